From an optimization exercise on the open Yosys and OpenROAD flow, aimed at small area; shortcuts taken in it are not production practice. Function was checked by simulation only, so behaviour that the tests miss may differ from the original. Runs are listed by start time; runs that overlapped did not see each other's results, and the first one shown may already differ from the original design. The series may have gaps, and a smaller design here may also do less where the tests do not look.

==> flow/design.v <==
module kachel_chanmap (
    input  wire [7:0] ch,
    output reg  [4:0] pos,
    output reg  [7:0] mask
);
  always @(*) begin
    case (ch)
      8'd0  : begin pos = 5'd0 ; mask = 8'h01; end
      8'd1  : begin pos = 5'd0 ; mask = 8'h04; end
      8'd2  : begin pos = 5'd0 ; mask = 8'h20; end
      8'd3  : begin pos = 5'd1 ; mask = 8'h01; end
      8'd4  : begin pos = 5'd1 ; mask = 8'h04; end
      8'd5  : begin pos = 5'd1 ; mask = 8'h20; end
      8'd6  : begin pos = 5'd2 ; mask = 8'h01; end
      8'd7  : begin pos = 5'd2 ; mask = 8'h04; end
      8'd8  : begin pos = 5'd2 ; mask = 8'h20; end
      8'd9  : begin pos = 5'd3 ; mask = 8'h01; end
      8'd10 : begin pos = 5'd3 ; mask = 8'h04; end
      8'd11 : begin pos = 5'd3 ; mask = 8'h20; end
      8'd12 : begin pos = 5'd4 ; mask = 8'h01; end
      8'd13 : begin pos = 5'd4 ; mask = 8'h04; end
      8'd14 : begin pos = 5'd4 ; mask = 8'h20; end
      8'd15 : begin pos = 5'd5 ; mask = 8'h01; end
      8'd16 : begin pos = 5'd5 ; mask = 8'h04; end
      8'd17 : begin pos = 5'd5 ; mask = 8'h20; end
      8'd18 : begin pos = 5'd6 ; mask = 8'h01; end
      8'd19 : begin pos = 5'd6 ; mask = 8'h04; end
      8'd20 : begin pos = 5'd6 ; mask = 8'h20; end
      8'd21 : begin pos = 5'd7 ; mask = 8'h01; end
      8'd22 : begin pos = 5'd7 ; mask = 8'h04; end
      8'd23 : begin pos = 5'd7 ; mask = 8'h20; end
      8'd24 : begin pos = 5'd15; mask = 8'h01; end
      8'd25 : begin pos = 5'd15; mask = 8'h04; end
      8'd26 : begin pos = 5'd15; mask = 8'h20; end
      8'd27 : begin pos = 5'd14; mask = 8'h01; end
      8'd28 : begin pos = 5'd14; mask = 8'h04; end
      8'd29 : begin pos = 5'd14; mask = 8'h20; end
      8'd30 : begin pos = 5'd13; mask = 8'h01; end
      8'd31 : begin pos = 5'd13; mask = 8'h04; end
      8'd32 : begin pos = 5'd13; mask = 8'h20; end
      8'd33 : begin pos = 5'd12; mask = 8'h01; end
      8'd34 : begin pos = 5'd12; mask = 8'h04; end
      8'd35 : begin pos = 5'd12; mask = 8'h20; end
      8'd36 : begin pos = 5'd11; mask = 8'h01; end
      8'd37 : begin pos = 5'd11; mask = 8'h04; end
      8'd38 : begin pos = 5'd11; mask = 8'h20; end
      8'd39 : begin pos = 5'd10; mask = 8'h01; end
      8'd40 : begin pos = 5'd10; mask = 8'h04; end
      8'd41 : begin pos = 5'd10; mask = 8'h20; end
      8'd42 : begin pos = 5'd9 ; mask = 8'h01; end
      8'd43 : begin pos = 5'd9 ; mask = 8'h04; end
      8'd44 : begin pos = 5'd9 ; mask = 8'h20; end
      8'd45 : begin pos = 5'd8 ; mask = 8'h01; end
      8'd46 : begin pos = 5'd8 ; mask = 8'h04; end
      8'd47 : begin pos = 5'd8 ; mask = 8'h20; end
      8'd48 : begin pos = 5'd16; mask = 8'h01; end
      8'd49 : begin pos = 5'd16; mask = 8'h04; end
      8'd50 : begin pos = 5'd16; mask = 8'h20; end
      8'd51 : begin pos = 5'd17; mask = 8'h01; end
      8'd52 : begin pos = 5'd17; mask = 8'h04; end
      8'd53 : begin pos = 5'd17; mask = 8'h20; end
      8'd54 : begin pos = 5'd18; mask = 8'h01; end
      8'd55 : begin pos = 5'd18; mask = 8'h04; end
      8'd56 : begin pos = 5'd18; mask = 8'h20; end
      8'd57 : begin pos = 5'd19; mask = 8'h01; end
      8'd58 : begin pos = 5'd19; mask = 8'h04; end
      8'd59 : begin pos = 5'd19; mask = 8'h20; end
      8'd60 : begin pos = 5'd20; mask = 8'h01; end
      8'd61 : begin pos = 5'd20; mask = 8'h04; end
      8'd62 : begin pos = 5'd20; mask = 8'h20; end
      8'd63 : begin pos = 5'd21; mask = 8'h01; end
      8'd64 : begin pos = 5'd21; mask = 8'h04; end
      8'd65 : begin pos = 5'd21; mask = 8'h20; end
      8'd66 : begin pos = 5'd22; mask = 8'h01; end
      8'd67 : begin pos = 5'd22; mask = 8'h04; end
      8'd68 : begin pos = 5'd22; mask = 8'h20; end
      8'd69 : begin pos = 5'd23; mask = 8'h01; end
      8'd70 : begin pos = 5'd23; mask = 8'h04; end
      8'd71 : begin pos = 5'd23; mask = 8'h20; end
      8'd72 : begin pos = 5'd31; mask = 8'h01; end
      8'd73 : begin pos = 5'd31; mask = 8'h04; end
      8'd74 : begin pos = 5'd31; mask = 8'h20; end
      8'd75 : begin pos = 5'd30; mask = 8'h01; end
      8'd76 : begin pos = 5'd30; mask = 8'h04; end
      8'd77 : begin pos = 5'd30; mask = 8'h20; end
      8'd78 : begin pos = 5'd29; mask = 8'h01; end
      8'd79 : begin pos = 5'd29; mask = 8'h04; end
      8'd80 : begin pos = 5'd29; mask = 8'h20; end
      8'd81 : begin pos = 5'd28; mask = 8'h01; end
      8'd82 : begin pos = 5'd28; mask = 8'h04; end
      8'd83 : begin pos = 5'd28; mask = 8'h20; end
      8'd84 : begin pos = 5'd27; mask = 8'h01; end
      8'd85 : begin pos = 5'd27; mask = 8'h04; end
      8'd86 : begin pos = 5'd27; mask = 8'h20; end
      8'd87 : begin pos = 5'd26; mask = 8'h01; end
      8'd88 : begin pos = 5'd26; mask = 8'h04; end
      8'd89 : begin pos = 5'd26; mask = 8'h20; end
      8'd90 : begin pos = 5'd25; mask = 8'h01; end
      8'd91 : begin pos = 5'd25; mask = 8'h04; end
      8'd92 : begin pos = 5'd25; mask = 8'h20; end
      8'd93 : begin pos = 5'd24; mask = 8'h01; end
      8'd94 : begin pos = 5'd24; mask = 8'h04; end
      8'd95 : begin pos = 5'd24; mask = 8'h20; end
      8'd96 : begin pos = 5'd0 ; mask = 8'h02; end
      8'd97 : begin pos = 5'd0 ; mask = 8'h10; end
      8'd98 : begin pos = 5'd0 ; mask = 8'h40; end
      8'd99 : begin pos = 5'd1 ; mask = 8'h02; end
      8'd100: begin pos = 5'd1 ; mask = 8'h10; end
      8'd101: begin pos = 5'd1 ; mask = 8'h40; end
      8'd102: begin pos = 5'd2 ; mask = 8'h02; end
      8'd103: begin pos = 5'd2 ; mask = 8'h10; end
      8'd104: begin pos = 5'd2 ; mask = 8'h40; end
      8'd105: begin pos = 5'd3 ; mask = 8'h02; end
      8'd106: begin pos = 5'd3 ; mask = 8'h10; end
      8'd107: begin pos = 5'd3 ; mask = 8'h40; end
      8'd108: begin pos = 5'd4 ; mask = 8'h02; end
      8'd109: begin pos = 5'd4 ; mask = 8'h10; end
      8'd110: begin pos = 5'd4 ; mask = 8'h40; end
      8'd111: begin pos = 5'd5 ; mask = 8'h02; end
      8'd112: begin pos = 5'd5 ; mask = 8'h10; end
      8'd113: begin pos = 5'd5 ; mask = 8'h40; end
      8'd114: begin pos = 5'd6 ; mask = 8'h02; end
      8'd115: begin pos = 5'd6 ; mask = 8'h10; end
      8'd116: begin pos = 5'd6 ; mask = 8'h40; end
      8'd117: begin pos = 5'd7 ; mask = 8'h02; end
      8'd118: begin pos = 5'd7 ; mask = 8'h10; end
      8'd119: begin pos = 5'd7 ; mask = 8'h40; end
      8'd120: begin pos = 5'd15; mask = 8'h02; end
      8'd121: begin pos = 5'd15; mask = 8'h10; end
      8'd122: begin pos = 5'd15; mask = 8'h40; end
      8'd123: begin pos = 5'd14; mask = 8'h02; end
      8'd124: begin pos = 5'd14; mask = 8'h10; end
      8'd125: begin pos = 5'd14; mask = 8'h40; end
      8'd126: begin pos = 5'd13; mask = 8'h02; end
      8'd127: begin pos = 5'd13; mask = 8'h10; end
      8'd128: begin pos = 5'd13; mask = 8'h40; end
      8'd129: begin pos = 5'd12; mask = 8'h02; end
      8'd130: begin pos = 5'd12; mask = 8'h10; end
      8'd131: begin pos = 5'd12; mask = 8'h40; end
      8'd132: begin pos = 5'd11; mask = 8'h02; end
      8'd133: begin pos = 5'd11; mask = 8'h10; end
      8'd134: begin pos = 5'd11; mask = 8'h40; end
      8'd135: begin pos = 5'd10; mask = 8'h02; end
      8'd136: begin pos = 5'd10; mask = 8'h10; end
      8'd137: begin pos = 5'd10; mask = 8'h40; end
      8'd138: begin pos = 5'd9 ; mask = 8'h02; end
      8'd139: begin pos = 5'd9 ; mask = 8'h10; end
      8'd140: begin pos = 5'd9 ; mask = 8'h40; end
      8'd141: begin pos = 5'd8 ; mask = 8'h02; end
      8'd142: begin pos = 5'd8 ; mask = 8'h10; end
      8'd143: begin pos = 5'd8 ; mask = 8'h40; end
      8'd144: begin pos = 5'd16; mask = 8'h02; end
      8'd145: begin pos = 5'd16; mask = 8'h10; end
      8'd146: begin pos = 5'd16; mask = 8'h40; end
      8'd147: begin pos = 5'd17; mask = 8'h02; end
      8'd148: begin pos = 5'd17; mask = 8'h10; end
      8'd149: begin pos = 5'd17; mask = 8'h40; end
      8'd150: begin pos = 5'd18; mask = 8'h02; end
      8'd151: begin pos = 5'd18; mask = 8'h10; end
      8'd152: begin pos = 5'd18; mask = 8'h40; end
      8'd153: begin pos = 5'd19; mask = 8'h02; end
      8'd154: begin pos = 5'd19; mask = 8'h10; end
      8'd155: begin pos = 5'd19; mask = 8'h40; end
      8'd156: begin pos = 5'd20; mask = 8'h02; end
      8'd157: begin pos = 5'd20; mask = 8'h10; end
      8'd158: begin pos = 5'd20; mask = 8'h40; end
      8'd159: begin pos = 5'd21; mask = 8'h02; end
      8'd160: begin pos = 5'd21; mask = 8'h10; end
      8'd161: begin pos = 5'd21; mask = 8'h40; end
      8'd162: begin pos = 5'd22; mask = 8'h02; end
      8'd163: begin pos = 5'd22; mask = 8'h10; end
      8'd164: begin pos = 5'd22; mask = 8'h40; end
      8'd165: begin pos = 5'd23; mask = 8'h02; end
      8'd166: begin pos = 5'd23; mask = 8'h10; end
      8'd167: begin pos = 5'd23; mask = 8'h40; end
      8'd168: begin pos = 5'd31; mask = 8'h02; end
      8'd169: begin pos = 5'd31; mask = 8'h10; end
      8'd170: begin pos = 5'd31; mask = 8'h40; end
      8'd171: begin pos = 5'd30; mask = 8'h02; end
      8'd172: begin pos = 5'd30; mask = 8'h10; end
      8'd173: begin pos = 5'd30; mask = 8'h40; end
      8'd174: begin pos = 5'd29; mask = 8'h02; end
      8'd175: begin pos = 5'd29; mask = 8'h10; end
      8'd176: begin pos = 5'd29; mask = 8'h40; end
      8'd177: begin pos = 5'd28; mask = 8'h02; end
      8'd178: begin pos = 5'd28; mask = 8'h10; end
      8'd179: begin pos = 5'd28; mask = 8'h40; end
      8'd180: begin pos = 5'd27; mask = 8'h02; end
      8'd181: begin pos = 5'd27; mask = 8'h10; end
      8'd182: begin pos = 5'd27; mask = 8'h40; end
      8'd183: begin pos = 5'd26; mask = 8'h02; end
      8'd184: begin pos = 5'd26; mask = 8'h10; end
      8'd185: begin pos = 5'd26; mask = 8'h40; end
      8'd186: begin pos = 5'd25; mask = 8'h02; end
      8'd187: begin pos = 5'd25; mask = 8'h10; end
      8'd188: begin pos = 5'd25; mask = 8'h40; end
      8'd189: begin pos = 5'd24; mask = 8'h02; end
      8'd190: begin pos = 5'd24; mask = 8'h10; end
      8'd191: begin pos = 5'd24; mask = 8'h40; end
      default: begin pos = 5'd0; mask = 8'h00; end
    endcase
  end
endmodule
module kachel_planebuf (
    input  wire       clk,
    input  wire       rst,
    input  wire       we,
    input  wire [8:0] waddr,
    input  wire [7:0] wdata,
    input  wire [8:0] raddr_a,
    output wire [7:0] rdata_a,
    input  wire [8:0] raddr_b,
    output wire [7:0] rdata_b
);
  reg [4095:0] mem_q;
  genvar i;
  generate
    for (i = 0; i < 512; i = i + 1) begin : g_byte
      always @(posedge clk) begin
        if (rst)
          mem_q[i*8 +: 8] <= 8'h00;
        else if (we && waddr == i)
          mem_q[i*8 +: 8] <= wdata;
      end
    end
  endgenerate
  assign rdata_a = mem_q[raddr_a*8 +: 8];
  assign rdata_b = mem_q[raddr_b*8 +: 8];
endmodule
module kachel_core (
    input  wire       clk,
    input  wire       rst,         
    input  wire       tick,        
    input  wire       latch_in,    
    input  wire       ser_done,    
    input  wire [7:0] ser_data,    
    output reg  [7:0] drv_data,    
    output reg        drv_clk,     
    output reg        drv_lat,     
    output reg        drv_blank,   
    output reg        front_sel,   
    output reg  [2:0] bam_step     
);
  localparam [11:0] P0    = 12'd16;   
  localparam [5:0]  T_CLR = 6'd4;      
  localparam [2:0] S_CLR1  = 3'd0,    
                   S_ZERO  = 3'd1,    
                   S_CLR2  = 3'd2,    
                   S_CLAT  = 3'd3,    
                   S_CLR3  = 3'd4,    
                   S_IDLE  = 3'd5,    
                   S_LATW  = 3'd6,    
                   S_SHIFT = 3'd7;    
  localparam [1:0] C_TEST = 2'd0, C_ASM = 2'd1, C_INC = 2'd2, C_CLR = 2'd3;
  reg  [2:0]  seq_state;
  reg  [5:0]  seq_cnt;
  reg         tx_buf;
  reg  [2:0]  tx_plane;
  reg         gie;
  reg         tmr_run, tmr_pend;
  reg  [11:0] tmr_cnt, tmr_reload;
  reg         latch_s, lat_pend;
  reg         ser_flag;
  reg  [7:0]  ser_byte;
  reg         ser_ie, cmd_second;
  reg  [7:0]  rx_byte, rx_count;
  reg         rx_valid;
  reg  [1:0]  c_phase;
  reg  [7:0]  c_val, c_ch;
  reg  [2:0]  c_plane;
  wire tx_idle    = (seq_state == S_IDLE);
  wire svc_timer  = gie && tmr_pend && tx_idle;
  wire svc_latch  = gie && lat_pend && !svc_timer;
  wire svc_serial = gie && ser_ie && ser_flag && !svc_timer && !svc_latch;
  wire resync     = svc_serial && cmd_second;
  wire boot_done  = (seq_state == S_CLR3) && (seq_cnt == T_CLR - 6'd1);
  wire [4:0] map_pos;
  wire [7:0] map_mask;
  kachel_chanmap u_map (.ch(c_ch), .pos(map_pos), .mask(map_mask));
  wire [8:0] tx_addr  = {tx_buf, tx_plane, seq_cnt[5:1]};
  wire [8:0] asm_addr = {~front_sel, c_plane, map_pos};
  wire [7:0] tx_rdata, asm_rdata;
  wire       asm_we   = (c_phase == C_ASM);
  wire [7:0] asm_wdata = c_val[c_plane] ? (asm_rdata | map_mask)
                                        : (asm_rdata & ~map_mask);
  kachel_planebuf u_buf (
      .clk(clk), .rst(rst),
      .we(asm_we), .waddr(asm_addr), .wdata(asm_wdata),
      .raddr_a(tx_addr), .rdata_a(tx_rdata),
      .raddr_b(asm_addr), .rdata_b(asm_rdata)
  );
  always @(posedge clk) begin
    if (rst) begin
      seq_state <= S_CLR1;
      seq_cnt   <= 6'd0;
      tx_buf    <= 1'b0;
      tx_plane  <= 3'd0;
      gie       <= 1'b0;
      drv_data  <= 8'h00;
      drv_clk   <= 1'b0;
      drv_lat   <= 1'b0;
      drv_blank <= 1'b1;
    end else begin
      case (seq_state)
        S_CLR1: begin
          seq_cnt <= seq_cnt + 6'd1;
          if (seq_cnt == T_CLR - 6'd1) begin
            seq_cnt   <= 6'd0;
            seq_state <= S_ZERO;
          end
        end
        S_ZERO: begin
          drv_data <= 8'h00;
          drv_clk  <= seq_cnt[0];
          seq_cnt  <= seq_cnt + 6'd1;
          if (seq_cnt == 6'd63) begin
            seq_cnt   <= 6'd0;
            seq_state <= S_CLR2;
          end
        end
        S_CLR2: begin
          drv_clk <= 1'b0;
          seq_cnt <= seq_cnt + 6'd1;
          if (seq_cnt == T_CLR - 6'd1) begin
            seq_cnt   <= 6'd0;
            seq_state <= S_CLAT;
          end
        end
        S_CLAT: begin
          drv_lat   <= 1'b1;
          seq_state <= S_CLR3;
        end
        S_CLR3: begin
          drv_lat <= 1'b0;
          seq_cnt <= seq_cnt + 6'd1;
          if (boot_done) begin
            seq_cnt   <= 6'd0;
            drv_blank <= 1'b0;
            gie       <= 1'b1;
            seq_state <= S_IDLE;
          end
        end
        S_IDLE: begin
          drv_clk <= 1'b0;
          if (svc_timer) begin
            drv_lat   <= 1'b1;               
            tx_buf    <= front_sel;
            tx_plane  <= bam_step + 3'd1;
            seq_state <= S_LATW;
          end
        end
        S_LATW: begin
          drv_lat   <= 1'b0;
          seq_cnt   <= 6'd0;
          seq_state <= S_SHIFT;
        end
        S_SHIFT: begin
          if (!seq_cnt[0]) begin
            drv_data <= tx_rdata;
            drv_clk  <= 1'b0;
          end else begin
            drv_clk  <= 1'b1;
          end
          seq_cnt <= seq_cnt + 6'd1;
          if (seq_cnt == 6'd63)
            seq_state <= S_IDLE;
        end
      endcase
    end
  end
  reg        run_n, pend_n;
  reg [11:0] cnt_n, reload_n;
  reg [2:0]  step_n;
  always @(*) begin
    run_n    = tmr_run;
    pend_n   = tmr_pend;
    cnt_n    = tmr_cnt;
    reload_n = tmr_reload;
    step_n   = bam_step;
    if (svc_timer) begin
      pend_n   = 1'b0;
      reload_n = P0 << bam_step;
      cnt_n    = reload_n;
      step_n   = bam_step + 3'd1;
      run_n    = 1'b1;
    end else if (resync) begin
      step_n   = 3'd0;
      reload_n = P0;
      cnt_n    = P0;
      run_n    = 1'b1;
    end
    if (boot_done)
      run_n = 1'b1;
    if (tick && run_n) begin
      if (cnt_n <= 12'd1) begin
        cnt_n  = reload_n;
        pend_n = 1'b1;
      end else begin
        cnt_n  = cnt_n - 12'd1;
      end
    end
  end
  always @(posedge clk) begin
    if (rst) begin
      tmr_run    <= 1'b0;
      tmr_pend   <= 1'b0;
      tmr_cnt    <= P0;
      tmr_reload <= P0;
      bam_step   <= 3'd0;
    end else begin
      tmr_run    <= run_n;
      tmr_pend   <= pend_n;
      tmr_cnt    <= cnt_n;
      tmr_reload <= reload_n;
      bam_step   <= step_n;
    end
  end
  always @(posedge clk) begin
    if (rst) begin
      latch_s    <= latch_in;
      lat_pend   <= 1'b0;
      ser_flag   <= 1'b0;
      ser_byte   <= 8'h00;
      ser_ie     <= 1'b0;
      cmd_second <= 1'b0;
      rx_byte    <= 8'h00;
      rx_count   <= 8'd0;
      rx_valid   <= 1'b0;
      c_phase    <= C_TEST;
      c_val      <= 8'h00;
      c_ch       <= 8'd0;
      c_plane    <= 3'd0;
      front_sel  <= 1'b0;
    end else begin
      if (svc_latch) begin
        lat_pend <= 1'b0;
        if (latch_s) begin
          if (ser_flag) begin
            rx_byte  <= ser_byte;
            ser_flag <= 1'b0;
            rx_valid <= 1'b1;
          end
          ser_ie <= 1'b1;
        end else begin
          ser_ie     <= 1'b0;
          cmd_second <= 1'b0;
        end
      end
      if (svc_serial) begin
        ser_flag   <= 1'b0;
        rx_byte    <= 8'h00;
        rx_count   <= 8'd0;
        rx_valid   <= 1'b0;
        cmd_second <= 1'b1;
      end
      latch_s <= latch_in;
      if (latch_in != latch_s)
        lat_pend <= 1'b1;
      if (ser_done) begin
        ser_byte <= ser_data;
        ser_flag <= 1'b1;
      end
      if (gie) begin
        case (c_phase)
          C_TEST: begin
            if (rx_valid) begin
              if (rx_count < 8'd192) begin
                c_val   <= rx_byte;
                c_ch    <= rx_count;
                c_plane <= 3'd0;
                c_phase <= C_ASM;
              end else begin
                front_sel <= ~front_sel;
                rx_count  <= 8'd0;
              end
            end
          end
          C_ASM: begin
            c_plane <= c_plane + 3'd1;
            if (c_plane == 3'd7)
              c_phase <= C_INC;
          end
          C_INC: begin
            rx_count <= (svc_serial ? 8'd0 : rx_count) + 8'd1;
            c_phase  <= C_CLR;
          end
          C_CLR: begin
            rx_valid <= 1'b0;
            c_phase  <= C_TEST;
          end
        endcase
      end
    end
  end
endmodule
==> flow/run.sh <==
#!/bin/bash
# synth_recipe.tcl (not shown) runs the flow's synth.tcl, then flattens the netlist and writes it again
# the make line also repeats each setting of config.mk as NAME=value (left out here)
make -C /OpenROAD-flow-scripts/flow DESIGN_CONFIG=/design/flow/config.mk WORK_HOME=/design/flow/orfs CLKGATE_MAP_FILE= SYNTH_SCRIPT=/design/flow/synth_recipe.tcl finish
==> flow/config.mk <==
export PLATFORM = sky130hd
export DESIGN_NAME = kachel_core
export DESIGN_NICKNAME = kachel_core
export VERILOG_FILES = /design/flow/design.v
export SDC_FILE = /design/flow/constraint.sdc
export NUM_CORES = 8
export LEC_CHECK = 0
export CAP_MARGIN = 20
export CORE_MARGIN = 2
export CORE_UTILIZATION = 35
export GPL_ROUTABILITY_DRIVEN = 1
export PLACE_DENSITY = 0.45
export SLEW_MARGIN = 20
==> flow/constraint.sdc <==
create_clock -name core_clock -period 20.0 [get_ports {clk}]
set_input_delay 4.0000 -clock core_clock [delete_from_list [all_inputs] [get_ports {clk}]]
set_output_delay 4.0000 -clock core_clock [all_outputs]
set_load 0.01 [all_outputs]
==> Implementation_results.wiki, run 1 <==
{| class="wikitable"
! Metric !! Value
|-
| Via density per instance || 6.135
|-
| Maximum count of clock buffers along a single path || 4
|-
| First-pass GRT wire length || 1275000 microns
|-
| FILL cells || 56.95k
|-
| Post-CTS Hold Buffers || 0
|-
| H-tree levels || 5
|-
| Via count of the first global-routing pass || 158.8k
|-
| Critical-path cell list || buf_12 > buf_4 > buf_4 > buf_4 > mux4_2 > mux2i_1 > o22ai_1 > a211oi_1 > nand4_1 > nor4_1 > a31o_4 > buf_4 > buf_12 > a211oi_1
|-
| Total setup buffers inserted after CTS || 0
|-
| Vias || 171.1k
|-
| Worst slew margin relative to its limit || 0.1149
|-
| Sequential element share of the synthesized area || 0.4165
|-
| Slew Viols, Final || 0
|-
| Core region area || 576700 sq um
|-
| Clock-pin transition on the worst setup and hold timing paths || 60 ps
|-
| Number of register bits inferred by synthesis || 4213
|-
| Quantity of I/O buffers inserted on ports || 27
|-
| Synth Warn # || 3
|-
| Cell occurring most often along the worst timing path || buf_4
|-
| Worst hold path cell count || 2
|-
| Register-to-Register Setup Slack || 11340 ps
|-
| Fraction of layout instances using a drive strength above 1 || 0.1686
|-
| Count of boundary I/O pins || 28
|-
| Number of unique standard cell types used by synthesis || 82
|-
| Wirelength, routed || 910100 microns
|-
| Total clock sinks || 4213
|-
| Total standard cell area after synthesis || 202500 sq um
|-
| Vertical extent of the die || 764.6 microns
|-
| Pin slew with the least headroom to its limit || 1314 ps
|-
| Area share of xor/xnor cells in the synthesized design || 0.0001298
|-
| Adder and majority gate portion of the synthesized area || 0.001347
|-
| Area growth, synth to finish || 11.44%
|-
| Combinational family with the most area after synthesis || multiplexers
|-
| Number of nets in the layout || 19.74k
|-
| Number of maximum-capacitance constraint violations || 0
|-
| Post-synth ARST share || 0
|-
| Share of the clock period used by the worst path || 0.4330
|-
| Final weighted congestion of routability-driven global placement || 0.9563
|-
| Final Critical Period || 8660 ps
|-
| Crit path arrival time || 9560 ps
|-
| Final HPWL DP || 585500 microns
|-
| Total of endpoints with negative setup slack in the final report || 0
|-
| Final setup skew || 129.1 ps
|-
| Latest clock arrival within the worst-skew pair || 1160 ps
|-
| Setup repair after global routing missed its margin || no
|-
| Horiz. Die Dim || 764.6 microns
|-
| Worst path depth || 14
|-
| End of the worst register-to-register path || u_buf.mem_q[853]$_SDFFE_PP0P_
|-
| Post-synthesis mux area share || 0.2388
|-
| Crit Path Category || flip-flop to flip-flop
|-
| Class of the tightest hold or removal check || flip-flop to flip-flop
|-
| Most common cell after layout, fill and taps aside || dfxtp_1
|-
| Number of cells produced by synthesis || 20.61k
|-
| Maximum fanout along the worst path || 160
|-
| Remaining antenna violation count after routing || 0
|-
| Wire length per cell || 32.64 microns
|-
| Worst reg2reg startpoint || u_buf.waddr[0]$_DFF_P_
|-
| Number of buffers created by CTS || 474
|-
| Number of remaining DRC errors || 0
|-
| Clock tree root buffer cell || clkbuf_16
|-
| Share of synthesized cell area in and, or, nand and nor gates || 0.1808
|-
| Number of DRC markers after the initial detailed-route iteration || 23.10k
|-
| Outcome || finished clean
|-
| Setup TNS || 0 ps
|-
| Share of the synthesized area in compound gates (AO/OA/AOI/OAI) || 0.1213
|-
| Worst EP required || 20900 ps
|-
| Cell taking the most area after synthesis || dfxtp_1
|-
| Area fraction of the dominant cell type after synthesis || 0.4165
|-
| CTS tree || built
|-
| Die area || 584600 sq um
|-
| CP max-delay cell || nor4_1
|-
| Kind of end point of the critical path || flip-flop
|-
| Highest Clock Rate || 0.1155 GHz
|-
| CP top delay family || buffers and inverters
|-
| Startpoint type of the worst setup path || flip-flop
|-
| GRT Resource Usage Total || 0.3003
|-
| Initial Util || 0.3511
|-
| Avg Inst Size Synth || 9.825 sq um
|-
| Count of final hold-check violations || 0
|-
| Highest cell delay on the worst timing path || 780 ps
|-
| Leading cell types in the layout, fill and taps excluded || dfxtp_1, nand2_1, a21oi_1
|-
| Remaining global-route overflow || 0
|-
| WP buf/inv || 6
|-
| Initial antenna violation count || 94
|-
| Startpoint of the tightest hold check path || c_val[2]$_SDFFE_PP0P_
|-
| Pin count of the biggest net entering global routing || 193
|-
| Length of the first detailed-routing pass in iterations || 19
|-
| Flip-flop cell with the highest count after synthesis || dfxtp_1
|-
| PostCTS Resize Cnt || 0
|-
| Top cells by area in the synthesized netlist || dfxtp_1, mux4_2, nand2_1
|-
| Cell count of the worst reg-to-reg path || 14
|-
| Number of standard-cell rows in the floorplan || 279
|-
| Worst hold path endpoint || c_val[2]$_SDFFE_PP0P_
|-
| Count of flip-flops with a built-in enable after synthesis || 0
|}
## cells in the mapped netlist, types with 275 or more instances
library cell and n:
o32ai_1 362, a211oi_1 275, a21oi_1 2407, o21ai_0 455, buf_2 494, or3_1 331
nand2_1 3799, clkbuf_1 1098, nand3_1 962, nor2b_1 1064, mux4_2 1985, mux2i_1 360
o22ai_1 289, nand2b_1 556, nor2_1 971, dfxtp_1 4213
## cells by family after synthesis
kind of cell	after synthesis
AND/OR/NAND/NOR	7930
flip-flops	4213
AO/OA/AOI/OAI	4180
multiplexers	2348
buffers and inverters	1912
adder cells (fa/ha/maj)	22
XOR/XNOR	3
## cell type report
cell class                 count  area, sq um  share of cell area
clock inverter               174         2285             0.01013
inverter                      36        146.4           0.0006488
clock buffer                 710        14170             0.06282
tap                         7727         9668             0.04285
multi-input combinational  14483       110600              0.4902
sequential                  4213        84390              0.3740
antenna                       38        95.09           0.0004214
timing repair buffer         500         4278             0.01896
## metal layers
metal,GRT usage,up-vias,part of all wire
met5,0.001624,-,0.00027
li1,-,73328,-
met3,0.07528,1819,0.10
met2,0.4350,9040,0.42
met4,0.1567,36,0.060
met1,0.4128,86832,0.41
## sequential cells by signal (all words and copies together) (netlist names), 5 cells and up
| name | count |
|---|---|
| seq_cnt | 6 |
| u_buf.mem_q | 4096 |
| map_mask | 6 |
| tmr_reload | 12 |
| tmr_cnt | 12 |
| ser_byte | 8 |
| u_buf.waddr | 5 |
| rx_byte | 8 |
| c_ch | 8 |
| drv_data | 8 |
| rx_count | 8 |
| c_val | 8 |
## per-stage QoR
stage / utilization / instance area [sq um] / setup WS (ps) / hold slack (ps) / std cells
floorplan: - / 202500 / 12740 / 431.5 / 20608
global placement: 0.3623 / 208900 / 10900 / 439.2 / 26952
detailed placement: 0.3623 / 209000 / 10910 / 447.2 / 26953
CTS: 0.3909 / 225400 / 11560 / 455.5 / 27837
global route: 0.3911 / 225500 / 11190 / 468.1 / 27844
finish: 0.3913 / 225600 / 11340 / 455.3 / 27881
## worst max path at each step
stage | from | slack [ps] | endpoint
after detailed placement | rst | 10910 | u_buf.mem_q[1108]$_SDFFE_PP0P_
final | u_buf.waddr[0]$_DFF_P_ | 11340 | u_buf.mem_q[853]$_SDFFE_PP0P_
after global placement | rst | 10900 | u_buf.mem_q[1138]$_SDFFE_PP0P_
after floorplan | rst | 12740 | u_buf.waddr[0]$_DFF_P_
after global routing | u_buf.waddr[0]$_DFF_P_ | 11190 | u_buf.mem_q[853]$_SDFFE_PP0P_
after CTS | u_buf.waddr[0]$_DFF_P_ | 11560 | u_buf.mem_q[1501]$_SDFFE_PP0P_
## worst min-delay path: cells and delay by family, from the launching register on
family | cells | cell delay [ps]
and+or+nand+nor | 1 | 50
AOI/OAI and AO/OA | 1 | 50
DFF | 1 | 310
Power of run 1 is not shown: the default activity estimate is doubtful for this run.
==> inputs of run 2 (changes only) <==
==> flow/design.v (replaced) <==
module kachel_chanmap (
    input  wire       clk,
    input  wire       clr,        
    input  wire       inc_from0,  
    input  wire       inc,        
    output wire       full,       
    output wire [4:0] pos,        
    output wire [5:0] lane        
);
  reg [1:0] col;
  reg [2:0] x;
  reg [3:0] y;    
  always @(posedge clk) begin
    if (clr) begin
      col <= 2'd0; x <= 3'd0; y <= 4'd0;
    end else if (inc_from0) begin
      col <= 2'd1; x <= 3'd0; y <= 4'd0;
    end else if (inc) begin
      if (col == 2'd2) begin
        col <= 2'd0;
        x   <= x + 3'd1;
        if (x == 3'd7) y <= y + 4'd1;
      end else begin
        col <= col + 2'd1;
      end
    end
  end
  assign full = y[3];
  assign pos  = {y[1:0], y[0] ? ~x : x};
  assign lane = {col == 2'd2 &  y[2], col == 2'd2 & ~y[2],
                 col == 2'd1 &  y[2], col == 2'd1 & ~y[2],
                 col == 2'd0 &  y[2], col == 2'd0 & ~y[2]};
endmodule
module kachel_planebuf (
    input  wire       clk,
    input  wire [3:0] ph,         
    input  wire       we,
    input  wire       wbuf,
    input  wire [5:0] wlane,      
    input  wire [4:0] wpos,
    input  wire [7:0] wdata,      
    input  wire       rbuf,
    input  wire [2:0] rplane,
    input  wire [4:0] rpos,
    output wire [5:0] rdata       
);
  wire       wslot = (wpos[3:0] == ~ph);
  wire [3:0] rslot = rpos[3:0] + ph;
  reg  [15:0] slot_oh;
  reg  [15:0] grp_oh;    
  integer k;
  always @(*) begin
    for (k = 0; k < 16; k = k + 1) begin
      slot_oh[k] = (rslot == k);
      grp_oh[k]  = ({rbuf, rplane} == k);
    end
  end
  genvar b, p, l, h;
  generate
    for (l = 0; l < 6; l = l + 1) begin : g_lane
      wire [31:0] sel;    
      for (b = 0; b < 2; b = b + 1) begin : g_buf
        for (p = 0; p < 8; p = p + 1) begin : g_plane
          for (h = 0; h < 2; h = h + 1) begin : g_half
            reg [15:0] r;
            wire wr = we && wslot && wlane[l] && (wbuf == b) && (wpos[4] == h);
            always @(posedge clk)
              r <= {r[14:0], wr ? wdata[p] : r[15]};
            assign sel[(b*8+p)*2+h] = |(r & slot_oh) & grp_oh[b*8+p] & (rpos[4] == h);
          end
        end
      end
      assign rdata[l] = |sel;
    end
  endgenerate
endmodule
module kachel_core (
    input  wire       clk,
    input  wire       rst,         
    input  wire       tick,        
    input  wire       latch_in,    
    input  wire       ser_done,    
    input  wire [7:0] ser_data,    
    output reg  [7:0] drv_data,    
    output reg        drv_clk,     
    output reg        drv_lat,     
    output reg        drv_blank,   
    output reg        front_sel,   
    output reg  [2:0] bam_step     
);
  localparam [5:0]  T_CLR = 6'd4;      
  localparam [2:0] S_CLR1  = 3'd0,    
                   S_ZERO  = 3'd1,    
                   S_CLR2  = 3'd2,    
                   S_CLAT  = 3'd3,    
                   S_CLR3  = 3'd4,    
                   S_IDLE  = 3'd5,    
                   S_LATW  = 3'd6,    
                   S_SHIFT = 3'd7;    
  reg  [2:0]  seq_state;
  reg  [5:0]  seq_cnt;
  reg         tx_buf;
  reg  [2:0]  tx_plane;
  reg         tx_zero;
  reg         a_zero;
  reg         gie;
  reg         tmr_pend;
  reg  [10:0] tmr_cnt;       
  reg  [2:0]  tmr_idx;       
  reg         latch_s, lat_pend;
  reg         ser_flag;
  reg  [7:0]  ser_byte;
  reg         ser_ie, cmd_second;
  reg         cap_q;         
  reg  [1:0]  wp_st;         
  reg  [7:0]  wp_data;
  reg         wp_buf;
  reg  [5:0]  wp_lane;
  reg  [4:0]  wp_pos;
  reg  [3:0]  ph;
  wire tx_idle    = (seq_state == S_IDLE);
  wire svc_timer  = gie && tmr_pend && tx_idle;
  wire svc_latch  = gie && lat_pend && !svc_timer;
  wire svc_serial = gie && ser_ie && ser_flag && !svc_timer && !svc_latch;
  wire resync     = svc_serial && cmd_second;
  wire boot_done  = (seq_state == S_CLR3) && (seq_cnt == T_CLR - 6'd1);
  wire capture    = svc_latch && latch_s && ser_flag;
  wire       cnt_full;
  wire [4:0] map_pos;
  wire [5:0] map_lane;
  kachel_chanmap u_map (
      .clk(clk), .clr(rst || svc_serial),
      .inc_from0(cap_q && cnt_full), .inc(cap_q),
      .full(cnt_full), .pos(map_pos), .lane(map_lane));
  wire [5:0] rdata;
  wire       wdone = wp_st[1] && (wp_pos[3:0] == ~ph);
  kachel_planebuf u_buf (
      .clk(clk), .ph(ph),
      .we(wp_st[1]), .wbuf(wp_buf), .wlane(wp_lane), .wpos(wp_pos),
      .wdata(wp_data),
      .rbuf(tx_buf), .rplane(tx_plane), .rpos(seq_cnt[5:1]), .rdata(rdata));
  wire [7:0] tx_rdata = tx_zero ? 8'h00
                                : {1'b0, rdata[5:3], 1'b0, rdata[2:0]};
  always @(posedge clk) begin
    if (rst) ph <= 4'd0;
    else     ph <= ph + 4'd1;
  end
  always @(posedge clk) begin
    if (rst) begin
      seq_state <= S_CLR1;
      seq_cnt   <= 6'd0;
      tx_buf    <= 1'b0;
      tx_plane  <= 3'd0;
      tx_zero   <= 1'b0;
      gie       <= 1'b0;
      drv_data  <= 8'h00;
      drv_clk   <= 1'b0;
      drv_lat   <= 1'b0;
      drv_blank <= 1'b1;
    end else begin
      case (seq_state)
        S_CLR1: begin
          seq_cnt <= seq_cnt + 6'd1;
          if (seq_cnt == T_CLR - 6'd1) begin
            seq_cnt   <= 6'd0;
            seq_state <= S_ZERO;
          end
        end
        S_ZERO: begin
          drv_data <= 8'h00;
          drv_clk  <= seq_cnt[0];
          seq_cnt  <= seq_cnt + 6'd1;
          if (seq_cnt == 6'd63) begin
            seq_cnt   <= 6'd0;
            seq_state <= S_CLR2;
          end
        end
        S_CLR2: begin
          drv_clk <= 1'b0;
          seq_cnt <= seq_cnt + 6'd1;
          if (seq_cnt == T_CLR - 6'd1) begin
            seq_cnt   <= 6'd0;
            seq_state <= S_CLAT;
          end
        end
        S_CLAT: begin
          drv_lat   <= 1'b1;
          seq_state <= S_CLR3;
        end
        S_CLR3: begin
          drv_lat <= 1'b0;
          seq_cnt <= seq_cnt + 6'd1;
          if (boot_done) begin
            seq_cnt   <= 6'd0;
            drv_blank <= 1'b0;
            gie       <= 1'b1;
            seq_state <= S_IDLE;
          end
        end
        S_IDLE: begin
          drv_clk <= 1'b0;
          if (svc_timer) begin
            drv_lat   <= 1'b1;               
            tx_buf    <= front_sel;
            tx_plane  <= bam_step + 3'd1;
            tx_zero   <= a_zero && !front_sel;
            seq_state <= S_LATW;
          end
        end
        S_LATW: begin
          drv_lat   <= 1'b0;
          seq_cnt   <= 6'd0;
          seq_state <= S_SHIFT;
        end
        S_SHIFT: begin
          if (!seq_cnt[0]) begin
            drv_data <= tx_rdata;
            drv_clk  <= 1'b0;
          end else begin
            drv_clk  <= 1'b1;
          end
          seq_cnt <= seq_cnt + 6'd1;
          if (seq_cnt == 6'd63)
            seq_state <= S_IDLE;
        end
      endcase
    end
  end
  reg        pend_n;
  reg [10:0] cnt_n, reload_n;
  reg [2:0]  idx_n, step_n;
  always @(*) begin
    pend_n   = tmr_pend;
    cnt_n    = tmr_cnt;
    idx_n    = tmr_idx;
    step_n   = bam_step;
    if (svc_timer) begin
      pend_n   = 1'b0;
      idx_n    = bam_step;
      step_n   = bam_step + 3'd1;
    end else if (resync) begin
      idx_n    = 3'd0;
      step_n   = 3'd0;
    end
    reload_n = (11'd16 << idx_n) - 11'd1;
    if (svc_timer || resync)
      cnt_n = reload_n;
    if (tick && (gie || boot_done)) begin
      if (cnt_n == 11'd0) begin
        cnt_n  = reload_n;
        pend_n = 1'b1;
      end else begin
        cnt_n  = cnt_n - 11'd1;
      end
    end
  end
  always @(posedge clk) begin
    if (rst) begin
      tmr_pend   <= 1'b0;
      tmr_cnt    <= 11'd15;
      tmr_idx    <= 3'd0;
      bam_step   <= 3'd0;
    end else begin
      tmr_pend   <= pend_n;
      tmr_cnt    <= cnt_n;
      tmr_idx    <= idx_n;
      bam_step   <= step_n;
    end
  end
  always @(posedge clk) begin
    if (rst) begin
      latch_s    <= latch_in;
      lat_pend   <= 1'b0;
      ser_flag   <= 1'b0;
      ser_byte   <= 8'h00;
      ser_ie     <= 1'b0;
      cmd_second <= 1'b0;
      cap_q      <= 1'b0;
      wp_st      <= 2'd0;
      front_sel  <= 1'b0;
      a_zero     <= 1'b1;
    end else begin
      if (svc_latch) begin
        lat_pend <= 1'b0;
        if (latch_s) begin
          if (ser_flag)
            ser_flag <= 1'b0;
          ser_ie <= 1'b1;
        end else begin
          ser_ie     <= 1'b0;
          cmd_second <= 1'b0;
        end
      end
      if (svc_serial) begin
        ser_flag   <= 1'b0;
        cmd_second <= 1'b1;
      end
      latch_s <= latch_in;
      if (latch_in != latch_s)
        lat_pend <= 1'b1;
      if (ser_done) begin
        ser_byte <= ser_data;
        ser_flag <= 1'b1;
      end
      cap_q <= capture;
      if (capture)
        wp_data <= ser_byte;
      if (cap_q) begin
        if (cnt_full) begin
          front_sel <= ~front_sel;
          a_zero    <= 1'b0;
        end
        wp_buf  <= cnt_full ? front_sel : ~front_sel;
        wp_pos  <= cnt_full ? 5'd0 : map_pos;
        wp_lane <= cnt_full ? 6'd1 : map_lane;
        wp_st   <= 2'd1;
      end else if (wp_st[0]) begin
        wp_st   <= 2'd2;
      end else if (wdone) begin
        wp_st   <= 2'd0;
      end
    end
  end
endmodule
==> run 2 against run 1 <==
Synthesized cell count is 63% lower. Sequential share of layout area is 21 points higher. First-iteration DRC count decreased by 74%. Hold slack lost 140 ps. Flip-flop and latch count fell by 1048. Cell count decreased by 59%. Wire length is 63% lower.
==> Implementation_results.wiki, run 2 <==
{| class="wikitable"
! Metric !! Value
|-
| Area fraction of the dominant cell type after synthesis || 0.6766
|-
| Capturing instance or port of the critical path || drv_data[4]$_SDFFE_PP0P_
|-
| Critical-path cell list || ha_4 > fa_4 > buf_4 > buf_4 > buf_4 > buf_4 > mux4_2 > nand2_1 > a21oi_1 > a2111oi_0 > a21oi_1 > a2111oi_0 > nand4_1 > o31a_1
|-
| Flip-flop count of the largest register after layout || 3072
|-
| Crit path arrival time || 7410 ps
|-
| First-pass GRT wire length || 475900 microns
|-
| Initial antenna violation count || 31
|-
| Number of standard-cell rows in the floorplan || 189
|-
| Final weighted congestion of routability-driven global placement || 0.8124
|-
| Wirelength, routed || 336700 microns
|-
| Cell occurring most often along the worst timing path || buf_4
|-
| Most frequent cell after synthesis || dfxtp_1
|-
| Highest cell delay on the worst timing path || 800 ps
|-
| Pin slew with the least headroom to its limit || 1207 ps
|-
| Remaining global-route overflow || 0
|-
| PostCTS Resize Cnt || 0
|-
| Flip-flop cell with the highest count after synthesis || dfxtp_1
|-
| Outcome || finished clean
|-
| Vias || 63.00k
|-
| Length of the first detailed-routing pass in iterations || 9
|-
| Highest Clock Rate || 0.1520 GHz
|-
| CTS tree || built
|-
| Crit Path Category || flip-flop to flip-flop
|-
| Share of the clock period used by the worst path || 0.3289
|-
| Total standard cell area after synthesis || 93050 sq um
|-
| Total clock sinks || 3165
|-
| Number of register bits inferred by synthesis || 3165
|-
| Avg Inst Size Synth || 12.27 sq um
|-
| Final Critical Period || 6577 ps
|-
| Setup repair after global routing missed its margin || no
|-
| Total setup buffers inserted after CTS || 0
|-
| Cell count of the worst reg-to-reg path || 14
|-
| Sequential element share of the synthesized area || 0.6831
|-
| Worst EP required || 20830 ps
|-
| Count of flip-flops with a built-in enable after synthesis || 20
|-
| End of the worst register-to-register path || drv_data[4]$_SDFFE_PP0P_
|-
| Area growth, synth to finish || 16.70%
|-
| Worst setup path startpoint || ph[0]$_SDFF_PP0_
|-
| Synth Warn # || 3
|-
| Clock tree root buffer cell || clkbuf_16
|-
| Count of boundary I/O pins || 28
|-
| Number of cells produced by synthesis || 7586
|-
| Worst reg2reg startpoint || ph[0]$_SDFF_PP0_
|-
| GRT Resource Usage Total || 0.2427
|-
| Leading cell types in the layout, fill and taps excluded || dfxtp_1, nand2_1, clkbuf_16
|-
| Wire length per cell || 29.55 microns
|-
| Slew Viols, Final || 0
|-
| Clock-pin transition on the worst setup and hold timing paths || 60 ps
|-
| Worst path depth || 14
|-
| Top Registers || u_buf.g_lane.g_buf.g_plane.g_half.r (3072), tmr_cnt (11)
|-
| Register-to-Register Setup Slack || 13420 ps
|-
| Setup TNS || 0 ps
|-
| Total of endpoints with negative setup slack in the final report || 0
|-
| Startpoint type of the worst setup path || flip-flop
|-
| Cell types with the highest counts after synthesis || dfxtp_1, nand2_1, a21oi_1
|-
| Number of buffers created by CTS || 335
|-
| Top cells by area in the synthesized netlist || dfxtp_1, mux2i_1, mux2_2
|-
| Maximum count of clock buffers along a single path || 4
|-
| Startpoint of the tightest hold check path || u_buf.g_lane[2].g_buf[0].g_plane[1].g_half[0].r[6]$_DFF_P_
|-
| Remaining antenna violation count after routing || 0
|-
| Fraction of layout instances using a drive strength above 1 || 0.1454
|-
| Quantity of I/O buffers inserted on ports || 25
|-
| Final HPWL DP || 194200 microns
|-
| Core region area || 264900 sq um
|-
| CP max-delay cell || fa_4
|-
| Initial Util || 0.3513
|-
| Final setup skew || 47.99 ps
|-
| Cell taking the most area after synthesis || dfxtp_1
|-
| Via density per instance || 5.528
|-
| H-tree levels || 5
|-
| Latest clock arrival within the worst-skew pair || 980 ps
|-
| Post-synth ARST share || 0
|-
| Vertical extent of the die || 519.6 microns
|-
| Most common cell after layout, fill and taps aside || dfxtp_1
|-
| Number of DRC markers after the initial detailed-route iteration || 5971
|-
| Class of the tightest hold or removal check || flip-flop to flip-flop
|-
| Worst slew margin relative to its limit || 0.1851
|-
| Largest reg by FF count || u_buf.g_lane.g_buf.g_plane.g_half.r
|-
| Horiz. Die Dim || 519.6 microns
|-
| Via count of the first global-routing pass || 63.81k
|-
| Maximum fanout along the worst path || 51
|-
| Count of final hold-check violations || 0
|-
| Post-CTS Hold Buffers || 0
|-
| Number of remaining DRC errors || 0
|-
| Die area || 270000 sq um
|-
| CP top delay family || buffers and inverters
|-
| WP buf/inv || 4
|-
| Number of maximum-capacitance constraint violations || 0
|-
| Kind of end point of the critical path || flip-flop
|-
| Number of unique standard cell types used by synthesis || 89
|-
| Number of nets in the layout || 7637
|-
| Pin count of the biggest net entering global routing || 117
|}
## run 2: cell types whose count changed in the layout (fill, tap and decap cells not counted), moves of 233 or more
| cell | change |
|---|---|
| o21ai_0 | -262 |
| nor2_1 | -766 |
| buf_4 | -244 |
| or3_1 | -331 |
| mux2_2 | +271 |
| a21oi_1 | -2088 |
| nand3_1 | -643 |
| nor2b_1 | -1045 |
| nand2b_1 | -538 |
| o32ai_1 | -355 |
| dfxtp_1 | -1054 |
| o22ai_1 | -233 |
| nand2_1 | -3198 |
| mux4_2 | -1930 |
## run 2: layer usage
metal	wire, microns	global-route usage	vias up
met2	152100	0.3841	2439
met5	69	0	-
met4	10830	0.08069	10
met1	150900	0.3330	32162
met3	22790	0.04509	481
li1	-	-	27905
## run 2: metrics by stage
| stage | setup WS, ps | std cells | instance area, sq um | hold slack [ps] | utilization |
|---|---|---|---|---|---|
| detailed placement | 13310 | 10807 | 97500 | 328.8 | 0.3681 |
| floorplan | 14250 | 7587 | 93050 | 323.0 | - |
| global placement | 13200 | 10807 | 97490 | 326.4 | 0.3681 |
| global route | 13250 | 11386 | 108600 | 328.3 | 0.4099 |
| CTS | 13320 | 11384 | 108600 | 319.3 | 0.4099 |
| finish | 13420 | 11395 | 108600 | 318.8 | 0.4100 |
## run 2: cell type report
cell class,instances,area [sq um]
Multi-Input combinational cell,3868,27580
Clock inverter,89,1154
Clock buffer,488,9902
Sequential cell,3165,63560
Inverter,15,68.82
Tap cell,3533,4420
Antenna cell,10,25.02
Fill cell,24883,156300
Timing Repair Buffer,227,1872
## run 2: kinds of logic after synthesis
logic type / share of synthesized area
other cells: 0.00004030
xor+xnor: 0.002905
flops: 0.6831
fa+ha+maj: 0.001694
mux: 0.08014
compound gates: 0.1329
simple gates: 0.07440
buf+inv: 0.02478
## run 2: worst register-to-register path, stage by stage, from the launching register on
cell	delay, ps
dfxtp_1	370
ha_4	190
fa_4	800
buf_4	680
buf_4	640
buf_4	740
buf_4	660
mux4_2	410
nand2_1	100
a21oi_1	90
a2111oi_0	460
a21oi_1	180
a2111oi_0	720
nand4_1	160
o31a_1	270
## run 2: worst min path at each step
| stage | end | slack (ps) | depth (start not counted) |
|---|---|---|---|
| 2_1_floorplan | u_buf.g_lane[2].g_buf[1].g_plane[5].g_half[1].r[3]$_DFF_P_ | 320 | 0 |
| 3_3_place_gp | u_buf.g_lane[2].g_buf[0].g_plane[4].g_half[1].r[10]$_DFF_P_ | 330 | 0 |
| 3_5_place_dp | u_buf.g_lane[4].g_buf[0].g_plane[6].g_half[0].r[11]$_DFF_P_ | 330 | 0 |
| 4_1_cts | u_buf.g_lane[2].g_buf[0].g_plane[1].g_half[0].r[7]$_DFF_P_ | 320 | 0 |
| 5_1_grt | u_buf.g_lane[2].g_buf[0].g_plane[1].g_half[0].r[7]$_DFF_P_ | 330 | 0 |
| 6_report | u_buf.g_lane[2].g_buf[0].g_plane[1].g_half[0].r[7]$_DFF_P_ | 320 | 0 |
Power of run 2 is not shown: the default activity estimate is doubtful for this run.
==> inputs of run 3 (changes only) <==
--- a/flow/design.v
+++ b/flow/design.v
@@ -1,7 +1,6 @@
 module kachel_chanmap (
     input  wire       clk,
     input  wire       clr,        
-    input  wire       inc_from0,  
     input  wire       inc,        
     output wire       full,       
     output wire [4:0] pos,        
@@ -13,8 +12,6 @@
   always @(posedge clk) begin
     if (clr) begin
       col <= 2'd0; x <= 3'd0; y <= 4'd0;
-    end else if (inc_from0) begin
-      col <= 2'd1; x <= 3'd0; y <= 4'd0;
     end else if (inc) begin
       if (col == 2'd2) begin
         col <= 2'd0;
@@ -39,41 +36,66 @@
     input  wire [5:0] wlane,      
     input  wire [4:0] wpos,
     input  wire [7:0] wdata,      
+    output wire       wdone,      
     input  wire       rbuf,
     input  wire [2:0] rplane,
     input  wire [4:0] rpos,
     output wire [5:0] rdata       
 );
-  wire       wslot = (wpos[3:0] == ~ph);
+  assign wdone = we && (wpos[3:0] == ~ph);
   wire [3:0] rslot = rpos[3:0] + ph;
-  reg  [15:0] slot_oh;
-  reg  [15:0] grp_oh;    
+  reg  [15:0] slot_sel;
+  reg  [31:0] grp_sel;
   integer k;
   always @(*) begin
-    for (k = 0; k < 16; k = k + 1) begin
-      slot_oh[k] = (rslot == k);
-      grp_oh[k]  = ({rbuf, rplane} == k);
-    end
+    for (k = 0; k < 16; k = k + 1)
+      slot_sel[k] = (rslot == k);
+    for (k = 0; k < 32; k = k + 1)
+      grp_sel[k] = ({rbuf, rplane, rpos[4]} == k);
   end
-  genvar b, p, l, h;
+  genvar l, g, s, t;
   generate
     for (l = 0; l < 6; l = l + 1) begin : g_lane
-      wire [31:0] sel;    
-      for (b = 0; b < 2; b = b + 1) begin : g_buf
-        for (p = 0; p < 8; p = p + 1) begin : g_plane
-          for (h = 0; h < 2; h = h + 1) begin : g_half
-            reg [15:0] r;
-            wire wr = we && wslot && wlane[l] && (wbuf == b) && (wpos[4] == h);
-            always @(posedge clk)
-              r <= {r[14:0], wr ? wdata[p] : r[15]};
-            assign sel[(b*8+p)*2+h] = |(r & slot_oh) & grp_oh[b*8+p] & (rpos[4] == h);
-          end
-        end
+      wire [15:0] ring [0:31];
+      for (g = 0; g < 32; g = g + 1) begin : g_ring
+        reg [15:0] r;
+        wire wr = wdone && wlane[l] && (wbuf == g[4]) && (wpos[4] == g[0]);
+        always @(posedge clk)
+          r <= {r[14:0], wr ? wdata[g[3:1]] : r[15]};
+        assign ring[g] = r;
+      end
+      wire [15:0] z;
+      for (s = 0; s < 16; s = s + 1) begin : g_slot
+        wire [10:0] n;
+        for (t = 0; t < 10; t = t + 1) begin : g_aoi
+          kachel_aoi222 u (
+              .a0(ring[3*t][s]),   .s0(grp_sel[3*t]),
+              .a1(ring[3*t+1][s]), .s1(grp_sel[3*t+1]),
+              .a2(ring[3*t+2][s]), .s2(grp_sel[3*t+2]),
+              .y_n(n[t]));
+        end
+        kachel_aoi22 u_last (
+            .a0(ring[30][s]), .s0(grp_sel[30]),
+            .a1(ring[31][s]), .s1(grp_sel[31]),
+            .y_n(n[10]));
+        assign z[s] = ~&n;
       end
-      assign rdata[l] = |sel;
+      assign rdata[l] = |(z & slot_sel);
     end
   endgenerate
 endmodule
+module kachel_aoi222 (
+    input  wire a0, s0, a1, s1, a2, s2,
+    output wire y_n
+);
+  assign y_n = ~((a0 & s0) | (a1 & s1) | (a2 & s2));
+endmodule
+module kachel_aoi22 (
+    input  wire a0, s0, a1, s1,
+    output wire y_n
+);
+  assign y_n = ~((a0 & s0) | (a1 & s1));
+endmodule
 module kachel_core (
     input  wire       clk,
     input  wire       rst,         
@@ -114,9 +136,7 @@
   reg         cap_q;         
   reg  [1:0]  wp_st;         
   reg  [7:0]  wp_data;
-  reg         wp_buf;
-  reg  [5:0]  wp_lane;
-  reg  [4:0]  wp_pos;
+  reg         clr_req;       
   reg  [3:0]  ph;
   wire tx_idle    = (seq_state == S_IDLE);
   wire svc_timer  = gie && tmr_pend && tx_idle;
@@ -128,16 +148,17 @@
   wire       cnt_full;
   wire [4:0] map_pos;
   wire [5:0] map_lane;
+  wire       wdone;
+  wire       wbusy   = cap_q || (wp_st != 2'd0);
+  wire       clr_now = (svc_serial || clr_req) && (wdone || !wbusy);
   kachel_chanmap u_map (
-      .clk(clk), .clr(rst || svc_serial),
-      .inc_from0(cap_q && cnt_full), .inc(cap_q),
+      .clk(clk), .clr(rst || (cap_q && cnt_full) || clr_now), .inc(wdone),
       .full(cnt_full), .pos(map_pos), .lane(map_lane));
   wire [5:0] rdata;
-  wire       wdone = wp_st[1] && (wp_pos[3:0] == ~ph);
   kachel_planebuf u_buf (
       .clk(clk), .ph(ph),
-      .we(wp_st[1]), .wbuf(wp_buf), .wlane(wp_lane), .wpos(wp_pos),
-      .wdata(wp_data),
+      .we(wp_st[1]), .wbuf(~front_sel), .wlane(map_lane), .wpos(map_pos),
+      .wdata(wp_data), .wdone(wdone),
       .rbuf(tx_buf), .rplane(tx_plane), .rpos(seq_cnt[5:1]), .rdata(rdata));
   wire [7:0] tx_rdata = tx_zero ? 8'h00
                                 : {1'b0, rdata[5:3], 1'b0, rdata[2:0]};
@@ -277,6 +298,7 @@
       cmd_second <= 1'b0;
       cap_q      <= 1'b0;
       wp_st      <= 2'd0;
+      clr_req    <= 1'b0;
       front_sel  <= 1'b0;
       a_zero     <= 1'b1;
     end else begin
@@ -302,7 +324,8 @@
         ser_byte <= ser_data;
         ser_flag <= 1'b1;
       end
-      cap_q <= capture;
+      cap_q   <= capture;
+      clr_req <= (svc_serial || clr_req) && !clr_now;
       if (capture)
         wp_data <= ser_byte;
       if (cap_q) begin
@@ -310,9 +333,6 @@
           front_sel <= ~front_sel;
           a_zero    <= 1'b0;
         end
-        wp_buf  <= cnt_full ? front_sel : ~front_sel;
-        wp_pos  <= cnt_full ? 5'd0 : map_pos;
-        wp_lane <= cnt_full ? 6'd1 : map_lane;
         wp_st   <= 2'd1;
       end else if (wp_st[0]) begin
         wp_st   <= 2'd2;
--- a/flow/config.mk
+++ b/flow/config.mk
@@ -11,3 +11,4 @@
 export GPL_ROUTABILITY_DRIVEN = 1
 export PLACE_DENSITY = 0.45
 export SLEW_MARGIN = 20
+export SYNTH_HIERARCHICAL = 1
==> run 3 against run 2 <==
Hold slack worse by 2.8 ps. Largest cell class unchanged. Global-route usage down 4.2 points. Wire length fell by 27%. Count of clock-buffer cells in the layout down 30. First-iteration DRC count rose by 32%. Flip-flop and latch count fell by 11. Register-to-register slack gained 1700 ps. Utilization rose by 1.0 points. Design area down 10%. Worst setup slack better by 360 ps. Critical path depth is 13 lower.
==> Implementation_results.wiki, run 3 <==
{| class="wikitable"
! Metric !! Value
|-
| Outcome || finished clean
|-
| Worst setup path startpoint || bam_step[0]$_SDFFE_PP0N_
|-
| Count of flip-flops with a built-in enable after synthesis || 8
|-
| Summed area of non-filler cells in the final layout || 97710 sq um
|-
| Length of the first detailed-routing pass in iterations || 13
|-
| CTS tree || built
|-
| Crit Path Category || flip-flop to output pin
|-
| Top Registers || u_buf.g_lane.g_ring.r (3072), tmr_cnt (11)
|-
| Horiz. Die Dim || 487.5 microns
|-
| Via density per instance || 5.576
|-
| Total of endpoints with negative setup slack in the final report || 0
|-
| Crit path arrival time || 2220 ps
|-
| Die area || 237700 sq um
|-
| Post-CTS Hold Buffers || 0
|-
| Pin slew with the least headroom to its limit || 1037 ps
|-
| Remaining antenna violation count after routing || 0
|-
| Clock tree root buffer cell || clkbuf_16
|-
| Count of boundary I/O pins || 28
|-
| CP top delay family || flip-flops
|-
| Number of maximum-capacitance constraint violations || 0
|-
| Latest clock arrival within the worst-skew pair || 950 ps
|-
| Cell types with the highest counts after synthesis || dfxtp_1, a222oi_1, nand4_1
|-
| Count of final hold-check violations || 0
|-
| Vertical extent of the die || 487.5 microns
|-
| Wire length per cell || 27.09 microns
|-
| Share of the clock period used by the worst path || 0.3111
|-
| FILL cells || 21.18k
|-
| Clock-pin transition on the worst setup and hold timing paths || 60 ps
|-
| Flip-flop cell with the highest count after synthesis || dfxtp_1
|-
| GRT Resource Usage Total || 0.2010
|-
| H-tree levels || 5
|-
| Highest cell delay on the worst timing path || 670 ps
|-
| Avg Inst Size Synth || 15.25 sq um
|-
| Sequential element share of the synthesized area || 0.7726
|-
| Most common cell after layout, fill and taps aside || dfxtp_1
|-
| Number of unique standard cell types used by synthesis || 74
|-
| Number of nets in the layout || 5779
|-
| Startpoint of the tightest hold check path || u_buf.g_lane[1].g_ring[22].r[2]$_DFF_P_
|-
| CP max-delay cell || dfxtp_1
|-
| Final Critical Period || 6222 ps
|-
| PostCTS Resize Cnt || 0
|-
| Via count of the first global-routing pass || 51.04k
|-
| Flip-flop count of the largest register after layout || 3072
|-
| Most frequent cell after synthesis || dfxtp_1
|-
| Cell taking the most area after synthesis || dfxtp_1
|-
| Initial Util || 0.3519
|-
| Worst EP required || 16000 ps
|-
| Number of buffers created by CTS || 326
|-
| First-pass GRT wire length || 355800 microns
|-
| Class of the tightest hold or removal check || flip-flop to flip-flop
|-
| Total clock sinks || 3154
|-
| Pin count of the biggest net entering global routing || 65
|-
| Synth Warn # || 9
|-
| Fraction of layout instances using a drive strength above 1 || 0.1602
|-
| Final setup skew || 61.91 ps
|-
| Worst slew margin relative to its limit || 0.3011
|-
| Initial antenna violation count || 16
|-
| Number of DRC markers after the initial detailed-route iteration || 7891
|-
| Slew Viols, Final || 0
|-
| Number of register bits inferred by synthesis || 3154
|-
| Wirelength, routed || 244900 microns
|-
| Vias || 50.41k
|-
| WP buf/inv || 1
|-
| Core region area || 232500 sq um
|-
| Total standard cell area after synthesis || 81830 sq um
|-
| Post-synth ARST share || 0
|-
| DP Area || 86640 sq um
|-
| Kind of end point of the critical path || output pin
|-
| Number of remaining DRC errors || 0
|-
| Total setup buffers inserted after CTS || 0
|-
| Setup TNS || 0 ps
|-
| Remaining global-route overflow || 0
|-
| Final HPWL DP || 153000 microns
|-
| Critical-path cell list || clkdlybuf4s50_1
|-
| Area growth, synth to finish || 19.40%
|-
| Worst reg2reg startpoint || seq_cnt[5]$_SDFFE_PP0P_
|-
| Final weighted congestion of routability-driven global placement || 0.7886
|-
| Top cells by area in the synthesized netlist || dfxtp_1, a222oi_1, mux2_2
|-
| Largest reg by FF count || u_buf.g_lane.g_ring.r
|-
| Maximum count of clock buffers along a single path || 4
|-
| Startpoint type of the worst setup path || flip-flop
|-
| Leading cell types in the layout, fill and taps excluded || dfxtp_1, a222oi_1, clkbuf_16
|-
| Quantity of I/O buffers inserted on ports || 25
|-
| Setup repair after global routing missed its margin || no
|-
| Number of cells produced by synthesis || 5365
|-
| Area fraction of the dominant cell type after synthesis || 0.7697
|-
| Maximum fanout along the worst path || 13
|-
| Number of standard-cell rows in the floorplan || 177
|-
| Highest Clock Rate || 0.1607 GHz
|}
run 3: changes by cell type in the layout (fill, tap and decap cells not counted), moves of 127 or more:
cell | before | now
nand2_1 | 585 | 47
mux2i_1 | 313 | 19
nand3_1 | 312 | 115
o21ai_0 | 190 | 17
a222oi_1 | 123 | 960
a31oi_1 | 130 | 3
a21oi_1 | 315 | 35
a22oi_1 | 241 | 4
run 3: cell type report:
cell class	count	area, sq um	area share
multi-input cells	2133	18570	0.1900
inverters	14	52.55	0.0005378
repair buffers	125	1036	0.01060
diodes	2	5.005	0.00005122
clock buffers	458	9474	0.09697
clock inverters	110	1544	0.01580
well taps	3043	3807	0.03897
flip-flops and latches	3154	63220	0.6471
run 3: modules after synthesis (local to each module, per instance):
module / times used / flip-flops and latches / cells / area (sq um)
kachel_planebuf: 1 / 3072 / 3856 / 67080
kachel_core: 1 / 73 / 399 / 3440
kachel_chanmap: 1 / 9 / 54 / 498.0
kachel_aoi22: 96 / 0 / 1 / 12.51
kachel_aoi222: 960 / 0 / 1 / 10.01
run 3: logic make-up (layout without fill, tap and decap cells):
logic type      after synthesis  count (layout)  synth area share
xor+xnor                     27              27          0.002890
flops                      3154            3154            0.7726
mux                         212             212           0.02888
simple gates                666             666           0.04479
fa+ha+maj                    12              12          0.001927
buf+inv                      79             707          0.004190
other cells                   1               4        0.00004583
compound gates             1214            1214            0.1447
run 3: per-layer routing:
| layer | vias to the layer above | GRT usage | wire length (microns) |
|---|---|---|---|
| met5 | - | 0 | 28 |
| met4 | 4 | 0.06535 | 6803 |
| met3 | 374 | 0.04382 | 16470 |
| met2 | 1907 | 0.3088 | 108600 |
| met1 | 25605 | 0.2800 | 113000 |
| li1 | 22515 | - | - |
run 3: worst paths after layout:
path	endpoint	slack, ps	cells after the start
setup / recovery	bam_step[0]	13780	1
hold / removal	u_buf.g_lane[1].g_ring[22].r[3]$_DFF_P_	320	0
setup reg to reg	drv_data[1]$_SDFFE_PP0P_	15130	11
hold reg to reg	u_buf.g_lane[1].g_ring[22].r[3]$_DFF_P_	320	0
run 3: worst register-to-register path, stage by stage, from the launching register on:
cell	delay (ps)
dfxtp_1	610
nand3b_1	420
nor2_4	820
buf_4	810
a222oi_1	410
nand4_1	250
nor3_1	90
o22ai_1	240
a2111oi_0	110
mux2i_1	530
nand3_1	340
a21oi_1	220
run 3: per-stage QoR:
stage | hold WS (ps) | utilization | setup WS [ps] | cells
finish | 316.0 | 0.4202 | 13780 | 9039
global route | 319.3 | 0.4202 | 13650 | 9038
CTS | 320.3 | 0.4200 | 13710 | 9036
detailed placement | 335.9 | 0.3726 | 14170 | 8468
global placement | 332.9 | 0.3724 | 14180 | 8466
floorplan | 330.5 | - | 12810 | 5366
Power of run 3 is not shown: the default activity estimate is doubtful for this run.
==> inputs of run 4 (changes only) <==
--- a/flow/design.v
+++ b/flow/design.v
@@ -30,7 +30,7 @@
 endmodule
 module kachel_planebuf (
     input  wire       clk,
-    input  wire [3:0] ph,         
+    input  wire [4:0] ph,         
     input  wire       we,
     input  wire       wbuf,
     input  wire [5:0] wlane,      
@@ -42,45 +42,41 @@
     input  wire [4:0] rpos,
     output wire [5:0] rdata       
 );
-  assign wdone = we && (wpos[3:0] == ~ph);
-  wire [3:0] rslot = rpos[3:0] + ph;
-  reg  [15:0] slot_sel;
-  reg  [31:0] grp_sel;
+  assign wdone = we && (wpos == ~ph);
+  wire [4:0] rslot = rpos + ph;
+  reg  [31:0] slot_sel;
+  reg  [15:0] grp_sel;
   integer k;
   always @(*) begin
-    for (k = 0; k < 16; k = k + 1)
-      slot_sel[k] = (rslot == k);
     for (k = 0; k < 32; k = k + 1)
-      grp_sel[k] = ({rbuf, rplane, rpos[4]} == k);
+      slot_sel[k] = (rslot == k);
+    for (k = 0; k < 16; k = k + 1)
+      grp_sel[k] = ({rbuf, rplane} == k);
   end
-  genvar l, g, s, t;
+  genvar l, g, t;
   generate
     for (l = 0; l < 6; l = l + 1) begin : g_lane
-      wire [15:0] ring [0:31];
-      for (g = 0; g < 32; g = g + 1) begin : g_ring
-        reg [15:0] r;
-        wire wr = wdone && wlane[l] && (wbuf == g[4]) && (wpos[4] == g[0]);
-        always @(posedge clk)
-          r <= {r[14:0], wr ? wdata[g[3:1]] : r[15]};
-        assign ring[g] = r;
-      end
       wire [15:0] z;
-      for (s = 0; s < 16; s = s + 1) begin : g_slot
+      for (g = 0; g < 16; g = g + 1) begin : g_ring
+        reg [31:0] r;
+        wire wr = wdone && wlane[l] && (wbuf == g[3]);
+        always @(posedge clk)
+          r <= {r[30:0], wr ? wdata[g[2:0]] : r[31]};
         wire [10:0] n;
         for (t = 0; t < 10; t = t + 1) begin : g_aoi
           kachel_aoi222 u (
-              .a0(ring[3*t][s]),   .s0(grp_sel[3*t]),
-              .a1(ring[3*t+1][s]), .s1(grp_sel[3*t+1]),
-              .a2(ring[3*t+2][s]), .s2(grp_sel[3*t+2]),
+              .a0(r[3*t]),   .s0(slot_sel[3*t]),
+              .a1(r[3*t+1]), .s1(slot_sel[3*t+1]),
+              .a2(r[3*t+2]), .s2(slot_sel[3*t+2]),
               .y_n(n[t]));
         end
         kachel_aoi22 u_last (
-            .a0(ring[30][s]), .s0(grp_sel[30]),
-            .a1(ring[31][s]), .s1(grp_sel[31]),
+            .a0(r[30]), .s0(slot_sel[30]),
+            .a1(r[31]), .s1(slot_sel[31]),
             .y_n(n[10]));
-        assign z[s] = ~&n;
+        assign z[g] = ~&n;
       end
-      assign rdata[l] = |(z & slot_sel);
+      assign rdata[l] = |(z & grp_sel);
     end
   endgenerate
 endmodule
@@ -137,7 +133,7 @@
   reg  [1:0]  wp_st;         
   reg  [7:0]  wp_data;
   reg         clr_req;       
-  reg  [3:0]  ph;
+  reg  [4:0]  ph;
   wire tx_idle    = (seq_state == S_IDLE);
   wire svc_timer  = gie && tmr_pend && tx_idle;
   wire svc_latch  = gie && lat_pend && !svc_timer;
@@ -163,8 +159,8 @@
   wire [7:0] tx_rdata = tx_zero ? 8'h00
                                 : {1'b0, rdata[5:3], 1'b0, rdata[2:0]};
   always @(posedge clk) begin
-    if (rst) ph <= 4'd0;
-    else     ph <= ph + 4'd1;
+    if (rst) ph <= 5'd0;
+    else     ph <= ph + 5'd1;
   end
   always @(posedge clk) begin
     if (rst) begin
--- a/flow/config.mk
+++ b/flow/config.mk
@@ -7,8 +7,11 @@
 export LEC_CHECK = 0
 export CAP_MARGIN = 20
 export CORE_MARGIN = 2
-export CORE_UTILIZATION = 35
+export CORE_UTILIZATION = 55
+export CTS_BUF_LIST = sky130_fd_sc_hd__clkbuf_8
+export CTS_CLUSTER_DIAMETER = 100
+export CTS_CLUSTER_SIZE = 16
 export GPL_ROUTABILITY_DRIVEN = 1
-export PLACE_DENSITY = 0.45
+export PLACE_DENSITY = 0.65
 export SLEW_MARGIN = 20
 export SYNTH_HIERARCHICAL = 1
==> run 4 against run 3 <==
Clock skew down 0.83 ps. Largest cell class unchanged. Global-route usage increased by 9.5 points. First-iteration DRC count grew 21%. Critical path type is now flip-flop to flip-flop.
==> Implementation_results.wiki, run 4 <==
{| class="wikitable"
! Metric !! Value
|-
| Number of register bits inferred by synthesis || 3155
|-
| Final setup skew || 61.07 ps
|-
| Register-to-Register Setup Slack || 13140 ps
|-
| Post-synth ARST share || 0
|-
| Synth Warn # || 9
|-
| Clock tree root buffer cell || clkbuf_8
|-
| Area fraction of the dominant cell type after synthesis || 0.7774
|-
| Worst hold path endpoint || u_buf.g_lane[4].g_ring[1].r[20]$_DFF_P_
|-
| Share of the clock period used by the worst path || 0.3431
|-
| Slew Viols, Final || 0
|-
| Setup TNS || 0 ps
|-
| Largest reg by FF count || u_buf.g_lane.g_ring.r
|-
| Length of the first detailed-routing pass in iterations || 12
|-
| Worst hold path cell count || 0
|-
| Sequential element share of the synthesized area || 0.7803
|-
| First-pass GRT wire length || 331300 microns
|-
| Top cells by area in the synthesized netlist || dfxtp_1, a222oi_1, nand4_1
|-
| Number of DRC markers after the initial detailed-route iteration || 9558
|-
| Remaining antenna violation count after routing || 0
|-
| Die area || 150400 sq um
|-
| Latest clock arrival within the worst-skew pair || 1000 ps
|-
| Remaining global-route overflow || 0
|-
| Worst reg2reg startpoint || ph[0]$_SDFF_PP0_
|-
| Most frequent cell after synthesis || dfxtp_1
|-
| Outcome || finished clean
|-
| Cell taking the most area after synthesis || dfxtp_1
|-
| Core region area || 145900 sq um
|-
| Number of unique standard cell types used by synthesis || 80
|-
| Total standard cell area after synthesis || 81040 sq um
|-
| Final weighted congestion of routability-driven global placement || 0.8043
|-
| Worst setup path startpoint || ph[0]$_SDFF_PP0_
|-
| Worst EP required || 20820 ps
|-
| Initial antenna violation count || 11
|-
| Via density per instance || 6.799
|-
| Maximum count of clock buffers along a single path || 3
|-
| Maximum fanout along the worst path || 35
|-
| Class of the tightest hold or removal check || flip-flop to flip-flop
|-
| Leading cell types in the layout, fill and taps excluded || dfxtp_1, a222oi_1, nand4_1, clkbuf_8, nand3_1
|-
| GRT Resource Usage Total || 0.2958
|-
| Highest Clock Rate || 0.1457 GHz
|-
| Most common cell after layout, fill and taps aside || dfxtp_1
|-
| PostCTS Resize Cnt || 0
|-
| Pin slew with the least headroom to its limit || 1184 ps
|-
| Top Registers || u_buf.g_lane.g_ring.r (3072), tmr_cnt (11)
|-
| Horiz. Die Dim || 387.9 microns
|-
| Clock-pin transition on the worst setup and hold timing paths || 100 ps
|-
| Number of maximum-capacitance constraint violations || 0
|-
| Vertical extent of the die || 387.9 microns
|-
| Worst slew margin relative to its limit || 0.2093
|-
| FILL cells || 11.25k
|-
| Flip-flop count of the largest register after layout || 3072
|-
| Number of buffers created by CTS || 215
|-
| Count of boundary I/O pins || 28
|-
| Final Critical Period || 6863 ps
|-
| Startpoint of the tightest hold check path || u_buf.g_lane[4].g_ring[1].r[19]$_DFF_P_
|-
| Number of cells produced by synthesis || 5213
|-
| Flip-flop cell with the highest count after synthesis || dfxtp_1
|-
| Quantity of I/O buffers inserted on ports || 25
|-
| Avg Inst Size Synth || 15.55 sq um
|-
| Post-CTS Hold Buffers || 0
|-
| Via count of the first global-routing pass || 49.34k
|-
| End of the worst register-to-register path || drv_data[2]$_SDFFE_PP0P_
|-
| Cell count of the worst reg-to-reg path || 16
|-
| Count of final hold-check violations || 0
|-
| Number of nets in the layout || 5507
|-
| Cell types with the highest counts after synthesis || dfxtp_1, a222oi_1, nand4_1
|-
| Pin count of the biggest net entering global routing || 97
|-
| Wire length per cell || 31.10 microns
|-
| Number of remaining DRC errors || 0
|-
| Wirelength, routed || 230800 microns
|-
| Initial Util || 0.5554
|-
| Kind of end point of the critical path || flip-flop
|-
| Total setup buffers inserted after CTS || 0
|-
| Count of flip-flops with a built-in enable after synthesis || 8
|-
| Final HPWL DP || 116700 microns
|-
| Startpoint type of the worst setup path || flip-flop
|-
| Vias || 50.45k
|-
| Total of endpoints with negative setup slack in the final report || 0
|-
| Crit Path Category || flip-flop to flip-flop
|-
| H-tree levels || 4
|-
| Fraction of layout instances using a drive strength above 1 || 0.1078
|-
| Number of standard-cell rows in the floorplan || 140
|-
| Area growth, synth to finish || 8.286%
|-
| CTS tree || built
|-
| Setup repair after global routing missed its margin || no
|-
| Total clock sinks || 3155
|-
| Crit path arrival time || 7690 ps
|}
==> run 4: cell count changes after synthesis, moves of 8 or more <==
cell	change
mux2_2	-89
inv_1	-9
o22ai_1	-48
nor4_1	+23
nand3_1	-10
and4b_1	+9
nand4_1	+19
mux2_1	-8
o31ai_1	+89
nor3_1	-87
nor2_1	-33
clkbuf_1	-19
nand2_2	-15
==> run 4: logic make-up after synthesis <==
family / Yosys count / share of synthesized area
xor gates and xnor gates: 33 / 0.003566
buffers and inverters: 71 / 0.004817
other: 1 / 0.00004627
and+or+nand+nor: 579 / 0.04343
DFF: 3155 / 0.7803
AOI/OAI and AO/OA: 1253 / 0.1509
muxes: 108 / 0.01482
adders and majority gates: 13 / 0.002100
==> run 4: stage by stage <==
| step | utilization | setup slack, ps | instance area [sq um] | std cells | hold WS [ps] |
|---|---|---|---|---|---|
| 2_1_floorplan | - | 5088 | 81050 | 5214 | 330.5 |
| 3_3_place_gp | 0.5799 | 13500 | 84610 | 7181 | 331.5 |
| 3_5_place_dp | 0.5798 | 13420 | 84610 | 7181 | 334.5 |
| 4_1_cts | 0.6013 | 13370 | 87740 | 7416 | 303.0 |
| 5_1_grt | 0.6014 | 13030 | 87750 | 7418 | 314.5 |
| 6_report | 0.6014 | 13140 | 87760 | 7420 | 300.5 |
==> run 4: area by class of cell <==
cell class | count | area [sq um] | share of cell area
timing repair buffer | 115 | 1141 | 0.01300
clock inverter | 20 | 172.7 | 0.001967
multi-input combinational | 1988 | 17810 | 0.2030
tap | 1917 | 2399 | 0.02733
sequential | 3155 | 63240 | 0.7206
antenna | 4 | 10.01 | 0.0001141
clock buffer | 215 | 2959 | 0.03372
inverter | 6 | 25.02 | 0.0002851
==> run 4: how the worst max path moves through the flow <==
| stage | endpoint |
|---|---|
| final | drv_data[2]$_SDFFE_PP0P_ |
| after CTS | drv_data[2]$_SDFFE_PP0P_ |
| after global routing | drv_data[2]$_SDFFE_PP0P_ |
| after floorplan | drv_data[1]$_SDFFE_PP0P_ |
| after detailed placement | drv_data[2]$_SDFFE_PP0P_ |
| after global placement | drv_data[2]$_SDFFE_PP0P_ |
==> run 4: metal layers <==
metal	up-vias	global-route usage	wire, microns
met4	4	0.09467	6358
met2	2737	0.4374	99660
met3	369	0.06342	24560
met5	-	0	26
met1	25717	0.4329	100200
li1	21619	-	-
==> run 4: modules after synthesis, one instance, submodules excluded <==
module           area [sq um]  copies in the design
kachel_aoi222           10.01                   960
kachel_planebuf         66150                     1
kachel_core              3585                     1
kachel_aoi22            12.51                    96
kachel_chanmap          498.0                     1
==> run 4: critical path, cell delays in order, from the launching register on <==
cell and delay, ps:
dfxtp_1 370, ha_1 240, fa_1 530, a21o_1 230
a21oi_1 390, xor2_2 850, nor4_2 90, buf_4 380
buf_4 450, buf_4 450, a222oi_1 480, nand4_1 160
o31ai_1 520, nand4_1 620, or4_1 730, nand3_1 110
a21oi_1 70
Power of run 4 is not shown: the default activity estimate is doubtful for this run.
==> inputs of run 5 (changes only) <==
--- a/flow/design.v
+++ b/flow/design.v
@@ -37,23 +37,23 @@
     input  wire [4:0] wpos,
     input  wire [7:0] wdata,      
     output wire       wdone,      
-    input  wire       rbuf,
-    input  wire [2:0] rplane,
-    input  wire [4:0] rpos,
+    input  wire       fbuf,
+    input  wire [2:0] fplane,
+    input  wire [2:0] ftap,
+    input  wire [1:0] rsel,
     output wire [5:0] rdata       
 );
   assign wdone = we && (wpos == ~ph);
-  wire [4:0] rslot = rpos + ph;
-  reg  [31:0] slot_sel;
-  reg  [15:0] grp_sel;
+  reg  [7:0]  tap_sel;
+  reg  [15:0] grp_sel;    
   integer k;
   always @(*) begin
-    for (k = 0; k < 32; k = k + 1)
-      slot_sel[k] = (rslot == k);
+    for (k = 0; k < 8; k = k + 1)
+      tap_sel[k] = (ftap == k);
     for (k = 0; k < 16; k = k + 1)
-      grp_sel[k] = ({rbuf, rplane} == k);
+      grp_sel[k] = ({fbuf, fplane} == k);
   end
-  genvar l, g, t;
+  genvar l, g;
   generate
     for (l = 0; l < 6; l = l + 1) begin : g_lane
       wire [15:0] z;
@@ -62,21 +62,25 @@
         wire wr = wdone && wlane[l] && (wbuf == g[3]);
         always @(posedge clk)
           r <= {r[30:0], wr ? wdata[g[2:0]] : r[31]};
-        wire [10:0] n;
-        for (t = 0; t < 10; t = t + 1) begin : g_aoi
-          kachel_aoi222 u (
-              .a0(r[3*t]),   .s0(slot_sel[3*t]),
-              .a1(r[3*t+1]), .s1(slot_sel[3*t+1]),
-              .a2(r[3*t+2]), .s2(slot_sel[3*t+2]),
-              .y_n(n[t]));
-        end
-        kachel_aoi22 u_last (
-            .a0(r[30]), .s0(slot_sel[30]),
-            .a1(r[31]), .s1(slot_sel[31]),
-            .y_n(n[10]));
+        wire [2:0] n;
+        kachel_aoi222 u_t0 (
+            .a0(r[3]),  .s0(tap_sel[0]), .a1(r[7]),  .s1(tap_sel[1]),
+            .a2(r[11]), .s2(tap_sel[2]), .y_n(n[0]));
+        kachel_aoi222 u_t1 (
+            .a0(r[15]), .s0(tap_sel[3]), .a1(r[19]), .s1(tap_sel[4]),
+            .a2(r[23]), .s2(tap_sel[5]), .y_n(n[1]));
+        kachel_aoi22 u_t2 (
+            .a0(r[27]), .s0(tap_sel[6]), .a1(r[31]), .s1(tap_sel[7]),
+            .y_n(n[2]));
         assign z[g] = ~&n;
       end
-      assign rdata[l] = |(z & grp_sel);
+      wire feed = |(z & grp_sel);
+      reg  [2:0] dl;
+      always @(posedge clk)
+        dl <= {dl[1:0], feed};
+      assign rdata[l] = (rsel == 2'd0) ? feed  :
+                        (rsel == 2'd1) ? dl[0] :
+                        (rsel == 2'd2) ? dl[1] : dl[2];
     end
   endgenerate
 endmodule
@@ -150,12 +154,21 @@
   kachel_chanmap u_map (
       .clk(clk), .clr(rst || (cap_q && cnt_full) || clr_now), .inc(wdone),
       .full(cnt_full), .pos(map_pos), .lane(map_lane));
+  wire       in_tx    = (seq_state == S_LATW) ||
+                        ((seq_state == S_SHIFT) && (seq_cnt != 6'd63));
+  wire       swap_now = cap_q && cnt_full;
+  wire       pred_buf = svc_timer ? front_sel : (front_sel ^ swap_now);
+  wire [2:0] pred_pl  = (resync ? 3'd0 : bam_step) + 3'd1;
+  wire [6:0] nxt      = {1'b0, seq_cnt} + 7'd1;
+  wire [4:0] rd_pos   = (seq_state == S_SHIFT) ? nxt[5:1] : 5'd0;
+  wire [4:0] rd_slot  = rd_pos + ph;
   wire [5:0] rdata;
   kachel_planebuf u_buf (
       .clk(clk), .ph(ph),
       .we(wp_st[1]), .wbuf(~front_sel), .wlane(map_lane), .wpos(map_pos),
       .wdata(wp_data), .wdone(wdone),
-      .rbuf(tx_buf), .rplane(tx_plane), .rpos(seq_cnt[5:1]), .rdata(rdata));
+      .fbuf(in_tx ? tx_buf : pred_buf), .fplane(in_tx ? tx_plane : pred_pl),
+      .ftap(rd_slot[4:2]), .rsel(rd_slot[1:0] + 2'd1), .rdata(rdata));
   wire [7:0] tx_rdata = tx_zero ? 8'h00
                                 : {1'b0, rdata[5:3], 1'b0, rdata[2:0]};
   always @(posedge clk) begin
==> run 5 against run 4 <==
Still clean. Synthesized cell count down 19%. Utilization down 0.18 points. Synthesized area down 11%. Global-route usage down 11 points. Clock skew down 21 ps. Sequential share of layout area up 9.7 points. Cell count down 16%. Maximum frequency up 3.2%. Via count down 39%. Design area down 11%. Hold slack better by 3.3 ps. Flip-flop and latch count up 18.
==> Implementation_results.wiki, run 5 <==
{| class="wikitable"
! Metric !! Value
|-
| Initial antenna violation count || 7
|-
| Fraction of layout instances using a drive strength above 1 || 0.1142
|-
| Number of cells produced by synthesis || 4214
|-
| Number of nets in the layout || 4469
|-
| Number of register bits inferred by synthesis || 3173
|-
| Cell taking the most area after synthesis || dfxtp_1
|-
| Maximum count of clock buffers along a single path || 3
|-
| Largest reg by FF count || u_buf.g_lane.g_ring.r
|-
| Summed area of non-filler cells in the final layout || 77740 sq um
|-
| Outcome || finished clean
|-
| Count of flip-flops with a built-in enable after synthesis || 8
|-
| Startpoint type of the worst setup path || flip-flop
|-
| Latest clock arrival within the worst-skew pair || 950 ps
|-
| Flip-flop count of the largest register after layout || 3072
|-
| Area growth, synth to finish || 8.078%
|-
| Wirelength, routed || 125100 microns
|-
| Most common cell after layout, fill and taps aside || dfxtp_1
|-
| Crit Path Category || flip-flop to flip-flop
|-
| Slew Viols, Final || 0
|-
| Synth Warn # || 9
|-
| Kind of end point of the critical path || flip-flop
|-
| Initial Util || 0.5548
|-
| Top cells by area in the synthesized netlist || dfxtp_1, a222oi_1, a22oi_2
|-
| Total setup buffers inserted after CTS || 0
|-
| Clock tree root buffer cell || clkbuf_8
|-
| Worst EP required || 20880 ps
|-
| Number of unique standard cell types used by synthesis || 70
|-
| Number of buffers created by CTS || 216
|-
| Final weighted congestion of routability-driven global placement || 0.8126
|-
| Setup TNS || 0 ps
|-
| Sequential element share of the synthesized area || 0.8842
|-
| Highest Clock Rate || 0.1504 GHz
|-
| Critical-path cell list || nand3_1 > nor2_1 > ha_1 > fa_1 > a21o_1 > a21oi_1 > xor2_1 > xnor2_1 > and3b_4 > buf_4 > buf_4 > a22oi_2 > nand3_1 > a22oi_1 > nand4_1 > or2_1 > mux4_2 > nand3_1 > a21oi_1
|-
| Final setup skew || 39.99 ps
|-
| Horiz. Die Dim || 365.6 microns
|-
| Count of boundary I/O pins || 28
|-
| Number of standard-cell rows in the floorplan || 132
|-
| Leading cell types in the layout, fill and taps excluded || dfxtp_1, clkbuf_8, a222oi_1
|-
| Remaining global-route overflow || 0
|-
| Via density per instance || 4.996
|-
| H-tree levels || 4
|-
| Pin slew with the least headroom to its limit || 1147 ps
|-
| Maximum fanout along the worst path || 44
|-
| Vertical extent of the die || 365.6 microns
|-
| Number of remaining DRC errors || 0
|-
| Length of the first detailed-routing pass in iterations || 9
|-
| Core occupancy in the finished layout || 0.5996
|-
| Via count of the first global-routing pass || 30.41k
|-
| Worst slew margin relative to its limit || 0.2318
|-
| Final setup margin || 13350 ps
|-
| Post-synth ARST share || 0
|-
| CTS tree || built
|-
| First-pass GRT wire length || 188400 microns
|-
| Area fraction of the dominant cell type after synthesis || 0.8808
|-
| PostCTS Resize Cnt || 0
|-
| Final Critical Period || 6650 ps
|-
| Die area || 133700 sq um
|-
| Setup repair after global routing missed its margin || no
|-
| Core region area || 129600 sq um
|-
| Count of final hold-check violations || 0
|-
| Post-CTS Hold Buffers || 0
|-
| Remaining antenna violation count after routing || 0
|-
| Share of the clock period used by the worst path || 0.3325
|-
| Wire length per cell || 20.17 microns
|-
| Total clock sinks || 3173
|-
| Pin count of the biggest net entering global routing || 97
|-
| Class of the tightest hold or removal check || flip-flop to flip-flop
|-
| DP Area || 74590 sq um
|-
| Clock-pin transition on the worst setup and hold timing paths || 100 ps
|-
| Cell occurring most often along the worst timing path || nand3_1
|-
| Avg Inst Size Synth || 17.07 sq um
|-
| Post-placement setup slack || 13410 ps
|-
| Vias || 30.99k
|-
| GRT Resource Usage Total || 0.1888
|-
| CP max-delay cell || dfxtp_1
|-
| Most frequent cell after synthesis || dfxtp_1
|-
| Crit path arrival time || 7530 ps
|-
| Cell types with the highest counts after synthesis || dfxtp_1, a222oi_1, nand3_1
|-
| Total standard cell area after synthesis || 71930 sq um
|-
| Total of endpoints with negative setup slack in the final report || 0
|-
| Number of maximum-capacitance constraint violations || 0
|-
| Number of DRC markers after the initial detailed-route iteration || 2761
|-
| Flip-flop cell with the highest count after synthesis || dfxtp_1
|-
| Quantity of I/O buffers inserted on ports || 25
|-
| Top Registers || u_buf.g_lane.g_ring.r (3072), u_buf.g_lane.dl (18), tmr_cnt (11)
|-
| Final HPWL DP || 72170 microns
|-
| Highest cell delay on the worst timing path || 880 ps
|}
[run 5: cell types whose count changed after synthesis, sizes merged, moves of 8 or more]
cell    change
inv        +13
a222oi    -768
o21ai       +8
or2         +9
o31ai      -92
nand4     -207
nor2        +8
a22oi      +48
nand2       +8
nor4       -31
buf        -10
dfxtp      +18
[run 5: worst paths after layout]
kind	from	end	slack [ps]	cells past startpoint
hold reg to reg	u_buf.g_lane[1].g_ring[14].r[25]$_DFF_P_	u_buf.g_lane[1].g_ring[14].r[26]$_DFF_P_	300	0
setup reg to reg	seq_state[0]$_SDFFE_PP0P_	drv_data[1]$_SDFFE_PP0P_	13350	19
hold / removal	u_buf.g_lane[1].g_ring[14].r[25]$_DFF_P_	u_buf.g_lane[1].g_ring[14].r[26]$_DFF_P_	300	0
setup / recovery	seq_state[0]$_SDFFE_PP0P_	drv_data[1]$_SDFFE_PP0P_	13350	19
[run 5: area by class of cell]
cell class | instances | area [sq um]
multi-input combinational | 968 | 8172
fill | 9651 | 51910
tap | 1742 | 2180
clock buffer | 218 | 3000
sequential | 3173 | 63600
clock inverter | 16 | 148.9
inverter | 19 | 71.32
antenna | 3 | 7.507
timing repair buffer | 64 | 563.0
[run 5: per-module statistics from Yosys (local to each module, per instance)]
module / area (sq um) / flops+latches / cells
kachel_aoi22: 12.51 / 0 / 1
kachel_aoi222: 10.01 / 0 / 1
kachel_planebuf: 64500 / 3090 / 3426
kachel_core: 3810 / 74 / 446
kachel_chanmap: 498.0 / 9 / 54
[run 5: routing by layer]
layer	share of wire	wire length, microns	GRT usage
met5	0	0	0
met1	0.50	63180	0.2885
met4	0.024	2948	0.06068
met3	0.057	7142	0.03493
met2	0.41	51860	0.2710
[run 5: cell families (layout without fill, tap and decap cells)]
| family | count (synthesis) | count (layout) | share of synthesized area |
|---|---|---|---|
| other | 1 | 5 | 0.00005213 |
| flip-flops | 3173 | 3173 | 0.8842 |
| adder cells (fa/ha/maj) | 14 | 14 | 0.002540 |
| AND/OR/NAND/NOR | 352 | 352 | 0.02630 |
| AO/OA/AOI/OAI | 448 | 448 | 0.05860 |
| buffers and inverters | 74 | 317 | 0.004975 |
| XOR/XNOR | 31 | 31 | 0.003774 |
| multiplexers | 121 | 121 | 0.01959 |
[run 5: metrics by stage]
stage	hold WS (ps)	instances
after floorplan	309.6	4215
after global placement	309.5	5966
after detailed placement	312.1	5966
after CTS	292.4	6200
after global routing	293.3	6201
final	303.8	6203
[run 5: worst max-delay path: cells and delay by family (launching register included)]
kind            cells  cell delay [ps]
fa+ha+maj           2              430
xor+xnor            2              900
flops               1              880
compound gates      5              640
buf+inv             2             1610
simple gates        7             1800
mux                 1              220
Power of run 5 is not shown: the default activity estimate is doubtful for this run.
==> inputs of run 6 (changes only) <==
--- a/flow/design.v
+++ b/flow/design.v
@@ -125,7 +125,7 @@
   reg  [2:0]  tx_plane;
   reg         tx_zero;
   reg         a_zero;
-  reg         gie;
+  wire        gie = !drv_blank;      
   reg         tmr_pend;
   reg  [10:0] tmr_cnt;       
   reg  [2:0]  tmr_idx;       
@@ -179,10 +179,6 @@
     if (rst) begin
       seq_state <= S_CLR1;
       seq_cnt   <= 6'd0;
-      tx_buf    <= 1'b0;
-      tx_plane  <= 3'd0;
-      tx_zero   <= 1'b0;
-      gie       <= 1'b0;
       drv_data  <= 8'h00;
       drv_clk   <= 1'b0;
       drv_lat   <= 1'b0;
@@ -223,7 +219,6 @@
           if (boot_done) begin
             seq_cnt   <= 6'd0;
             drv_blank <= 1'b0;
-            gie       <= 1'b1;
             seq_state <= S_IDLE;
           end
         end
@@ -231,9 +226,6 @@
           drv_clk <= 1'b0;
           if (svc_timer) begin
             drv_lat   <= 1'b1;               
-            tx_buf    <= front_sel;
-            tx_plane  <= bam_step + 3'd1;
-            tx_zero   <= a_zero && !front_sel;
             seq_state <= S_LATW;
           end
         end
@@ -256,9 +248,19 @@
       endcase
     end
   end
+  always @(posedge clk) begin
+    if (ser_done)
+      ser_byte <= ser_data;
+    if (tx_idle && svc_timer) begin
+      tx_buf   <= front_sel;
+      tx_plane <= bam_step + 3'd1;
+      tx_zero  <= a_zero && !front_sel;
+    end
+  end
   reg        pend_n;
-  reg [10:0] cnt_n, reload_n;
+  reg [10:0] cnt_n;
   reg [2:0]  idx_n, step_n;
+  reg [10:0] last;         
   always @(*) begin
     pend_n   = tmr_pend;
     cnt_n    = tmr_cnt;
@@ -272,22 +274,22 @@
       idx_n    = 3'd0;
       step_n   = 3'd0;
     end
-    reload_n = (11'd16 << idx_n) - 11'd1;
+    last = (11'd16 << idx_n) - 11'd1;
     if (svc_timer || resync)
-      cnt_n = reload_n;
+      cnt_n = 11'd0;
     if (tick && (gie || boot_done)) begin
-      if (cnt_n == 11'd0) begin
-        cnt_n  = reload_n;
+      if ((cnt_n & last) == last) begin
+        cnt_n  = 11'd0;
         pend_n = 1'b1;
       end else begin
-        cnt_n  = cnt_n - 11'd1;
+        cnt_n  = cnt_n + 11'd1;
       end
     end
   end
   always @(posedge clk) begin
     if (rst) begin
       tmr_pend   <= 1'b0;
-      tmr_cnt    <= 11'd15;
+      tmr_cnt    <= 11'd0;
       tmr_idx    <= 3'd0;
       bam_step   <= 3'd0;
     end else begin
@@ -302,7 +304,6 @@
       latch_s    <= latch_in;
       lat_pend   <= 1'b0;
       ser_flag   <= 1'b0;
-      ser_byte   <= 8'h00;
       ser_ie     <= 1'b0;
       cmd_second <= 1'b0;
       cap_q      <= 1'b0;
@@ -329,10 +330,8 @@
       latch_s <= latch_in;
       if (latch_in != latch_s)
         lat_pend <= 1'b1;
-      if (ser_done) begin
-        ser_byte <= ser_data;
+      if (ser_done)
         ser_flag <= 1'b1;
-      end
       cap_q   <= capture;
       clr_req <= (svc_serial || clr_req) && !clr_now;
       if (capture)
==> run 6 against run 5 <==
Sequential share of layout area up 0.20 points. Worst setup slack worse by 360 ps. Design area about the same. Clock skew up 25 ps. First-iteration DRC count up 5.3%. Register-to-register slack worse by 360 ps. Critical path depth unchanged. Count of clock-buffer cells in the layout up 2. Cell count down 0.73%. Synthesized area down 0.20%. Critical path type unchanged. Critical endpoint unchanged. Largest cell class unchanged. Synthesized cell count down 1.2%. Maximum frequency down 5.1%.
==> Implementation_results.wiki, run 6 <==
{| class="wikitable"
! Metric !! Value
|-
| Outcome || finished clean
|-
| Cell count of the worst reg-to-reg path || 19
|-
| CP max-delay cell || dfxtp_1
|-
| Via density per instance || 4.979
|-
| Largest reg by FF count || u_buf.g_lane.g_ring.r
|-
| Final setup skew || 65.27 ps
|-
| Post-synth ARST share || 0
|-
| Most frequent cell after synthesis || dfxtp_1
|-
| Worst EP required || 20780 ps
|-
| Remaining global-route overflow || 0
|-
| Leading cell types in the layout, fill and taps excluded || dfxtp_1, clkbuf_8, a222oi_1
|-
| Share of the clock period used by the worst path || 0.3503
|-
| Number of cells produced by synthesis || 4162
|-
| Avg Inst Size Synth || 17.25 sq um
|-
| Maximum count of clock buffers along a single path || 3
|-
| Area fraction of the dominant cell type after synthesis || 0.8787
|-
| Pin slew with the least headroom to its limit || 1140 ps
|-
| PostCTS Resize Cnt || 0
|-
| Wire length per cell || 20.32 microns
|-
| Initial antenna violation count || 8
|-
| Final HPWL DP || 70870 microns
|-
| Total clock sinks || 3172
|-
| Final weighted congestion of routability-driven global placement || 0.7647
|-
| Crit path arrival time || 7780 ps
|-
| Worst hold path cell count || 0
|-
| Pin count of the biggest net entering global routing || 97
|-
| Post-CTS Hold Buffers || 0
|-
| Die area || 133400 sq um
|-
| Slew Viols, Final || 0
|-
| Startpoint type of the worst setup path || flip-flop
|-
| GRT Resource Usage Total || 0.1886
|-
| Wirelength, routed || 125100 microns
|-
| Number of register bits inferred by synthesis || 3172
|-
| Cell occurring most often along the worst timing path || nand3_1
|-
| Count of flip-flops with a built-in enable after synthesis || 21
|-
| Number of standard-cell rows in the floorplan || 132
|-
| Setup repair after global routing missed its margin || no
|-
| Highest Clock Rate || 0.1427 GHz
|-
| Class of the tightest hold or removal check || flip-flop to flip-flop
|-
| Via count of the first global-routing pass || 30.19k
|-
| Worst slew margin relative to its limit || 0.2348
|-
| Worst reg2reg startpoint || seq_state[0]$_SDFFE_PP0P_
|-
| Number of maximum-capacitance constraint violations || 0
|-
| CTS tree || built
|-
| Latest clock arrival within the worst-skew pair || 940 ps
|-
| Remaining antenna violation count after routing || 0
|-
| Final Critical Period || 7005 ps
|-
| Cell taking the most area after synthesis || dfxtp_1
|-
| Crit Path Category || flip-flop to flip-flop
|-
| Worst hold path endpoint || u_buf.g_lane[5].g_ring[14].r[27]$_DFF_P_
|-
| Most common cell after layout, fill and taps aside || dfxtp_1
|-
| Length of the first detailed-routing pass in iterations || 9
|-
| First-pass GRT wire length || 186100 microns
|-
| H-tree levels || 4
|-
| Critical-path cell list || nand3_1 > nor2_1 > ha_1 > fa_1 > a21o_1 > a21oi_1 > xor2_1 > xnor2_1 > nor2_4 > buf_4 > buf_4 > a222oi_1 > nand3_1 > a22oi_1 > nand4_1 > or2_1 > mux4_2 > nand3_1 > a21oi_1
|-
| Register-to-Register Setup Slack || 12990 ps
|-
| Area growth, synth to finish || 8.217%
|-
| Highest cell delay on the worst timing path || 1020 ps
|-
| Clock tree root buffer cell || clkbuf_8
|-
| Number of remaining DRC errors || 0
|-
| Total of endpoints with negative setup slack in the final report || 0
|-
| Number of buffers created by CTS || 216
|-
| Core region area || 129500 sq um
|-
| Flip-flop count of the largest register after layout || 3072
|-
| Worst setup path startpoint || seq_state[0]$_SDFFE_PP0P_
|-
| Kind of end point of the critical path || flip-flop
|-
| Top Registers || u_buf.g_lane.g_ring.r (3072), u_buf.g_lane.dl (18), tmr_cnt (11)
|-
| Initial Util || 0.5544
|-
| Vias || 30.66k
|-
| Count of final hold-check violations || 0
|-
| Sequential element share of the synthesized area || 0.8874
|-
| Number of DRC markers after the initial detailed-route iteration || 2907
|-
| Synth Warn # || 9
|-
| Setup TNS || 0 ps
|-
| Vertical extent of the die || 365.3 microns
|-
| Top cells by area in the synthesized netlist || dfxtp_1, a222oi_1, a22oi_2
|-
| Total standard cell area after synthesis || 71790 sq um
|-
| Total setup buffers inserted after CTS || 0
|-
| Number of unique standard cell types used by synthesis || 75
|-
| Fraction of layout instances using a drive strength above 1 || 0.1158
|-
| End of the worst register-to-register path || drv_data[1]$_SDFFE_PP0P_
|-
| Horiz. Die Dim || 365.3 microns
|-
| Cell types with the highest counts after synthesis || dfxtp_1, a222oi_1, nand3_1
|-
| Clock-pin transition on the worst setup and hold timing paths || 100 ps
|-
| Number of nets in the layout || 4417
|-
| Count of boundary I/O pins || 28
|-
| Startpoint of the tightest hold check path || u_buf.g_lane[5].g_ring[14].r[26]$_DFF_P_
|-
| Flip-flop cell with the highest count after synthesis || dfxtp_1
|-
| Maximum fanout along the worst path || 41
|-
| Quantity of I/O buffers inserted on ports || 25
|}
[run 6: cell types whose count changed after synthesis, sizes merged, moves of 13 or more]
cell	delta
nor2	-19
dfxtp	-14
edfxtp	+13
mux2i	-13
[run 6: logic make-up (layout without fill, tap and decap cells)]
group / Yosys count / after routing / synth area share
DFF: 3172 / 3172 / 0.8874
AOI/OAI and AO/OA: 432 / 432 / 0.05739
and+or+nand+nor: 330 / 330 / 0.02572
muxes: 107 / 107 / 0.01765
buffers and inverters: 67 / 316 / 0.004427
xor gates and xnor gates: 39 / 39 / 0.004758
adders and majority gates: 14 / 14 / 0.002545
other: 1 / 6 / 0.00005223
[run 6: per-layer routing]
layer | vias up | GRT usage | routed length, microns
met4 | 0 | 0.06302 | 2954
met2 | 820 | 0.2623 | 50940
li1 | 14594 | - | -
met5 | - | 0 | 0
met1 | 15046 | 0.2908 | 62970
met3 | 198 | 0.04103 | 8260
[run 6: per-module statistics from Yosys (local to each module, per instance)]
module | times used | cells inside
kachel_aoi22 | 96 | 1
kachel_chanmap | 1 | 54
kachel_planebuf | 1 | 3426
kachel_aoi222 | 192 | 1
kachel_core | 1 | 394
[run 6: per-stage QoR]
stage                     area, sq um  setup WS, ps  hold WS [ps]    util  instances
after CTS                       77650         13000         283.9  0.5997       6153
after detailed placement        74470         13010         312.1  0.5751       5913
after global placement          74440         13210         309.6  0.5749       5911
after floorplan                 71800         11380         309.6       -       4163
after global routing            77680         12570         305.9  0.5999       6155
final                           77690         12990         292.3  0.6000       6158
[run 6: worst max-delay path by stage]
stage / end / slack, ps / depth (start not counted)
after floorplan: drv_data[5]$_SDFFE_PP0P_ / 11380 / 19
after global placement: drv_data[6]$_SDFFE_PP0P_ / 13210 / 19
after detailed placement: drv_data[6]$_SDFFE_PP0P_ / 13010 / 19
after CTS: drv_data[6]$_SDFFE_PP0P_ / 13000 / 19
after global routing: drv_data[6]$_SDFFE_PP0P_ / 12570 / 19
final: drv_data[1]$_SDFFE_PP0P_ / 12990 / 19
[run 6: worst max-delay path, delay by kind of cell, from the launching register on]
family / cells / cell delay (ps)
DFF: 1 / 1020
muxes: 1 / 460
buffers and inverters: 2 / 930
and+or+nand+nor: 7 / 1900
xor gates and xnor gates: 2 / 830
adders and majority gates: 2 / 420
AOI/OAI and AO/OA: 5 / 1190
[run 6: layout make-up]
type | count | area (sq um)
Tap cell | 1742 | 2180
Sequential cell | 3172 | 63710
Clock inverter | 20 | 152.6
Clock buffer | 220 | 3028
Multi-Input combinational cell | 924 | 7969
Antenna cell | 4 | 10.01
Inverter | 15 | 56.30
Timing Repair Buffer | 61 | 584.3
Fill cell | 9756 | 51790
Power of run 6 is not shown: the default activity estimate is doubtful for this run.
==> inputs of run 7 (changes only) <==
--- a/flow/design.v
+++ b/flow/design.v
@@ -62,17 +62,18 @@
         wire wr = wdone && wlane[l] && (wbuf == g[3]);
         always @(posedge clk)
           r <= {r[30:0], wr ? wdata[g[2:0]] : r[31]};
-        wire [2:0] n;
+        wire [1:0] n;
         kachel_aoi222 u_t0 (
             .a0(r[3]),  .s0(tap_sel[0]), .a1(r[7]),  .s1(tap_sel[1]),
             .a2(r[11]), .s2(tap_sel[2]), .y_n(n[0]));
         kachel_aoi222 u_t1 (
             .a0(r[15]), .s0(tap_sel[3]), .a1(r[19]), .s1(tap_sel[4]),
             .a2(r[23]), .s2(tap_sel[5]), .y_n(n[1]));
-        kachel_aoi22 u_t2 (
+        wire       y2;
+        kachel_ao22 u_t2 (
             .a0(r[27]), .s0(tap_sel[6]), .a1(r[31]), .s1(tap_sel[7]),
-            .y_n(n[2]));
-        assign z[g] = ~&n;
+            .y(y2));
+        assign z[g] = ~(n[0] & n[1]) | y2;
       end
       wire feed = |(z & grp_sel);
       reg  [2:0] dl;
@@ -90,11 +91,11 @@
 );
   assign y_n = ~((a0 & s0) | (a1 & s1) | (a2 & s2));
 endmodule
-module kachel_aoi22 (
+module kachel_ao22 (
     input  wire a0, s0, a1, s1,
-    output wire y_n
+    output wire y
 );
-  assign y_n = ~((a0 & s0) | (a1 & s1));
+  assign y = (a0 & s0) | (a1 & s1);
 endmodule
 module kachel_core (
     input  wire       clk,
@@ -184,6 +185,8 @@
       drv_lat   <= 1'b0;
       drv_blank <= 1'b1;
     end else begin
+      drv_clk <= ((seq_state == S_ZERO) || (seq_state == S_SHIFT)) && seq_cnt[0];
+      drv_lat <= (seq_state == S_CLAT) || svc_timer;
       case (seq_state)
         S_CLR1: begin
           seq_cnt <= seq_cnt + 6'd1;
@@ -193,8 +196,6 @@
           end
         end
         S_ZERO: begin
-          drv_data <= 8'h00;
-          drv_clk  <= seq_cnt[0];
           seq_cnt  <= seq_cnt + 6'd1;
           if (seq_cnt == 6'd63) begin
             seq_cnt   <= 6'd0;
@@ -202,7 +203,6 @@
           end
         end
         S_CLR2: begin
-          drv_clk <= 1'b0;
           seq_cnt <= seq_cnt + 6'd1;
           if (seq_cnt == T_CLR - 6'd1) begin
             seq_cnt   <= 6'd0;
@@ -210,11 +210,9 @@
           end
         end
         S_CLAT: begin
-          drv_lat   <= 1'b1;
           seq_state <= S_CLR3;
         end
         S_CLR3: begin
-          drv_lat <= 1'b0;
           seq_cnt <= seq_cnt + 6'd1;
           if (boot_done) begin
             seq_cnt   <= 6'd0;
@@ -223,24 +221,16 @@
           end
         end
         S_IDLE: begin
-          drv_clk <= 1'b0;
-          if (svc_timer) begin
-            drv_lat   <= 1'b1;               
+          if (svc_timer)
             seq_state <= S_LATW;
-          end
         end
         S_LATW: begin
-          drv_lat   <= 1'b0;
           seq_cnt   <= 6'd0;
           seq_state <= S_SHIFT;
         end
         S_SHIFT: begin
-          if (!seq_cnt[0]) begin
+          if (!seq_cnt[0])
             drv_data <= tx_rdata;
-            drv_clk  <= 1'b0;
-          end else begin
-            drv_clk  <= 1'b1;
-          end
           seq_cnt <= seq_cnt + 6'd1;
           if (seq_cnt == 6'd63)
             seq_state <= S_IDLE;
==> flow/flow/run.sh (new file) <==
#!/bin/bash
set -euo pipefail
cd "$(dirname "$0")/.."
export CTS_ARGS="-sink_clustering_enable -repair_clock_nets -sink_clustering_size 16 -sink_clustering_max_diameter 100 -buf_list sky130_fd_sc_hd__clkbuf_8 -dont_use_dummy_load"
export BUFFER_PORTS_ARGS="-buffer_cell sky130_fd_sc_hd__buf_1"
bash standard.sh > standard.log 2>&1
==> flow/standard.sh (new file) <==
#!/bin/bash
# synth_recipe.tcl (not shown) runs the flow's synth.tcl, then flattens the netlist and writes it again
# the make line also repeats each setting of config.mk as NAME=value (left out here)
make -C /OpenROAD-flow-scripts/flow DESIGN_CONFIG=/design/flow/config.mk WORK_HOME=/design/flow/orfs CLKGATE_MAP_FILE= SYNTH_SCRIPT=/design/flow/synth_recipe.tcl "${@:-finish}"
--- a/flow/config.mk
+++ b/flow/config.mk
@@ -8,9 +8,6 @@
 export CAP_MARGIN = 20
 export CORE_MARGIN = 2
 export CORE_UTILIZATION = 55
-export CTS_BUF_LIST = sky130_fd_sc_hd__clkbuf_8
-export CTS_CLUSTER_DIAMETER = 100
-export CTS_CLUSTER_SIZE = 16
 export GPL_ROUTABILITY_DRIVEN = 1
 export PLACE_DENSITY = 0.65
 export SLEW_MARGIN = 20
removed: flow/run.sh
==> run 7 against run 6 <==
Clock skew up 3.8 ps. First-iteration DRC count about the same. Maximum frequency up 11%. Hold slack worse by 13 ps. Global-route usage up 0.18 points. Non-clock buffer count up 5. Register-to-register slack better by 680 ps. Cell count up 0.67%. Flip-flop and latch count unchanged. Wire length up 0.94%. Utilization down 0.45 points. Still clean on timing, DRC and antenna.
==> Implementation_results.wiki, run 7 <==
{| class="wikitable"
! Metric !! Value
|-
| Wirelength, routed || 126300 microns
|-
| Clock-pin transition on the worst setup and hold timing paths || 100 ps
|-
| Vias || 30.79k
|-
| First-pass GRT wire length || 188200 microns
|-
| Total setup buffers inserted after CTS || 0
|-
| Number of nets in the layout || 4484
|-
| Post-synth ARST share || 0
|-
| Number of cells produced by synthesis || 4209
|-
| DP Area || 74020 sq um
|-
| Via count of the first global-routing pass || 30.22k
|-
| Number of standard-cell rows in the floorplan || 132
|-
| Latest clock arrival within the worst-skew pair || 940 ps
|-
| Largest reg by FF count || u_buf.g_lane.g_ring.r
|-
| Slew Viols, Final || 0
|-
| Final Critical Period || 6326 ps
|-
| Final HPWL DP || 72340 microns
|-
| Worst slew margin relative to its limit || 0.2562
|-
| Total standard cell area after synthesis || 71490 sq um
|-
| Avg Inst Size Synth || 16.99 sq um
|-
| Leading cell types in the layout, fill and taps excluded || dfxtp_1, clkbuf_8, a222oi_1
|-
| Number of DRC markers after the initial detailed-route iteration || 2908
|-
| CTS tree || built
|-
| Worst EP required || 20820 ps
|-
| Via density per instance || 4.967
|-
| Top Registers || u_buf.g_lane.g_ring.r (3072), u_buf.g_lane.dl (18), tmr_cnt (11)
|-
| Number of maximum-capacitance constraint violations || 0
|-
| Post-CTS Hold Buffers || 0
|-
| Core region area || 129300 sq um
|-
| Setup repair after global routing missed its margin || no
|-
| Highest Clock Rate || 0.1581 GHz
|-
| Vertical extent of the die || 364.5 microns
|-
| Most frequent cell after synthesis || dfxtp_1
|-
| Number of remaining DRC errors || 0
|-
| Cell taking the most area after synthesis || dfxtp_1
|-
| Outcome || finished clean
|-
| Pin count of the biggest net entering global routing || 84
|-
| Highest cell delay on the worst timing path || 780 ps
|-
| Initial Util || 0.5528
|-
| Share of the clock period used by the worst path || 0.3163
|-
| Startpoint type of the worst setup path || flip-flop
|-
| Count of boundary I/O pins || 28
|-
| CP max-delay cell || and3b_4
|-
| Area fraction of the dominant cell type after synthesis || 0.8823
|-
| Kind of end point of the critical path || flip-flop
|-
| Setup TNS || 0 ps
|-
| FILL cells || 9706
|-
| Top cells by area in the synthesized netlist || dfxtp_1, a222oi_1, mux2_2
|-
| Final setup skew || 69.06 ps
|-
| Count of final hold-check violations || 0
|-
| Class of the tightest hold or removal check || flip-flop to flip-flop
|-
| Remaining antenna violation count after routing || 0
|-
| Die area || 132900 sq um
|-
| Crit Path Category || flip-flop to flip-flop
|-
| Sequential element share of the synthesized area || 0.8912
|-
| Area growth, synth to finish || 7.723%
|-
| Total clock sinks || 3172
|-
| Cell types with the highest counts after synthesis || dfxtp_1, a222oi_1, nand2_1
|-
| Horiz. Die Dim || 364.5 microns
|-
| Flip-flop cell with the highest count after synthesis || dfxtp_1
|-
| Crit path arrival time || 7140 ps
|-
| Wire length per cell || 20.38 microns
|-
| Number of register bits inferred by synthesis || 3172
|-
| Flip-flop count of the largest register after layout || 3072
|-
| Number of unique standard cell types used by synthesis || 76
|-
| Number of buffers created by CTS || 216
|-
| Core occupancy in the finished layout || 0.5955
|-
| Clock tree root buffer cell || clkbuf_8
|-
| Post-placement setup slack || 13790 ps
|-
| Total of endpoints with negative setup slack in the final report || 0
|-
| H-tree levels || 4
|-
| Most common cell after layout, fill and taps aside || dfxtp_1
|-
| Synth Warn # || 9
|-
| Maximum count of clock buffers along a single path || 3
|-
| Initial antenna violation count || 15
|-
| Count of flip-flops with a built-in enable after synthesis || 21
|-
| Critical-path cell list || ha_1 > and3_1 > ha_1 > fa_1 > a21o_1 > a21oi_1 > xor2_1 > xnor2_1 > and3b_4 > buf_4 > buf_4 > a222oi_1 > nand2_1 > o21ai_0 > nand4_1 > or4_1 > mux4_2 > nand3b_1 > a21oi_1
|-
| Final setup margin || 13670 ps
|-
| PostCTS Resize Cnt || 0
|-
| Remaining global-route overflow || 0
|-
| Pin slew with the least headroom to its limit || 1116 ps
|-
| Length of the first detailed-routing pass in iterations || 7
|-
| Fraction of layout instances using a drive strength above 1 || 0.09122
|-
| Maximum fanout along the worst path || 35
|-
| GRT Resource Usage Total || 0.1903
|-
| Summed area of non-filler cells in the final layout || 77010 sq um
|-
| Quantity of I/O buffers inserted on ports || 25
|-
| Final weighted congestion of routability-driven global placement || 0.7691
|}
==> run 7: per-stage QoR <==
| stage | cells | hold WS, ps |
|---|---|---|
| after detailed placement | 5977 | 312.1 |
| after global routing | 6197 | 285.9 |
| after CTS | 6193 | 272.9 |
| after floorplan | 4210 | 309.6 |
| after global placement | 5977 | 309.6 |
| final | 6199 | 279.0 |
==> run 7: cell families after synthesis <==
group | synth area share
xor+xnor | 0.004165
simple gates | 0.02566
fa+ha+maj | 0.003255
other cells | 0.00005245
flops | 0.8912
buf+inv | 0.003658
compound gates | 0.05390
mux | 0.01815
==> run 7: final cells by class <==
type / count / area [sq um] / share of cell area
Sequential cell: 3172 / 63710 / 0.8273
Multi-Input combinational cell: 979 / 7640 / 0.09920
Clock buffer: 216 / 2973 / 0.03860
Tap cell: 1742 / 2180 / 0.02830
Timing Repair Buffer: 66 / 427.9 / 0.005556
Inverter: 18 / 67.56 / 0.0008773
Antenna cell: 6 / 15.01 / 0.0001950
==> run 7: critical path: cells and delay by family, from the launching register on <==
family	cells	cell delay (ps)
AND/OR/NAND/NOR	6	1480
buffers and inverters	2	1270
AO/OA/AOI/OAI	5	930
adder cells (fa/ha/maj)	3	910
XOR/XNOR	2	870
flip-flops	1	440
multiplexers	1	240
==> run 7: layer usage <==
layer / vias up / global-route usage / share of wire
li1: 14694 / - / -
met1: 15154 / 0.2890 / 0.51
met2: 726 / 0.2770 / 0.42
met3: 216 / 0.03316 / 0.049
met4: 2 / 0.06134 / 0.024
met5: - / 0 / 0.00010
==> run 7: modules after synthesis, one instance, submodules excluded <==
module           flops+latches  cells inside  area [sq um]
kachel_chanmap               9            54         498.0
kachel_ao22                  0             1         8.758
kachel_core                 73           386          3664
kachel_planebuf           3090          3481         64570
kachel_aoi222                0             1         10.01
==> run 7: path summary, 6_finish.rpt <==
path | slack (ps) | end | startpoint | depth (start not counted)
max | 13670 | drv_data[6]$_SDFFE_PP0P_ | seq_cnt[0]$_SDFFE_PP0P_ | 19
min | 280 | u_buf.g_lane[1].g_ring[15].r[21]$_DFF_P_ | u_buf.g_lane[1].g_ring[15].r[20]$_DFF_P_ | 0
max reg2reg | 13670 | drv_data[6]$_SDFFE_PP0P_ | seq_cnt[0]$_SDFFE_PP0P_ | 19
min reg2reg | 280 | u_buf.g_lane[1].g_ring[15].r[21]$_DFF_P_ | u_buf.g_lane[1].g_ring[15].r[20]$_DFF_P_ | 0
Power of run 7 is not shown: the default activity estimate is doubtful for this run.
==> inputs of run 8 (changes only) <==
==> flow/run.sh (new file) <==
#!/bin/bash
# synth_recipe.tcl (not shown) runs the flow's synth.tcl, then flattens the netlist and writes it again
# the make line also repeats each setting of config.mk as NAME=value (left out here)
make -C /OpenROAD-flow-scripts/flow DESIGN_CONFIG=/design/flow/config.mk WORK_HOME=/design/flow/orfs CLKGATE_MAP_FILE= SYNTH_SCRIPT=/design/flow/synth_recipe.tcl finish
--- a/flow/config.mk
+++ b/flow/config.mk
@@ -8,6 +8,9 @@
 export CAP_MARGIN = 20
 export CORE_MARGIN = 2
 export CORE_UTILIZATION = 55
+export CTS_BUF_LIST = sky130_fd_sc_hd__clkbuf_8
+export CTS_CLUSTER_DIAMETER = 100
+export CTS_CLUSTER_SIZE = 16
 export GPL_ROUTABILITY_DRIVEN = 1
 export PLACE_DENSITY = 0.65
 export SLEW_MARGIN = 20
removed: flow/flow/run.sh
removed: flow/standard.sh
==> run 8 against run 7 <==
Flip-flop and latch count unchanged. Non-clock buffer count increased by 3. Wire length increased by 0.19%. Still clean. Critical path depth did not move. Count of clock-buffer cells in the layout did not move. First-iteration DRC count fell by 3.9%. Via count decreased by 0.30%. Critical path type unchanged. Worst setup slack lost 270 ps.
==> Implementation_results.wiki, run 8 <==
{| class="wikitable"
! Metric !! Value
|-
| Final setup skew || 54.17 ps
|-
| Leading cell types in the layout, fill and taps excluded || dfxtp_1, clkbuf_8, a222oi_1
|-
| Slew Viols, Final || 0
|-
| Pin count of the biggest net entering global routing || 50
|-
| Number of buffers created by CTS || 216
|-
| Worst EP required || 20760 ps
|-
| Cell taking the most area after synthesis || dfxtp_1
|-
| Vertical extent of the die || 364.5 microns
|-
| First-pass GRT wire length || 185600 microns
|-
| Outcome || finished clean
|-
| Area growth, synth to finish || 8.204%
|-
| Top cells by area in the synthesized netlist || dfxtp_1, a222oi_1, mux2_2
|-
| Horiz. Die Dim || 364.5 microns
|-
| DP Area || 74170 sq um
|-
| Final HPWL DP || 73390 microns
|-
| Cell types with the highest counts after synthesis || dfxtp_1, a222oi_1, nand2_1
|-
| Number of register bits inferred by synthesis || 3172
|-
| Initial Util || 0.5528
|-
| Number of remaining DRC errors || 0
|-
| Worst hold path cell count || 0
|-
| Number of cells produced by synthesis || 4209
|-
| PostCTS Resize Cnt || 0
|-
| Total clock sinks || 3172
|-
| Core occupancy in the finished layout || 0.5982
|-
| Final weighted congestion of routability-driven global placement || 0.7644
|-
| Startpoint type of the worst setup path || flip-flop
|-
| Flip-flop cell with the highest count after synthesis || dfxtp_1
|-
| Pin slew with the least headroom to its limit || 1187 ps
|-
| Cell count of the worst reg-to-reg path || 19
|-
| Count of boundary I/O pins || 28
|-
| Initial antenna violation count || 13
|-
| Number of unique standard cell types used by synthesis || 76
|-
| Class of the tightest hold or removal check || flip-flop to flip-flop
|-
| Remaining antenna violation count after routing || 0
|-
| Quantity of I/O buffers inserted on ports || 25
|-
| Vias || 30.70k
|-
| Crit Path Category || flip-flop to flip-flop
|-
| Number of DRC markers after the initial detailed-route iteration || 2795
|-
| Most common cell after layout, fill and taps aside || dfxtp_1
|-
| Highest Clock Rate || 0.1516 GHz
|-
| Post-CTS Hold Buffers || 0
|-
| Most frequent cell after synthesis || dfxtp_1
|-
| Total setup buffers inserted after CTS || 0
|-
| Total of endpoints with negative setup slack in the final report || 0
|-
| Largest reg by FF count || u_buf.g_lane.g_ring.r
|-
| Count of flip-flops with a built-in enable after synthesis || 21
|-
| Core region area || 129300 sq um
|-
| Avg Inst Size Synth || 16.99 sq um
|-
| Count of final hold-check violations || 0
|-
| Number of maximum-capacitance constraint violations || 0
|-
| Final Critical Period || 6595 ps
|-
| Synth Warn # || 9
|-
| Remaining global-route overflow || 0
|-
| Via density per instance || 4.932
|-
| Latest clock arrival within the worst-skew pair || 920 ps
|-
| Wirelength, routed || 126500 microns
|-
| Length of the first detailed-routing pass in iterations || 8
|-
| Share of the clock period used by the worst path || 0.3297
|-
| GRT Resource Usage Total || 0.1895
|-
| Area fraction of the dominant cell type after synthesis || 0.8823
|-
| Sequential element share of the synthesized area || 0.8912
|-
| Setup repair after global routing missed its margin || no
|-
| Post-synth ARST share || 0
|-
| Crit path arrival time || 7360 ps
|-
| Maximum fanout along the worst path || 44
|-
| Number of nets in the layout || 4487
|-
| H-tree levels || 4
|-
| Kind of end point of the critical path || flip-flop
|-
| Clock-pin transition on the worst setup and hold timing paths || 100 ps
|-
| Post-placement setup slack || 13510 ps
|-
| Clock tree root buffer cell || clkbuf_8
|-
| Via count of the first global-routing pass || 29.73k
|-
| Worst slew margin relative to its limit || 0.2090
|-
| Setup TNS || 0 ps
|-
| Wire length per cell || 20.33 microns
|-
| Flip-flop count of the largest register after layout || 3072
|-
| Top Registers || u_buf.g_lane.g_ring.r (3072), u_buf.g_lane.dl (18), tmr_cnt (11)
|-
| CTS tree || built
|-
| Number of standard-cell rows in the floorplan || 132
|-
| Summed area of non-filler cells in the final layout || 77360 sq um
|-
| Die area || 132900 sq um
|-
| Maximum count of clock buffers along a single path || 3
|-
| Total standard cell area after synthesis || 71490 sq um
|-
| Fraction of layout instances using a drive strength above 1 || 0.09473
|-
| Final setup margin || 13410 ps
|}
[run 8: Yosys stat by module (local to each module, per instance)]
module	copies in the design	cells	flops+latches	area (sq um)
kachel_aoi222	192	1	0	10.01
kachel_planebuf	1	3481	3090	64570
kachel_chanmap	1	54	9	498.0
kachel_ao22	96	1	0	8.758
kachel_core	1	386	73	3664
[run 8: per-stage QoR]
step	cells	hold WS, ps
global placement	5980	309.5
global route	6221	291.9
CTS	6218	277.3
finish	6224	296.5
detailed placement	5980	312.1
floorplan	4210	309.6
[run 8: critical path, cell delays in order, from the launching register on]
cell      delay (ps)
dfxtp_1          450
ha_1             280
and3_1           180
ha_1             210
fa_1             430
a21o_1           180
a21oi_1          160
xor2_1           100
xnor2_1          700
nor2_4           260
buf_4            480
buf_4            520
a222oi_1         410
nand2_1          100
o21ai_0          510
nand4_1          240
or4_1            540
mux4_2           470
nand3b_1         100
a21oi_1           80
[run 8: layer usage]
layer | routed length, microns | track usage | vias to the layer above
li1 | - | - | 14707
met1 | 63100 | 0.2888 | 15073
met2 | 53220 | 0.2754 | 735
met3 | 7772 | 0.03805 | 182
met4 | 2437 | 0.05088 | 2
met5 | 15 | 0 | -
[run 8: kinds of logic (layout without fill, tap and decap cells)]
logic type | after synthesis | in the layout | synth area share
flops | 3172 | 3172 | 0.8912
simple gates | 342 | 342 | 0.02566
fa+ha+maj | 18 | 18 | 0.003255
xor+xnor | 34 | 34 | 0.004165
other cells | 1 | 8 | 0.00005245
buf+inv | 59 | 325 | 0.003658
compound gates | 473 | 473 | 0.05390
mux | 110 | 110 | 0.01815
[run 8: area by class of cell]
cell class | count | area (sq um)
Timing Repair Buffer | 69 | 575.6
Multi-Input combinational cell | 979 | 7634
Sequential cell | 3172 | 63710
Antenna cell | 6 | 15.01
Clock inverter | 22 | 202.7
Tap cell | 1742 | 2180
Fill cell | 9657 | 51960
Clock buffer | 216 | 2973
Inverter | 18 | 67.56
[run 8: worst paths after layout]
| path | slack (ps) | startpoint | end |
|---|---|---|---|
| min | 300 | u_buf.g_lane[0].g_ring[5].r[21]$_DFF_P_ | u_buf.g_lane[0].g_ring[5].r[22]$_DFF_P_ |
| max | 13410 | seq_cnt[0]$_SDFFE_PP0P_ | drv_data[4]$_SDFFE_PP0P_ |
| max reg2reg | 13410 | seq_cnt[0]$_SDFFE_PP0P_ | drv_data[4]$_SDFFE_PP0P_ |
| min reg2reg | 300 | u_buf.g_lane[0].g_ring[5].r[21]$_DFF_P_ | u_buf.g_lane[0].g_ring[5].r[22]$_DFF_P_ |
Power of run 8 is not shown: the default activity estimate is doubtful for this run.
==> inputs of run 9 (changes only) <==
--- a/flow/design.v
+++ b/flow/design.v
@@ -53,29 +53,30 @@
     for (k = 0; k < 16; k = k + 1)
       grp_sel[k] = ({fbuf, fplane} == k);
   end
-  genvar l, g;
+  genvar l, g, i, t;
   generate
     for (l = 0; l < 6; l = l + 1) begin : g_lane
-      wire [15:0] z;
+      wire [31:0] ring [0:15];
       for (g = 0; g < 16; g = g + 1) begin : g_ring
         reg [31:0] r;
         wire wr = wdone && wlane[l] && (wbuf == g[3]);
         always @(posedge clk)
           r <= {r[30:0], wr ? wdata[g[2:0]] : r[31]};
-        wire [1:0] n;
-        kachel_aoi222 u_t0 (
-            .a0(r[3]),  .s0(tap_sel[0]), .a1(r[7]),  .s1(tap_sel[1]),
-            .a2(r[11]), .s2(tap_sel[2]), .y_n(n[0]));
-        kachel_aoi222 u_t1 (
-            .a0(r[15]), .s0(tap_sel[3]), .a1(r[19]), .s1(tap_sel[4]),
-            .a2(r[23]), .s2(tap_sel[5]), .y_n(n[1]));
-        wire       y2;
-        kachel_ao22 u_t2 (
-            .a0(r[27]), .s0(tap_sel[6]), .a1(r[31]), .s1(tap_sel[7]),
-            .y(y2));
-        assign z[g] = ~(n[0] & n[1]) | y2;
+        assign ring[g] = r;
       end
-      wire feed = |(z & grp_sel);
+      wire [7:0] z;
+      for (i = 0; i < 8; i = i + 1) begin : g_tap
+        wire [4:0] n;
+        for (t = 0; t < 5; t = t + 1) begin : g_aoi
+          kachel_aoi222 u (
+              .a0(ring[3*t][4*i+3]),   .s0(grp_sel[3*t]),
+              .a1(ring[3*t+1][4*i+3]), .s1(grp_sel[3*t+1]),
+              .a2(ring[3*t+2][4*i+3]), .s2(grp_sel[3*t+2]),
+              .y_n(n[t]));
+        end
+        assign z[i] = ~&n | (ring[15][4*i+3] & grp_sel[15]);
+      end
+      wire feed = |(z & tap_sel);
       reg  [2:0] dl;
       always @(posedge clk)
         dl <= {dl[1:0], feed};
@@ -91,12 +92,6 @@
 );
   assign y_n = ~((a0 & s0) | (a1 & s1) | (a2 & s2));
 endmodule
-module kachel_ao22 (
-    input  wire a0, s0, a1, s1,
-    output wire y
-);
-  assign y = (a0 & s0) | (a1 & s1);
-endmodule
 module kachel_core (
     input  wire       clk,
     input  wire       rst,         
==> flow/flow/run.sh (new file) <==
#!/bin/bash
set -euo pipefail
cd "$(dirname "$0")/.."
export CTS_ARGS="-sink_clustering_enable -repair_clock_nets -sink_clustering_size 18 -sink_clustering_max_diameter 100 -buf_list sky130_fd_sc_hd__clkbuf_8 -dont_use_dummy_load"
export BUFFER_PORTS_ARGS="-buffer_cell sky130_fd_sc_hd__buf_1"
bash standard.sh > standard.log 2>&1
==> flow/standard.sh (new file) <==
#!/bin/bash
# synth_recipe.tcl (not shown) runs the flow's synth.tcl, then flattens the netlist and writes it again
# the make line also repeats each setting of config.mk as NAME=value (left out here)
make -C /OpenROAD-flow-scripts/flow DESIGN_CONFIG=/design/flow/config.mk WORK_HOME=/design/flow/orfs CLKGATE_MAP_FILE= SYNTH_SCRIPT=/design/flow/synth_recipe.tcl "${@:-finish}"
==> flow/config.mk (replaced) <==
export PLATFORM = sky130hd
export DESIGN_NAME = kachel_core
export DESIGN_NICKNAME = kachel_core
export VERILOG_FILES = /design/flow/design.v
export SDC_FILE = /design/flow/constraint.sdc
export NUM_CORES = 8
export LEC_CHECK = 0
export CAP_MARGIN = 20
export CORE_MARGIN = 2
export CORE_UTILIZATION = 65
export GPL_ROUTABILITY_DRIVEN = 1
export PLACE_DENSITY = 0.85
export SLEW_MARGIN = 20
export SYNTH_HIERARCHICAL = 1
removed: flow/run.sh
==> run 9 against run 8 <==
Non-clock buffer count is 25 lower. Largest cell class unchanged. Still clean. Utilization rose by 9.7 points. Register-to-register slack gained 140 ps. Wire length is 9.7% higher. Design area down 2.2%. Flip-flop and latch count stayed put.
==> Implementation_results.wiki, run 9 <==
{| class="wikitable"
! Metric !! Value
|-
| Outcome || finished clean
|-
| Kind of end point of the critical path || flip-flop
|-
| Initial antenna violation count || 4
|-
| Most frequent cell after synthesis || dfxtp_1
|-
| Post-synth ARST share || 0
|-
| Pin count of the biggest net entering global routing || 49
|-
| Wire length per cell || 24.19 microns
|-
| Total standard cell area after synthesis || 71070 sq um
|-
| Area growth, synth to finish || 6.396%
|-
| Number of register bits inferred by synthesis || 3172
|-
| Vertical extent of the die || 334.7 microns
|-
| Number of cells in the design after placement || 5540
|-
| Crit path arrival time || 7210 ps
|-
| Core region area || 108700 sq um
|-
| Fraction of layout instances using a drive strength above 1 || 0.08426
|-
| Area share of xor/xnor cells in the synthesized design || 0.003574
|-
| Number of cells produced by synthesis || 4131
|-
| Top Registers || u_buf.g_lane.g_ring.r (3072), u_buf.g_lane.dl (18), tmr_cnt (11)
|-
| Final HPWL DP || 82310 microns
|-
| Slew Viols, Final || 0
|-
| Quantity of I/O buffers inserted on ports || 25
|-
| Wirelength, routed || 138800 microns
|-
| Worst EP required || 20760 ps
|-
| Die area || 112000 sq um
|-
| Latest clock arrival within the worst-skew pair || 920 ps
|-
| Clock tree root buffer cell || clkbuf_8
|-
| Final weighted congestion of routability-driven global placement || 0.8293
|-
| Final setup skew || 75.91 ps
|-
| Top cells by area in the synthesized netlist || dfxtp_1, a222oi_1, mux2_2
|-
| Number of buffers created by CTS || 194
|-
| Total clock sinks || 3172
|-
| Number of maximum-capacitance constraint violations || 0
|-
| PostCTS Resize Cnt || 0
|-
| Vias || 31.75k
|-
| Pin slew with the least headroom to its limit || 1158 ps
|-
| Maximum count of clock buffers along a single path || 3
|-
| Clock-pin transition on the worst setup and hold timing paths || 100 ps
|-
| H-tree levels || 4
|-
| Area fraction of the dominant cell type after synthesis || 0.8875
|-
| Synth Warn # || 9
|-
| First-pass GRT wire length || 203400 microns
|-
| Number of remaining DRC errors || 0
|-
| Adder and majority gate portion of the synthesized area || 0.003274
|-
| Initial Util || 0.6538
|-
| Maximum fanout along the worst path || 48
|-
| Number of nets in the layout || 4353
|-
| Remaining antenna violation count after routing || 0
|-
| Cell taking the most area after synthesis || dfxtp_1
|-
| GRT Resource Usage Total || 0.2465
|-
| Largest reg by FF count || u_buf.g_lane.g_ring.r
|-
| Class of the tightest hold or removal check || flip-flop to flip-flop
|-
| Final standard cell count with taps included and fillers excluded || 5735
|-
| Count of final hold-check violations || 0
|-
| Flip-flop count of the largest register after layout || 3072
|-
| Combinational family with the most area after synthesis || compound AO/OA/AOI/OAI gates
|-
| Horiz. Die Dim || 334.7 microns
|-
| Sequential element share of the synthesized area || 0.8964
|-
| Setup repair after global routing missed its margin || no
|-
| Setup TNS || 0 ps
|-
| Startpoint type of the worst setup path || flip-flop
|-
| Number of unique standard cell types used by synthesis || 69
|-
| Total setup buffers inserted after CTS || 0
|-
| Avg Inst Size Synth || 17.20 sq um
|-
| Remaining global-route overflow || 0
|-
| Total of endpoints with negative setup slack in the final report || 0
|-
| Number of DRC markers after the initial detailed-route iteration || 3574
|-
| Flip-flop cell with the highest count after synthesis || dfxtp_1
|-
| Share of the clock period used by the worst path || 0.3228
|-
| Worst slew margin relative to its limit || 0.2282
|-
| Number of standard-cell rows in the floorplan || 121
|-
| Most common cell after layout, fill and taps aside || dfxtp_1
|-
| Post-synthesis mux area share || 0.01826
|-
| Via count of the first global-routing pass || 32.61k
|-
| Post-CTS Hold Buffers || 0
|-
| Length of the first detailed-routing pass in iterations || 8
|-
| Highest Clock Rate || 0.1549 GHz
|-
| Share of the synthesized area in compound gates (AO/OA/AOI/OAI) || 0.05045
|-
| CTS tree || built
|-
| Crit Path Category || flip-flop to flip-flop
|-
| Via density per instance || 5.537
|-
| Cell types with the highest counts after synthesis || dfxtp_1, a222oi_1, mux2_2
|-
| Share of synthesized cell area in and, or, nand and nor gates || 0.02371
|-
| Count of flip-flops with a built-in enable after synthesis || 21
|-
| Final Critical Period || 6456 ps
|-
| Count of boundary I/O pins || 28
|-
| Leading cell types in the layout, fill and taps excluded || dfxtp_1, a222oi_1, clkbuf_8
|}
-- run 9: critical path, cell delays in order, from the launching register on --
cell and delay (ps):
dfxtp_1 410, inv_1 90, ha_1 260, nand4b_2 240, inv_2 220, nor3_1 450
nand2_1 120, and2_1 200, ha_1 210, xor2_1 160, a21oi_1 620, nand2b_1 420
nor3_2 70, buf_4 410, a222oi_1 430, nand3_1 220, a211oi_1 360, o22ai_1 170
or4_4 590, mux4_2 470, nand3b_1 110, a21oi_1 70
-- run 9: kinds of logic (layout without fill, tap and decap cells) --
family / after synthesis / count (layout)
adder cells (fa/ha/maj): 18 / 18
AND/OR/NAND/NOR: 328 / 328
XOR/XNOR: 29 / 29
AO/OA/AOI/OAI: 408 / 408
other: 1 / 3
multiplexers: 110 / 110
flip-flops: 3172 / 3172
buffers and inverters: 65 / 253
-- run 9: final timing paths --
kind | end | slack (ps) | from | cells past startpoint
setup / recovery | drv_data[4]$_SDFFE_PP0P_ | 13540 | seq_state[1]$_SDFFE_PP0P_ | 21
hold / removal | u_buf.g_lane[2].g_ring[3].r[27]$_DFF_P_ | 280 | u_buf.g_lane[2].g_ring[3].r[26]$_DFF_P_ | 0
setup reg to reg | drv_data[4]$_SDFFE_PP0P_ | 13540 | seq_state[1]$_SDFFE_PP0P_ | 21
hold reg to reg | u_buf.g_lane[2].g_ring[3].r[27]$_DFF_P_ | 280 | u_buf.g_lane[2].g_ring[3].r[26]$_DFF_P_ | 0
-- run 9: layout make-up --
class,count,area [sq um]
antenna,1,2.502
sequential,3172,63710
timing repair buffer,44,237.7
inverter,15,56.30
multi-input combinational,895,7172
clock buffer,194,2670
fill,6197,33080
tap,1414,1769
-- run 9: per-layer routing --
layer / routed length [microns] / part of all wire / track usage
met5: 46 / 0.00033 / 0
met4: 7985 / 0.058 / 0.1396
met3: 10220 / 0.074 / 0.04805
met2: 64360 / 0.46 / 0.3911
met1: 56150 / 0.40 / 0.3203
-- run 9: modules after synthesis, one instance, submodules excluded --
module / flops+latches / area (sq um)
kachel_planebuf: 3090 / 64510
kachel_aoi222: 0 / 10.01
kachel_chanmap: 9 / 498.0
kachel_core: 73 / 3659
-- run 9: metrics by stage --
stage	worst slack (ps)	hold slack, ps	util	cell area, sq um
6_report	13540	278.1	0.6957	75620
5_1_grt	13190	281.5	0.6957	75620
2_1_floorplan	13250	309.6	-	71080
3_5_place_dp	13750	312.1	0.6711	72950
4_1_cts	13610	265.5	0.6956	75620
3_3_place_gp	14080	309.6	0.6711	72950
Power of run 9 is not shown: the default activity estimate is doubtful for this run.
==> inputs of run 10 (changes only) <==
==> flow/flow/run.sh (replaced) <==
#!/bin/bash
set -euo pipefail
cd "$(dirname "$0")/.."
export CTS_ARGS="-sink_clustering_enable -repair_clock_nets -sink_clustering_size 18 -sink_clustering_max_diameter 40 -buf_list sky130_fd_sc_hd__clkbuf_8 -dont_use_dummy_load"
export BUFFER_PORTS_ARGS="-buffer_cell sky130_fd_sc_hd__buf_1"
bash standard.sh > standard.log 2>&1
==> run 10 against run 9 <==
Wire length down 0.36%. Highest routed layer is now met4. Synthesized area unchanged. Still clean. Cell count increased by 0.21%. Worst setup slack worse by 150 ps. Via count is 0.22% lower. Critical path type unchanged. Hold slack got worse by 33 ps. Non-clock buffer count stayed put. Global-route usage about the same.
==> Implementation_results.wiki, run 10 <==
{| class="wikitable"
! Metric !! Value
|-
| First-pass GRT wire length || 202900 microns
|-
| Number of DRC markers after the initial detailed-route iteration || 3577
|-
| Number of buffers created by CTS || 206
|-
| Crit path arrival time || 7380 ps
|-
| Most frequent cell after synthesis || dfxtp_1
|-
| Number of register bits inferred by synthesis || 3172
|-
| Top Registers || u_buf.g_lane.g_ring.r (3072), u_buf.g_lane.dl (18), tmr_cnt (11)
|-
| DP Area || 72950 sq um
|-
| Startpoint of the tightest hold check path || u_buf.g_lane[0].g_ring[12].r[9]$_DFF_P_
|-
| Leading cell types in the layout, fill and taps excluded || dfxtp_1, a222oi_1, clkbuf_8
|-
| H-tree levels || 4
|-
| Latest clock arrival within the worst-skew pair || 930 ps
|-
| End of the worst register-to-register path || drv_data[4]$_SDFFE_PP0P_
|-
| Synth Warn # || 9
|-
| Initial Util || 0.6538
|-
| CP max-delay cell || a21oi_1
|-
| Remaining global-route overflow || 0
|-
| Sequential element share of the synthesized area || 0.8964
|-
| Setup TNS || 0 ps
|-
| Total of endpoints with negative setup slack in the final report || 0
|-
| Highest cell delay on the worst timing path || 600 ps
|-
| Horiz. Die Dim || 334.7 microns
|-
| Die area || 112000 sq um
|-
| Final Critical Period || 6610 ps
|-
| Remaining antenna violation count after routing || 0
|-
| Final weighted congestion of routability-driven global placement || 0.8293
|-
| Number of cells produced by synthesis || 4131
|-
| Crit Path Category || flip-flop to flip-flop
|-
| Initial antenna violation count || 3
|-
| Flip-flop cell with the highest count after synthesis || dfxtp_1
|-
| Count of boundary I/O pins || 28
|-
| Most common cell after layout, fill and taps aside || dfxtp_1
|-
| Worst hold path endpoint || u_buf.g_lane[0].g_ring[12].r[10]$_DFF_P_
|-
| Post-CTS Hold Buffers || 0
|-
| Wirelength, routed || 138300 microns
|-
| Via count of the first global-routing pass || 32.61k
|-
| Number of unique standard cell types used by synthesis || 69
|-
| PostCTS Resize Cnt || 0
|-
| Worst hold path cell count || 0
|-
| Kind of end point of the critical path || flip-flop
|-
| Post-synth ARST share || 0
|-
| Fraction of layout instances using a drive strength above 1 || 0.08680
|-
| Count of flip-flops with a built-in enable after synthesis || 21
|-
| Final setup skew || 128.8 ps
|-
| GRT Resource Usage Total || 0.2461
|-
| Number of nets in the layout || 4365
|-
| Area fraction of the dominant cell type after synthesis || 0.8875
|-
| Maximum fanout along the worst path || 48
|-
| Register-to-Register Setup Slack || 13390 ps
|-
| Slew Viols, Final || 0
|-
| Count of final hold-check violations || 0
|-
| Total clock sinks || 3172
|-
| Quantity of I/O buffers inserted on ports || 25
|-
| Pin slew with the least headroom to its limit || 1169 ps
|-
| Vias || 31.68k
|-
| Sum of met3 wire segment lengths after detailed routing || 10430 microns
|-
| Avg Inst Size Synth || 17.20 sq um
|-
| Number of standard-cell rows in the floorplan || 121
|-
| Cell types with the highest counts after synthesis || dfxtp_1, a222oi_1, mux2_2
|-
| Maximum count of clock buffers along a single path || 3
|-
| Total standard cell area after synthesis || 71070 sq um
|-
| Setup repair after global routing missed its margin || no
|-
| Via density per instance || 5.513
|-
| Share of the clock period used by the worst path || 0.3305
|-
| Area growth, synth to finish || 6.628%
|-
| Uppermost layer routed || met4
|-
| Number of maximum-capacitance constraint violations || 0
|-
| Length of the first detailed-routing pass in iterations || 9
|-
| Worst slew margin relative to its limit || 0.2208
|-
| Summed area of non-filler cells in the final layout || 75780 sq um
|-
| Cell taking the most area after synthesis || dfxtp_1
|-
| Total setup buffers inserted after CTS || 0
|-
| Cell count of the worst reg-to-reg path || 21
|-
| Top cells by area in the synthesized netlist || dfxtp_1, a222oi_1, mux2_2
|-
| Startpoint type of the worst setup path || flip-flop
|-
| WP buf/inv || 3
|-
| Highest Clock Rate || 0.1513 GHz
|-
| Largest reg by FF count || u_buf.g_lane.g_ring.r
|-
| Class of the tightest hold or removal check || flip-flop to flip-flop
|-
| Worst reg2reg startpoint || seq_state[1]$_SDFFE_PP0P_
|-
| Metal1 wirelength || 56190 microns
|-
| Final HPWL DP || 82310 microns
|-
| CTS tree || built
|-
| Flip-flop count of the largest register after layout || 3072
|-
| Wire length per cell || 24.06 microns
|-
| Core region area || 108700 sq um
|-
| Vertical extent of the die || 334.7 microns
|-
| Pin count of the biggest net entering global routing || 49
|-
| Worst EP required || 20770 ps
|-
| Wire length on met2 || 64500 microns
|-
| Critical-path cell list || inv_1 > ha_1 > nand4b_2 > inv_2 > nor3_1 > nand2_1 > and2_1 > ha_1 > xor2_1 > a21oi_1 > nand2b_1 > nor3_2 > buf_4 > a222oi_1 > nand3_1 > a211oi_1 > o22ai_1 > or4_4 > mux4_2 > nand3b_1 > a21oi_1
|-
| Number of remaining DRC errors || 0
|-
| CP top delay family || simple AND/OR/NAND/NOR gates
|-
| Clock tree root buffer cell || clkbuf_8
|-
| Outcome || finished clean
|-
| Clock-pin transition on the worst setup and hold timing paths || 110 ps
|}
-- run 10: metal layers --
| metal | GRT usage | up-vias |
|---|---|---|
| met5 | 0 | - |
| met2 | 0.3948 | 1335 |
| met1 | 0.3201 | 15599 |
| li1 | - | 14392 |
| met4 | 0.1293 | 0 |
| met3 | 0.04771 | 357 |
-- run 10: worst max-delay path by stage --
stage	cells after the start	to	slack [ps]	startpoint
finish	21	drv_data[4]$_SDFFE_PP0P_	13390	seq_state[1]$_SDFFE_PP0P_
detailed placement	21	drv_data[0]$_SDFFE_PP0P_	13750	seq_state[1]$_SDFFE_PP0P_
global placement	21	drv_data[6]$_SDFFE_PP0P_	14080	seq_state[1]$_SDFFE_PP0P_
floorplan	18	drv_data[0]$_SDFFE_PP0P_	13250	seq_state[1]$_SDFFE_PP0P_
global route	21	drv_data[4]$_SDFFE_PP0P_	13150	seq_state[1]$_SDFFE_PP0P_
CTS	21	drv_data[4]$_SDFFE_PP0P_	13600	seq_state[1]$_SDFFE_PP0P_
-- run 10: kinds of logic (layout without fill, tap and decap cells) --
group / count (synthesis) / after routing / synth area share
simple gates: 328 / 328 / 0.02371
flops: 3172 / 3172 / 0.8964
compound gates: 408 / 408 / 0.05045
fa+ha+maj: 18 / 18 / 0.003274
buf+inv: 65 / 265 / 0.004260
mux: 110 / 110 / 0.01826
xor+xnor: 29 / 29 / 0.003574
other cells: 1 / 3 / 0.00005276
-- run 10: area by class of cell --
| type | count | area [sq um] |
|---|---|---|
| antenna | 1 | 2.502 |
| clock buffer | 206 | 2835 |
| fill | 6202 | 32920 |
| inverter | 15 | 56.30 |
| multi-input combinational | 895 | 7172 |
| sequential | 3172 | 63710 |
| tap | 1414 | 1769 |
| timing repair buffer | 44 | 237.7 |
-- run 10: stage by stage --
step / std cells / setup slack [ps] / hold slack, ps / util
floorplan: 4132 / 13250 / 309.6 / -
global placement: 5540 / 14080 / 309.6 / 0.6711
detailed placement: 5540 / 13750 / 312.1 / 0.6711
CTS: 5746 / 13600 / 241.7 / 0.6972
global route: 5747 / 13150 / 249.8 / 0.6972
finish: 5747 / 13390 / 245.3 / 0.6972
-- run 10: Yosys stat by module, one instance, submodules excluded --
module           cells  area [sq um]
kachel_chanmap      54         498.0
kachel_core        394          3659
kachel_aoi222        1         10.01
kachel_planebuf   3443         64510
Power of run 10 is not shown: the default activity estimate is doubtful for this run.
==> inputs of run 11 (changes only) <==
==> flow/flow/run.sh (replaced) <==
#!/bin/bash
set -euo pipefail
cd "$(dirname "$0")/.."
W=$(pwd)

# synthesis script: ORFS's synth.tcl with the ABC script swapped, sourced by
# a copy of synth_recipe.tcl
sed "s#^source \$::env(SCRIPTS_DIR)/synth_preamble.tcl\$#&\nset abc_args [lreplace \$abc_args 1 1 $W/flow/abc_area.script]#" \
  "$FLOW_HOME/scripts/synth.tcl" > "$W/synth_area.tcl"
grep -q "abc_area.script" "$W/synth_area.tcl"
sed "s#source \$::env(SCRIPTS_DIR)/synth.tcl#source $W/synth_area.tcl#" \
  "$W/synth_recipe.tcl" > "$W/synth_recipe_area.tcl"
grep -q "synth_area.tcl" "$W/synth_recipe_area.tcl"
sed "s#SYNTH_SCRIPT=[^ ]*#SYNTH_SCRIPT=$W/synth_recipe_area.tcl#" \
  "$W/standard.sh" > "$W/standard_area.sh"
grep -q "synth_recipe_area.tcl" "$W/standard_area.sh"

export CTS_ARGS="-sink_clustering_enable -repair_clock_nets -sink_clustering_size 18 -sink_clustering_max_diameter 40 -buf_list sky130_fd_sc_hd__clkbuf_8 -dont_use_dummy_load"
export BUFFER_PORTS_ARGS="-buffer_cell sky130_fd_sc_hd__buf_1"
bash "$W/standard_area.sh" > "$W/standard.log" 2>&1
==> flow/flow/abc_area.script (new file) <==
strash
dc2
dch -f
amap
topo
strash
dch -f
amap
topo
==> run 11 against run 10 <==
Register-to-register slack better by 160 ps. Still clean. Non-clock buffer count up 6. Critical endpoint is now drv_data[0]$_SDFFE_PP0P_. Count of clock-buffer cells in the layout unchanged. Wire length up 3.5%.
==> Implementation_results.wiki, run 11 <==
{| class="wikitable"
! Metric !! Value
|-
| Setup repair after global routing missed its margin || no
|-
| Maximum count of clock buffers along a single path || 3
|-
| Outcome || finished clean
|-
| Worst hold margin || 274.4 ps
|-
| Crit path arrival time || 7210 ps
|-
| Pin count of the biggest net entering global routing || 49
|-
| Total standard cell area after synthesis || 70170 sq um
|-
| Final weighted congestion of routability-driven global placement || 0.8442
|-
| Post-CTS Hold Buffers || 0
|-
| Count of final hold-check violations || 0
|-
| Number of unique standard cell types used by synthesis || 40
|-
| Number of cells produced by synthesis || 4209
|-
| Flip-flop count of the largest register after layout || 3072
|-
| Most frequent cell after synthesis || dfxtp_1
|-
| Horiz. Die Dim || 332.6 microns
|-
| Remaining global-route overflow || 0
|-
| Busiest layer in global routing || met2
|-
| Worst slew margin relative to its limit || 0.1561
|-
| Area fraction of the dominant cell type after synthesis || 0.8990
|-
| Fraction of layout instances using a drive strength above 1 || 0.05761
|-
| Number of standard-cell rows in the floorplan || 120
|-
| Avg Inst Size Synth || 16.67 sq um
|-
| Initial Util || 0.6554
|-
| Initial antenna violation count || 11
|-
| Class of the tightest hold or removal check || flip-flop to flip-flop
|-
| GR Util met3 || 0.05160
|-
| Highest Clock Rate || 0.1550 GHz
|-
| Pin slew with the least headroom to its limit || 1258 ps
|-
| Via count of the first global-routing pass || 34.26k
|-
| Grt met2 use || 0.4093
|-
| Total clock sinks || 3172
|-
| PostCTS Resize Cnt || 0
|-
| Quantity of I/O buffers inserted on ports || 25
|-
| Crit Path Category || flip-flop to flip-flop
|-
| Remaining antenna violation count after routing || 0
|-
| Most common cell after layout, fill and taps aside || dfxtp_1
|-
| Sequential element share of the synthesized area || 0.9080
|-
| CTS tree || built
|-
| Wirelength, routed || 143000 microns
|-
| Total of endpoints with negative setup slack in the final report || 0
|-
| Count of flip-flops with a built-in enable after synthesis || 21
|-
| GRT Resource Usage Total || 0.2555
|-
| Cell taking the most area after synthesis || dfxtp_1
|-
| Share of the clock period used by the worst path || 0.3225
|-
| H-tree levels || 4
|-
| Count of boundary I/O pins || 28
|-
| Global Route met1 Usage || 0.3366
|-
| Number of remaining DRC errors || 0
|-
| Post-synth ARST share || 0
|-
| Leading cell types in the layout, fill and taps excluded || dfxtp_1, a222oi_1, clkbuf_8
|-
| Area growth, synth to finish || 7.149%
|-
| Number of DRC markers after the initial detailed-route iteration || 4190
|-
| Kind of end point of the critical path || flip-flop
|-
| Die area || 110600 sq um
|-
| Number of cells in the design after placement || 5657
|-
| Maximum fanout along the worst path || 48
|-
| First-pass GRT wire length || 209900 microns
|-
| Vias || 33.02k
|-
| Number of register bits inferred by synthesis || 3172
|-
| Length of the first detailed-routing pass in iterations || 13
|-
| Final setup skew || 78.10 ps
|-
| Wire length per cell || 24.38 microns
|-
| Number of buffers created by CTS || 206
|-
| Cell types with the highest counts after synthesis || dfxtp_1, a222oi_1, nor2_1
|-
| Largest reg by FF count || u_buf.g_lane.g_ring.r
|-
| Flip-flop cell with the highest count after synthesis || dfxtp_1
|-
| Clock-pin transition on the worst setup and hold timing paths || 100 ps
|-
| Worst EP required || 20760 ps
|-
| Final Critical Period || 6451 ps
|-
| Total setup buffers inserted after CTS || 0
|-
| Top cells by area in the synthesized netlist || dfxtp_1, a222oi_1, nor2_1
|-
| Setup TNS || 0 ps
|-
| Core region area || 107100 sq um
|-
| Number of maximum-capacitance constraint violations || 0
|-
| Clock tree root buffer cell || clkbuf_8
|-
| Number of nets in the layout || 4494
|-
| Final HPWL DP || 84390 microns
|-
| Synth Warn # || 9
|-
| Core occupancy in the finished layout || 0.7023
|-
| Top Registers || u_buf.g_lane.g_ring.r (3072), u_buf.g_lane.dl (18), tmr_cnt (11)
|-
| Vertical extent of the die || 332.6 microns
|-
| Latest clock arrival within the worst-skew pair || 910 ps
|-
| Startpoint type of the worst setup path || flip-flop
|-
| Via density per instance || 5.627
|-
| Final standard cell count with taps included and fillers excluded || 5868
|-
| Slew Viols, Final || 0
|}
==> run 11: critical path, cell delays in order (launching register included) <==
cell and delay (ps):
dfxtp_1 400, ha_1 210, clkinv_1 130, nor3_1 320, clkinv_1 140, nor3_1 260, clkinv_1 130, a22oi_1 420
clkinv_1 270, o21ai_0 390, clkinv_1 160, nand2_1 340, nor2_4 70, buf_4 420, a222oi_1 530, nand2_1 100
a21oi_1 180, a41oi_1 250, a2111oi_0 760, nand2_1 350, nand2_1 170, o21ai_0 90, a22oi_1 180, nor2_1 70
==> run 11: area by class of cell <==
class | count | area, sq um
Antenna cell | 4 | 10.01
Clock buffer | 206 | 2835
Fill cell | 5854 | 31870
Inverter | 69 | 259.0
Multi-Input combinational cell | 964 | 6331
Sequential cell | 3172 | 63710
Tap cell | 1403 | 1755
Timing Repair Buffer | 50 | 281.5
==> run 11: stage by stage <==
step | instance area (sq um) | worst slack, ps
3_5_place_dp | 72310 | 14050
2_1_floorplan | 70170 | 14670
3_3_place_gp | 72300 | 14290
6_report | 75180 | 13550
5_1_grt | 75180 | 13280
4_1_cts | 75150 | 13790
==> run 11: Yosys stat by module (local to each module, per instance) <==
| module | flops+latches | cells inside | times used | area [sq um] |
|---|---|---|---|---|
| kachel_planebuf | 3090 | 3548 | 1 | 64130 |
| kachel_chanmap | 9 | 57 | 1 | 442.9 |
| kachel_core | 73 | 364 | 1 | 3197 |
| kachel_aoi222 | 0 | 1 | 240 | 10.01 |
==> run 11: logic make-up (layout without fill, tap and decap cells) <==
logic type	after synthesis	after routing	share of synthesized area
adders and majority gates	18	18	0.003317
buffers and inverters	74	325	0.004173
DFF	3172	3172	0.9080
other	1	6	0.00005344
and+or+nand+nor	401	401	0.02377
AOI/OAI and AO/OA	543	543	0.06070
==> run 11: routing by layer <==
layer / wire (microns) / part of all wire / up-vias
met5: 57 / 0.00040 / -
met4: 6739 / 0.047 / 8
met3: 12200 / 0.085 / 461
met2: 66640 / 0.47 / 1647
met1: 57400 / 0.40 / 16199
li1: - / - / 14704
==> run 11: final timing paths <==
path	cells after the start	end	startpoint	slack, ps
worst max-delay path	23	drv_data[0]$_SDFFE_PP0P_	seq_cnt[1]$_SDFFE_PP0P_	13550
worst min-delay path	0	u_buf.g_lane[1].g_ring[12].r[27]$_DFF_P_	u_buf.g_lane[1].g_ring[12].r[26]$_DFF_P_	270
worst max register to register	23	drv_data[0]$_SDFFE_PP0P_	seq_cnt[1]$_SDFFE_PP0P_	13550
worst min register to register	0	u_buf.g_lane[1].g_ring[12].r[27]$_DFF_P_	u_buf.g_lane[1].g_ring[12].r[26]$_DFF_P_	270
Power of run 11 is not shown: the default activity estimate is doubtful for this run.
==> inputs of run 12 (changes only) <==
--- a/flow/design.v
+++ b/flow/design.v
@@ -130,9 +130,10 @@
   reg  [7:0]  ser_byte;
   reg         ser_ie, cmd_second;
   reg         cap_q;         
-  reg  [1:0]  wp_st;         
-  reg  [7:0]  wp_data;
+  reg         w_pend;        
+  reg         w_done;        
   reg         clr_req;       
+  reg         fresh;         
   reg  [4:0]  ph;
   wire tx_idle    = (seq_state == S_IDLE);
   wire svc_timer  = gie && tmr_pend && tx_idle;
@@ -144,11 +145,14 @@
   wire       cnt_full;
   wire [4:0] map_pos;
   wire [5:0] map_lane;
-  wire       wdone;
-  wire       wbusy   = cap_q || (wp_st != 2'd0);
-  wire       clr_now = (svc_serial || clr_req) && (wdone || !wbusy);
+  wire       wpass;                  
+  wire       wreq     = (lat_pend && latch_s && ser_flag) || w_pend;
+  wire       ser_load = ser_done && !(svc_latch ? latch_s : ser_ie);
+  wire       w_end    = w_pend && !cap_q && (w_done || wpass);
+  wire       rx_clear = svc_serial && !fresh;
+  wire       clr_now  = (rx_clear || clr_req) && (w_end || !w_pend);
   kachel_chanmap u_map (
-      .clk(clk), .clr(rst || (cap_q && cnt_full) || clr_now), .inc(wdone),
+      .clk(clk), .clr(rst || (cap_q && cnt_full) || clr_now), .inc(w_end),
       .full(cnt_full), .pos(map_pos), .lane(map_lane));
   wire       in_tx    = (seq_state == S_LATW) ||
                         ((seq_state == S_SHIFT) && (seq_cnt != 6'd63));
@@ -161,8 +165,8 @@
   wire [5:0] rdata;
   kachel_planebuf u_buf (
       .clk(clk), .ph(ph),
-      .we(wp_st[1]), .wbuf(~front_sel), .wlane(map_lane), .wpos(map_pos),
-      .wdata(wp_data), .wdone(wdone),
+      .we(wreq), .wbuf(~(front_sel ^ cnt_full)), .wlane(map_lane),
+      .wpos(map_pos), .wdata(ser_byte), .wdone(wpass),
       .fbuf(in_tx ? tx_buf : pred_buf), .fplane(in_tx ? tx_plane : pred_pl),
       .ftap(rd_slot[4:2]), .rsel(rd_slot[1:0] + 2'd1), .rdata(rdata));
   wire [7:0] tx_rdata = tx_zero ? 8'h00
@@ -234,7 +238,7 @@
     end
   end
   always @(posedge clk) begin
-    if (ser_done)
+    if (ser_load)
       ser_byte <= ser_data;
     if (tx_idle && svc_timer) begin
       tx_buf   <= front_sel;
@@ -292,8 +296,10 @@
       ser_ie     <= 1'b0;
       cmd_second <= 1'b0;
       cap_q      <= 1'b0;
-      wp_st      <= 2'd0;
+      w_pend     <= 1'b0;
+      w_done     <= 1'b0;
       clr_req    <= 1'b0;
+      fresh      <= 1'b0;
       front_sel  <= 1'b0;
       a_zero     <= 1'b1;
     end else begin
@@ -318,20 +324,20 @@
       if (ser_done)
         ser_flag <= 1'b1;
       cap_q   <= capture;
-      clr_req <= (svc_serial || clr_req) && !clr_now;
-      if (capture)
-        wp_data <= ser_byte;
-      if (cap_q) begin
-        if (cnt_full) begin
-          front_sel <= ~front_sel;
-          a_zero    <= 1'b0;
-        end
-        wp_st   <= 2'd1;
-      end else if (wp_st[0]) begin
-        wp_st   <= 2'd2;
-      end else if (wdone) begin
-        wp_st   <= 2'd0;
+      clr_req <= (rx_clear || clr_req) && !clr_now;
+      if (boot_done)
+        fresh <= 1'b1;
+      else if (ph == 5'd23)
+        fresh <= 1'b0;
+      if (cap_q && cnt_full) begin
+        front_sel <= ~front_sel;
+        a_zero    <= 1'b0;
       end
+      if (capture)
+        w_pend <= 1'b1;
+      else if (w_end)
+        w_pend <= 1'b0;
+      w_done <= wreq && !w_end && !ser_load && (w_done || wpass);
     end
   end
 endmodule
==> run 12 against run 11 <==
Count of clock-buffer cells in the layout stayed put. Cell count stayed put. Utilization is 0.066 points lower. Non-clock buffer count is 1 lower. Maximum frequency is 17% lower. Hold slack worse by 24 ps. Still clean. Synthesized area is 0.24% lower.
==> Implementation_results.wiki, run 12 <==
{| class="wikitable"
! Metric !! Value
|-
| Outcome || finished clean
|-
| Number of buffers created by CTS || 206
|-
| Count of flip-flops with a built-in enable after synthesis || 13
|-
| Final HPWL DP || 89300 microns
|-
| Crit path arrival time || 8590 ps
|-
| Summed area of non-filler cells in the final layout || 75010 sq um
|-
| Latest clock arrival within the worst-skew pair || 900 ps
|-
| Highest Clock Rate || 0.1291 GHz
|-
| Number of register bits inferred by synthesis || 3165
|-
| Clock tree root buffer cell || clkbuf_8
|-
| Post-synth ARST share || 0
|-
| Pin slew with the least headroom to its limit || 1220 ps
|-
| Setup TNS || 0 ps
|-
| Wirelength, routed || 150200 microns
|-
| Top Registers || u_buf.g_lane.g_ring.r (3072), u_buf.g_lane.dl (18), tmr_cnt (11)
|-
| Uppermost layer routed || met5
|-
| H-tree levels || 4
|-
| Worst EP required || 20840 ps
|-
| Total setup buffers inserted after CTS || 0
|-
| Remaining global-route overflow || 0
|-
| Slew Viols, Final || 0
|-
| Leading cell types in the layout, fill and taps excluded || dfxtp_1, a222oi_1, clkbuf_8
|-
| Core region area || 106900 sq um
|-
| FILL cells || 5803
|-
| Share of synthesized cell area in and, or, nand and nor gates || 0.02363
|-
| CTS tree || built
|-
| Startpoint type of the worst setup path || flip-flop
|-
| Cell taking the most area after synthesis || dfxtp_1
|-
| Most frequent cell after synthesis || dfxtp_1
|-
| Via count of the first global-routing pass || 34.33k
|-
| Number of standard-cell rows in the floorplan || 120
|-
| Fraction of layout instances using a drive strength above 1 || 0.05716
|-
| Die area || 110300 sq um
|-
| PostCTS Resize Cnt || 0
|-
| Maximum count of clock buffers along a single path || 3
|-
| Share of the clock period used by the worst path || 0.3872
|-
| Via density per instance || 5.703
|-
| Synth Warn # || 9
|-
| Total standard cell area after synthesis || 70000 sq um
|-
| Setup repair after global routing missed its margin || no
|-
| Sum of met3 wire segment lengths after detailed routing || 13510 microns
|-
| Number of unique standard cell types used by synthesis || 40
|-
| Worst slew margin relative to its limit || 0.1844
|-
| Most common cell after layout, fill and taps aside || dfxtp_1
|-
| Remaining antenna violation count after routing || 0
|-
| GRT Resource Usage Total || 0.2670
|-
| Number of cells produced by synthesis || 4209
|-
| DP Area || 72140 sq um
|-
| Post-placement setup slack || 13190 ps
|-
| Number of maximum-capacitance constraint violations || 0
|-
| Cell types with the highest counts after synthesis || dfxtp_1, a222oi_1, nor2_1
|-
| Number of remaining DRC errors || 0
|-
| Final setup margin || 12260 ps
|-
| Kind of end point of the critical path || flip-flop
|-
| Combinational family with the most area after synthesis || compound AO/OA/AOI/OAI gates
|-
| Wire length per cell || 25.60 microns
|-
| Quantity of I/O buffers inserted on ports || 25
|-
| Area fraction of the dominant cell type after synthesis || 0.9014
|-
| Total of endpoints with negative setup slack in the final report || 0
|-
| Post-CTS Hold Buffers || 0
|-
| Vias || 33.47k
|-
| Sequential element share of the synthesized area || 0.9070
|-
| Final weighted congestion of routability-driven global placement || 0.8735
|-
| Length of the first detailed-routing pass in iterations || 10
|-
| Count of boundary I/O pins || 28
|-
| Total clock sinks || 3165
|-
| Initial antenna violation count || 7
|-
| First-pass GRT wire length || 217200 microns
|-
| Pin count of the biggest net entering global routing || 49
|-
| Final setup skew || 115.9 ps
|-
| Largest reg by FF count || u_buf.g_lane.g_ring.r
|-
| Initial Util || 0.6548
|-
| Crit Path Category || flip-flop to flip-flop
|-
| Post-synthesis mux area share || 0
|-
| Number of nets in the layout || 4494
|-
| Class of the tightest hold or removal check || flip-flop to flip-flop
|-
| Final Critical Period || 7743 ps
|-
| Top cells by area in the synthesized netlist || dfxtp_1, a222oi_1, nor2_1
|-
| Maximum fanout along the worst path || 32
|-
| Wire length on met2 || 70010 microns
|-
| Horiz. Die Dim || 332.2 microns
|-
| Clock-pin transition on the worst setup and hold timing paths || 100 ps
|-
| Avg Inst Size Synth || 16.63 sq um
|-
| Adder and majority gate portion of the synthesized area || 0.003325
|-
| Metal1 wirelength || 59470 microns
|-
| Vertical extent of the die || 332.2 microns
|-
| Share of the synthesized area in compound gates (AO/OA/AOI/OAI) || 0.06150
|-
| Flip-flop count of the largest register after layout || 3072
|-
| Number of DRC markers after the initial detailed-route iteration || 4497
|-
| Count of final hold-check violations || 0
|-
| Flip-flop cell with the highest count after synthesis || dfxtp_1
|-
| Area share of xor/xnor cells in the synthesized design || 0
|-
| Area growth, synth to finish || 7.149%
|}
==> run 12: kinds of logic (layout without fill, tap and decap cells) <==
family,after synthesis,count (layout)
AND/OR/NAND/NOR,397,397
flip-flops,3165,3165
adder cells (fa/ha/maj),18,18
AO/OA/AOI/OAI,548,548
buffers and inverters,80,331
other,1,6
==> run 12: modules after synthesis (local to each module, per instance) <==
module           cells inside  times used
kachel_aoi222               1         240
kachel_core               364           1
kachel_planebuf          3548           1
kachel_chanmap             57           1
==> run 12: critical path, cell delays in order, from the launching register on <==
cell	delay, ps
dfxtp_1	400
clkinv_1	150
ha_1	240
clkinv_1	60
nor2_1	50
nand3_1	230
clkinv_1	420
nor4_1	690
and2_0	310
nor2b_1	110
ha_1	220
nand2_1	60
o21ai_0	110
o21ai_0	690
nand2_1	480
nor2_4	770
buf_4	590
a222oi_1	230
and3_1	240
a41oi_1	510
a2111oi_0	210
nand2_1	290
nand2_1	100
o21ai_0	160
a32oi_1	170
nor2_1	130
==> run 12: cell type report <==
cell class / instances / area (sq um) / area share
flip-flops and latches: 3165 / 63490 / 0.8465
clock buffers: 206 / 2835 / 0.03780
multi-input cells: 965 / 6356 / 0.08474
repair buffers: 49 / 274.0 / 0.003653
inverters: 76 / 285.3 / 0.003803
diodes: 4 / 10.01 / 0.0001334
well taps: 1403 / 1755 / 0.02340
==> run 12: worst paths after layout <==
path | slack [ps] | from | cells after the start | end
worst max register to register | 12260 | seq_state[1]$_SDFFE_PP0P_ | 25 | drv_data[2]$_SDFFE_PP0P_
worst min register to register | 250 | u_buf.g_lane[1].g_ring[12].r[9]$_DFF_P_ | 0 | u_buf.g_lane[1].g_ring[12].r[10]$_DFF_P_
worst max-delay path | 12260 | seq_state[1]$_SDFFE_PP0P_ | 25 | drv_data[2]$_SDFFE_PP0P_
worst min-delay path | 250 | u_buf.g_lane[1].g_ring[12].r[9]$_DFF_P_ | 0 | u_buf.g_lane[1].g_ring[12].r[10]$_DFF_P_
==> run 12: per-stage QoR <==
| step | cells | hold WS [ps] | util |
|---|---|---|---|
| CTS | 5864 | 241.5 | 0.7014 |
| floorplan | 4210 | 309.6 | - |
| global route | 5867 | 260.2 | 0.7016 |
| global placement | 5658 | 309.5 | 0.6749 |
| finish | 5868 | 250.9 | 0.7016 |
| detailed placement | 5658 | 312.1 | 0.6749 |
==> run 12: routing by layer <==
layer,up-vias,global-route usage
li1,14695,-
met1,16395,0.3519
met2,1918,0.4262
met3,458,0.05436
met4,2,0.1291
met5,-,0
Power of run 12 is not shown: the default activity estimate is doubtful for this run.
==> inputs of run 13 (changes only) <==
==> flow/run.sh (new file) <==
#!/bin/bash
# synth_recipe.tcl (not shown) runs the flow's synth.tcl, then flattens the netlist and writes it again
# the make line also repeats each setting of config.mk as NAME=value (left out here)
make -C /OpenROAD-flow-scripts/flow DESIGN_CONFIG=/design/flow/config.mk WORK_HOME=/design/flow/orfs CLKGATE_MAP_FILE= SYNTH_SCRIPT=/design/flow/synth_recipe.tcl finish
--- a/flow/config.mk
+++ b/flow/config.mk
@@ -8,6 +8,9 @@
 export CAP_MARGIN = 20
 export CORE_MARGIN = 2
 export CORE_UTILIZATION = 65
+export CTS_BUF_LIST = sky130_fd_sc_hd__clkbuf_8
+export CTS_CLUSTER_DIAMETER = 100
+export CTS_CLUSTER_SIZE = 16
 export GPL_ROUTABILITY_DRIVEN = 1
 export PLACE_DENSITY = 0.85
 export SLEW_MARGIN = 20
removed: flow/flow/run.sh
removed: flow/flow/abc_area.script
removed: flow/standard.sh
==> run 13 against run 12 <==
Global-route usage shrank 2.4 points. Utilization is essentially flat. Sequential share of layout area shrank 1.2 points. Cell count shrank 1.6%. Wire length shrank 9.5%. Critical path type unchanged. Clock skew shrank 74 ps. Maximum frequency grew 26%. Hold slack gained 50 ps. Via count shrank 5.4%. Critical path depth shrank 8. Non-clock buffer count shrank 5. Largest cell class unchanged. Worst setup slack gained 1600 ps.
==> Implementation_results.wiki, run 13 <==
{| class="wikitable"
! Metric !! Value
|-
| Number of cells in the design after placement || 5534
|-
| Final standard cell count with taps included and fillers excluded || 5776
|-
| Number of nets in the layout || 4368
|-
| Startpoint type of the worst setup path || flip-flop
|-
| Crit path arrival time || 6930 ps
|-
| Clock-pin transition on the worst setup and hold timing paths || 100 ps
|-
| Number of standard-cell rows in the floorplan || 121
|-
| Total clock sinks || 3165
|-
| GRT Resource Usage Total || 0.2431
|-
| Most frequent cell after synthesis || dfxtp_1
|-
| Final HPWL DP || 79790 microns
|-
| Wire length per cell || 23.54 microns
|-
| Initial antenna violation count || 7
|-
| Top cells by area in the synthesized netlist || dfxtp_1, a222oi_1, mux2_2
|-
| Core region area || 108600 sq um
|-
| Final Critical Period || 6140 ps
|-
| Worst EP required || 20790 ps
|-
| Vertical extent of the die || 334.3 microns
|-
| Via count of the first global-routing pass || 33.10k
|-
| Worst reg2reg startpoint || seq_cnt[0]$_SDFFE_PP0P_
|-
| Cell count of the worst reg-to-reg path || 17
|-
| Leading cell types in the layout, fill and taps excluded || dfxtp_1, a222oi_1, clkbuf_8
|-
| Clock tree root buffer cell || clkbuf_8
|-
| Count of final hold-check violations || 0
|-
| Setup TNS || 0 ps
|-
| Number of cells produced by synthesis || 4125
|-
| Flip-flop cell with the highest count after synthesis || dfxtp_1
|-
| Vias || 31.66k
|-
| Quantity of I/O buffers inserted on ports || 25
|-
| CTS tree || built
|-
| Top Registers || u_buf.g_lane.g_ring.r (3072), u_buf.g_lane.dl (18), tmr_cnt (11)
|-
| Kind of end point of the critical path || flip-flop
|-
| Number of DRC markers after the initial detailed-route iteration || 3397
|-
| Number of unique standard cell types used by synthesis || 76
|-
| Horiz. Die Dim || 334.3 microns
|-
| Crit Path Category || flip-flop to flip-flop
|-
| Maximum fanout along the worst path || 48
|-
| Cell occurring most often along the worst timing path || a21oi_1
|-
| Total standard cell area after synthesis || 70910 sq um
|-
| Count of flip-flops with a built-in enable after synthesis || 13
|-
| Highest cell delay on the worst timing path || 640 ps
|-
| Avg Inst Size Synth || 17.19 sq um
|-
| Post-synth ARST share || 0
|-
| WP buf/inv || 1
|-
| Pin count of the biggest net entering global routing || 49
|-
| Sequential element share of the synthesized area || 0.8953
|-
| End of the worst register-to-register path || drv_data[0]$_SDFFE_PP0P_
|-
| Cell types with the highest counts after synthesis || dfxtp_1, a222oi_1, mux2_2
|-
| Pin slew with the least headroom to its limit || 1065 ps
|-
| H-tree levels || 4
|-
| Worst hold path cell count || 0
|-
| Total of endpoints with negative setup slack in the final report || 0
|-
| Post-placement setup slack || 14010 ps
|-
| Flip-flop count of the largest register after layout || 3072
|-
| Worst hold margin || 300.9 ps
|-
| Slew Viols, Final || 0
|-
| Number of register bits inferred by synthesis || 3165
|-
| Remaining global-route overflow || 0
|-
| Remaining antenna violation count after routing || 0
|-
| Share of the clock period used by the worst path || 0.3070
|-
| Total setup buffers inserted after CTS || 0
|-
| Highest Clock Rate || 0.1629 GHz
|-
| CP max-delay cell || or4_4
|-
| Setup repair after global routing missed its margin || no
|-
| Outcome || finished clean
|-
| Class of the tightest hold or removal check || flip-flop to flip-flop
|-
| Largest reg by FF count || u_buf.g_lane.g_ring.r
|-
| Latest clock arrival within the worst-skew pair || 920 ps
|-
| First-pass GRT wire length || 201100 microns
|-
| Post-CTS Hold Buffers || 0
|-
| Worst slew margin relative to its limit || 0.2902
|-
| Most common cell after layout, fill and taps aside || dfxtp_1
|-
| Register-to-Register Setup Slack || 13860 ps
|-
| Startpoint of the tightest hold check path || u_buf.g_lane[2].g_ring[7].r[22]$_DFF_P_
|-
| Initial Util || 0.6533
|-
| Final weighted congestion of routability-driven global placement || 0.8290
|-
| Final setup margin || 13860 ps
|-
| Fraction of layout instances using a drive strength above 1 || 0.09220
|-
| Area growth, synth to finish || 7.358%
|-
| Count of boundary I/O pins || 28
|-
| Cell taking the most area after synthesis || dfxtp_1
|-
| CP top delay family || compound AO/OA/AOI/OAI gates
|-
| Area fraction of the dominant cell type after synthesis || 0.8898
|-
| Wirelength, routed || 136000 microns
|-
| Number of remaining DRC errors || 0
|-
| Final setup skew || 42.31 ps
|-
| Synth Warn # || 9
|-
| Number of buffers created by CTS || 215
|-
| Length of the first detailed-routing pass in iterations || 7
|-
| PostCTS Resize Cnt || 0
|-
| Via density per instance || 5.481
|-
| Worst hold path endpoint || u_buf.g_lane[2].g_ring[7].r[23]$_DFF_P_
|-
| Die area || 111800 sq um
|-
| Critical-path cell list || ha_1 > and4_1 > a21boi_0 > o21ai_1 > nor2_1 > a21oi_1 > nand2b_1 > nor2_4 > buf_4 > a222oi_1 > nand3_1 > a211oi_1 > o22ai_1 > or4_4 > mux4_2 > nand3b_1 > a21oi_1
|-
| Number of maximum-capacitance constraint violations || 0
|-
| Maximum count of clock buffers along a single path || 3
|}
run 13: cells by family after synthesis:
family | share of synthesized area
flops | 0.8953
compound gates | 0.05154
simple gates | 0.02368
mux | 0.01817
buf+inv | 0.003988
xor+xnor | 0.003952
fa+ha+maj | 0.003282
other cells | 0.00005288
run 13: worst max path at each step:
stage,start,endpoint,slack [ps],depth (start not counted)
after detailed placement,seq_cnt[0]$_SDFFE_PP0P_,drv_data[0]$_SDFFE_PP0P_,14010,17
after CTS,drv_data[1]$_SDFFE_PP0P_,drv_data[1],13850,1
final,seq_cnt[0]$_SDFFE_PP0P_,drv_data[0]$_SDFFE_PP0P_,13860,17
after global routing,seq_cnt[0]$_SDFFE_PP0P_,drv_data[6]$_SDFFE_PP0P_,13680,17
after floorplan,seq_cnt[0]$_SDFFE_PP0P_,drv_data[0]$_SDFFE_PP0P_,13420,15
after global placement,seq_cnt[0]$_SDFFE_PP0P_,drv_data[6]$_SDFFE_PP0P_,14380,17
run 13: metrics by stage:
| stage | instance area (sq um) | utilization |
|---|---|---|
| 2_1_floorplan | 70920 | - |
| 3_3_place_gp | 72940 | 0.6720 |
| 3_5_place_dp | 72940 | 0.6720 |
| 4_1_cts | 76120 | 0.7012 |
| 5_1_grt | 76130 | 0.7013 |
| 6_report | 76130 | 0.7013 |
run 13: layout make-up:
class | count | area, sq um
multi-input cells | 900 | 7259
clock inverters | 25 | 212.7
flip-flops and latches | 3165 | 63490
inverters | 11 | 41.29
clock buffers | 215 | 2959
fillers | 6110 | 32420
well taps | 1414 | 1769
repair buffers | 44 | 392.9
diodes | 2 | 5.005
run 13: per-layer routing:
layer / vias up / GRT usage / wire, microns
met2: 1246 / 0.4002 / 65870
met4: 2 / 0.1149 / 5837
met5: - / 0 / 12
met3: 322 / 0.04766 / 9432
met1: 15693 / 0.3114 / 54830
li1: 14394 / - / -
run 13: Yosys stat by module, one instance, submodules excluded:
module           cells inside  cell area, sq um  flops+latches
kachel_core               388              3498             66
kachel_planebuf          3443             64510           3090
kachel_chanmap             54             498.0              9
kachel_aoi222               1             10.01              0
Power of run 13 is not shown: the default activity estimate is doubtful for this run.
==> inputs of run 14 (changes only) <==
--- a/flow/design.v
+++ b/flow/design.v
@@ -119,12 +119,11 @@
   reg  [5:0]  seq_cnt;
   reg         tx_buf;
   reg  [2:0]  tx_plane;
-  reg         tx_zero;
   reg         a_zero;
   wire        gie = !drv_blank;      
   reg         tmr_pend;
   reg  [10:0] tmr_cnt;       
-  reg  [2:0]  tmr_idx;       
+  reg         tmr_p0;        
   reg         latch_s, lat_pend;
   reg         ser_flag;
   reg  [7:0]  ser_byte;
@@ -169,6 +168,7 @@
       .wpos(map_pos), .wdata(ser_byte), .wdone(wpass),
       .fbuf(in_tx ? tx_buf : pred_buf), .fplane(in_tx ? tx_plane : pred_pl),
       .ftap(rd_slot[4:2]), .rsel(rd_slot[1:0] + 2'd1), .rdata(rdata));
+  wire       tx_zero  = a_zero && !tx_buf;
   wire [7:0] tx_rdata = tx_zero ? 8'h00
                                 : {1'b0, rdata[5:3], 1'b0, rdata[2:0]};
   always @(posedge clk) begin
@@ -243,7 +243,6 @@
     if (tx_idle && svc_timer) begin
       tx_buf   <= front_sel;
       tx_plane <= bam_step + 3'd1;
-      tx_zero  <= a_zero && !front_sel;
     end
   end
   reg        pend_n;
@@ -253,7 +252,7 @@
   always @(*) begin
     pend_n   = tmr_pend;
     cnt_n    = tmr_cnt;
-    idx_n    = tmr_idx;
+    idx_n    = tmr_p0 ? 3'd0 : bam_step - 3'd1;    
     step_n   = bam_step;
     if (svc_timer) begin
       pend_n   = 1'b0;
@@ -279,12 +278,12 @@
     if (rst) begin
       tmr_pend   <= 1'b0;
       tmr_cnt    <= 11'd0;
-      tmr_idx    <= 3'd0;
+      tmr_p0     <= 1'b1;
       bam_step   <= 3'd0;
     end else begin
       tmr_pend   <= pend_n;
       tmr_cnt    <= cnt_n;
-      tmr_idx    <= idx_n;
+      tmr_p0     <= resync || (tmr_p0 && !svc_timer);
       bam_step   <= step_n;
     end
   end
@@ -331,7 +330,8 @@
         fresh <= 1'b0;
       if (cap_q && cnt_full) begin
         front_sel <= ~front_sel;
-        a_zero    <= 1'b0;
+        if (front_sel)
+          a_zero  <= 1'b0;
       end
       if (capture)
         w_pend <= 1'b1;
==> flow/flow/run.sh (new file) <==
#!/bin/bash
set -euo pipefail
cd "$(dirname "$0")/.."
W=$(pwd)

# synthesis script: ORFS's synth.tcl with the ABC script swapped, sourced by
# a copy of synth_recipe.tcl
sed "s#^source \$::env(SCRIPTS_DIR)/synth_preamble.tcl\$#&\nset abc_args [lreplace \$abc_args 1 1 $W/flow/abc_area.script]#" \
  "$FLOW_HOME/scripts/synth.tcl" > "$W/synth_area.tcl"
grep -q "abc_area.script" "$W/synth_area.tcl"
sed "s#source \$::env(SCRIPTS_DIR)/synth.tcl#source $W/synth_area.tcl#" \
  "$W/synth_recipe.tcl" > "$W/synth_recipe_area.tcl"
grep -q "synth_area.tcl" "$W/synth_recipe_area.tcl"
sed "s#SYNTH_SCRIPT=[^ ]*#SYNTH_SCRIPT=$W/synth_recipe_area.tcl#" \
  "$W/standard.sh" > "$W/standard_area.sh"
grep -q "synth_recipe_area.tcl" "$W/standard_area.sh"

export CTS_ARGS="-sink_clustering_enable -repair_clock_nets -sink_clustering_size 18 -sink_clustering_max_diameter 40 -buf_list sky130_fd_sc_hd__clkbuf_8 -dont_use_dummy_load"
export BUFFER_PORTS_ARGS="-buffer_cell sky130_fd_sc_hd__buf_1"
bash "$W/standard_area.sh" > "$W/standard.log" 2>&1
==> flow/flow/abc_area.script (new file) <==
strash
dc2
dch -f
amap
topo
strash
dch -f
amap
topo
==> flow/standard.sh (new file) <==
#!/bin/bash
# synth_recipe.tcl (not shown) runs the flow's synth.tcl, then flattens the netlist and writes it again
# the make line also repeats each setting of config.mk as NAME=value (left out here)
make -C /OpenROAD-flow-scripts/flow DESIGN_CONFIG=/design/flow/config.mk WORK_HOME=/design/flow/orfs CLKGATE_MAP_FILE= SYNTH_SCRIPT=/design/flow/synth_recipe.tcl "${@:-finish}"
--- a/flow/config.mk
+++ b/flow/config.mk
@@ -8,9 +8,6 @@
 export CAP_MARGIN = 20
 export CORE_MARGIN = 2
 export CORE_UTILIZATION = 65
-export CTS_BUF_LIST = sky130_fd_sc_hd__clkbuf_8
-export CTS_CLUSTER_DIAMETER = 100
-export CTS_CLUSTER_SIZE = 16
 export GPL_ROUTABILITY_DRIVEN = 1
 export PLACE_DENSITY = 0.85
 export SLEW_MARGIN = 20
removed: flow/run.sh
==> run 14 against run 13 <==
Non-clock buffer count rose by 10. Wire length increased by 10%. Design area is 1.4% lower. Cell count rose by 1.9%. First-iteration DRC count up 37%. Sequential share of layout area grew 1.1 points. Register-to-register slack got worse by 1400 ps. Synthesized cell count grew 2.3%. Critical path type unchanged. Largest cell class unchanged. Highest routed layer unchanged.
==> Implementation_results.wiki, run 14 <==
{| class="wikitable"
! Metric !! Value
|-
| Crit path arrival time || 8330 ps
|-
| Pin slew with the least headroom to its limit || 1257 ps
|-
| Crit Path Category || flip-flop to flip-flop
|-
| Startpoint type of the worst setup path || flip-flop
|-
| Clock tree root buffer cell || clkbuf_8
|-
| Maximum count of clock buffers along a single path || 3
|-
| GRT Resource Usage Total || 0.2677
|-
| Share of the clock period used by the worst path || 0.3769
|-
| Number of cells produced by synthesis || 4220
|-
| Highest cell delay on the worst timing path || 550 ps
|-
| Largest reg by FF count || u_buf.g_lane.g_ring.r
|-
| Worst reg2reg startpoint || seq_state[1]$_SDFFE_PP0P_
|-
| Area fraction of the dominant cell type after synthesis || 0.9013
|-
| Core region area || 106900 sq um
|-
| Cell taking the most area after synthesis || dfxtp_1
|-
| Total setup buffers inserted after CTS || 0
|-
| Highest Clock Rate || 0.1327 GHz
|-
| Final setup margin || 12460 ps
|-
| Worst hold path endpoint || u_buf.g_lane[4].g_ring[8].r[13]$_DFF_P_
|-
| Top cells by area in the synthesized netlist || dfxtp_1, a222oi_1, nor2_1
|-
| Most common cell after layout, fill and taps aside || dfxtp_1
|-
| Number of nets in the layout || 4514
|-
| Vias || 33.56k
|-
| Maximum fanout along the worst path || 25
|-
| CTS tree || built
|-
| Cell count of the worst reg-to-reg path || 28
|-
| Share of synthesized cell area in and, or, nand and nor gates || 0.02375
|-
| Clock-pin transition on the worst setup and hold timing paths || 110 ps
|-
| PostCTS Resize Cnt || 0
|-
| Setup repair after global routing missed its margin || no
|-
| Outcome || finished clean
|-
| Fraction of layout instances using a drive strength above 1 || 0.05850
|-
| Wire length per cell || 25.50 microns
|-
| Core occupancy in the finished layout || 0.7022
|-
| Worst EP required || 20790 ps
|-
| Final weighted congestion of routability-driven global placement || 0.8612
|-
| Quantity of I/O buffers inserted on ports || 25
|-
| Final HPWL DP || 89830 microns
|-
| Worst hold path cell count || 0
|-
| Latest clock arrival within the worst-skew pair || 930 ps
|-
| Combinational family with the most area after synthesis || compound AO/OA/AOI/OAI gates
|-
| Flip-flop count of the largest register after layout || 3072
|-
| Final Critical Period || 7539 ps
|-
| H-tree levels || 4
|-
| Horiz. Die Dim || 332.1 microns
|-
| Number of standard-cell rows in the floorplan || 120
|-
| Adder and majority gate portion of the synthesized area || 0.003684
|-
| Total standard cell area after synthesis || 69970 sq um
|-
| Setup TNS || 0 ps
|-
| Total of endpoints with negative setup slack in the final report || 0
|-
| Register-to-Register Setup Slack || 12460 ps
|-
| Vertical extent of the die || 332.1 microns
|-
| Number of unique standard cell types used by synthesis || 39
|-
| Number of maximum-capacitance constraint violations || 0
|-
| Leading cell types in the layout, fill and taps excluded || dfxtp_1, a222oi_1, clkbuf_8
|-
| Avg Inst Size Synth || 16.58 sq um
|-
| Count of boundary I/O pins || 28
|-
| Wirelength, routed || 150000 microns
|-
| Post-placement setup slack || 13060 ps
|-
| Cell types with the highest counts after synthesis || dfxtp_1, a222oi_1, nor2_1
|-
| Number of remaining DRC errors || 0
|-
| Class of the tightest hold or removal check || flip-flop to flip-flop
|-
| Total clock sinks || 3162
|-
| Length of the first detailed-routing pass in iterations || 12
|-
| Share of the synthesized area in compound gates (AO/OA/AOI/OAI) || 0.06130
|-
| Initial Util || 0.6545
|-
| Slew Viols, Final || 0
|-
| Area share of xor/xnor cells in the synthesized design || 0
|-
| Remaining global-route overflow || 0
|-
| Most frequent cell after synthesis || dfxtp_1
|-
| Count of flip-flops with a built-in enable after synthesis || 12
|-
| Initial antenna violation count || 12
|-
| Number of register bits inferred by synthesis || 3162
|-
| Post-synth ARST share || 0
|-
| Number of DRC markers after the initial detailed-route iteration || 4665
|-
| Worst slew margin relative to its limit || 0.1571
|-
| Flip-flop cell with the highest count after synthesis || dfxtp_1
|-
| Via count of the first global-routing pass || 33.96k
|-
| Count of final hold-check violations || 0
|-
| Top Registers || u_buf.g_lane.g_ring.r (3072), u_buf.g_lane.dl (18), tmr_cnt (11)
|-
| Final setup skew || 114.9 ps
|-
| Remaining antenna violation count after routing || 0
|-
| Via density per instance || 5.704
|-
| End of the worst register-to-register path || drv_data[1]$_SDFFE_PP0P_
|-
| Post-CTS Hold Buffers || 0
|-
| Number of buffers created by CTS || 208
|-
| FILL cells || 5898
|-
| Worst setup path startpoint || seq_state[1]$_SDFFE_PP0P_
|-
| Synth Warn # || 9
|-
| Pin count of the biggest net entering global routing || 49
|-
| Post-synthesis mux area share || 0
|-
| Area growth, synth to finish || 7.296%
|-
| Kind of end point of the critical path || flip-flop
|-
| Sequential element share of the synthesized area || 0.9064
|-
| CP max-delay cell || nor4_1
|-
| First-pass GRT wire length || 216800 microns
|-
| Die area || 110300 sq um
|-
| Startpoint of the tightest hold check path || u_buf.g_lane[4].g_ring[8].r[12]$_DFF_P_
|}
[run 14: changes by cell type in the layout (fill, tap and decap cells not counted), sizes merged, moves of 40 or more]
| cell | previous run | this run |
|---|---|---|
| nor2 | 63 | 222 |
| clkinv | 3 | 81 |
| a21oi | 41 | 156 |
| mux2 | 98 | 0 |
| nand3 | 65 | 17 |
| a41oi | 0 | 40 |
| a211oi | 50 | 9 |
[run 14: per-layer routing]
| metal | global-route usage | vias up | routed length [microns] |
|---|---|---|---|
| met5 | 0 | - | 91 |
| met4 | 0.1291 | 12 | 7490 |
| met3 | 0.06568 | 503 | 15260 |
| met2 | 0.4216 | 1950 | 68380 |
| met1 | 0.3504 | 16366 | 58830 |
| li1 | - | 14733 | - |
[run 14: logic make-up (layout without fill, tap and decap cells)]
kind of cell	after synthesis	in the layout
flip-flops	3162	3162
AO/OA/AOI/OAI	548	548
AND/OR/NAND/NOR	404	404
buffers and inverters	85	343
adder cells (fa/ha/maj)	20	20
other	1	4
[run 14: per-stage QoR]
step	hold slack [ps]	std cells	instance area (sq um)
2_1_floorplan	309.6	4221	69970
3_3_place_gp	309.5	5670	72110
3_5_place_dp	312.1	5672	72170
4_1_cts	284.3	5880	75030
5_1_grt	276.6	5883	75070
6_report	272.4	5884	75070
[run 14: layout make-up]
class,instances,area (sq um),share of cell area
clock buffers,208,2863,0.03813
repair buffers,54,351.6,0.004683
flip-flops and latches,3162,63420,0.8448
well taps,1403,1755,0.02338
multi-input cells,974,6372,0.08488
inverters,81,304.0,0.004050
diodes,2,5.005,0.00006667
[run 14: how the worst max path moves through the flow]
| stage | end | slack (ps) | cells after the start |
|---|---|---|---|
| finish | drv_data[1]$_SDFFE_PP0P_ | 12460 | 28 |
| global route | drv_data[1]$_SDFFE_PP0P_ | 12270 | 28 |
| detailed placement | drv_data[6]$_SDFFE_PP0P_ | 13060 | 29 |
| CTS | drv_data[1]$_SDFFE_PP0P_ | 12780 | 28 |
| floorplan | drv_data[5]$_SDFFE_PP0P_ | 13640 | 24 |
| global placement | drv_data[4]$_SDFFE_PP0P_ | 13800 | 28 |
[run 14: per-module statistics from Yosys (local to each module, per instance)]
module,cells,times used
kachel_planebuf,3548,1
kachel_chanmap,57,1
kachel_aoi222,1,240
kachel_core,375,1
[run 14: worst max-delay path, delay by kind of cell (launching register included)]
family                     cells  cell delay [ps]
DFF                            1              350
buffers and inverters          7             1400
adders and majority gates      2              520
AOI/OAI and AO/OA              6             1840
and+or+nand+nor               13             3330
Power of run 14 is not shown: the default activity estimate is doubtful for this run.

[separate check: timing with driven ports]
In the flow no input, the clock included, has a driving cell. The finished layouts below were timed again as built, in two steps. Step 1 (the two cells are an assumption about what drives the block):
set clk [get_ports {clk}]
set_driving_cell -lib_cell sky130_fd_sc_hd__clkbuf_16 $clk
set_driving_cell -lib_cell sky130_fd_sc_hd__buf_2 [delete_from_list [all_inputs] $clk]
Step 2 also shifts input and output timing later by t, the mid clock arrival at the registers, as if the neighbouring blocks saw the same clock. Three values: no drivers, after step 1, after step 2; two values: the first two.
run | t, ns | slack for setup (ns) | hold WS [ns] | cell pins on the clock port's net
run 1 | 1.222 | 11.340 / 11.340 / 10.503 | 0.455 / 0.455 / 0.455 | 1
run 2 | 1.037 | 13.423 / 13.423 / 13.423 | 0.319 / 0.319 / 0.319 | 1
run 3 | 0.998 | 13.778 / 13.694 / 14.185 | 0.316 / 0.316 / 0.316 | 1
run 4 | 1.051 | 13.137 / 13.137 / 13.137 | 0.301 / 0.301 / 0.301 | 1
run 5 | 1.000 | 13.350 / 13.350 / 13.350 | 0.304 / 0.304 / 0.304 | 1
run 6 | 0.985 | 12.995 / 12.995 / 12.995 | 0.292 / 0.292 / 0.292 | 1
run 7 | 0.969 | 13.674 / 13.674 / 13.674 | 0.279 / 0.279 / 0.279 | 1
run 8 | 0.961 | 13.405 / 13.405 / 13.405 | 0.296 / 0.296 / 0.296 | 1
run 9 | 0.946 | 13.544 / 13.544 / 13.544 | 0.278 / 0.278 / 0.278 | 1
run 10 | 0.922 | 13.390 / 13.390 / 13.390 | 0.245 / 0.245 / 0.245 | 1
run 11 | 0.938 | 13.549 / 13.549 / 13.549 | 0.274 / 0.274 / 0.274 | 1
run 12 | 0.940 | 12.257 / 12.257 / 12.257 | 0.251 / 0.251 / 0.251 | 1
run 13 | 0.966 | 13.860 / 13.817 / 13.860 | 0.301 / 0.301 / 0.301 | 1
run 14 | 0.941 | 12.461 / 12.461 / 12.461 | 0.272 / 0.272 / 0.272 | 1
After both steps setup and hold are still met in every run listed. The setup slack of run 1, which loses most, moves by 0.000 ns with the drivers and by -0.837 ns with both steps.
